Background: an optimization exercise with open tools, aiming at small area. Do not read the settings as production practice. Only simulation tests tie the RTL to the original design; equivalence was not proved. Runs are listed by start time; runs that overlapped did not see each other's results, and the first one shown may already differ from the original design. The series may have gaps, and a smaller design here may also do less where the tests do not look. No driver is modelled on the clock port, so clocking that relies on it looks cheaper here than on a real chip. No activity file was given, so power comes from the tool's default toggle rates.

### flow/design.v
module kraken_enc (
    input  wire [31:0] cmd,
    output reg  [3:0]  err,      
    output reg         which,    
    output reg  [7:0]  val,      
    output reg  [4:0]  len,      
    output reg  [61:0] sym       
);
    localparam [1:0] S_ZERO  = 2'd0;
    localparam [1:0] S_ONE   = 2'd1;
    localparam [1:0] S_FLOAT = 2'd2;
    localparam [15:0] DARIO_ON  = {S_FLOAT, S_ZERO, S_ZERO, S_FLOAT, S_ZERO, S_FLOAT, S_FLOAT, S_ZERO};
    localparam [15:0] DARIO_OFF = {S_ZERO, S_FLOAT, S_ZERO, S_FLOAT, S_ZERO, S_FLOAT, S_FLOAT, S_ZERO};
    wire [3:0] fam   = cmd[7:4];
    wire [3:0] proto = cmd[11:8];
    wire       st    = cmd[12];
    wire [7:0] m     = cmd[23:16];
    wire [7:0] s     = cmd[31:24];
    function [1:0] bitmap(input b);
        bitmap = b ? S_ZERO : S_FLOAT;
    endfunction
    reg        m_ok, s_ok;
    reg [3:0]  s_idx;
    integer    i;
    always @(*) begin
        case (fam)
            4'd0:    begin m_ok = (m <= 8'd31); s_ok = (s <= 8'd31); end
            4'd1:    begin m_ok = (m <= 8'd15); s_ok = (s >= 8'd1) && (s <= 8'd16); end
            4'd2:    begin m_ok = (m <= 8'd3);  s_ok = (s >= 8'd1) && (s <= 8'd3); end
            4'd3:    begin m_ok = (m <= 8'd63); s_ok = (s <= 8'd63); end
            default: begin m_ok = 1'b0; s_ok = 1'b0; end
        endcase
        s_idx = s[3:0] - 4'd1;
        err   = 4'd0;
        which = 1'b0;
        val   = 8'd0;
        if (proto == 4'd0 || proto > 4'd3) begin
            err = 4'd2; val = {4'd0, proto};
        end else if (fam > 4'd3) begin
            err = 4'd1; val = {4'd0, fam};
        end else if (!m_ok) begin
            err = 4'd3; val = m;
        end else if (!s_ok) begin
            err = 4'd3; which = 1'b1; val = s;
        end
        sym = 62'd0;
        len = 5'd0;
        case (fam)
            4'd0: begin  
                len = 5'd12;
                for (i = 0; i < 5; i = i + 1) begin
                    sym[2*i +: 2]       = bitmap(m[4-i]);
                    sym[2*(i+5) +: 2]   = bitmap(s[4-i]);
                end
                sym[2*10 +: 2] = st ? S_ZERO  : S_FLOAT;
                sym[2*11 +: 2] = st ? S_FLOAT : S_ZERO;
            end
            4'd1: begin  
                len = 5'd12;
                for (i = 0; i < 4; i = i + 1) begin
                    sym[2*i +: 2]       = m[i]     ? S_FLOAT : S_ZERO;
                    sym[2*(i+4) +: 2]   = s_idx[i] ? S_FLOAT : S_ZERO;
                end
                sym[2*8  +: 2] = S_ZERO;
                sym[2*9  +: 2] = S_FLOAT;
                sym[2*10 +: 2] = S_FLOAT;
                sym[2*11 +: 2] = st ? S_FLOAT : S_ZERO;
            end
            4'd2: begin  
                len = 5'd12;
                for (i = 0; i < 4; i = i + 1)
                    sym[2*i +: 2] = (m[1:0] == i[1:0]) ? S_ONE : S_FLOAT;
                for (i = 0; i < 3; i = i + 1)
                    sym[2*(i+4) +: 2] = (s_idx[1:0] == i[1:0]) ? S_ONE : S_FLOAT;
                sym[2*7  +: 2] = S_FLOAT;
                sym[2*8  +: 2] = S_FLOAT;
                sym[2*9  +: 2] = S_FLOAT;
                sym[2*10 +: 2] = st ? S_FLOAT : S_ZERO;
                sym[2*11 +: 2] = st ? S_FLOAT : S_ZERO;
            end
            4'd3: begin  
                len = 5'd21;
                sym[1:0] = S_ZERO;
                for (i = 0; i < 6; i = i + 1) begin
                    sym[2*(i+1) +: 2] = bitmap(m[5-i]);
                    sym[2*(i+7) +: 2] = bitmap(s[5-i]);
                end
                sym[2*13 +: 16] = st ? DARIO_ON : DARIO_OFF;
            end
            default: ;
        endcase
    end
endmodule
module kraken_tx #(
    parameter integer CYC_PER_US = 1,      
    parameter integer UNIT_US_1  = 350,
    parameter integer UNIT_US_2  = 650,
    parameter integer UNIT_US_3  = 100,
    parameter integer DEFAULT_REPEAT = 10
) (
    input  wire        clk,
    input  wire        rst,
    input  wire        reg_sel,
    input  wire        reg_we,
    input  wire [3:0]  reg_addr,
    input  wire [31:0] reg_wdata,
    output reg  [31:0] reg_rdata,
    output wire        reg_ready,
    output reg         sl_req,
    output reg         sl_val,
    input  wire        sl_ack,
    input  wire        sl_err,
    output wire        line_en,
    input  wire        cancel_i
);
    localparam [3:0] A_CMD = 4'd0, A_CW_LEN = 4'd1, A_CW_LO = 4'd2, A_CW_HI = 4'd3,
                     A_ENCSTAT = 4'd4, A_TXSTAT = 4'd5, A_WRCNT = 4'd6, A_TXPOS = 4'd7;
    localparam [3:0] OP_ENC = 4'h1, OP_TX = 4'h2, OP_TXR = 4'h3, OP_CANCEL = 4'h4;
    localparam [1:0] ST_IDLE = 2'd0, ST_EXPORT = 2'd1, ST_FRAME = 2'd2, ST_REPEAT = 2'd3;
    localparam [3:0] E_OK = 4'd0, E_PROTO = 4'd2, E_LINE = 4'd4, E_CANCEL = 4'd5;
    localparam [1:0] S_ZERO = 2'd0, S_ONE = 2'd1, S_FLOAT = 2'd2;
    reg [4:0]  cw_len;
    reg [61:0] cw_sym;
    reg        e_done;
    reg [3:0]  e_err;
    reg        e_which;
    reg [7:0]  e_val;
    reg [1:0]  state;
    reg        exported;
    reg        line_lvl;
    reg        cancel_pend;
    reg        t_done;
    reg [3:0]  t_err;
    reg [7:0]  t_val;
    reg [15:0] pos_r;
    reg [4:0]  pos_i;
    reg [1:0]  pos_ph;
    reg        pos_sub;    
    reg [4:0]  t_len;
    reg [61:0] t_sym;
    reg [3:0]  t_proto;
    reg [15:0] t_rep;
    reg [31:0] wrcnt;
    reg [13:0] tmr;
    wire busy = (state != ST_IDLE);
    assign line_en = exported;
    wire       wr       = reg_sel & reg_we;
    wire       wr_cmd   = wr & (reg_addr == A_CMD);
    wire [3:0] op       = reg_wdata[3:0];
    wire       is_tx    = (op == OP_TX) | (op == OP_TXR);
    wire       tx_held  = wr_cmd & is_tx & busy;
    assign reg_ready    = ~tx_held;
    wire       do_enc    = wr_cmd & (op == OP_ENC);
    wire       do_tx     = wr_cmd & is_tx & ~busy;
    wire       do_cancel = (wr_cmd & (op == OP_CANCEL)) | cancel_i;
    wire       cancel_now = cancel_pend | do_cancel;    
    wire [3:0] cmd_proto = reg_wdata[11:8];
    wire       proto_ok  = (cmd_proto >= 4'd1) && (cmd_proto <= 4'd3);
    wire [3:0]  enc_err;
    wire        enc_which;
    wire [7:0]  enc_val;
    wire [4:0]  enc_len;
    wire [61:0] enc_sym;
    kraken_enc u_enc (
        .cmd   (reg_wdata),
        .err   (enc_err),
        .which (enc_which),
        .val   (enc_val),
        .len   (enc_len),
        .sym   (enc_sym)
    );
    wire        is_sync = (pos_i == t_len);
    wire [1:0]  cur_sym = t_sym[2*pos_i +: 2];
    wire [1:0]  last_ph = is_sync ? 2'd1 : 2'd3;
    reg  [6:0]  units;
    reg  [9:0]  unit_us;
    always @(*) begin
        if (is_sync) begin
            if (pos_ph[0] == 1'b0)
                units = 7'd1;
            else case (t_proto)
                4'd1:    units = 7'd31;
                4'd2:    units = 7'd10;
                default: units = 7'd71;
            endcase
        end else begin
            case (pos_ph)
                2'd0: units = (cur_sym == S_ONE) ? 7'd3 : 7'd1;
                2'd1: units = (cur_sym == S_ONE) ? 7'd1 : 7'd3;
                2'd2: units = (cur_sym == S_ZERO) ? 7'd1 : 7'd3;
                default: units = (cur_sym == S_ZERO) ? 7'd3 : 7'd1;
            endcase
        end
        case (t_proto)
            4'd1:    unit_us = UNIT_US_1[9:0];
            4'd2:    unit_us = UNIT_US_2[9:0];
            default: unit_us = UNIT_US_3[9:0];
        endcase
    end
    wire [31:0] wait_prod   = units * unit_us * CYC_PER_US;
    wire [13:0] wait_cycles = wait_prod[13:0];
    always @(posedge clk) begin
        if (rst) begin
            cw_len      <= 5'd0;
            cw_sym      <= 62'd0;
            e_done      <= 1'b0;
            e_err       <= 4'd0;
            e_which     <= 1'b0;
            e_val       <= 8'd0;
            state       <= ST_IDLE;
            exported    <= 1'b0;
            line_lvl    <= 1'b0;
            cancel_pend <= 1'b0;
            t_done      <= 1'b0;
            t_err       <= 4'd0;
            t_val       <= 8'd0;
            pos_r       <= 16'd0;
            pos_i       <= 5'd0;
            pos_ph      <= 2'd0;
            pos_sub     <= 1'b0;
            t_len       <= 5'd0;
            t_sym       <= 62'd0;
            t_proto     <= 4'd0;
            t_rep       <= 16'd0;
            wrcnt       <= 32'd0;
            tmr         <= 14'd0;
            sl_req      <= 1'b0;
            sl_val      <= 1'b0;
        end else begin
            if (wr && reg_addr == A_CW_LEN) cw_len <= reg_wdata[4:0];
            if (wr && reg_addr == A_CW_LO)  cw_sym[31:0]  <= reg_wdata;
            if (wr && reg_addr == A_CW_HI)  cw_sym[61:32] <= reg_wdata[29:0];
            if (do_enc) begin
                e_done  <= 1'b1;
                e_err   <= enc_err;
                e_which <= enc_which;
                e_val   <= enc_val;
                if (enc_err == 4'd0) begin
                    cw_len <= enc_len;
                    cw_sym <= enc_sym;
                end
            end
            if (do_cancel && busy)
                cancel_pend <= 1'b1;
            if (do_tx) begin
                if (!proto_ok) begin
                    t_err  <= E_PROTO;
                    t_val  <= {4'd0, cmd_proto};
                    t_done <= 1'b1;
                end else begin
                    t_len       <= cw_len;
                    t_sym       <= cw_sym;
                    t_proto     <= cmd_proto;
                    t_rep       <= (op == OP_TXR) ? reg_wdata[31:16] : DEFAULT_REPEAT[15:0];
                    wrcnt       <= 32'd0;
                    cancel_pend <= 1'b0;
                    t_done      <= 1'b0;
                    t_err       <= E_OK;
                    t_val       <= 8'd0;
                    state       <= ST_EXPORT;
                end
            end
            case (state)
                ST_EXPORT: begin
                    if (cancel_now) begin
                        state <= ST_IDLE; t_err <= E_CANCEL; t_done <= 1'b1; cancel_pend <= 1'b0;
                    end else begin
                        exported <= 1'b1;
                        if (t_rep == 16'd0) begin
                            state <= ST_IDLE; t_err <= E_OK; t_done <= 1'b1; cancel_pend <= 1'b0;
                        end else begin
                            pos_r   <= 16'd0;
                            pos_i   <= 5'd0;
                            pos_ph  <= 2'd0;
                            pos_sub <= 1'b0;
                            state   <= ST_FRAME;
                        end
                    end
                end
                ST_FRAME: begin
                    if (pos_sub == 1'b0) begin
                        if (!sl_req) begin
                            if (cancel_now) begin
                                state <= ST_IDLE; t_err <= E_CANCEL; t_done <= 1'b1; cancel_pend <= 1'b0;
                            end else begin
                                sl_req <= 1'b1;
                                sl_val <= ~pos_ph[0];
                                wrcnt  <= wrcnt + 32'd1;
                            end
                        end else if (sl_ack) begin
                            sl_req <= 1'b0;
                            if (sl_err) begin
                                state <= ST_IDLE; t_err <= E_LINE; t_done <= 1'b1; cancel_pend <= 1'b0;
                            end else begin
                                line_lvl <= sl_val;
                                pos_sub  <= 1'b1;
                                tmr      <= wait_cycles;
                            end
                        end
                    end else begin
                        if (cancel_pend) begin
                            state <= ST_IDLE; t_err <= E_CANCEL; t_done <= 1'b1; cancel_pend <= 1'b0;
                        end else begin
                            tmr <= tmr - 14'd1;
                            if (tmr == 14'd1) begin
                                if (pos_ph < last_ph) begin
                                    pos_ph  <= pos_ph + 2'd1;
                                    pos_sub <= 1'b0;
                                end else if (pos_i < t_len) begin
                                    pos_i   <= pos_i + 5'd1;
                                    pos_ph  <= 2'd0;
                                    pos_sub <= 1'b0;
                                end else begin
                                    state   <= ST_REPEAT;
                                end
                            end
                        end
                    end
                end
                ST_REPEAT: begin
                    if (cancel_now) begin
                        state <= ST_IDLE; t_err <= E_CANCEL; t_done <= 1'b1; cancel_pend <= 1'b0;
                    end else begin
                        pos_r <= pos_r + 16'd1;
                        if (pos_r + 16'd1 < t_rep) begin
                            pos_i   <= 5'd0;
                            pos_ph  <= 2'd0;
                            pos_sub <= 1'b0;
                            state   <= ST_FRAME;
                        end else begin
                            state <= ST_IDLE; t_err <= E_OK; t_done <= 1'b1; cancel_pend <= 1'b0;
                        end
                    end
                end
                default: ;
            endcase
        end
    end
    always @(*) begin
        case (reg_addr)
            A_CW_LEN:  reg_rdata = {27'd0, cw_len};
            A_CW_LO:   reg_rdata = cw_sym[31:0];
            A_CW_HI:   reg_rdata = {2'd0, cw_sym[61:32]};
            A_ENCSTAT: reg_rdata = {8'd0, e_val, 3'd0, e_which, e_err, 4'd0, e_done, 3'd0};
            A_TXSTAT:  reg_rdata = {8'd0, t_val, 4'd0, t_err, 1'b0, cancel_pend, line_lvl,
                                    exported, t_done, busy, state};
            A_WRCNT:   reg_rdata = wrcnt;
            A_TXPOS:   reg_rdata = {8'd0, pos_sub, pos_ph, pos_i, pos_r};
            default:   reg_rdata = 32'd0;
        endcase
    end
endmodule
### flow/constraint.sdc
create_clock -name core_clock -period 10.0 [get_ports {clk}]
set_input_delay 2.0000 -clock core_clock [delete_from_list [all_inputs] [get_ports {clk}]]
set_output_delay 2.0000 -clock core_clock [all_outputs]
set_load 0.01 [all_outputs]
### flow/config.mk
export PLATFORM = sky130hd
export DESIGN_NAME = kraken_tx
export DESIGN_NICKNAME = kraken_tx
export VERILOG_FILES = /design/flow/design.v
export SDC_FILE = /design/flow/constraint.sdc
export NUM_CORES = 4
export LEC_CHECK = 0
export CAP_MARGIN = 20
export CORE_MARGIN = 2
export CORE_UTILIZATION = 40
export SLEW_MARGIN = 20
### flow/run.sh
#!/bin/bash
# synth_recipe.tcl (not shown) runs the flow's synth.tcl, then flattens the netlist and writes it again
# the make line also repeats each setting of config.mk as NAME=value (left out here)
make -C /OpenROAD-flow-scripts/flow DESIGN_CONFIG=/design/flow/config.mk WORK_HOME=/design/flow/orfs CLKGATE_MAP_FILE= SYNTH_SCRIPT=/design/flow/synth_recipe.tcl finish
==> results.py, run 1 <==
metrics = {
    "run_status": {
        "status": "finished clean",
    },
    "power": {
        "total_power_mw": 2.251,
        "power_density_mw_per_mm2": 134.8,
        "p_leak_nw": 6.293,
        "vdd_drop_max_mv": 0.1141,
    },
    "timing": {
        "min_period_ns": 7.102,
        "slew_headroom_pct": 21.67,
        "slew_viol_final": 0,
        "finalSetupTns_ns": 0,
        "period_share_pct": 71.02,
        "rsz0062_at_grt": "false",
        "fmax_mhz": 140.8,
        "hold_viol_final": 0,
        "skew_ns": 0.01178,
        "setup_viol": 0,
        "tightest_slew_ns": 1.171,
    },
    "clock_tree": {
        "cts_tree": "built",
        "cts_buffer_depth": 3,
        "cts_sinks": 252,
        "postCtsSetupRepairBufs": 0,
        "path_clk_slew_ns": 0.06,
        "cts_buffers": 29,
        "cts_max_level": 1,
        "clk_latency_ns": 0.57,
        "post_cts_resized": 0,
        "root_buffer": "clkbuf_16",
        "cts_hold_buf": 0,
    },
    "critical_path": {
        "r2r_end": "tmr[11]",
        "path_max_fanout": 21,
        "critPathCaptureType": "register",
        "start_kind": "register",
        "r2r_start": "pos_i[0]",
        "r2r_cells": 21,
        "crit_type": "register to register",
        "crit_arrival_ns": 7.61,
        "ff2ff_setup_slack_ns": 2.90,
        "critical_path_required_ns": 10.50,
    },
    "synth": {
        "synth.cell_area_mm2": 0.01453,
        "synth_edf_count": 0,
        "synth_warnings": 2,
        "yosysTopAreaCell": "dfxtp_1",
        "avgSynthCellArea_um2": 7.739,
        "netlist_top_cells_count": "nand2_1, dfxtp_1, a21oi_1",
        "synth_top_area_share_pct": 34.71,
        "async_flop_share_pct": 0,
        "synthDistinctLibCells": 74,
        "synthCells": 1878,
        "synth_top_flop_cell": "dfxtp_1",
        "synth_seq_cells": 252,
        "synthTopCellsByArea": "dfxtp_1, nand2_1, a21oi_1",
        "yosysMostFrequentCell": "nand2_1",
        "ys_seq_area_share_pct": 34.71,
    },
    "placed_design": {
        "dp_hpwl_mm": 38.21,
        "gp_congestion": 0.9516,
        "io_buffers": 78,
    },
    "die": {
        "die_h_um": 194.6,
        "dieArea_mm2": 0.03788,
        "die_w_um": 194.6,
        "ios": 79,
        "coreArea_mm2": 0.03566,
        "rows": 69,
        "start_util_pct": 40.76,
    },
    "grt": {
        "grt_pass1_wl_mm": 80.25,
        "grt_max_degree": 79,
        "track_usage_pct": 27.25,
        "antenna_found_initial": 0,
        "overflow": 0,
        "grt_pass1_vias": 13230,
    },
    "cells_and_area": {
        "syn_to_final_growth_pct": 14.92,
        "multi_input_area_mm2": 0.008745,
        "nNetsFinal": 2032,
        "num_antenna_cells": 0,
        "drive_above_1_share_pct": 6.393,
        "nFillCells": 3572,
        "ff_latch_area_mm2": 0.005045,
    },
    "run": {
        "maxCapViolCount": 0,
    },
    "min_path": {
        "hp-class": "register to register",
        "holdPathEnd": "t_sym[31]",
        "min_from": "t_sym[31]",
        "whs_path_depth": 2,
    },
    "drt": {
        "finalWirelength_mm": 52.82,
        "vias_per_cell": 5.894,
        "drc_errors": 0,
        "drt_iter0_markers": 1448,
        "antenna_left": 0,
        "drtPass1Iterations": 8,
        "wl_per_cell_um": 22.15,
        "vias": 14060,
    },
}
worst max path at each step:
stage               startpoint       to  cells past startpoint
finish                pos_i[0]  tmr[11]                     21
CTS                   pos_i[0]  tmr[11]                     21
global route          pos_i[0]  tmr[11]                     21
detailed placement    pos_i[0]  tmr[11]                     21
floorplan             pos_i[0]  tmr[11]                     22
global placement      pos_i[0]  tmr[11]                     21
state kept, by name, summed over array words and instances, names as in the netlist, 5 cells and up:
signal  cells
pos_r      16
cw_sym     62
t_len       5
e_val       8
pos_i       5
t_rep      16
tmr        14
wrcnt      32
t_sym      62
cw_len      5
critical path, cell delays in order, from the launching register on:
cell and delay [ns]:
dfxtp_1 0.89, mux4_2 0.59, mux2_2 0.27, a21oi_1 0.18
o211ai_1 0.13, nor4_1 0.47, mux2i_1 0.55, o31ai_1 0.24
fa_1 0.56, inv_1 0.05, fa_1 0.47, inv_1 0.05
fa_1 0.53, inv_1 0.06, fa_1 0.52, inv_1 0.04
ha_1 0.33, nand2_1 0.07, o21ai_0 0.21, a21oi_1 0.11
or4b_2 0.61, nand3b_1 0.11
per-layer routing:
| metal | vias up | GRT usage, % | wire (um) |
|---|---|---|---|
| met1 | 6750 | 36.96 | 22880 |
| met4 | 0 | 10.23 | 2128 |
| li1 | 6599 | - | - |
| met5 | - | 0 | 0 |
| met3 | 128 | 4.720 | 3927 |
| met2 | 580 | 43.40 | 23880 |
kinds of logic (layout without fill, tap and decap cells):
| kind of cell | count (synthesis) | after routing | synth area share [%] |
|---|---|---|---|
| AND/OR/NAND/NOR | 784 | 784 | 24.36 |
| AO/OA/AOI/OAI | 449 | 449 | 19.15 |
| flip-flops | 252 | 252 | 34.71 |
| buffers and inverters | 213 | 252 | 5.716 |
| adder cells (fa/ha/maj) | 87 | 87 | 8.729 |
| XOR/XNOR | 50 | 50 | 3.013 |
| multiplexers | 42 | 42 | 4.287 |
| other | 1 | 8 | 0.02580 |
final cells by class:
cell class / instances / share of cell area (%)
clock buffers: 39 / 4.929
clock inverters: 14 / 0.9963
well taps: 461 / 3.453
inverters: 96 / 2.157
flip-flops and latches: 252 / 30.20
multi-input cells: 1420 / 52.36
repair buffers: 103 / 5.903
layout by cell type, fill, tap and decap left out, drive strengths merged, types with 39 or more instances in the layout:
cell / instances
inv: 97
nor2: 126
a21oi: 200
clkdlybuf4s50: 77
dfxtp: 252
nand2: 405
o21ai: 69
clkbuf: 39
nor3: 43
nand3: 63
a22oi: 62
ha: 63
stage by stage:
step | cell area, um2 | hold slack [ns] | utilization [%] | instances | setup WS, ns
floorplan | 14560 | 0.4316 | - | 1885 | 3.681
global placement | 15670 | 0.4410 | 43.96 | 2331 | 2.987
detailed placement | 15680 | 0.4449 | 43.98 | 2331 | 2.914
CTS | 16670 | 0.4531 | 46.76 | 2384 | 2.873
global route | 16700 | 0.4727 | 46.84 | 2385 | 2.430
finish | 16700 | 0.4542 | 46.84 | 2385 | 2.898
power by group:
group          total (mW)  switching (mW)  internal (mW)
Sequential           1.01         0.00244           1.01
Clock                1.12           0.461          0.654
Combinational       0.128          0.0882         0.0394
==> run 2, diff against run 1 <==
==> flow/design.v (replaced) <==
module kraken_enc (
    input  wire [31:0] cmd,
    output wire [1:0]  err,      
    output wire        which,    
    output wire [7:0]  val,      
    output reg  [4:0]  len,      
    output reg  [61:0] sym       
);
    wire [3:0] fam   = cmd[7:4];
    wire [3:0] proto = cmd[11:8];
    wire       st    = cmd[12];
    wire [7:0] m     = cmd[23:16];
    wire [7:0] s     = cmd[31:24];
    wire [3:0] sd = s[3:0] - 4'd1;
    reg m_ok, s_ok;
    always @(*) begin
        case (fam[1:0])
            2'd0: begin m_ok = (m[7:5] == 3'd0); s_ok = (s[7:5] == 3'd0); end
            2'd1: begin m_ok = (m[7:4] == 4'd0); s_ok = ((s[7:4] == 4'd0) && (s[3:0] != 4'd0)) || (s == 8'd16); end
            2'd2: begin m_ok = (m[7:2] == 6'd0); s_ok = (s[7:2] == 6'd0) && (s[1:0] != 2'd0); end
            default: begin m_ok = (m[7:6] == 2'd0); s_ok = (s[7:6] == 2'd0); end
        endcase
    end
    wire proto_bad = (proto[3:2] != 2'd0) || (proto[1:0] == 2'd0);
    wire fam_bad   = (fam[3:2] != 2'd0);
    assign err   = proto_bad ? 2'd2 : fam_bad ? 2'd1 : (!m_ok || !s_ok) ? 2'd3 : 2'd0;
    assign which = !proto_bad && !fam_bad && m_ok && !s_ok;
    assign val   = proto_bad ? {4'd0, proto} : fam_bad ? {4'd0, fam} : !m_ok ? m : !s_ok ? s : 8'd0;
    integer i;
    always @(*) begin
        sym = 62'd0;
        case (fam[1:0])
            2'd0: begin  
                len = 5'd12;
                for (i = 0; i < 5; i = i + 1) begin
                    sym[2*i+1]     = ~m[4-i];
                    sym[2*(i+5)+1] = ~s[4-i];
                end
                sym[2*10+1] = ~st;
                sym[2*11+1] = st;
            end
            2'd1: begin  
                len = 5'd12;
                for (i = 0; i < 4; i = i + 1) begin
                    sym[2*i+1]     = m[i];
                    sym[2*(i+4)+1] = sd[i];
                end
                sym[2*9+1]  = 1'b1;
                sym[2*10+1] = 1'b1;
                sym[2*11+1] = st;
            end
            2'd2: begin  
                len = 5'd12;
                for (i = 0; i < 4; i = i + 1) begin
                    sym[2*i]   = (m[1:0] == i);
                    sym[2*i+1] = (m[1:0] != i);
                end
                for (i = 0; i < 3; i = i + 1) begin
                    sym[2*(i+4)]   = (s[1:0] == i + 1);
                    sym[2*(i+4)+1] = (s[1:0] != i + 1);
                end
                sym[2*7+1]  = 1'b1;
                sym[2*8+1]  = 1'b1;
                sym[2*9+1]  = 1'b1;
                sym[2*10+1] = st;
                sym[2*11+1] = st;
            end
            default: begin  
                len = 5'd21;
                for (i = 0; i < 6; i = i + 1) begin
                    sym[2*(i+1)+1] = ~m[5-i];
                    sym[2*(i+7)+1] = ~s[5-i];
                end
                sym[2*14+1] = 1'b1;
                sym[2*15+1] = 1'b1;
                sym[2*17+1] = 1'b1;
                sym[2*19+1] = ~st;
                sym[2*20+1] = st;
            end
        endcase
    end
endmodule
module kraken_tx (
    input  wire        clk,
    input  wire        rst,
    input  wire        reg_sel,
    input  wire        reg_we,
    input  wire [3:0]  reg_addr,
    input  wire [31:0] reg_wdata,
    output reg  [31:0] reg_rdata,
    output wire        reg_ready,
    output reg         sl_req,
    output reg         sl_val,
    input  wire        sl_ack,
    input  wire        sl_err,
    output wire        line_en,
    input  wire        cancel_i
);
    localparam [13:0] TMR_END = 14'h3fff;
    localparam [1:0] ST_IDLE = 2'd0, ST_EXPORT = 2'd1, ST_FRAME = 2'd2, ST_REPEAT = 2'd3;
    reg [4:0]  cw_len;
    reg [61:0] cw_sym;
    reg        e_done;
    reg [1:0]  e_err;
    reg        e_which;
    reg [7:0]  e_val;
    reg [1:0]  state;
    reg        exported;
    reg        line_lvl;
    reg        cancel_pend;
    reg        t_done;
    reg        te_a;       
    reg        te_b;       
    reg [3:0]  t_val;
    reg [15:0] pos_r;
    reg [4:0]  pos_i;
    reg [1:0]  pos_ph;
    reg        pos_sub;    
    reg [4:0]  t_len;
    reg [61:0] t_sym;
    reg [1:0]  t_proto;
    reg [15:0] t_rep;
    reg [13:0] tmr;
    reg [22:0] wrcnt;
    wire busy = (state != ST_IDLE);
    assign line_en = exported;
    wire       wr        = reg_sel & reg_we;
    wire       wr_cmd    = wr & (reg_addr == 4'd0);
    wire [3:0] op        = reg_wdata[3:0];
    wire       is_tx     = (op[3:1] == 3'b001);
    assign reg_ready     = ~(wr_cmd & is_tx & busy);
    wire       do_enc    = wr_cmd & (op == 4'h1);
    wire       do_tx     = wr_cmd & is_tx & ~busy;
    wire       do_cancel = (wr_cmd & (op == 4'h4)) | cancel_i;
    wire       cancel_now = cancel_pend | do_cancel;
    wire [3:0] cmd_proto = reg_wdata[11:8];
    wire       proto_ok  = (cmd_proto[3:2] == 2'd0) && (cmd_proto[1:0] != 2'd0);
    wire [1:0]  enc_err;
    wire        enc_which;
    wire [7:0]  enc_val;
    wire [4:0]  enc_len;
    wire [61:0] enc_sym;
    kraken_enc u_enc (
        .cmd   (reg_wdata),
        .err   (enc_err),
        .which (enc_which),
        .val   (enc_val),
        .len   (enc_len),
        .sym   (enc_sym)
    );
    wire       is_sync = (pos_i == t_len);
    wire [1:0] cur_sym = t_sym[2*pos_i +: 2];
    wire       last_ph = is_sync ? (pos_ph[0]) : (pos_ph == 2'd3);
    reg        long_ph;
    always @(*) begin
        case (pos_ph)
            2'd0: long_ph = cur_sym[0];
            2'd1: long_ph = ~cur_sym[0];
            2'd2: long_ph = cur_sym[1] | cur_sym[0];
            default: long_ph = ~(cur_sym[1] | cur_sym[0]);
        endcase
        if (is_sync) long_ph = pos_ph[0];
    end
    reg [13:0] wait_cycles;
    always @(*) begin
        casez ({t_proto, is_sync, long_ph})
            4'b01_?_0: wait_cycles = 14'h1046;   
            4'b01_0_1: wait_cycles = 14'h0597;   
            4'b01_1_1: wait_cycles = 14'h0b1d;   
            4'b10_?_0: wait_cycles = 14'h3bef;   
            4'b10_0_1: wait_cycles = 14'h062d;   
            4'b10_1_1: wait_cycles = 14'h18f1;   
            4'b??_?_0: wait_cycles = 14'h179a;   
            4'b??_0_1: wait_cycles = 14'h28e1;   
            default:   wait_cycles = 14'h1458;   
        endcase
    end
    always @(posedge clk) begin
        if (do_tx && proto_ok) begin
            t_len   <= cw_len;
            t_sym   <= cw_sym;
            t_proto <= cmd_proto[1:0];
            t_rep   <= (op[0]) ? reg_wdata[31:16] : 16'd10;
        end
        if (!pos_sub) tmr <= wait_cycles;
        else          tmr <= {tmr[12:0], tmr[13] ^ tmr[12] ^ tmr[11] ^ tmr[1]};
    end
    always @(posedge clk) begin
        if (rst) begin
            cw_len      <= 5'd0;
            cw_sym      <= 62'd0;
            e_done      <= 1'b0;
            e_err       <= 2'd0;
            e_which     <= 1'b0;
            e_val       <= 8'd0;
            state       <= ST_IDLE;
            exported    <= 1'b0;
            line_lvl    <= 1'b0;
            cancel_pend <= 1'b0;
            t_done      <= 1'b0;
            te_a        <= 1'b0;
            te_b        <= 1'b0;
            t_val       <= 4'd0;
            pos_r       <= 16'd0;
            pos_i       <= 5'd0;
            pos_ph      <= 2'd0;
            pos_sub     <= 1'b0;
            wrcnt       <= 23'd0;
            sl_req      <= 1'b0;
            sl_val      <= 1'b0;
        end else begin
            if (wr && reg_addr == 4'd1) cw_len <= reg_wdata[4:0];
            if (wr && reg_addr == 4'd2) cw_sym[31:0]  <= reg_wdata;
            if (wr && reg_addr == 4'd3) cw_sym[61:32] <= reg_wdata[29:0];
            if (do_enc) begin
                e_done  <= 1'b1;
                e_err   <= enc_err;
                e_which <= enc_which;
                e_val   <= enc_val;
                if (enc_err == 2'd0) begin
                    cw_len <= enc_len;
                    cw_sym <= enc_sym;
                end
            end
            if (do_cancel && busy)
                cancel_pend <= 1'b1;
            if (do_tx) begin
                if (!proto_ok) begin
                    te_a   <= 1'b0;
                    te_b   <= 1'b1;
                    t_val  <= cmd_proto;
                    t_done <= 1'b1;
                end else begin
                    wrcnt       <= 23'd0;
                    cancel_pend <= 1'b0;
                    t_done      <= 1'b0;
                    te_a        <= 1'b0;
                    te_b        <= 1'b0;
                    t_val       <= 4'd0;
                    state       <= ST_EXPORT;
                end
            end
            case (state)
                ST_EXPORT: begin
                    if (cancel_now) begin
                        state <= ST_IDLE; te_a <= 1'b1; te_b <= 1'b1; t_done <= 1'b1; cancel_pend <= 1'b0;
                    end else begin
                        exported <= 1'b1;
                        if (t_rep == 16'd0) begin
                            state <= ST_IDLE; t_done <= 1'b1; cancel_pend <= 1'b0;
                        end else begin
                            pos_r   <= 16'd0;
                            pos_i   <= 5'd0;
                            pos_ph  <= 2'd0;
                            pos_sub <= 1'b0;
                            state   <= ST_FRAME;
                        end
                    end
                end
                ST_FRAME: begin
                    if (!pos_sub) begin
                        if (!sl_req) begin
                            if (cancel_now) begin
                                state <= ST_IDLE; te_a <= 1'b1; te_b <= 1'b1; t_done <= 1'b1; cancel_pend <= 1'b0;
                            end else begin
                                sl_req <= 1'b1;
                                sl_val <= ~pos_ph[0];
                                wrcnt  <= wrcnt + 23'd1;
                            end
                        end else if (sl_ack) begin
                            sl_req <= 1'b0;
                            if (sl_err) begin
                                state <= ST_IDLE; te_a <= 1'b1; te_b <= 1'b0; t_done <= 1'b1; cancel_pend <= 1'b0;
                            end else begin
                                line_lvl <= sl_val;
                                pos_sub  <= 1'b1;
                            end
                        end
                    end else begin
                        if (cancel_pend) begin
                            state <= ST_IDLE; te_a <= 1'b1; te_b <= 1'b1; t_done <= 1'b1; cancel_pend <= 1'b0;
                        end else if (tmr == TMR_END) begin
                            if (!last_ph) begin
                                pos_ph  <= pos_ph + 2'd1;
                                pos_sub <= 1'b0;
                            end else if (!is_sync) begin
                                pos_i   <= pos_i + 5'd1;
                                pos_ph  <= 2'd0;
                                pos_sub <= 1'b0;
                            end else begin
                                state   <= ST_REPEAT;
                            end
                        end
                    end
                end
                ST_REPEAT: begin
                    if (cancel_now) begin
                        state <= ST_IDLE; te_a <= 1'b1; te_b <= 1'b1; t_done <= 1'b1; cancel_pend <= 1'b0;
                    end else begin
                        pos_r <= pos_r + 16'd1;
                        if (pos_r + 16'd1 != t_rep) begin
                            pos_i   <= 5'd0;
                            pos_ph  <= 2'd0;
                            pos_sub <= 1'b0;
                            state   <= ST_FRAME;
                        end else begin
                            state <= ST_IDLE; t_done <= 1'b1; cancel_pend <= 1'b0;
                        end
                    end
                end
                default: ;
            endcase
        end
    end
    always @(*) begin
        case (reg_addr)
            4'd1:    reg_rdata = {27'd0, cw_len};
            4'd2:    reg_rdata = cw_sym[31:0];
            4'd3:    reg_rdata = {2'd0, cw_sym[61:32]};
            4'd4:    reg_rdata = {8'd0, e_val, 3'd0, e_which, 2'd0, e_err, 4'd0, e_done, 3'd0};
            4'd5:    reg_rdata = {12'd0, t_val, 5'd0, te_a, ~te_a & te_b, te_a & te_b, 1'b0, cancel_pend,
                                  line_lvl, exported, t_done, busy, state};
            4'd6:    reg_rdata = {9'd0, wrcnt};
            4'd7:    reg_rdata = {8'd0, pos_sub, pos_ph, pos_i, pos_r};
            default: reg_rdata = 32'd0;
        endcase
    end
endmodule
--- a/flow/config.mk
+++ b/flow/config.mk
@@ -9,3 +9,3 @@
 export CORE_MARGIN = 2
-export CORE_UTILIZATION = 40
+export CORE_UTILIZATION = 65
 export SLEW_MARGIN = 20
==> results.py, run 2 <==
metrics = {
    "synth": {
        "netlist_top_cells_count": "nand2_1, dfxtp_1, a21oi_1",
        "ys_seq_area_share_pct": 46.44,
        "synthTopCellsByArea": "dfxtp_1, edfxtp_1, nand2_1",
        "synth_edf_count": 85,
        "async_flop_share_pct": 0,
        "synthCells": 1306,
        "synthDistinctLibCells": 94,
        "synth_top_flop_cell": "dfxtp_1",
        "yosysMostFrequentCell": "nand2_1",
        "avgSynthCellArea_um2": 9.292,
        "synth_seq_cells": 239,
        "synth_warnings": 2,
        "yosysTopAreaCell": "dfxtp_1",
        "synth_top_area_share_pct": 25.40,
        "synth.cell_area_mm2": 0.01214,
    },
    "power": {
        "vdd_drop_max_mv": 0.1393,
        "power_density_mw_per_mm2": 153.2,
        "p_leak_nw": 4.841,
    },
    "grt": {
        "met1_usage_pct": 51.55,
        "busiest_layer": "met2",
        "track_usage_pct": 39.35,
        "grt_pass1_vias": 10020,
        "met3_usage_pct": 9.035,
        "grt.met2_usage_pct": 59.56,
        "grt_max_degree": 73,
        "grt_pass1_wl_mm": 59.28,
        "antenna_found_initial": 0,
        "overflow": 0,
    },
    "timing": {
        "setup_viol": 0,
        "finalSetupTns_ns": 0,
        "rsz0062_at_grt": "false",
        "whs_ns": 0.4575,
        "fmax_mhz": 144.5,
        "period_share_pct": 69.21,
        "tightest_slew_ns": 0.9381,
        "hold_viol_final": 0,
        "min_period_ns": 6.921,
        "skew_ns": 0.01343,
        "slew_viol_final": 0,
        "slew_headroom_pct": 37.23,
    },
    "min_path": {
        "hp-class": "register to register",
    },
    "drt": {
        "drt_iter0_markers": 1623,
        "vias": 10960,
        "antenna_left": 0,
        "drtPass1Iterations": 11,
        "vias_per_cell": 6.946,
        "finalWirelength_mm": 39.56,
        "wl_per_cell_um": 25.07,
        "drc_errors": 0,
    },
    "die": {
        "dieArea_mm2": 0.01978,
        "start_util_pct": 66.87,
        "coreArea_mm2": 0.01815,
        "rows": 49,
        "die_h_um": 140.6,
        "die_w_um": 140.6,
        "ios": 79,
    },
    "cells_and_area": {
        "reg_top3": "cw_sym x62, t_sym x62, wrcnt x23",
        "syn_to_final_growth_pct": 13.69,
        "post-route-cell-area_mm2": 0.01380,
        "final_cell_mix": "nand2_1, dfxtp_1, a21oi_1",
        "drive_above_1_share_pct": 6.449,
        "nNetsFinal": 1390,
        "final_util_pct": 76.03,
        "nFillCells": 1293,
        "instances_no_fill": 1578,
        "final_common_cell": "nand2_1",
        "num_antenna_cells": 0,
    },
    "run_status": {
        "status": "finished clean",
    },
    "clock_tree": {
        "post_cts_resized": 0,
        "clk_latency_ns": 0.52,
        "cts_buffers": 25,
        "root_buffer": "clkbuf_16",
        "cts_max_level": 1,
        "cts_tree": "built",
        "cts_buffer_depth": 3,
        "cts_hold_buf": 0,
        "path_clk_slew_ns": 0.06,
        "cts_sinks": 239,
        "postCtsSetupRepairBufs": 0,
    },
    "critical_path": {
        "path_max_fanout": 13,
        "crit_type": "input pin to output pin",
        "critical_path_required_ns": 8.00,
        "critPathCaptureType": "output pin",
        "start_kind": "input pin",
        "crit_arrival_ns": 4.92,
    },
    "placed_design": {
        "placed_cell_area_mm2": 0.01289,
        "io_buffers": 78,
        "gp_congestion": 1.059,
        "placedCellCount": 1532,
        "dp_hpwl_mm": 28.02,
    },
    "run": {
        "maxCapViolCount": 0,
    },
}
## run 2: cell count changes in the layout (fill, tap and decap cells not counted), moves of 22 or more
cell,delta
o21ai_0,-26
inv_1,-72
edfxtp_1,+85
dfxtp_1,-98
a22oi_1,-46
nand2_1,-224
fa_1,-24
mux2i_1,+22
ha_1,-46
a21oi_1,-82
## run 2: cell families (layout without fill, tap and decap cells)
kind of cell | Yosys count | count (layout) | share of synthesized area (%)
compound gates | 354 | 354 | 20.02
xor+xnor | 39 | 39 | 2.815
fa+ha+maj | 17 | 17 | 1.753
buf+inv | 121 | 164 | 4.310
flops | 239 | 239 | 46.44
mux | 50 | 50 | 5.279
simple gates | 486 | 486 | 19.38
## run 2: per-stage QoR
| step | setup WS, ns | total power, mW |
|---|---|---|
| 2_1_floorplan | 4.558 | 1.070 |
| 5_1_grt | 2.979 | 2.150 |
| 3_5_place_dp | 3.201 | 1.117 |
| 3_3_place_gp | 3.291 | 1.116 |
| 6_report | 3.079 | 2.113 |
| 4_1_cts | 3.178 | 2.108 |
## run 2: cell type report
class | instances | area, um2 | area share [%]
multi-input cells | 946 | 5989 | 43.41
flip-flops and latches | 239 | 5635 | 40.85
repair buffers | 93 | 888.4 | 6.439
clock buffers | 33 | 705.7 | 5.115
well taps | 229 | 286.5 | 2.077
clock inverters | 13 | 196.4 | 1.424
inverters | 25 | 95.09 | 0.6892
## run 2: worst paths after layout
| path | slack, ns | startpoint | cells after the start | to |
|---|---|---|---|---|
| setup reg to reg | 6.40 | state[1] | 8 | wrcnt[2] |
| hold reg to reg | 0.46 | cw_sym[27] | 0 | t_sym[27] |
| setup / recovery | 3.08 | reg_addr[2] | 7 | reg_rdata[2] |
| hold / removal | 0.46 | cw_sym[27] | 0 | t_sym[27] |
## run 2: metal layers
metal	up-vias	share of wire, %
met3	153	12
met1	5155	37
met2	758	44
li1	4894	-
met4	0	7.7
met5	-	0
## run 2: where the power goes
group / switching [mW] / internal [mW] / total (mW)
registers: 0.00339 / 1.00 / 1.01
clock network: 0.387 / 0.626 / 1.01
logic: 0.0631 / 0.0311 / 0.0942
total: 0.453 / 1.66 / 2.11
## run 2: critical path: stages
cell,delay (ns)
clkdlybuf4s50_1,0.78
nand2b_1,0.21
nor2_1,0.75
buf_4,0.35
a222oi_1,0.13
nand2_1,0.14
clkdlybuf4s50_1,0.54
==> run 3, diff against run 2 <==
--- a/flow/design.v
+++ b/flow/design.v
@@ -98,3 +98,3 @@
 );
-    localparam [13:0] TMR_END = 14'h3fff;
+    localparam [13:0] TMR_END = 14'h0c48;
     localparam [1:0] ST_IDLE = 2'd0, ST_EXPORT = 2'd1, ST_FRAME = 2'd2, ST_REPEAT = 2'd3;
@@ -166,11 +166,11 @@
         casez ({t_proto, is_sync, long_ph})
-            4'b01_?_0: wait_cycles = 14'h1046;   
-            4'b01_0_1: wait_cycles = 14'h0597;   
-            4'b01_1_1: wait_cycles = 14'h0b1d;   
-            4'b10_?_0: wait_cycles = 14'h3bef;   
-            4'b10_0_1: wait_cycles = 14'h062d;   
-            4'b10_1_1: wait_cycles = 14'h18f1;   
-            4'b??_?_0: wait_cycles = 14'h179a;   
-            4'b??_0_1: wait_cycles = 14'h28e1;   
-            default:   wait_cycles = 14'h1458;   
+            4'b01_?_0: wait_cycles = 14'h3ab9;   
+            4'b01_0_1: wait_cycles = 14'h02ab;   
+            4'b01_1_1: wait_cycles = 14'h0fe8;   
+            4'b10_?_0: wait_cycles = 14'h2c53;   
+            4'b10_0_1: wait_cycles = 14'h007d;   
+            4'b10_1_1: wait_cycles = 14'h297c;   
+            4'b??_?_0: wait_cycles = 14'h2e9b;   
+            4'b??_0_1: wait_cycles = 14'h12b1;   
+            default:   wait_cycles = 14'h3bd2;   
         endcase
@@ -187,10 +187,50 @@
     end
+    wire in_exp = (state == ST_EXPORT);
+    wire in_frm = (state == ST_FRAME);
+    wire in_rep = (state == ST_REPEAT);
+    wire wstep  = in_frm & ~pos_sub & ~sl_req;           
+    wire ack    = in_frm & ~pos_sub & sl_req & sl_ack;   
+    wire waits  = in_frm & pos_sub;
+    wire tend   = waits & ~cancel_pend & (tmr == TMR_END);
+    wire wr_issue    = wstep & ~cancel_now;
+    wire rep_step    = in_rep & ~cancel_now;
+    wire exp_go      = in_exp & ~cancel_now;
+    wire rep_zero    = (t_rep == 16'd0);
+    wire [15:0] pos_r_inc;
+    wire rep_last    = (pos_r_inc == t_rep);
+    wire cancel_done = ((in_exp | wstep | in_rep) & cancel_now) | (waits & cancel_pend);
+    wire line_fail   = ack & sl_err;
+    wire ok_done     = (exp_go & rep_zero) | (rep_step & rep_last);
+    wire complete    = cancel_done | line_fail | ok_done;
+    wire start_frame = (exp_go & ~rep_zero) | (rep_step & ~rep_last);
+    wire ph_adv      = tend & ~last_ph;
+    wire sym_adv     = tend & last_ph & ~is_sync;
+    wire to_rep      = tend & last_ph & is_sync;
+    wire ack_ok      = ack & ~sl_err;
+    wire tx_ok       = do_tx & proto_ok;
+    wire tx_bad      = do_tx & ~proto_ok;
+    wire [22:0] wrcnt_inc;
+    wire [23:0] wc;
+    wire [16:0] rc;
+    assign wc[0] = wr_issue;
+    assign rc[0] = rep_step;
+    genvar k;
+    generate
+        for (k = 0; k < 23; k = k + 1) begin : g_wc
+            assign wrcnt_inc[k] = wrcnt[k] ^ wc[k];
+            assign wc[k+1]      = wrcnt[k] & wc[k];
+        end
+        for (k = 0; k < 16; k = k + 1) begin : g_rc
+            assign pos_r_inc[k] = pos_r[k] ^ rc[k];
+            assign rc[k+1]      = pos_r[k] & rc[k];
+        end
+    endgenerate
+    always @(posedge clk) begin
+        if (rst || tx_ok) wrcnt <= 23'd0;
+        else              wrcnt <= wrcnt_inc;
+        if (rst || (exp_go && !rep_zero)) pos_r <= 16'd0;
+        else                              pos_r <= pos_r_inc;
+    end
     always @(posedge clk) begin
         if (rst) begin
-            cw_len      <= 5'd0;
-            cw_sym      <= 62'd0;
-            e_done      <= 1'b0;
-            e_err       <= 2'd0;
-            e_which     <= 1'b0;
-            e_val       <= 8'd0;
             state       <= ST_IDLE;
@@ -203,3 +243,2 @@
             t_val       <= 4'd0;
-            pos_r       <= 16'd0;
             pos_i       <= 5'd0;
@@ -207,3 +246,2 @@
             pos_sub     <= 1'b0;
-            wrcnt       <= 23'd0;
             sl_req      <= 1'b0;
@@ -211,2 +249,38 @@
         end else begin
+            if (tx_ok)            state <= ST_EXPORT;
+            else if (complete)    state <= ST_IDLE;
+            else if (start_frame) state <= ST_FRAME;
+            else if (to_rep)      state <= ST_REPEAT;
+            cancel_pend <= ~complete & (cancel_pend | (do_cancel & busy));
+            if (tx_bad | complete) t_done <= 1'b1;
+            else if (tx_ok)        t_done <= 1'b0;
+            if (tx_bad | tx_ok)                 begin te_a <= 1'b0; te_b <= tx_bad; end
+            else if (cancel_done | line_fail)   begin te_a <= 1'b1; te_b <= cancel_done; end
+            if (tx_bad)     t_val <= cmd_proto;
+            else if (tx_ok) t_val <= 4'd0;
+            if (exp_go) exported <= 1'b1;
+            if (start_frame)  pos_i <= 5'd0;
+            else if (sym_adv) pos_i <= pos_i + 5'd1;
+            if (start_frame | sym_adv) pos_ph <= 2'd0;
+            else if (ph_adv)           pos_ph <= pos_ph + 2'd1;
+            if (start_frame | ph_adv | sym_adv) pos_sub <= 1'b0;
+            else if (ack_ok)                    pos_sub <= 1'b1;
+            if (wr_issue) begin
+                sl_req <= 1'b1;
+                sl_val <= ~pos_ph[0];
+            end else if (ack) begin
+                sl_req <= 1'b0;
+            end
+            if (ack_ok) line_lvl <= sl_val;
+        end
+    end
+    always @(posedge clk) begin
+        if (rst) begin
+            cw_len  <= 5'd0;
+            cw_sym  <= 62'd0;
+            e_done  <= 1'b0;
+            e_err   <= 2'd0;
+            e_which <= 1'b0;
+            e_val   <= 8'd0;
+        end else begin
             if (wr && reg_addr == 4'd1) cw_len <= reg_wdata[4:0];
@@ -224,90 +298,2 @@
             end
-            if (do_cancel && busy)
-                cancel_pend <= 1'b1;
-            if (do_tx) begin
-                if (!proto_ok) begin
-                    te_a   <= 1'b0;
-                    te_b   <= 1'b1;
-                    t_val  <= cmd_proto;
-                    t_done <= 1'b1;
-                end else begin
-                    wrcnt       <= 23'd0;
-                    cancel_pend <= 1'b0;
-                    t_done      <= 1'b0;
-                    te_a        <= 1'b0;
-                    te_b        <= 1'b0;
-                    t_val       <= 4'd0;
-                    state       <= ST_EXPORT;
-                end
-            end
-            case (state)
-                ST_EXPORT: begin
-                    if (cancel_now) begin
-                        state <= ST_IDLE; te_a <= 1'b1; te_b <= 1'b1; t_done <= 1'b1; cancel_pend <= 1'b0;
-                    end else begin
-                        exported <= 1'b1;
-                        if (t_rep == 16'd0) begin
-                            state <= ST_IDLE; t_done <= 1'b1; cancel_pend <= 1'b0;
-                        end else begin
-                            pos_r   <= 16'd0;
-                            pos_i   <= 5'd0;
-                            pos_ph  <= 2'd0;
-                            pos_sub <= 1'b0;
-                            state   <= ST_FRAME;
-                        end
-                    end
-                end
-                ST_FRAME: begin
-                    if (!pos_sub) begin
-                        if (!sl_req) begin
-                            if (cancel_now) begin
-                                state <= ST_IDLE; te_a <= 1'b1; te_b <= 1'b1; t_done <= 1'b1; cancel_pend <= 1'b0;
-                            end else begin
-                                sl_req <= 1'b1;
-                                sl_val <= ~pos_ph[0];
-                                wrcnt  <= wrcnt + 23'd1;
-                            end
-                        end else if (sl_ack) begin
-                            sl_req <= 1'b0;
-                            if (sl_err) begin
-                                state <= ST_IDLE; te_a <= 1'b1; te_b <= 1'b0; t_done <= 1'b1; cancel_pend <= 1'b0;
-                            end else begin
-                                line_lvl <= sl_val;
-                                pos_sub  <= 1'b1;
-                            end
-                        end
-                    end else begin
-                        if (cancel_pend) begin
-                            state <= ST_IDLE; te_a <= 1'b1; te_b <= 1'b1; t_done <= 1'b1; cancel_pend <= 1'b0;
-                        end else if (tmr == TMR_END) begin
-                            if (!last_ph) begin
-                                pos_ph  <= pos_ph + 2'd1;
-                                pos_sub <= 1'b0;
-                            end else if (!is_sync) begin
-                                pos_i   <= pos_i + 5'd1;
-                                pos_ph  <= 2'd0;
-                                pos_sub <= 1'b0;
-                            end else begin
-                                state   <= ST_REPEAT;
-                            end
-                        end
-                    end
-                end
-                ST_REPEAT: begin
-                    if (cancel_now) begin
-                        state <= ST_IDLE; te_a <= 1'b1; te_b <= 1'b1; t_done <= 1'b1; cancel_pend <= 1'b0;
-                    end else begin
-                        pos_r <= pos_r + 16'd1;
-                        if (pos_r + 16'd1 != t_rep) begin
-                            pos_i   <= 5'd0;
-                            pos_ph  <= 2'd0;
-                            pos_sub <= 1'b0;
-                            state   <= ST_FRAME;
-                        end else begin
-                            state <= ST_IDLE; t_done <= 1'b1; cancel_pend <= 1'b0;
-                        end
-                    end
-                end
-                default: ;
-            endcase
         end
==> flow/flow/run.sh (new file) <==
#!/bin/bash
# Standard ORFS layout with two changes in how it is built:
#  - the port buffers that buffer_ports inserts are the smallest buffer cell;
#  - clock tree synthesis uses clkbuf_4 buffers, large sink clusters and no dummy loads.
set -euo pipefail
export BUFFER_PORTS_ARGS="-buffer_cell sky130_fd_sc_hd__buf_1"
export CTS_ARGS="-sink_clustering_enable -repair_clock_nets -dont_use_dummy_load -buf_list sky130_fd_sc_hd__clkbuf_8 -sink_clustering_size 16 -sink_clustering_max_diameter 60"
bash standard.sh > standard_flow.log 2>&1
==> flow/standard.sh (new file) <==
#!/bin/bash
# synth_recipe.tcl (not shown) runs the flow's synth.tcl, then flattens the netlist and writes it again
# the make line also repeats each setting of config.mk as NAME=value (left out here)
make -C /OpenROAD-flow-scripts/flow DESIGN_CONFIG=/design/flow/config.mk WORK_HOME=/design/flow/orfs CLKGATE_MAP_FILE= SYNTH_SCRIPT=/design/flow/synth_recipe.tcl "${@:-finish}"
--- a/flow/config.mk
+++ b/flow/config.mk
@@ -10,2 +10,5 @@
 export CORE_UTILIZATION = 65
+export CTS_BUF_LIST = sky130_fd_sc_hd__clkbuf_4
+export CTS_CLUSTER_DIAMETER = 60
+export CTS_CLUSTER_SIZE = 12
 export SLEW_MARGIN = 20
removed: flow/run.sh
==> results.py, run 3 <==
metrics = {
    "cells_and_area": {
        "reg_top3": "cw_sym x62, t_sym x62, wrcnt x23",
        "syn_to_final_growth_pct": 5.754,
        "nFillCells": 1401,
        "instances_no_fill": 1402,
        "final_common_cell": "nand2_1",
        "num_antenna_cells": 0,
        "drive_above_1_share_pct": 6.627,
        "final_cell_mix": "nand2_1, dfxtp_1, a21oi_1",
        "nNetsFinal": 1273,
    },
    "critical_path": {
        "crit_type": "input pin to register",
        "critical_path_required_ns": 10.44,
        "path_common_cell": "ha_1",
        "path_max_fanout": 11,
        "r2r_end": "pos_sub",
        "r2r_cells": 25,
        "ff2ff_setup_slack_ns": 4.60,
        "start_kind": "input pin",
        "cp_slowest_stage_delay_ns": 0.81,
        "crit_path_top_delay_cell": "o31ai_1",
        "r2r_start": "cancel_pend",
        "critPathCaptureType": "register",
        "crit_arrival_ns": 8.13,
    },
    "synth": {
        "synthCells": 1141,
        "synth_edf_count": 85,
        "async_flop_share_pct": 0,
        "synthTopCellsByArea": "dfxtp_1, edfxtp_1, ha_1",
        "synthDistinctLibCells": 69,
        "synth_seq_cells": 239,
        "synth_top_area_share_pct": 27.37,
        "synth.cell_area_mm2": 0.01126,
        "ys_seq_area_share_pct": 50.03,
        "netlist_top_cells_count": "nand2_1, dfxtp_1, nor2_1",
        "synth_top_flop_cell": "dfxtp_1",
        "synth_warnings": 2,
        "yosysMostFrequentCell": "nand2_1",
        "yosysTopAreaCell": "dfxtp_1",
        "avgSynthCellArea_um2": 9.871,
    },
    "drt": {
        "wl_per_cell_um": 23.68,
        "vias_per_cell": 6.397,
        "antenna_left": 0,
        "drtPass1Iterations": 6,
        "finalWirelength_mm": 33.20,
        "drt_iter0_markers": 1051,
        "vias": 8969,
        "drc_errors": 0,
    },
    "clock_tree": {
        "clk_latency_ns": 0.54,
        "cts_sinks": 239,
        "postCtsSetupRepairBufs": 0,
        "cts_hold_buf": 0,
        "cts_buffer_depth": 3,
        "path_clk_slew_ns": 0.10,
        "post_cts_resized": 0,
        "cts_buffers": 19,
        "cts_max_level": 1,
        "root_buffer": "clkbuf_8",
        "cts_tree": "built",
    },
    "timing": {
        "fmax_mhz": 130.1,
        "hold_viol_final": 0,
        "min_period_ns": 7.686,
        "tightest_slew_ns": 1.092,
        "period_share_pct": 76.86,
        "setup_viol": 0,
        "skew_ns": 0.05736,
        "rsz0062_at_grt": "false",
        "slew_viol_final": 0,
        "slew_headroom_pct": 27.17,
        "finalSetupTns_ns": 0,
    },
    "power": {
        "power.internal_mw": 1.195,
        "vdd_drop_max_mv": 0.1079,
        "clkPwrFrac_pct": 30.2,
        "swShare_pct": 23.34,
        "combPwrFrac_pct": 5.4,
        "power_density_mw_per_mm2": 130.9,
        "p_seq_share_pct": 64.4,
        "p_leak_nw": 4.541,
        "p_sw_mw": 0.3640,
    },
    "grt": {
        "grt_max_degree": 72,
        "grt_pass1_vias": 8285,
        "grt_pass1_wl_mm": 48.99,
        "overflow": 0,
        "antenna_found_initial": 0,
        "track_usage_pct": 35.98,
    },
    "placed_design": {
        "io_buffers": 78,
        "gp_congestion": 0.9424,
        "placedCellCount": 1383,
        "dp_hpwl_mm": 24.02,
    },
    "run_status": {
        "status": "finished clean",
    },
    "die": {
        "start_util_pct": 65.80,
        "dieArea_mm2": 0.01840,
        "die_w_um": 135.6,
        "coreArea_mm2": 0.01712,
        "die_h_um": 135.6,
        "rows": 48,
        "ios": 79,
    },
    "min_path": {
        "min_from": "tmr[6]",
        "holdPathEnd": "tmr[7]",
        "whs_path_depth": 2,
        "hp-class": "register to register",
    },
    "run": {
        "maxCapViolCount": 0,
    },
}
==> run 3: changes by cell type in the layout (fill, tap and decap cells not counted), moves of 17 or more <==
cell             change
a222oi_1            -19
a311oi_1            +17
a22oi_1             +32
and2_1              +35
nand3_1             -17
o21ai_0             -25
nor3_1              -18
buf_1               +77
clkdlybuf4s50_1     -77
a21oi_1             -29
ha_1                +34
clkbuf_16           -25
==> run 3: layout make-up <==
type                       count  area (um2)  share of cell area, %
timing repair buffer          94       414.1                  3.477
multi-input combinational    799        5220                  43.82
inverter                      26       98.84                 0.8298
clock buffer                  19       261.5                  2.195
tap                          225       281.5                  2.363
sequential                   239        5635                  47.31
==> run 3: kinds of logic after synthesis <==
| logic type | count (synthesis) | share of synthesized area, % |
|---|---|---|
| flip-flops | 239 | 50.03 |
| AND/OR/NAND/NOR | 431 | 18.64 |
| adder cells (fa/ha/maj) | 51 | 5.665 |
| multiplexers | 45 | 4.932 |
| XOR/XNOR | 31 | 2.411 |
| AO/OA/AOI/OAI | 241 | 14.47 |
| buffers and inverters | 103 | 3.844 |
==> run 3: worst max-delay path by stage <==
stage | from | end | slack [ns] | cells past startpoint
after global routing | reg_addr[2] | pos_sub | 1.98 | 29
final | reg_addr[2] | pos_sub | 2.31 | 29
after detailed placement | reg_addr[2] | pos_sub | 1.84 | 29
after floorplan | reg_addr[2] | wrcnt[22] | 2.52 | 29
after global placement | reg_addr[2] | pos_ph[1] | 1.98 | 29
after CTS | reg_addr[2] | wrcnt[22] | 2.38 | 31
==> run 3: metrics by stage <==
stage / worst slack [ns] / cell area (um2) / power (mW) / utilization, % / hold slack, ns
floorplan: 2.520 / 11260 / 1.074 / - / 0.4207
global placement: 1.977 / 11650 / 1.108 / 68.05 / 0.4432
detailed placement: 1.838 / 11650 / 1.108 / 68.06 / 0.4456
CTS: 2.379 / 11910 / 1.559 / 69.59 / 0.4586
global route: 1.983 / 11910 / 1.598 / 69.59 / 0.4731
finish: 2.314 / 11910 / 1.559 / 69.59 / 0.4642
==> run 3: critical path, delay by kind of cell <==
kind                     cells  cell delay [ns]
adder cells (fa/ha/maj)     15             2.75
AND/OR/NAND/NOR              9             1.73
XOR/XNOR                     2             0.41
buffers and inverters        2             0.42
AO/OA/AOI/OAI                1             0.81
==> run 3: metal layers <==
layer	wire (um)	GRT usage (%)	vias up
li1	-	-	4149
met4	1121	11.86	0
met2	15220	55.89	466
met3	3354	8.081	70
met5	0	0	-
met1	13500	50.21	4284
==> run 3: power by group through the flow <==
stage	combinational [mW]	clock, mW	sequential [mW]
after global routing	0.0900	0.503	1.00
after global placement	0.0814	0	1.03
after floorplan	0.0486	0	1.03
after CTS	0.0818	0.473	1.00
after detailed placement	0.0815	0	1.03
final	0.0845	0.470	1.00
==> run 4, diff against run 3 <==
--- a/flow/flow/run.sh
+++ b/flow/flow/run.sh
@@ -6,3 +6,3 @@
 export BUFFER_PORTS_ARGS="-buffer_cell sky130_fd_sc_hd__buf_1"
-export CTS_ARGS="-sink_clustering_enable -repair_clock_nets -dont_use_dummy_load -buf_list sky130_fd_sc_hd__clkbuf_8 -sink_clustering_size 16 -sink_clustering_max_diameter 60"
+export CTS_ARGS="-sink_clustering_enable -repair_clock_nets -dont_use_dummy_load -buf_list sky130_fd_sc_hd__clkbuf_4 -sink_clustering_size 8 -sink_clustering_max_diameter 40"
 bash standard.sh > standard_flow.log 2>&1
==> results.py, run 4 <==
metrics = {
    "run_status": {
        "status": "finished clean",
    },
    "timing": {
        "whs_ns": 0.4624,
        "skew_ns": 0.04681,
        "slew_viol_final": 0,
        "finalSetupTns_ns": 0,
        "min_period_ns": 7.593,
        "timing.final.ws_setup_ns": 2.407,
        "hold_viol_final": 0,
        "slew_headroom_pct": 25.94,
        "tightest_slew_ns": 1.111,
        "period_share_pct": 75.93,
        "rsz0062_at_grt": "false",
        "setup_viol": 0,
        "fmax_mhz": 131.7,
    },
    "drt": {
        "wl_per_cell_um": 23.59,
        "antenna_left": 0,
        "vias": 9133,
        "vias_per_cell": 6.418,
        "drt_iter0_markers": 1125,
        "drtPass1Iterations": 8,
        "drc_errors": 0,
        "finalWirelength_mm": 33.57,
    },
    "critical_path": {
        "path_max_fanout": 11,
        "crit_buf_inv": 2,
        "critPathCaptureType": "register",
        "crit_arrival_ns": 8.13,
        "crit_family": "adder cells",
        "path_common_cell": "ha_1",
        "cp_slowest_stage_delay_ns": 0.82,
        "start_kind": "input pin",
        "crit_type": "input pin to register",
        "critical_path_required_ns": 10.54,
        "crit_path_top_delay_cell": "o31ai_1",
    },
    "synth": {
        "synth_top_area_share_pct": 27.37,
        "async_flop_share_pct": 0,
        "avgSynthCellArea_um2": 9.871,
        "synth_warnings": 2,
        "synth_seq_cells": 239,
        "netlist_top_cells_count": "nand2_1, dfxtp_1, nor2_1",
        "synth.cell_area_mm2": 0.01126,
        "yosysTopAreaCell": "dfxtp_1",
        "synth_top_flop_cell": "dfxtp_1",
        "synthDistinctLibCells": 69,
        "synthCells": 1141,
        "ys_seq_area_share_pct": 50.03,
        "synth_edf_count": 85,
        "yosysMostFrequentCell": "nand2_1",
        "synthTopCellsByArea": "dfxtp_1, edfxtp_1, ha_1",
    },
    "power": {
        "combPwrFrac_pct": 5.3,
        "p_sw_mw": 0.3885,
        "power_density_mw_per_mm2": 133.2,
        "power.internal_mw": 1.203,
        "p_seq_share_pct": 63.1,
        "vdd_drop_max_mv": 0.1062,
        "swShare_pct": 24.41,
        "clkPwrFrac_pct": 31.6,
        "p_leak_nw": 4.584,
    },
    "clock_tree": {
        "path_clk_slew_ns": 0.09,
        "cts_buffers": 39,
        "postCtsSetupRepairBufs": 0,
        "post_cts_resized": 0,
        "clk_latency_ns": 0.66,
        "cts_tree": "built",
        "cts_sinks": 239,
        "cts_buffer_depth": 3,
        "cts_hold_buf": 0,
        "root_buffer": "clkbuf_4",
        "cts_max_level": 2,
    },
    "cells_and_area": {
        "drive_above_1_share_pct": 8.187,
        "final_common_cell": "nand2_1",
        "final_cell_mix": "nand2_1, dfxtp_1, a21oi_1",
        "final_util_pct": 69.79,
        "syn_to_final_growth_pct": 6.054,
        "reg_top3": "cw_sym x62, t_sym x62, wrcnt x23",
        "nNetsFinal": 1293,
    },
    "run": {
        "maxCapViolCount": 0,
    },
    "placed_design": {
        "dp_hpwl_mm": 24.02,
        "gp_congestion": 0.9424,
        "pre_cts_ws_ns": 1.838,
        "io_buffers": 78,
    },
    "die": {
        "die_h_um": 135.6,
        "ios": 79,
        "coreArea_mm2": 0.01712,
        "dieArea_mm2": 0.01840,
        "rows": 48,
        "start_util_pct": 65.80,
        "die_w_um": 135.6,
    },
    "grt": {
        "grt_max_degree": 72,
        "grt_pass1_wl_mm": 49.60,
        "grt_pass1_vias": 8467,
        "overflow": 0,
        "antenna_found_initial": 1,
        "track_usage_pct": 36.70,
    },
    "min_path": {
        "hp-class": "register to register",
    },
}
## run 4: metal layers
metal  part of all wire [%]  global-route usage (%)  vias up
met5                      0                       0        -
met4                    4.3                   15.28        0
met3                     11                   10.96       94
met2                     45                   55.92      513
met1                     40                   49.02     4318
li1                       -                       -     4208
## run 4: area by class of cell
| type | count | area, um2 |
|---|---|---|
| Tap cell | 225 | 281.5 |
| Antenna cell | 1 | 2.502 |
| Clock buffer | 39 | 292.8 |
| Timing Repair Buffer | 94 | 414.1 |
| Inverter | 26 | 98.84 |
| Multi-Input combinational cell | 799 | 5220 |
| Sequential cell | 239 | 5635 |
| Fill cell | 1410 | 5171 |
## run 4: tightest hold or removal path, stage by stage (launching register included)
cell,delay [ns]
dfxtp_1,0.31
inv_1,0.06
a21oi_1,0.06
## run 4: logic make-up (layout without fill, tap and decap cells)
| group | after synthesis | after routing | synth area share (%) |
|---|---|---|---|
| fa+ha+maj | 51 | 51 | 5.665 |
| mux | 45 | 45 | 4.932 |
| simple gates | 431 | 431 | 18.64 |
| compound gates | 241 | 241 | 14.47 |
| xor+xnor | 31 | 31 | 2.411 |
| flops | 239 | 239 | 50.03 |
| buf+inv | 103 | 159 | 3.844 |
| other cells | 0 | 1 | 0 |
## run 4: power groups by stage
stage | clock network (mW) | registers, mW | logic, mW
floorplan | 0 | 1.03 | 0.0486
global placement | 0 | 1.03 | 0.0814
detailed placement | 0 | 1.03 | 0.0815
CTS | 0.508 | 1.00 | 0.0818
global route | 0.546 | 1.00 | 0.0900
finish | 0.503 | 1.00 | 0.0842
## run 4: stage by stage
step	std cells	power, mW	instance area (um2)
after floorplan	1141	1.074	11260
after global placement	1383	1.108	11650
after detailed placement	1383	1.108	11650
after CTS	1422	1.594	11940
after global routing	1423	1.641	11950
final	1423	1.592	11950
## run 4: worst paths after layout
kind / start / to / slack, ns / cells past startpoint
max: reg_addr[2] / pos_sub / 2.41 / 29
min: tmr[6] / tmr[7] / 0.46 / 2
max reg2reg: state[0] / wrcnt[22] / 4.57 / 27
min reg2reg: tmr[6] / tmr[7] / 0.46 / 2
==> run 5, diff against run 4 <==
==> flow/flow/run.sh (replaced) <==
#!/bin/bash
# Standard ORFS layout with two changes in how it is built:
#  - the port buffers that buffer_ports inserts are the smallest buffer cell;
#  - clock tree synthesis uses clkbuf_8 buffers, sink clusters of 16 and no dummy loads.
set -euo pipefail
export BUFFER_PORTS_ARGS="-buffer_cell sky130_fd_sc_hd__buf_1"
export CTS_ARGS="-sink_clustering_enable -repair_clock_nets -dont_use_dummy_load -buf_list sky130_fd_sc_hd__clkbuf_8 -sink_clustering_size 16 -sink_clustering_max_diameter 60"
bash standard.sh > standard_flow.log 2>&1
--- a/flow/config.mk
+++ b/flow/config.mk
@@ -10,5 +10,5 @@
 export CORE_UTILIZATION = 65
-export CTS_BUF_LIST = sky130_fd_sc_hd__clkbuf_4
+export CTS_BUF_LIST = sky130_fd_sc_hd__clkbuf_8
 export CTS_CLUSTER_DIAMETER = 60
-export CTS_CLUSTER_SIZE = 12
+export CTS_CLUSTER_SIZE = 16
 export SLEW_MARGIN = 20
==> results.py, run 5 <==
metrics = {
    "drt": {
        "drc_errors": 0,
        "highest_layer": "met4",
        "drt-met1-wl_mm": 13.50,
        "wl_per_cell_um": 23.68,
        "drt_iter0_markers": 1051,
        "vias": 8969,
        "met2_length_mm": 15.22,
        "vias_per_cell": 6.397,
        "drtPass1Iterations": 6,
        "wl_met3_mm": 3.354,
        "antenna_left": 0,
        "finalWirelength_mm": 33.20,
    },
    "clock_tree": {
        "clk_latency_ns": 0.54,
        "post_cts_resized": 0,
        "cts_hold_buf": 0,
        "cts_buffer_depth": 3,
        "cts_max_level": 1,
        "cts_tree": "built",
        "root_buffer": "clkbuf_8",
        "cts_sinks": 239,
        "postCtsSetupRepairBufs": 0,
        "path_clk_slew_ns": 0.10,
        "cts_buffers": 19,
    },
    "placed_design": {
        "pre_cts_ws_ns": 1.838,
        "dp_hpwl_mm": 24.02,
        "io_buffers": 78,
        "gp_congestion": 0.9424,
    },
    "timing": {
        "finalSetupTns_ns": 0,
        "period_share_pct": 76.86,
        "setup_viol": 0,
        "tightest_slew_ns": 1.092,
        "slew_viol_final": 0,
        "timing.final.ws_setup_ns": 2.314,
        "min_period_ns": 7.686,
        "slew_headroom_pct": 27.17,
        "hold_viol_final": 0,
        "rsz0062_at_grt": "false",
        "skew_ns": 0.05736,
        "fmax_mhz": 130.1,
    },
    "power": {
        "power_density_mw_per_mm2": 130.9,
        "p_leak_nw": 4.541,
        "vdd_drop_max_mv": 0.1079,
    },
    "cells_and_area": {
        "drive_above_1_share_pct": 6.627,
        "multi_input_area_mm2": 0.005220,
        "nNetsFinal": 1273,
        "final_common_cell": "nand2_1",
        "reg_top3": "cw_sym x62, t_sym x62, wrcnt x23",
        "ff_latch_area_mm2": 0.005635,
        "final_cell_mix": "nand2_1, dfxtp_1, a21oi_1",
        "syn_to_final_growth_pct": 5.754,
        "num_antenna_cells": 0,
        "nFillCells": 1401,
    },
    "synth": {
        "avgSynthCellArea_um2": 9.871,
        "synth.cell_area_mm2": 0.01126,
        "synth_seq_cells": 239,
        "ys_seq_area_share_pct": 50.03,
        "yosysTopAreaCell": "dfxtp_1",
        "yosysMostFrequentCell": "nand2_1",
        "async_flop_share_pct": 0,
        "synthDistinctLibCells": 69,
        "synthTopCellsByArea": "dfxtp_1, edfxtp_1, ha_1",
        "synth_edf_count": 85,
        "netlist_top_cells_count": "nand2_1, dfxtp_1, nor2_1",
        "synthCells": 1141,
        "synth_top_flop_cell": "dfxtp_1",
        "synth_top_area_share_pct": 27.37,
        "synth_warnings": 2,
    },
    "run": {
        "maxCapViolCount": 0,
    },
    "die": {
        "start_util_pct": 65.80,
        "rows": 48,
        "dieArea_mm2": 0.01840,
        "ios": 79,
        "die_w_um": 135.6,
        "die_h_um": 135.6,
        "coreArea_mm2": 0.01712,
    },
    "min_path": {
        "holdPathEnd": "tmr[7]",
        "min_from": "tmr[6]",
        "hp-class": "register to register",
        "whs_path_depth": 2,
    },
    "critical_path": {
        "crit_path_top_delay_cell": "o31ai_1",
        "crit_arrival_ns": 8.13,
        "path_max_fanout": 11,
        "path_common_cell": "ha_1",
        "crit_type": "input pin to register",
        "start_kind": "input pin",
        "r2r_start": "cancel_pend",
        "critical_path_required_ns": 10.44,
        "crit_buf_inv": 2,
        "crit_family": "adder cells",
        "cp_slowest_stage_delay_ns": 0.81,
        "ff2ff_setup_slack_ns": 4.60,
        "r2r_end": "pos_sub",
        "critPathCaptureType": "register",
        "r2r_cells": 25,
    },
    "grt": {
        "overflow": 0,
        "grt_pass1_vias": 8285,
        "grt_pass1_wl_mm": 48.99,
        "antenna_found_initial": 0,
        "track_usage_pct": 35.98,
        "grt_max_degree": 72,
    },
    "run_status": {
        "status": "finished clean",
    },
}
-- run 5: cell type report --
type	instances	area share, %
clock buffers	19	2.195
inverters	26	0.8298
multi-input cells	799	43.82
flip-flops and latches	239	47.31
well taps	225	2.363
repair buffers	94	3.477
-- run 5: power breakdown --
| part | internal [mW] | switching, mW |
|---|---|---|
| Sequential | 1.00 | 0.00253 |
| Clock | 0.172 | 0.299 |
| Combinational | 0.0219 | 0.0626 |
-- run 5: worst max-delay path by stage --
stage          slack (ns)   startpoint         to  cells past startpoint
2_1_floorplan        2.52  reg_addr[2]  wrcnt[22]                     29
3_3_place_gp         1.98  reg_addr[2]  pos_ph[1]                     29
6_report             2.31  reg_addr[2]    pos_sub                     29
3_5_place_dp         1.84  reg_addr[2]    pos_sub                     29
4_1_cts              2.38  reg_addr[2]  wrcnt[22]                     31
5_1_grt              1.98  reg_addr[2]    pos_sub                     29
-- run 5: logic make-up after synthesis --
family                   after synthesis  synth area share (%)
AO/OA/AOI/OAI                        241                 14.47
adder cells (fa/ha/maj)               51                 5.665
XOR/XNOR                              31                 2.411
buffers and inverters                103                 3.844
flip-flops                           239                 50.03
multiplexers                          45                 4.932
AND/OR/NAND/NOR                      431                 18.64
-- run 5: worst reg2reg max path, delay by kind of cell (launching register included) --
kind            cells  cell delay, ns
fa+ha+maj          15            2.75
compound gates      1            0.81
simple gates        6            0.63
flops               1            0.52
xor+xnor            2            0.41
buf+inv             1            0.18
-- run 5: per-stage QoR --
step                power [mW]  utilization, %  instances  area [um2]  hold slack (ns)
floorplan                1.074               -       1141       11260           0.4207
global placement         1.108           68.05       1383       11650           0.4432
detailed placement       1.108           68.06       1383       11650           0.4456
CTS                      1.559           69.59       1402       11910           0.4586
global route             1.598           69.59       1402       11910           0.4731
finish                   1.559           69.59       1402       11910           0.4642
-- run 5: layer usage --
metal,up-vias,GRT usage [%]
met5,-,0
met4,0,11.86
met3,70,8.081
met2,466,55.89
met1,4284,50.21
li1,4149,-
==> run 6, diff against run 5 <==
--- a/flow/flow/run.sh
+++ b/flow/flow/run.sh
@@ -6,3 +6,3 @@
 export BUFFER_PORTS_ARGS="-buffer_cell sky130_fd_sc_hd__buf_1"
-export CTS_ARGS="-sink_clustering_enable -repair_clock_nets -dont_use_dummy_load -buf_list sky130_fd_sc_hd__clkbuf_8 -sink_clustering_size 16 -sink_clustering_max_diameter 60"
+export CTS_ARGS="-sink_clustering_enable -repair_clock_nets -dont_use_dummy_load -buf_list sky130_fd_sc_hd__clkbuf_8 -sink_clustering_size 20 -sink_clustering_max_diameter 50"
 bash standard.sh > standard_flow.log 2>&1
--- a/flow/config.mk
+++ b/flow/config.mk
@@ -9,6 +9,6 @@
 export CORE_MARGIN = 2
-export CORE_UTILIZATION = 65
+export CORE_UTILIZATION = 80
 export CTS_BUF_LIST = sky130_fd_sc_hd__clkbuf_8
-export CTS_CLUSTER_DIAMETER = 60
-export CTS_CLUSTER_SIZE = 16
+export CTS_CLUSTER_DIAMETER = 50
+export CTS_CLUSTER_SIZE = 20
 export SLEW_MARGIN = 20
==> results.py, run 6 <==
metrics = {
    "critical_path": {
        "crit_type": "input pin to register",
        "r2r_start": "state[0]",
        "critical_path_required_ns": 10.42,
        "r2r_cells": 27,
        "critPathLaunch": "reg_addr[2]",
        "crit_path_top_delay_cell": "o31ai_1",
        "path_depth": 28,
        "ff2ff_setup_slack_ns": 4.52,
        "cp_slowest_stage_delay_ns": 0.84,
        "path_common_cell": "ha_1",
        "crit_end": "pos_ph[1]",
        "crit_buf_inv": 1,
        "critPathCaptureType": "register",
        "path_max_fanout": 11,
        "r2r_end": "wrcnt[22]",
        "crit_family": "adder cells",
        "crit_arrival_ns": 8.32,
        "start_kind": "input pin",
    },
    "die": {
        "ios": 79,
        "rows": 43,
        "coreArea_mm2": 0.01383,
        "die_h_um": 122.7,
        "start_util_pct": 81.46,
        "die_w_um": 122.7,
        "dieArea_mm2": 0.01504,
    },
    "timing": {
        "period_share_pct": 79.00,
        "finalSetupTns_ns": 0,
        "setup_viol": 0,
        "skew_ns": 0.05078,
        "rsz0062_at_grt": "false",
        "min_period_ns": 7.900,
        "whs_ns": 0.4463,
        "slew_viol_final": 0,
        "fmax_mhz": 126.6,
        "slew_headroom_pct": 29.44,
        "tightest_slew_ns": 1.057,
        "hold_viol_final": 0,
    },
    "clock_tree": {
        "cts_sinks": 239,
        "post_cts_resized": 0,
        "path_clk_slew_ns": 0.11,
        "postCtsSetupRepairBufs": 0,
        "root_buffer": "clkbuf_8",
        "cts_max_level": 1,
        "cts_tree": "built",
        "cts_buffers": 21,
        "cts_hold_buf": 0,
        "cts_buffer_depth": 3,
        "clk_latency_ns": 0.55,
    },
    "synth": {
        "synth-xor-area-share_pct": 2.411,
        "yosysTopAreaCell": "dfxtp_1",
        "ys_seq_area_share_pct": 50.03,
        "synth_compound_area_share_pct": 14.47,
        "synth.cell_area_mm2": 0.01126,
        "async_flop_share_pct": 0,
        "synth_comb_area_leader": "simple AND/OR/NAND/NOR gates",
        "synth_warnings": 2,
        "synthCells": 1141,
        "synthDistinctLibCells": 69,
        "synth_top_area_share_pct": 27.37,
        "synthTopCellsByArea": "dfxtp_1, edfxtp_1, ha_1",
        "netlist_top_cells_count": "nand2_1, dfxtp_1, nor2_1",
        "synthMuxAreaShare_pct": 4.932,
        "yosysMostFrequentCell": "nand2_1",
        "synth_seq_cells": 239,
        "synth_top_flop_cell": "dfxtp_1",
        "synth_edf_count": 85,
        "synthSimpleGateAreaFrac_pct": 18.64,
        "avgSynthCellArea_um2": 9.871,
        "synthAdderAreaFrac_pct": 5.665,
    },
    "drt": {
        "drtPass1Iterations": 6,
        "vias": 9325,
        "wl_per_cell_um": 24.34,
        "vias_per_cell": 6.857,
        "drc_errors": 0,
        "antenna_left": 0,
        "drt_iter0_markers": 1451,
        "finalWirelength_mm": 33.10,
    },
    "placed_design": {
        "placedCellCount": 1338,
        "io_buffers": 78,
        "dp_hpwl_mm": 23.51,
        "gp_congestion": 1.033,
    },
    "cells_and_area": {
        "syn_to_final_growth_pct": 5.454,
        "drive_above_1_share_pct": 6.701,
        "final_common_cell": "nand2_1",
        "instances_no_fill": 1360,
        "final_cell_mix": "nand2_1, dfxtp_1, a21oi_1",
        "reg_top3": "cw_sym x62, t_sym x62, wrcnt x23",
        "nNetsFinal": 1275,
        "final_util_pct": 85.90,
    },
    "power": {
        "power_density_mw_per_mm2": 132.7,
        "vdd_drop_max_mv": 0.1388,
        "total_power_mw": 1.576,
        "p_leak_nw": 4.556,
    },
    "grt": {
        "grt_pass1_wl_mm": 49.63,
        "grt_pass1_vias": 8824,
        "overflow": 0,
        "antenna_found_initial": 1,
        "track_usage_pct": 44.47,
        "grt_max_degree": 72,
    },
    "run": {
        "maxCapViolCount": 0,
    },
    "min_path": {
        "hp-class": "register to register",
    },
    "run_status": {
        "status": "finished clean",
    },
}
[run 6: cell counts after synthesis]
No cell type changed its count.
[run 6: stage by stage]
| stage | cell area, um2 | worst slack [ns] |
|---|---|---|
| after floorplan | 11260 | 2.520 |
| after global placement | 11580 | 1.988 |
| after detailed placement | 11580 | 1.707 |
| after CTS | 11870 | 2.186 |
| after global routing | 11880 | 1.808 |
| final | 11880 | 2.100 |
[run 6: cells by family after synthesis]
| group | Yosys count |
|---|---|
| simple gates | 431 |
| compound gates | 241 |
| flops | 239 |
| buf+inv | 103 |
| fa+ha+maj | 51 |
| mux | 45 |
| xor+xnor | 31 |
[run 6: cell type report]
type / instances / area, um2
diodes: 1 / 2.502
clock buffers: 21 / 289.0
fillers: 781 / 1949
inverters: 26 / 98.84
multi-input cells: 799 / 5213
flip-flops and latches: 239 / 5635
well taps: 180 / 225.2
repair buffers: 94 / 414.1
[run 6: worst reg2reg max path, stage by stage, from the launching register on]
cell and delay [ns]:
dfxtp_1 0.53, nand2b_1 0.26, nor2_1 0.10, and3b_1 0.24
ha_1 0.20, ha_1 0.18, ha_1 0.18, ha_1 0.18
ha_1 0.18, ha_1 0.19, ha_1 0.18, ha_1 0.18
ha_1 0.18, ha_1 0.18, ha_1 0.18, ha_1 0.19
ha_1 0.19, ha_1 0.18, ha_1 0.18, ha_1 0.18
ha_1 0.18, ha_1 0.18, ha_1 0.18, ha_1 0.18
ha_1 0.18, ha_1 0.19, xnor2_1 0.13, nor3_1 0.05
[run 6: power by group]
part / switching, mW / internal, mW
registers: 0.00258 / 1.00
logic: 0.0630 / 0.0219
clock network: 0.298 / 0.188
total: 0.364 / 1.21
[run 6: layer usage]
metal	wire [um]	part of all wire (%)	track usage, %	up-vias
li1	-	-	-	4152
met1	11660	35	59.18	4274
met2	14880	45	68.37	739
met3	4542	14	11.34	160
met4	2016	6.1	21.34	0
met5	0	0	0	-
[run 6: worst min path at each step]
stage	startpoint	endpoint	slack, ns	depth (start not counted)
after detailed placement	cw_sym[42]	t_sym[42]	0.44	0
after floorplan	cw_len[3]	t_len[3]	0.42	0
after CTS	cw_sym[57]	t_sym[57]	0.44	0
final	cw_sym[13]	t_sym[13]	0.45	0
after global routing	cw_sym[57]	t_sym[57]	0.45	0
after global placement	cw_sym[14]	t_sym[14]	0.44	0
==> run 7, diff against run 6 <==
--- a/flow/design.v
+++ b/flow/design.v
@@ -28,2 +28,27 @@
     assign val   = proto_bad ? {4'd0, proto} : fam_bad ? {4'd0, fam} : !m_ok ? m : !s_ok ? s : 8'd0;
+    wire f0 = (fam[1:0] == 2'd0), f1 = (fam[1:0] == 2'd1), f2 = (fam[1:0] == 2'd2), f3 = (fam[1:0] == 2'd3);
+    wire [3:0] mo = {m[1:0] == 2'd3, m[1:0] == 2'd2, m[1:0] == 2'd1, m[1:0] == 2'd0};
+    wire [2:0] so = {s[1:0] == 2'd3, s[1:0] == 2'd2, s[1:0] == 2'd1};
+    wire [20:0] fl;
+    assign fl[0]  = f0 & ~m[4] | f1 & m[0] | f2 & ~mo[0];
+    assign fl[1]  = f0 & ~m[3] | f1 & m[1] | f2 & ~mo[1] | f3 & ~m[5];
+    assign fl[2]  = f0 & ~m[2] | f1 & m[2] | f2 & ~mo[2] | f3 & ~m[4];
+    assign fl[3]  = f0 & ~m[1] | f1 & m[3] | f2 & ~mo[3] | f3 & ~m[3];
+    assign fl[4]  = f0 & ~m[0] | f1 & sd[0] | f2 & ~so[0] | f3 & ~m[2];
+    assign fl[5]  = f0 & ~s[4] | f1 & sd[1] | f2 & ~so[1] | f3 & ~m[1];
+    assign fl[6]  = f0 & ~s[3] | f1 & sd[2] | f2 & ~so[2] | f3 & ~m[0];
+    assign fl[7]  = f0 & ~s[2] | f1 & sd[3] | f2          | f3 & ~s[5];
+    assign fl[8]  = f0 & ~s[1]              | f2          | f3 & ~s[4];
+    assign fl[9]  = f0 & ~s[0] | f1         | f2          | f3 & ~s[3];
+    assign fl[10] = f0 & ~st   | f1         | f2 & st     | f3 & ~s[2];
+    assign fl[11] = ~f3 & st                              | f3 & ~s[1];
+    assign fl[12] = f3 & ~s[0];
+    assign fl[13] = 1'b0;
+    assign fl[14] = f3;
+    assign fl[15] = f3;
+    assign fl[16] = 1'b0;
+    assign fl[17] = f3;
+    assign fl[18] = 1'b0;
+    assign fl[19] = f3 & ~st;
+    assign fl[20] = f3 & st;
     integer i;
@@ -31,51 +56,6 @@
         sym = 62'd0;
-        case (fam[1:0])
-            2'd0: begin  
-                len = 5'd12;
-                for (i = 0; i < 5; i = i + 1) begin
-                    sym[2*i+1]     = ~m[4-i];
-                    sym[2*(i+5)+1] = ~s[4-i];
-                end
-                sym[2*10+1] = ~st;
-                sym[2*11+1] = st;
-            end
-            2'd1: begin  
-                len = 5'd12;
-                for (i = 0; i < 4; i = i + 1) begin
-                    sym[2*i+1]     = m[i];
-                    sym[2*(i+4)+1] = sd[i];
-                end
-                sym[2*9+1]  = 1'b1;
-                sym[2*10+1] = 1'b1;
-                sym[2*11+1] = st;
-            end
-            2'd2: begin  
-                len = 5'd12;
-                for (i = 0; i < 4; i = i + 1) begin
-                    sym[2*i]   = (m[1:0] == i);
-                    sym[2*i+1] = (m[1:0] != i);
-                end
-                for (i = 0; i < 3; i = i + 1) begin
-                    sym[2*(i+4)]   = (s[1:0] == i + 1);
-                    sym[2*(i+4)+1] = (s[1:0] != i + 1);
-                end
-                sym[2*7+1]  = 1'b1;
-                sym[2*8+1]  = 1'b1;
-                sym[2*9+1]  = 1'b1;
-                sym[2*10+1] = st;
-                sym[2*11+1] = st;
-            end
-            default: begin  
-                len = 5'd21;
-                for (i = 0; i < 6; i = i + 1) begin
-                    sym[2*(i+1)+1] = ~m[5-i];
-                    sym[2*(i+7)+1] = ~s[5-i];
-                end
-                sym[2*14+1] = 1'b1;
-                sym[2*15+1] = 1'b1;
-                sym[2*17+1] = 1'b1;
-                sym[2*19+1] = ~st;
-                sym[2*20+1] = st;
-            end
-        endcase
+        len = f3 ? 5'd21 : 5'd12;
+        for (i = 0; i < 21; i = i + 1) sym[2*i+1] = fl[i];
+        for (i = 0; i < 4; i = i + 1) sym[2*i] = f2 & mo[i];
+        for (i = 0; i < 3; i = i + 1) sym[2*(i+4)] = f2 & so[i];
     end
==> flow/flow/run.sh (replaced) <==
#!/bin/bash
# Standard ORFS layout with three changes in how it is built:
#  - the port buffers that buffer_ports inserts are the smallest buffer cell;
#  - clock tree synthesis uses clkbuf_16 buffers, sink clusters of 30 and no dummy loads;
#  - after clock tree synthesis, cells on paths with slack to spare are downsized.
set -euo pipefail
here=$(pwd)
export BUFFER_PORTS_ARGS="-buffer_cell sky130_fd_sc_hd__buf_1"
export CTS_ARGS="-sink_clustering_enable -repair_clock_nets -dont_use_dummy_load -buf_list sky130_fd_sc_hd__clkbuf_16 -sink_clustering_size 30 -sink_clustering_max_diameter 60"
export POST_CTS_TCL="$here/flow/post_cts.tcl"
bash standard.sh > standard_flow.log 2>&1
==> flow/flow/post_cts.tcl (new file) <==
# Downsize cells on paths that keep positive slack, then legalize again.
repair_timing -recover_power 100 -verbose
detailed_placement
check_placement -verbose
==> flow/config.mk (replaced) <==
export PLATFORM = sky130hd
export DESIGN_NAME = kraken_tx
export DESIGN_NICKNAME = kraken_tx
export VERILOG_FILES = /design/flow/design.v
export SDC_FILE = /design/flow/constraint.sdc
export NUM_CORES = 4
export LEC_CHECK = 0
export CAP_MARGIN = 0
export CORE_MARGIN = 2
export CORE_UTILIZATION = 65
export CTS_BUF_LIST = sky130_fd_sc_hd__clkbuf_8
export CTS_CLUSTER_DIAMETER = 60
export CTS_CLUSTER_SIZE = 16
export SLEW_MARGIN = 0
==> results.py, run 7 <==
metrics = {
    "placed_design": {
        "pre_cts_ws_ns": 2.002,
        "placed_cell_area_mm2": 0.01162,
        "io_buffers": 78,
        "dp_hpwl_mm": 23.55,
        "gp_congestion": 0.9562,
    },
    "grt": {
        "track_usage_pct": 36.62,
        "grt_max_degree": 56,
        "grt_pass1_wl_mm": 49.54,
        "grt_pass1_vias": 8248,
        "overflow": 0,
        "antenna_found_initial": 0,
    },
    "synth": {
        "yosysTopAreaCell": "dfxtp_1",
        "synthTopCellsByArea": "dfxtp_1, edfxtp_1, nand2_1",
        "synth_top_flop_cell": "dfxtp_1",
        "synthDistinctLibCells": 72,
        "ys_seq_area_share_pct": 50.39,
        "synth_seq_cells": 239,
        "synth_warnings": 2,
        "yosysMostFrequentCell": "nand2_1",
        "netlist_top_cells_count": "nand2_1, dfxtp_1, edfxtp_1",
        "synth_top_area_share_pct": 27.57,
        "synthCells": 1115,
        "async_flop_share_pct": 0,
        "avgSynthCellArea_um2": 10.03,
        "synth_edf_count": 85,
        "synth.cell_area_mm2": 0.01118,
    },
    "critical_path": {
        "path_common_cell": "ha_1",
        "ff2ff_setup_slack_ns": 4.41,
        "critPathCaptureType": "register",
        "r2r_cells": 24,
        "critical_path_required_ns": 10.38,
        "r2r_start": "cancel_pend",
        "critPathLaunch": "reg_addr[2]",
        "start_kind": "input pin",
        "crit_buf_inv": 2,
        "crit_end": "pos_ph[0]",
        "crit_family": "adder cells",
        "cp_slowest_stage_delay_ns": 0.50,
        "crit_type": "input pin to register",
        "r2r_end": "pos_ph[0]",
        "path_depth": 26,
        "crit_path_top_delay_cell": "or4_1",
        "path_max_fanout": 8,
        "crit_arrival_ns": 8.01,
    },
    "cells_and_area": {
        "final_cell_mix": "nand2_1, dfxtp_1, edfxtp_1",
        "final_common_cell": "nand2_1",
        "num_antenna_cells": 0,
        "final_util_pct": 71.87,
        "post-route-cell-area_mm2": 0.01200,
        "nNetsFinal": 1249,
        "drive_above_1_share_pct": 5.791,
        "ff_latch_area_mm2": 0.005635,
        "multi_input_area_mm2": 0.005134,
        "syn_to_final_growth_pct": 7.329,
        "reg_top3": "cw_sym x62, t_sym x62, wrcnt x23",
        "nFillCells": 1304,
    },
    "clock_tree": {
        "cts_sinks": 239,
        "cts_tree": "built",
        "clk_latency_ns": 0.51,
        "path_clk_slew_ns": 0.11,
    },
    "die": {
        "rows": 47,
        "coreArea_mm2": 0.01670,
        "dieArea_mm2": 0.01827,
        "die_w_um": 135.2,
        "ios": 79,
        "start_util_pct": 66.96,
        "die_h_um": 135.2,
    },
    "power": {
        "vdd_drop_max_mv": 0.1535,
        "power_density_mw_per_mm2": 141.7,
        "p_leak_nw": 4.476,
        "total_power_mw": 1.701,
    },
    "timing": {
        "skew_ns": 0.05407,
        "finalSetupTns_ns": 0,
        "timing.final.ws_setup_ns": 2.362,
        "fmax_mhz": 130.9,
        "slew_headroom_pct": 10.56,
        "period_share_pct": 76.38,
        "min_period_ns": 7.638,
        "slew_viol_final": 0,
        "setup_viol": 0,
        "rsz0062_at_grt": "false",
        "hold_viol_final": 0,
        "tightest_slew_ns": 1.331,
    },
    "drt": {
        "antenna_left": 0,
        "drtPass1Iterations": 6,
        "finalWirelength_mm": 33.33,
        "vias_per_cell": 6.582,
        "drt_iter0_markers": 1350,
        "wl_per_cell_um": 24.20,
        "vias": 9063,
        "drc_errors": 0,
    },
    "run": {
        "maxCapViolCount": 0,
    },
    "min_path": {
        "hp-class": "register to register",
    },
    "run_status": {
        "status": "finished clean",
    },
}
run 7: per-layer routing:
layer  part of all wire [%]  wire length (um)  up-vias  track usage [%]
met1                     41             13760     4312            53.39
li1                       -                 -     4110                -
met3                     11              3533       76            5.200
met2                     44             14500      565            55.39
met5                      0                 0        -                0
met4                    4.6              1534        0            15.10
run 7: cell families (layout without fill, tap and decap cells):
family	after synthesis	in the layout	synth area share, %
AOI/OAI and AO/OA	234	234	14.43
buffers and inverters	96	138	3.547
xor gates and xnor gates	32	32	2.506
muxes	50	50	6.288
DFF	239	239	50.39
adders and majority gates	47	47	5.258
and+or+nand+nor	417	417	17.58
run 7: power by group:
part	internal, mW	switching [mW]
sequential	1.00	0.00243
clock	0.302	0.311
combinational	0.0209	0.0619
run 7: area by class of cell:
cell class / instances / area share, %
Sequential cell: 239 / 46.95
Multi-Input combinational cell: 780 / 42.77
Timing Repair Buffer: 99 / 3.721
Clock buffer: 17 / 3.544
Tap cell: 220 / 2.293
Inverter: 22 / 0.7193
run 7: per-stage QoR:
stage	std cells	hold WS, ns
global route	1377	0.4368
global placement	1359	0.4343
finish	1377	0.4270
floorplan	1115	0.4218
detailed placement	1359	0.4414
run 7: how the worst min path moves through the flow:
stage	startpoint	end	slack, ns	cells after the start
3_3_place_gp	cw_sym[43]	t_sym[43]	0.43	0
6_report	cw_sym[24]	t_sym[24]	0.43	0
2_1_floorplan	cw_sym[30]	t_sym[30]	0.42	0
3_5_place_dp	cw_sym[18]	t_sym[18]	0.44	0
5_1_grt	cw_sym[24]	t_sym[24]	0.44	0
==> run 8, diff against run 7 <==
==> flow/flow/run.sh (replaced) <==
#!/bin/bash
# Standard ORFS layout with three changes in how it is built:
#  - the port buffers that buffer_ports inserts are the smallest buffer cell;
#  - clock tree synthesis uses clkbuf_4 buffers, sink clusters of 10 and no dummy loads;
#  - after clock tree synthesis, cells on paths with slack to spare are downsized.
set -euo pipefail
here=$(pwd)
export BUFFER_PORTS_ARGS="-buffer_cell sky130_fd_sc_hd__buf_1"
export CTS_ARGS="-sink_clustering_enable -repair_clock_nets -dont_use_dummy_load -buf_list sky130_fd_sc_hd__clkbuf_4 -sink_clustering_size 10 -sink_clustering_max_diameter 40"
export POST_CTS_TCL="$here/flow/post_cts.tcl"
bash standard.sh > standard_flow.log 2>&1
==> results.py, run 8 <==
metrics = {
    "run_status": {
        "status": "finished clean",
    },
    "critical_path": {
        "critical_path_required_ns": 10.50,
        "start_kind": "input pin",
        "crit_path_top_delay_cell": "or4_1",
        "crit_type": "input pin to register",
        "crit_arrival_ns": 7.98,
        "path_max_fanout": 8,
        "critPathCaptureType": "register",
        "crit_family": "adder cells",
        "cp_slowest_stage_delay_ns": 0.51,
        "r2r_cells": 27,
        "path_depth": 26,
        "path_common_cell": "ha_1",
        "ff2ff_setup_slack_ns": 4.40,
        "crit_buf_inv": 2,
    },
    "timing": {
        "finalSetupTns_ns": 0,
        "skew_ns": 0.05702,
        "timing.final.ws_setup_ns": 2.523,
        "period_share_pct": 74.77,
        "slew_viol_final": 0,
        "rsz0062_at_grt": "false",
        "tightest_slew_ns": 1.269,
        "fmax_mhz": 133.7,
        "min_period_ns": 7.477,
        "setup_viol": 0,
        "hold_viol_final": 0,
        "slew_headroom_pct": 14.78,
    },
    "cells_and_area": {
        "final_cell_mix": "nand2_1, dfxtp_1, edfxtp_1",
        "nFillCells": 1339,
        "final_common_cell": "nand2_1",
        "nNetsFinal": 1267,
        "syn_to_final_growth_pct": 5.896,
        "drive_above_1_share_pct": 7.234,
        "reg_top3": "cw_sym x62, t_sym x62, wrcnt x23",
    },
    "placed_design": {
        "pre_cts_ws_ns": 2.002,
        "io_buffers": 78,
        "dp_hpwl_mm": 23.55,
        "gp_congestion": 0.9562,
    },
    "grt": {
        "grt_max_degree": 56,
        "antenna_found_initial": 1,
        "track_usage_pct": 36.90,
        "grt_pass1_vias": 8389,
        "overflow": 0,
        "grt_pass1_wl_mm": 49.67,
    },
    "synth": {
        "avgSynthCellArea_um2": 10.03,
        "synth.cell_area_mm2": 0.01118,
        "synth_top_area_share_pct": 27.57,
        "synth_compound_area_share_pct": 14.43,
        "synth_comb_area_leader": "simple AND/OR/NAND/NOR gates",
        "synthSimpleGateAreaFrac_pct": 17.58,
        "synthDistinctLibCells": 72,
        "synthMuxAreaShare_pct": 6.288,
        "synth_edf_count": 85,
        "ys_seq_area_share_pct": 50.39,
        "async_flop_share_pct": 0,
        "yosysTopAreaCell": "dfxtp_1",
        "synthCells": 1115,
        "netlist_top_cells_count": "nand2_1, dfxtp_1, edfxtp_1",
        "synth-xor-area-share_pct": 2.506,
        "synth_warnings": 2,
        "synthAdderAreaFrac_pct": 5.258,
        "synth_seq_cells": 239,
        "yosysMostFrequentCell": "nand2_1",
        "synthTopCellsByArea": "dfxtp_1, edfxtp_1, nand2_1",
        "synth_top_flop_cell": "dfxtp_1",
    },
    "min_path": {
        "hp-class": "register to register",
        "whs_path_depth": 2,
    },
    "die": {
        "start_util_pct": 66.96,
        "ios": 79,
        "die_h_um": 135.2,
        "die_w_um": 135.2,
        "rows": 47,
        "coreArea_mm2": 0.01670,
        "dieArea_mm2": 0.01827,
    },
    "drt": {
        "drc_errors": 0,
        "drt_iter0_markers": 1184,
        "drtPass1Iterations": 8,
        "wl_per_cell_um": 23.92,
        "vias_per_cell": 6.528,
        "vias": 9113,
        "finalWirelength_mm": 33.40,
        "antenna_left": 0,
    },
    "clock_tree": {
        "path_clk_slew_ns": 0.11,
        "clk_latency_ns": 0.63,
        "cts_sinks": 239,
        "cts_tree": "built",
    },
    "run": {
        "maxCapViolCount": 0,
    },
    "power": {
        "p_leak_nw": 4.429,
        "power_density_mw_per_mm2": 131.3,
        "vdd_drop_max_mv": 0.1046,
    },
}
run 8: cell counts after synthesis:
Identical to the previous run, type by type.
run 8: cell families (layout without fill, tap and decap cells):
| family | after synthesis | in the layout |
|---|---|---|
| xor gates and xnor gates | 32 | 32 |
| other | 0 | 1 |
| adders and majority gates | 47 | 47 |
| DFF | 239 | 239 |
| and+or+nand+nor | 417 | 417 |
| buffers and inverters | 96 | 156 |
| AOI/OAI and AO/OA | 234 | 234 |
| muxes | 50 | 50 |
run 8: final timing paths:
kind / start / end
max: reg_addr[2] / pos_ph[0]
min: tmr[12] / tmr[13]
max reg2reg: pos_sub / wrcnt[22]
min reg2reg: tmr[12] / tmr[13]
run 8: worst reg2reg max path, stage by stage (launching register included):
cell	delay, ns
dfxtp_1	0.84
nor3b_1	0.22
nand2_1	0.12
nor2_1	0.07
ha_1	0.21
ha_1	0.19
ha_1	0.18
ha_1	0.18
ha_1	0.18
ha_1	0.18
ha_1	0.18
ha_1	0.19
ha_1	0.19
ha_1	0.19
ha_1	0.18
ha_1	0.18
ha_1	0.18
ha_1	0.18
ha_1	0.18
ha_1	0.18
ha_1	0.18
ha_1	0.18
ha_1	0.18
ha_1	0.18
ha_1	0.18
ha_1	0.19
xnor2_1	0.12
nor3_1	0.11
run 8: layout make-up:
type                            instances  area (um2)  share of cell area [%]
Timing Repair Buffer                   99       446.7                   3.772
Clock buffer                           35       262.8                   2.219
Tap cell                              220       275.3                   2.324
Multi-Input combinational cell        780        5134                   43.35
Sequential cell                       239        5635                   47.59
Antenna cell                            1       2.502                 0.02113
Inverter                               22       86.33                  0.7290
run 8: layer usage:
metal,wire [um],track usage (%),part of all wire (%)
met5,0,0,0
met3,3838,8.043,11
met2,14180,54.15,42
met4,1825,17.19,5.5
met1,13550,52.59,41
run 8: power breakdown:
group	switching [mW]	total (mW)	internal, mW
Sequential	0.00240	1.00	1.00
Clock	0.305	0.467	0.162
Combinational	0.0621	0.0830	0.0209
run 8: per-stage QoR:
step                cell area [um2]  hold WS, ns  std cells  util, %  total power, mW
floorplan                     11180       0.4218       1115        -            1.069
detailed placement            11620       0.4414       1359    69.55            1.107
finish                        11840       0.4501       1396    70.91            1.555
global route                  11840       0.4697       1396    70.91            1.605
global placement              11620       0.4343       1359    69.55            1.106
==> run 9, diff against run 8 <==
==> flow/flow/run.sh (replaced) <==
#!/bin/bash
# Standard ORFS layout with three changes in how it is built:
#  - the port buffers that buffer_ports inserts are the smallest buffer cell;
#  - clock tree synthesis uses clkbuf_8 buffers, sink clusters of 16 and no dummy loads;
#  - after clock tree synthesis, cells on paths with slack to spare are downsized.
set -euo pipefail
here=$(pwd)
export BUFFER_PORTS_ARGS="-buffer_cell sky130_fd_sc_hd__buf_1"
export CTS_ARGS="-sink_clustering_enable -repair_clock_nets -dont_use_dummy_load -buf_list sky130_fd_sc_hd__clkbuf_8 -sink_clustering_size 16 -sink_clustering_max_diameter 60"
export POST_CTS_TCL="$here/flow/post_cts.tcl"
bash standard.sh > standard_flow.log 2>&1
==> results.py, run 9 <==
metrics = {
    "run_status": {
        "status": "finished clean",
    },
    "timing": {
        "rsz0062_at_grt": "false",
        "hold_viol_final": 0,
        "slew_viol_final": 0,
        "finalSetupTns_ns": 0,
        "tightest_slew_ns": 1.357,
        "timing.final.ws_setup_ns": 2.456,
        "min_period_ns": 7.544,
        "fmax_mhz": 132.6,
        "skew_ns": 0.07313,
        "period_share_pct": 75.44,
        "slew_headroom_pct": 8.841,
        "setup_viol": 0,
    },
    "die": {
        "start_util_pct": 66.96,
        "dieArea_mm2": 0.01827,
        "die_h_um": 135.2,
        "coreArea_mm2": 0.01670,
        "rows": 47,
        "die_w_um": 135.2,
        "ios": 79,
    },
    "cells_and_area": {
        "nNetsFinal": 1251,
        "syn_to_final_growth_pct": 5.863,
        "final_util_pct": 70.89,
        "drive_above_1_share_pct": 5.953,
        "reg_top3": "cw_sym x62, t_sym x62, wrcnt x23",
        "num_antenna_cells": 0,
        "final_common_cell": "nand2_1",
        "final_cell_mix": "nand2_1, dfxtp_1, edfxtp_1",
    },
    "grt": {
        "antenna_found_initial": 0,
        "grt_max_degree": 56,
        "track_usage_pct": 36.44,
        "overflow": 0,
        "grt_pass1_vias": 8285,
        "grt_pass1_wl_mm": 49.40,
    },
    "power": {
        "power.internal_mw": 1.194,
        "p_sw_mw": 0.3587,
        "swShare_pct": 23.09,
        "vdd_drop_max_mv": 0.1276,
        "p_leak_nw": 4.404,
        "power_density_mw_per_mm2": 131.2,
        "p_seq_share_pct": 64.7,
        "clkPwrFrac_pct": 30.0,
        "combPwrFrac_pct": 5.3,
    },
    "synth": {
        "avgSynthCellArea_um2": 10.03,
        "synthTopCellsByArea": "dfxtp_1, edfxtp_1, nand2_1",
        "synth_edf_count": 85,
        "ys_seq_area_share_pct": 50.39,
        "synth_warnings": 2,
        "synth.cell_area_mm2": 0.01118,
        "synth_seq_cells": 239,
        "synthDistinctLibCells": 72,
        "synth_top_flop_cell": "dfxtp_1",
        "async_flop_share_pct": 0,
        "netlist_top_cells_count": "nand2_1, dfxtp_1, edfxtp_1",
        "synthCells": 1115,
        "yosysMostFrequentCell": "nand2_1",
        "synth_top_area_share_pct": 27.57,
        "yosysTopAreaCell": "dfxtp_1",
    },
    "critical_path": {
        "critical_path_required_ns": 10.42,
        "r2r_cells": 27,
        "r2r_end": "wrcnt[22]",
        "crit_arrival_ns": 7.97,
        "crit_type": "input pin to register",
        "path_common_cell": "ha_1",
        "cp_slowest_stage_delay_ns": 0.50,
        "crit_path_top_delay_cell": "or4_1",
        "r2r_start": "pos_sub",
        "start_kind": "input pin",
        "ff2ff_setup_slack_ns": 4.44,
        "path_max_fanout": 8,
        "critPathCaptureType": "register",
    },
    "drt": {
        "drtPass1Iterations": 6,
        "vias_per_cell": 6.530,
        "drc_errors": 0,
        "drt_iter0_markers": 1164,
        "finalWirelength_mm": 33.26,
        "vias": 9005,
        "wl_per_cell_um": 24.12,
        "antenna_left": 0,
    },
    "min_path": {
        "whs_path_depth": 0,
        "hp-class": "register to register",
        "min_from": "cw_sym[45]",
        "holdPathEnd": "t_sym[45]",
    },
    "placed_design": {
        "pre_cts_ws_ns": 2.002,
        "dp_hpwl_mm": 23.55,
        "gp_congestion": 0.9562,
        "io_buffers": 78,
    },
    "run": {
        "maxCapViolCount": 0,
    },
    "clock_tree": {
        "cts_tree": "built",
        "cts_sinks": 239,
        "path_clk_slew_ns": 0.10,
        "clk_latency_ns": 0.54,
    },
}
run 9: worst max-delay path by stage:
| stage | from | end | slack (ns) | cells past startpoint |
|---|---|---|---|---|
| floorplan | reg_addr[1] | wrcnt[22] | 2.63 | 29 |
| global placement | reg_addr[2] | pos_ph[0] | 2.19 | 26 |
| detailed placement | reg_addr[2] | wrcnt[22] | 2.00 | 30 |
| global route | reg_addr[2] | pos_ph[0] | 2.15 | 26 |
| finish | reg_addr[2] | pos_ph[0] | 2.46 | 26 |
run 9: stage by stage:
stage          power (mW)  instances  hold slack, ns  area, um2
6_report            1.553       1379          0.4377      11840
5_1_grt             1.592       1379          0.4777      11840
3_5_place_dp        1.107       1359          0.4414      11620
2_1_floorplan       1.069       1115          0.4218      11180
3_3_place_gp        1.106       1359          0.4343      11620
run 9: cell families after synthesis:
group           after synthesis  synth area share, %
fa+ha+maj                    47                5.258
simple gates                417                17.58
compound gates              234                14.43
flops                       239                50.39
buf+inv                      96                3.547
mux                          50                6.288
xor+xnor                     32                2.506
run 9: critical path: cells and delay by family:
kind,cells,cell delay [ns]
simple gates,4,1.33
fa+ha+maj,15,2.70
buf+inv,2,0.20
xor+xnor,2,0.31
compound gates,3,1.41
run 9: power by group through the flow:
stage | sequential (mW) | combinational, mW | clock, mW
after global placement | 1.03 | 0.0794 | 0
after floorplan | 1.03 | 0.0440 | 0
after detailed placement | 1.03 | 0.0803 | 0
final | 1.00 | 0.0830 | 0.465
after global routing | 1.00 | 0.0867 | 0.501
run 9: cell type report:
cell class	count	area, um2
Timing Repair Buffer	99	446.7
Fill cell	1329	4862
Clock buffer	19	261.5
Sequential cell	239	5635
Multi-Input combinational cell	780	5134
Tap cell	220	275.3
Inverter	22	86.33
run 9: routing by layer:
| metal | vias up | share of wire, % | global-route usage (%) |
|---|---|---|---|
| li1 | 4107 | - | - |
| met1 | 4256 | 40 | 52.27 |
| met2 | 548 | 43 | 54.15 |
| met3 | 94 | 11 | 7.071 |
| met4 | 0 | 5.6 | 16.15 |
| met5 | - | 0 | 0 |
==> run 10, diff against run 9 <==
--- a/flow/flow/run.sh
+++ b/flow/flow/run.sh
@@ -1,3 +1,5 @@
 #!/bin/bash
-# Standard ORFS layout with three changes in how it is built:
+# Standard ORFS layout with these changes in how it is built:
+#  - synthesis is the standard flow's script with ABC's mapping script replaced by flow/area.abc
+#    (area-oriented; registers are mapped before ABC runs, so they stay the same);
 #  - the port buffers that buffer_ports inserts are the smallest buffer cell;
@@ -7,2 +9,6 @@
 here=$(pwd)
+{ head -n 1 synth_recipe.tcl; cat flow/abc_override.tcl; tail -n +2 synth_recipe.tcl; } > my_synth.tcl
+sed "s#SYNTH_SCRIPT=[^ ]*synth_recipe.tcl#SYNTH_SCRIPT=$here/my_synth.tcl#" standard.sh > my_standard.sh
+grep -q "SYNTH_SCRIPT=$here/my_synth.tcl" my_standard.sh
+export MY_ABC_SCRIPT="$here/flow/area.abc"
 export BUFFER_PORTS_ARGS="-buffer_cell sky130_fd_sc_hd__buf_1"
@@ -10,2 +16,2 @@
 export POST_CTS_TCL="$here/flow/post_cts.tcl"
-bash standard.sh > standard_flow.log 2>&1
+bash my_standard.sh > standard_flow.log 2>&1
==> flow/flow/abc_override.tcl (new file) <==
# Map the combinational logic with flow/area.abc (an area-oriented ABC script)
# instead of ORFS's speed script; flip-flops are mapped before this step and
# are left as the standard synthesis makes them.
proc abc {args} {
  set i [lsearch -exact $args -script]
  if { $i >= 0 } { lset args [expr {$i + 1}] $::env(MY_ABC_SCRIPT) }
  yosys abc {*}$args
}
==> flow/flow/area.abc (new file) <==
strash
ifraig
scorr
dc2
strash
&get -n
&deepsyn -J 100
&put
dch -f
amap -m -F 4 -A 8
topo
==> results.py, run 10 <==
metrics = {
    "synth": {
        "synthCells": 996,
        "yosysMostFrequentCell": "dfxtp_1",
        "ys_seq_area_share_pct": 55.64,
        "synth.cell_area_mm2": 0.01013,
        "synth_edf_count": 85,
        "synth_compound_area_share_pct": 20.95,
        "synth_top_area_share_pct": 30.44,
        "synth_warnings": 2,
        "synthMuxAreaShare_pct": 0.09883,
        "avgSynthCellArea_um2": 10.17,
        "synthSimpleGateAreaFrac_pct": 12.28,
        "synthAdderAreaFrac_pct": 5.806,
        "yosysTopAreaCell": "dfxtp_1",
        "synthDistinctLibCells": 46,
        "synth_top_flop_cell": "dfxtp_1",
        "synthTopCellsByArea": "dfxtp_1, edfxtp_1, ha_1",
        "synth_seq_cells": 239,
        "async_flop_share_pct": 0,
        "synth-xor-area-share_pct": 0,
        "synth_comb_area_leader": "compound AO/OA/AOI/OAI gates",
        "netlist_top_cells_count": "dfxtp_1, clkinv_1, nor2_1",
    },
    "drt": {
        "wl_per_cell_um": 25.35,
        "drt_iter0_markers": 1430,
        "vias_per_cell": 6.911,
        "finalWirelength_mm": 32.86,
        "antenna_left": 0,
        "drc_errors": 0,
        "drtPass1Iterations": 9,
        "vias": 8957,
    },
    "cells_and_area": {
        "reg_top3": "cw_sym x62, t_sym x62, wrcnt x23",
        "post-route-cell-area_mm2": 0.01106,
        "final_cell_mix": "dfxtp_1, clkinv_1, nor2_1",
        "nNetsFinal": 1200,
        "drive_above_1_share_pct": 2.888,
        "multi_input_area_mm2": 0.003981,
        "nFillCells": 1140,
        "ff_latch_area_mm2": 0.005635,
        "final_common_cell": "dfxtp_1",
        "num_antenna_cells": 0,
        "syn_to_final_growth_pct": 9.154,
    },
    "critical_path": {
        "start_kind": "input pin",
        "crit_arrival_ns": 5.64,
        "path_max_fanout": 21,
        "critPathCaptureType": "output pin",
        "cp_cell_sequence": "buf_1, clkinv_1, nor3_1, clkbuf_1, clkinv_1, o22ai_1, a221oi_1, o211ai_1, buf_1",
        "crit_family": "buffers and inverters",
        "crit_buf_inv": 5,
        "critical_path_required_ns": 8.00,
        "crit_path_top_delay_cell": "clkbuf_1",
        "cp_slowest_stage_delay_ns": 1.13,
        "crit_type": "input pin to output pin",
    },
    "power": {
        "total_power_mw": 1.551,
        "p_leak_nw": 3.987,
        "vdd_drop_max_mv": 0.1406,
        "power_density_mw_per_mm2": 140.3,
    },
    "placed_design": {
        "gp_congestion": 1.105,
        "placed_cell_area_mm2": 0.01077,
        "io_buffers": 78,
        "dp_hpwl_mm": 24.65,
    },
    "timing": {
        "setup_viol": 0,
        "tightest_slew_ns": 1.513,
        "fmax_mhz": 131.0,
        "min_period_ns": 7.636,
        "rsz0062_at_grt": "false",
        "slew_headroom_pct": -0.8688,
        "skew_ns": 0.1120,
        "hold_viol_final": 0,
        "period_share_pct": 76.36,
        "slew_viol_final": 22,
        "finalSetupTns_ns": 0,
    },
    "die": {
        "dieArea_mm2": 0.01660,
        "start_util_pct": 66.63,
        "ios": 79,
        "die_w_um": 128.8,
        "die_h_um": 128.8,
        "coreArea_mm2": 0.01520,
        "rows": 45,
    },
    "run": {
        "maxCapViolCount": 1,
    },
    "run_status": {
        "status": "complete, but fails checks",
        "violations": "capacitance limit, slew limit",
    },
    "grt": {
        "grt_max_degree": 74,
        "antenna_found_initial": 1,
        "grt_pass1_wl_mm": 49.34,
        "overflow": 0,
        "grt.met2_usage_pct": 63.62,
        "met1_usage_pct": 52.85,
        "busiest_layer": "met2",
        "met3_usage_pct": 9.688,
        "grt_pass1_vias": 8437,
        "track_usage_pct": 39.99,
    },
    "clock_tree": {
        "cts_sinks": 239,
        "path_clk_slew_ns": 0.09,
        "cts_tree": "built",
        "clk_latency_ns": 0.56,
    },
    "min_path": {
        "hp-class": "register to register",
    },
}
## run 10: area by class of cell
| type | count | share of cell area (%) |
|---|---|---|
| clock buffer | 20 | 2.490 |
| inverter | 141 | 4.787 |
| multi-input combinational | 616 | 36.01 |
| sequential | 239 | 50.97 |
| tap | 188 | 2.128 |
| timing repair buffer | 92 | 3.610 |
## run 10: power by group
part	internal, mW	leakage (nW)	switching (mW)
sequential	1.00	2.11	0.00218
clock	0.179	0.144	0.292
combinational	0.0156	1.73	0.0598
## run 10: routing by layer
metal / routed length (um) / share of wire [%] / up-vias
met3: 4316 / 13 / 144
met4: 1694 / 5.2 / 2
met2: 14640 / 45 / 693
met5: 16 / 0.049 / -
li1: - / - / 3975
met1: 12190 / 37 / 4143
## run 10: worst reg2reg max path, cell delays in order, from the launching register on
cell,delay (ns)
dfxtp_1,0.54
a311o_1,0.30
nor3_1,0.11
ha_1,0.19
ha_1,0.18
ha_1,0.19
ha_1,0.19
ha_1,0.18
ha_1,0.18
ha_1,0.18
ha_1,0.18
ha_1,0.18
ha_1,0.18
ha_1,0.18
ha_1,0.18
ha_1,0.18
ha_1,0.31
nor2_1,0.12
a21oi_1,0.05
nor3_1,0.19
nand3_1,0.10
a2111oi_0,0.31
o2111ai_1,0.22
a21oi_1,0.60
nand2_1,0.25
a221oi_1,0.26
## run 10: stage by stage
step,instances,setup slack (ns),hold slack [ns],utilization (%)
2_1_floorplan,996,2.549,0.4161,-
3_3_place_gp,1273,2.432,0.4166,70.87
3_5_place_dp,1273,2.224,0.4216,70.87
5_1_grt,1296,2.288,0.4266,72.72
6_report,1296,2.364,0.4203,72.72
## run 10: kinds of logic after synthesis
family,Yosys count
fa+ha+maj,47
compound gates,291
buf+inv,141
mux,1
simple gates,277
flops,239
## run 10: path summary, 6_finish.rpt
check / cells after the start / start / slack (ns) / end
setup / recovery: 9 / reg_addr[1] / 2.36 / reg_rdata[2]
hold / removal: 0 / cw_sym[44] / 0.42 / t_sym[44]
setup reg to reg: 25 / cancel_pend / 4.18 / pos_ph[0]
hold reg to reg: 0 / cw_sym[44] / 0.42 / t_sym[44]
==> run 11, diff against run 10 <==
--- a/flow/design.v
+++ b/flow/design.v
@@ -91,5 +91,3 @@
     reg        t_done;
-    reg        te_a;       
-    reg        te_b;       
-    reg [3:0]  t_val;
+    reg [3:0]  t_code;
     reg [15:0] pos_r;
@@ -194,2 +192,6 @@
     wire [16:0] rc;
+    wire [6:0]  pos_ip = {pos_i, pos_ph};
+    wire [6:0]  pos_ip_inc;
+    wire [7:0]  ic;
+    assign ic[0] = ph_adv | sym_adv;
     assign wc[0] = wr_issue;
@@ -206,2 +208,6 @@
         end
+        for (k = 0; k < 7; k = k + 1) begin : g_ic
+            assign pos_ip_inc[k] = pos_ip[k] ^ ic[k];
+            assign ic[k+1]       = pos_ip[k] & ic[k];
+        end
     endgenerate
@@ -220,5 +226,3 @@
             t_done      <= 1'b0;
-            te_a        <= 1'b0;
-            te_b        <= 1'b0;
-            t_val       <= 4'd0;
+            t_code      <= 4'd0;
             pos_i       <= 5'd0;
@@ -236,11 +240,9 @@
             else if (tx_ok)        t_done <= 1'b0;
-            if (tx_bad | tx_ok)                 begin te_a <= 1'b0; te_b <= tx_bad; end
-            else if (cancel_done | line_fail)   begin te_a <= 1'b1; te_b <= cancel_done; end
-            if (tx_bad)     t_val <= cmd_proto;
-            else if (tx_ok) t_val <= 4'd0;
+            if (tx_bad)           t_code <= {cmd_proto[3:1], cmd_proto[0] | (cmd_proto[3:1] == 3'd0)};
+            else if (tx_ok)       t_code <= 4'd0;
+            else if (cancel_done) t_code <= 4'd3;
+            else if (line_fail)   t_code <= 4'd2;
             if (exp_go) exported <= 1'b1;
-            if (start_frame)  pos_i <= 5'd0;
-            else if (sym_adv) pos_i <= pos_i + 5'd1;
-            if (start_frame | sym_adv) pos_ph <= 2'd0;
-            else if (ph_adv)           pos_ph <= pos_ph + 2'd1;
+            if (start_frame) {pos_i, pos_ph} <= 7'd0;
+            else             {pos_i, pos_ph} <= pos_ip_inc;
             if (start_frame | ph_adv | sym_adv) pos_sub <= 1'b0;
@@ -280,2 +282,5 @@
     end
+    wire       tc_hi = (t_code[3:2] != 2'd0);
+    wire [3:0] t_val = tc_hi ? t_code : 4'd0;
+    wire [2:0] t_err = {~tc_hi & t_code[1], tc_hi | (~t_code[1] & t_code[0]), ~tc_hi & t_code[1] & t_code[0]};
     always @(*) begin
@@ -286,3 +291,3 @@
             4'd4:    reg_rdata = {8'd0, e_val, 3'd0, e_which, 2'd0, e_err, 4'd0, e_done, 3'd0};
-            4'd5:    reg_rdata = {12'd0, t_val, 5'd0, te_a, ~te_a & te_b, te_a & te_b, 1'b0, cancel_pend,
+            4'd5:    reg_rdata = {12'd0, t_val, 5'd0, t_err, 1'b0, cancel_pend,
                                   line_lvl, exported, t_done, busy, state};
==> flow/flow/area.abc (replaced) <==
strash
ifraig
scorr
dc2
strash
&get -n
&deepsyn -J 100
&dch -f
&nf -R 1000 -p
&put
topo
--- a/flow/config.mk
+++ b/flow/config.mk
@@ -7,3 +7,3 @@
 export LEC_CHECK = 0
-export CAP_MARGIN = 0
+export CAP_MARGIN = 20
 export CORE_MARGIN = 2
@@ -13,2 +13,2 @@
 export CTS_CLUSTER_SIZE = 16
-export SLEW_MARGIN = 0
+export SLEW_MARGIN = 20
==> results.py, run 11 <==
metrics = {
    "die": {
        "die_h_um": 127.7,
        "start_util_pct": 65.90,
        "coreArea_mm2": 0.01509,
        "ios": 79,
        "rows": 45,
        "dieArea_mm2": 0.01630,
        "die_w_um": 127.7,
    },
    "drt": {
        "drc_errors": 0,
        "vias": 8525,
        "drtPass1Iterations": 8,
        "vias_per_cell": 6.971,
        "finalWirelength_mm": 30.50,
        "antenna_left": 0,
        "drt_iter0_markers": 1317,
        "wl_per_cell_um": 24.94,
    },
    "timing": {
        "whs_ns": 0.4167,
        "timing.final.ws_setup_ns": 2.429,
        "min_period_ns": 7.571,
        "finalSetupTns_ns": 0,
        "rsz0062_at_grt": "false",
        "slew_headroom_pct": 35.27,
        "slew_viol_final": 0,
        "setup_viol": 0,
        "tightest_slew_ns": 0.9709,
        "fmax_mhz": 132.1,
        "hold_viol_final": 0,
        "skew_ns": 0.05241,
        "period_share_pct": 75.71,
    },
    "critical_path": {
        "cp_slowest_stage_delay_ns": 0.56,
        "path_common_cell": "ha_1",
        "path_max_fanout": 21,
        "crit_path_top_delay_cell": "nor4b_1",
        "crit_family": "adder cells",
        "crit_arrival_ns": 8.04,
        "critical_path_required_ns": 10.46,
        "r2r_cells": 26,
        "start_kind": "input pin",
        "crit_buf_inv": 2,
        "path_depth": 29,
        "critPathCaptureType": "register",
        "crit_type": "input pin to register",
    },
    "synth": {
        "synthDistinctLibCells": 43,
        "async_flop_share_pct": 0,
        "synth_top_flop_cell": "dfxtp_1",
        "synth_warnings": 2,
        "synth_edf_count": 85,
        "ys_seq_area_share_pct": 56.27,
        "synthCells": 917,
        "avgSynthCellArea_um2": 10.84,
        "synth_seq_cells": 237,
        "synthTopCellsByArea": "dfxtp_1, edfxtp_1, ha_1",
        "yosysTopAreaCell": "dfxtp_1",
        "synth_top_area_share_pct": 30.60,
        "netlist_top_cells_count": "dfxtp_1, nand2_1, edfxtp_1",
        "yosysMostFrequentCell": "dfxtp_1",
        "synth.cell_area_mm2": 0.009943,
    },
    "power": {
        "power_density_mw_per_mm2": 139.6,
        "vdd_drop_max_mv": 0.1387,
        "total_power_mw": 1.536,
        "p_leak_nw": 4.339,
    },
    "cells_and_area": {
        "nNetsFinal": 1128,
        "ff_latch_area_mm2": 0.005595,
        "multi_input_area_mm2": 0.004274,
        "final_common_cell": "dfxtp_1",
        "post-route-cell-area_mm2": 0.01101,
        "final_cell_mix": "dfxtp_1, nand2_1, edfxtp_1",
        "num_antenna_cells": 0,
        "drive_above_1_share_pct": 4.444,
        "nFillCells": 1115,
        "reg_top3": "cw_sym x62, t_sym x62, wrcnt x23",
        "syn_to_final_growth_pct": 10.70,
    },
    "min_path": {
        "hp-class": "register to register",
        "whs_path_depth": 0,
    },
    "grt": {
        "overflow": 0,
        "grt_pass1_wl_mm": 46.69,
        "track_usage_pct": 37.76,
        "met3_usage_pct": 7.012,
        "grt_pass1_vias": 8233,
        "grt.met2_usage_pct": 58.54,
        "grt_max_degree": 55,
        "met1_usage_pct": 51.15,
        "antenna_found_initial": 0,
        "busiest_layer": "met2",
    },
    "placed_design": {
        "dp_hpwl_mm": 20.96,
        "gp_congestion": 0.9938,
        "placed_cell_area_mm2": 0.01064,
        "pre_cts_ws_ns": 2.085,
        "io_buffers": 78,
    },
    "run_status": {
        "status": "finished clean",
    },
    "clock_tree": {
        "cts_tree": "built",
        "cts_sinks": 237,
        "clk_latency_ns": 0.54,
        "path_clk_slew_ns": 0.11,
    },
    "run": {
        "maxCapViolCount": 0,
    },
}
[run 11: cells by family after synthesis]
family / share of synthesized area (%)
fa+ha+maj: 6.040
mux: 0.2013
simple gates: 16.38
compound gates: 18.54
xor+xnor: 1.321
buf+inv: 1.246
flops: 56.27
[run 11: area by class of cell]
cell class,instances,share of cell area [%]
inverter,33,1.125
tap,188,2.137
timing repair buffer,99,4.695
sequential,237,50.84
multi-input combinational,647,38.83
clock buffer,19,2.376
[run 11: layer usage]
metal	share of wire, %	routed length (um)
met1	39	11880
met2	45	13690
met3	10	3191
met4	5.7	1737
met5	0	0
[run 11: per-stage QoR]
stage / instances / utilization (%)
3_5_place_dp: 1200 / 70.53
6_report: 1223 / 72.94
5_1_grt: 1223 / 72.94
2_1_floorplan: 917 / -
3_3_place_gp: 1200 / 70.53
[run 11: where the power goes]
part | internal, mW | total, mW | switching, mW
clock | 0.171 | 0.465 | 0.293
sequential | 0.994 | 0.996 | 0.00194
combinational | 0.0200 | 0.0759 | 0.0559
total | 1.19 | 1.54 | 0.351
[run 11: worst paths after layout]
path              slack (ns)   endpoint         start
hold reg to reg         0.42  t_sym[30]    cw_sym[30]
setup reg to reg        4.46  wrcnt[22]   cancel_pend
hold / removal          0.42  t_sym[30]    cw_sym[30]
setup / recovery        2.43  wrcnt[22]  reg_wdata[0]
==> run 12, diff against run 11 <==
--- a/flow/flow/run.sh
+++ b/flow/flow/run.sh
@@ -6,3 +6,4 @@
 #  - clock tree synthesis uses clkbuf_8 buffers, sink clusters of 16 and no dummy loads;
-#  - after clock tree synthesis, cells on paths with slack to spare are downsized.
+#  - after clock tree synthesis, cells on paths with slack to spare are downsized;
+#  - after synthesis, the largest buffer cells are not used.
 set -euo pipefail
@@ -16,2 +17,6 @@
 export POST_CTS_TCL="$here/flow/post_cts.tcl"
+bash my_standard.sh synth > synth_flow.log 2>&1
+# after synthesis, leave the largest buffers to the clock tree's own list: slew repair
+# then builds its trees from smaller buffers
+export DONT_USE_CELLS="sky130_fd_sc_hd__buf_8 sky130_fd_sc_hd__buf_12 sky130_fd_sc_hd__buf_16 sky130_fd_sc_hd__bufbuf_8 sky130_fd_sc_hd__bufbuf_16 sky130_fd_sc_hd__clkbuf_16"
 bash my_standard.sh > standard_flow.log 2>&1
--- a/flow/config.mk
+++ b/flow/config.mk
@@ -9,3 +9,3 @@
 export CORE_MARGIN = 2
-export CORE_UTILIZATION = 65
+export CORE_UTILIZATION = 75
 export CTS_BUF_LIST = sky130_fd_sc_hd__clkbuf_8
==> results.py, run 12 <==
metrics = {
    "timing": {
        "period_share_pct": 75.82,
        "setup_viol": 0,
        "rsz0062_at_grt": "false",
        "tightest_slew_ns": 1.091,
        "finalSetupTns_ns": 0,
        "min_period_ns": 7.582,
        "skew_ns": 0.01983,
        "slew_viol_final": 0,
        "hold_viol_final": 0,
        "slew_headroom_pct": 26.94,
        "fmax_mhz": 131.9,
    },
    "synth": {
        "synth_seq_cells": 237,
        "ys_seq_area_share_pct": 56.27,
        "synthTopCellsByArea": "dfxtp_1, edfxtp_1, ha_1",
        "yosysTopAreaCell": "dfxtp_1",
        "synthDistinctLibCells": 43,
        "avgSynthCellArea_um2": 10.84,
        "async_flop_share_pct": 0,
        "synth_edf_count": 85,
        "synth_top_area_share_pct": 30.60,
        "synth.cell_area_mm2": 0.009943,
        "netlist_top_cells_count": "dfxtp_1, nand2_1, edfxtp_1",
        "synth_warnings": 2,
        "synthCells": 917,
        "synth_top_flop_cell": "dfxtp_1",
        "yosysMostFrequentCell": "dfxtp_1",
    },
    "run": {
        "maxCapViolCount": 0,
    },
    "grt": {
        "grt_pass1_vias": 8539,
        "track_usage_pct": 43.11,
        "grt_pass1_wl_mm": 46.59,
        "overflow": 0,
        "grt_max_degree": 51,
        "antenna_found_initial": 0,
    },
    "cells_and_area": {
        "ff_latch_area_mm2": 0.005595,
        "multi_input_area_mm2": 0.004260,
        "final_common_cell": "dfxtp_1",
        "syn_to_final_growth_pct": 9.890,
        "drive_above_1_share_pct": 3.876,
        "nNetsFinal": 1125,
        "num_antenna_cells": 0,
        "reg_top3": "cw_sym x62, t_sym x62, wrcnt x23",
        "nFillCells": 738,
        "post-route-cell-area_mm2": 0.01093,
        "final_cell_mix": "dfxtp_1, nand2_1, edfxtp_1",
    },
    "critical_path": {
        "start_kind": "input pin",
        "r2r_start": "pos_sub",
        "path_common_cell": "ha_1",
        "path_max_fanout": 21,
        "r2r_end": "wrcnt[22]",
        "cp_slowest_stage_delay_ns": 0.50,
        "critical_path_required_ns": 10.44,
        "ff2ff_setup_slack_ns": 4.06,
        "crit_buf_inv": 2,
        "critPathCaptureType": "register",
        "crit_arrival_ns": 8.02,
        "crit_type": "input pin to register",
        "r2r_cells": 26,
        "crit_path_top_delay_cell": "nor4b_1",
        "crit_family": "adder cells",
    },
    "drt": {
        "drc_errors": 0,
        "vias": 8830,
        "finalWirelength_mm": 30.85,
        "drtPass1Iterations": 10,
        "vias_per_cell": 7.310,
        "drt_iter0_markers": 1628,
        "antenna_left": 0,
        "wl_per_cell_um": 25.54,
    },
    "die": {
        "ios": 79,
        "die_h_um": 119.1,
        "rows": 42,
        "dieArea_mm2": 0.01419,
        "start_util_pct": 75.99,
        "coreArea_mm2": 0.01309,
        "die_w_um": 119.1,
    },
    "clock_tree": {
        "clk_latency_ns": 0.52,
        "cts_tree": "built",
        "path_clk_slew_ns": 0.10,
        "cts_sinks": 237,
    },
    "min_path": {
        "holdPathEnd": "tmr[7]",
        "whs_path_depth": 2,
        "min_from": "tmr[6]",
        "hp-class": "register to register",
    },
    "run_status": {
        "status": "finished clean",
    },
    "power": {
        "vdd_drop_max_mv": 0.1536,
        "p_leak_nw": 4.309,
        "power_density_mw_per_mm2": 139.3,
        "total_power_mw": 1.522,
    },
    "placed_design": {
        "gp_congestion": 0.9927,
        "dp_hpwl_mm": 21.20,
        "placed_cell_area_mm2": 0.01062,
        "io_buffers": 78,
    },
}
## run 12: cell counts after synthesis
No cell type changed its count.
## run 12: area by class of cell
class,instances,share of cell area [%]
clock buffers,18,2.267
inverters,33,1.134
well taps,176,2.015
repair buffers,97,4.386
multi-input cells,647,38.99
flip-flops and latches,237,51.21
## run 12: power breakdown
group          internal, mW  leakage (nW)  switching [mW]
Clock                 0.163         0.129           0.288
Sequential            0.994          2.17         0.00197
Combinational        0.0186          2.01          0.0564
Total                  1.18          4.31           0.346
## run 12: through the flow
stage / worst slack, ns / hold slack [ns] / util, % / cells
floorplan: 2.086 / 0.4230 / - / 917
global placement: 2.349 / 0.4310 / 81.16 / 1187
detailed placement: 2.110 / 0.4363 / 81.16 / 1187
global route: 2.212 / 0.4715 / 83.51 / 1208
finish: 2.418 / 0.4515 / 83.51 / 1208
## run 12: cell families (layout without fill, tap and decap cells)
group	count (synthesis)	in the layout	synth area share, %
simple gates	337	337	16.38
compound gates	245	245	18.54
flops	237	237	56.27
fa+ha+maj	48	48	6.040
buf+inv	33	148	1.246
xor+xnor	15	15	1.321
mux	2	2	0.2013
## run 12: how the worst max path moves through the flow
stage | start | endpoint | slack [ns] | cells after the start
detailed placement | reg_sel | wrcnt[22] | 2.11 | 31
floorplan | reg_sel | wrcnt[0] | 2.09 | 8
global route | reg_wdata[0] | wrcnt[22] | 2.21 | 29
finish | reg_wdata[0] | wrcnt[22] | 2.42 | 29
global placement | reg_sel | wrcnt[22] | 2.35 | 31
## run 12: worst min-delay path, stage by stage, from the launching register on
cell	delay, ns
dfxtp_1	0.31
clkinv_1	0.05
a21oi_1	0.06
## run 12: per-layer routing
metal | GRT usage [%] | wire length, um | vias to the layer above
li1 | - | - | 3717
met1 | 55.98 | 10750 | 4146
met2 | 67.78 | 13930 | 801
met3 | 9.052 | 4233 | 166
met4 | 24.11 | 1937 | 0
met5 | 0 | 0 | -
==> run 13, diff against run 12 <==
--- a/flow/flow/run.sh
+++ b/flow/flow/run.sh
@@ -7,3 +7,3 @@
 #  - after clock tree synthesis, cells on paths with slack to spare are downsized;
-#  - after synthesis, the largest buffer cells are not used.
+#  - the steps after synthesis also mark the largest buffer cells dont-use.
 set -euo pipefail
@@ -18,4 +18,4 @@
 bash my_standard.sh synth > synth_flow.log 2>&1
-# after synthesis, leave the largest buffers to the clock tree's own list: slew repair
-# then builds its trees from smaller buffers
+# the steps after synthesis also mark the largest buffers dont-use, so that slew repair
+# prefers smaller buffers
 export DONT_USE_CELLS="sky130_fd_sc_hd__buf_8 sky130_fd_sc_hd__buf_12 sky130_fd_sc_hd__buf_16 sky130_fd_sc_hd__bufbuf_8 sky130_fd_sc_hd__bufbuf_16 sky130_fd_sc_hd__clkbuf_16"
==> results.py, run 13 <==
metrics = {
    "placed_design": {
        "dp_hpwl_mm": 21.20,
        "placed_cell_area_mm2": 0.01062,
        "gp_congestion": 0.9927,
        "io_buffers": 78,
        "pre_cts_ws_ns": 2.110,
    },
    "critical_path": {
        "path_max_fanout": 21,
        "r2r_cells": 26,
        "crit_path_top_delay_cell": "nor4b_1",
        "crit_end": "wrcnt[22]",
        "start_kind": "input pin",
        "crit_arrival_ns": 8.02,
        "critical_path_required_ns": 10.44,
        "r2r_end": "wrcnt[22]",
        "crit_type": "input pin to register",
        "path_common_cell": "ha_1",
        "cp_slowest_stage_delay_ns": 0.50,
        "r2r_start": "pos_sub",
        "ff2ff_setup_slack_ns": 4.06,
        "critPathCaptureType": "register",
        "critPathLaunch": "reg_wdata[0]",
    },
    "grt": {
        "grt_pass1_wl_mm": 46.59,
        "met3_usage_pct": 9.052,
        "grt.met2_usage_pct": 67.78,
        "antenna_found_initial": 0,
        "grt_pass1_vias": 8539,
        "busiest_layer": "met2",
        "grt_max_degree": 51,
        "met1_usage_pct": 55.98,
        "track_usage_pct": 43.11,
        "overflow": 0,
    },
    "timing": {
        "slew_headroom_pct": 26.94,
        "period_share_pct": 75.82,
        "finalSetupTns_ns": 0,
        "tightest_slew_ns": 1.091,
        "min_period_ns": 7.582,
        "hold_viol_final": 0,
        "slew_viol_final": 0,
        "rsz0062_at_grt": "false",
        "whs_ns": 0.4515,
        "setup_viol": 0,
        "fmax_mhz": 131.9,
        "timing.final.ws_setup_ns": 2.418,
        "skew_ns": 0.01983,
    },
    "cells_and_area": {
        "final_common_cell": "dfxtp_1",
        "num_antenna_cells": 0,
        "final_cell_mix": "dfxtp_1, nand2_1, edfxtp_1",
        "post-route-cell-area_mm2": 0.01093,
        "drive_above_1_share_pct": 3.876,
        "reg_top3": "cw_sym x62, t_sym x62, wrcnt x23",
        "nNetsFinal": 1125,
        "syn_to_final_growth_pct": 9.890,
    },
    "synth": {
        "synth_warnings": 2,
        "synth_top_flop_cell": "dfxtp_1",
        "synth_edf_count": 85,
        "synthTopCellsByArea": "dfxtp_1, edfxtp_1, ha_1",
        "yosysTopAreaCell": "dfxtp_1",
        "netlist_top_cells_count": "dfxtp_1, nand2_1, edfxtp_1",
        "async_flop_share_pct": 0,
        "synth_top_area_share_pct": 30.60,
        "ys_seq_area_share_pct": 56.27,
        "synthCells": 917,
        "yosysMostFrequentCell": "dfxtp_1",
        "avgSynthCellArea_um2": 10.84,
        "synthDistinctLibCells": 43,
        "synth_seq_cells": 237,
        "synth.cell_area_mm2": 0.009943,
    },
    "run_status": {
        "status": "finished clean",
    },
    "drt": {
        "wl_per_cell_um": 25.54,
        "drc_errors": 0,
        "finalWirelength_mm": 30.85,
        "vias_per_cell": 7.310,
        "antenna_left": 0,
        "vias": 8830,
        "drtPass1Iterations": 10,
        "drt_iter0_markers": 1628,
    },
    "die": {
        "rows": 42,
        "die_h_um": 119.1,
        "coreArea_mm2": 0.01309,
        "dieArea_mm2": 0.01419,
        "start_util_pct": 75.99,
        "ios": 79,
        "die_w_um": 119.1,
    },
    "power": {
        "vdd_drop_max_mv": 0.1536,
        "power_density_mw_per_mm2": 139.3,
        "total_power_mw": 1.522,
        "p_leak_nw": 4.309,
    },
    "clock_tree": {
        "path_clk_slew_ns": 0.10,
        "cts_sinks": 237,
        "clk_latency_ns": 0.52,
        "cts_tree": "built",
    },
    "min_path": {
        "hp-class": "register to register",
    },
    "run": {
        "maxCapViolCount": 0,
    },
}
## run 13: cell counts in the layout (fill, tap and decap cells not counted)
Identical to the previous run, type by type.
## run 13: worst min-delay path by stage
stage | from | endpoint | slack [ns] | depth (start not counted)
floorplan | cw_len[2] | t_len[2] | 0.42 | 0
global placement | tmr[8] | tmr[9] | 0.43 | 2
detailed placement | tmr[6] | tmr[7] | 0.44 | 2
global route | tmr[8] | tmr[9] | 0.47 | 2
finish | tmr[6] | tmr[7] | 0.45 | 2
## run 13: cells by family (layout without fill, tap and decap cells)
family	Yosys count	in the layout	share of synthesized area (%)
mux	2	2	0.2013
buf+inv	33	148	1.246
fa+ha+maj	48	48	6.040
compound gates	245	245	18.54
xor+xnor	15	15	1.321
flops	237	237	56.27
simple gates	337	337	16.38
## run 13: worst max-delay path: cells and delay by family
family	cells	cell delay (ns)
xor+xnor	1	0.12
fa+ha+maj	22	4.30
buf+inv	2	0.46
simple gates	4	1.12
## run 13: power breakdown
group	total [mW]	internal, mW	leakage, nW	switching, mW
Sequential	0.996	0.994	2.17	0.00197
Combinational	0.0750	0.0186	2.01	0.0564
Clock	0.451	0.163	0.129	0.288
## run 13: layer usage
| layer | routed length [um] | vias to the layer above |
|---|---|---|
| met1 | 10750 | 4146 |
| met3 | 4233 | 166 |
| met4 | 1937 | 0 |
| met2 | 13930 | 801 |
| li1 | - | 3717 |
| met5 | 0 | - |
## run 13: area by class of cell
cell class	instances	area, um2
Multi-Input combinational cell	647	4260
Clock buffer	18	247.7
Fill cell	738	2158
Sequential cell	237	5595
Inverter	33	123.9
Tap cell	176	220.2
Timing Repair Buffer	97	479.2
## run 13: per-stage QoR
| stage | utilization (%) | cells |
|---|---|---|
| finish | 83.51 | 1208 |
| global route | 83.51 | 1208 |
| detailed placement | 81.16 | 1187 |
| global placement | 81.16 | 1187 |
| floorplan | - | 917 |
==> run 14, diff against run 13 <==
--- a/flow/design.v
+++ b/flow/design.v
@@ -82,5 +82,3 @@
     reg [61:0] cw_sym;
-    reg        e_done;
-    reg [1:0]  e_err;
-    reg        e_which;
+    reg [2:0]  e_code;
     reg [7:0]  e_val;
@@ -262,5 +260,3 @@
             cw_sym  <= 62'd0;
-            e_done  <= 1'b0;
-            e_err   <= 2'd0;
-            e_which <= 1'b0;
+            e_code  <= 3'd0;
             e_val   <= 8'd0;
@@ -271,5 +267,3 @@
             if (do_enc) begin
-                e_done  <= 1'b1;
-                e_err   <= enc_err;
-                e_which <= enc_which;
+                e_code  <= {enc_err == 2'd3, enc_err[1] ^ enc_err[0], ~enc_err[1] | enc_which};
                 e_val   <= enc_val;
@@ -282,2 +276,5 @@
     end
+    wire       e_done  = (e_code != 3'd0);
+    wire [1:0] e_err   = {e_code[2] | (e_code[1] & ~e_code[0]), e_code[2] | (e_code[1] & e_code[0])};
+    wire       e_which = e_code[2] & e_code[0];
     wire       tc_hi = (t_code[3:2] != 2'd0);
==> results.py, run 14 <==
metrics = {
    "timing": {
        "period_share_pct": 76.18,
        "slew_viol_final": 0,
        "setup_viol": 0,
        "skew_ns": 0.02459,
        "fmax_mhz": 131.3,
        "min_period_ns": 7.618,
        "rsz0062_at_grt": "false",
        "tightest_slew_ns": 1.033,
        "hold_viol_final": 0,
        "finalSetupTns_ns": 0,
        "slew_headroom_pct": 31.00,
        "timing.final.ws_setup_ns": 2.382,
    },
    "critical_path": {
        "r2r_cells": 26,
        "crit_arrival_ns": 8.05,
        "crit_path_top_delay_cell": "a21boi_0",
        "cp_slowest_stage_delay_ns": 0.76,
        "path_common_cell": "ha_1",
        "critPathCaptureType": "register",
        "start_kind": "input pin",
        "crit_buf_inv": 1,
        "path_depth": 27,
        "critical_path_required_ns": 10.43,
        "path_max_fanout": 8,
        "crit_type": "input pin to register",
        "crit_family": "adder cells",
    },
    "cells_and_area": {
        "nNetsFinal": 1107,
        "drive_above_1_share_pct": 4.142,
        "num_antenna_cells": 0,
        "final_cell_mix": "dfxtp_1, nand2_1, edfxtp_1",
        "syn_to_final_growth_pct": 9.647,
        "nFillCells": 705,
        "reg_top3": "cw_sym x62, t_sym x62, wrcnt x23",
        "final_common_cell": "dfxtp_1",
    },
    "die": {
        "die_h_um": 118.9,
        "dieArea_mm2": 0.01413,
        "die_w_um": 118.9,
        "start_util_pct": 77.47,
        "coreArea_mm2": 0.01277,
        "rows": 41,
        "ios": 79,
    },
    "grt": {
        "overflow": 0,
        "grt_pass1_wl_mm": 46.96,
        "grt_max_degree": 88,
        "track_usage_pct": 43.39,
        "antenna_found_initial": 1,
        "grt_pass1_vias": 8505,
    },
    "min_path": {
        "whs_path_depth": 2,
        "hp-class": "register to register",
    },
    "drt": {
        "drtPass1Iterations": 10,
        "drt_iter0_markers": 1881,
        "vias": 8802,
        "finalWirelength_mm": 30.96,
        "vias_per_cell": 7.422,
        "drc_errors": 0,
        "wl_per_cell_um": 26.10,
        "antenna_left": 0,
    },
    "clock_tree": {
        "clk_latency_ns": 0.51,
        "path_clk_slew_ns": 0.09,
        "cts_sinks": 236,
        "cts_tree": "built",
    },
    "power": {
        "p_leak_nw": 4.266,
        "vdd_drop_max_mv": 0.1310,
        "power_density_mw_per_mm2": 139.5,
    },
    "synth": {
        "synthCells": 898,
        "synth_top_flop_cell": "dfxtp_1",
        "synth.cell_area_mm2": 0.009896,
        "async_flop_share_pct": 0,
        "synth_edf_count": 85,
        "yosysMostFrequentCell": "dfxtp_1",
        "synth_seq_cells": 236,
        "synth_top_area_share_pct": 30.55,
        "yosysTopAreaCell": "dfxtp_1",
        "synth_warnings": 2,
        "netlist_top_cells_count": "dfxtp_1, nand2_1, edfxtp_1",
        "ys_seq_area_share_pct": 56.34,
        "avgSynthCellArea_um2": 11.02,
        "synthDistinctLibCells": 51,
        "synthTopCellsByArea": "dfxtp_1, edfxtp_1, ha_1",
    },
    "placed_design": {
        "gp_congestion": 1.055,
        "io_buffers": 78,
        "pre_cts_ws_ns": 2.035,
        "dp_hpwl_mm": 21.51,
    },
    "run_status": {
        "status": "finished clean",
    },
    "run": {
        "maxCapViolCount": 0,
    },
}
-- run 14: changes by cell type in the layout (fill, tap and decap cells not counted), sizes merged, moves of 5 or more --
| cell | previous run | this run |
|---|---|---|
| nand2 | 124 | 104 |
| o211ai | 15 | 6 |
| nor2 | 55 | 49 |
| o21ai | 22 | 31 |
| a22o | 46 | 52 |
| a21oi | 37 | 32 |
| a221o | 0 | 6 |
-- run 14: per-layer routing --
metal	track usage (%)	wire length [um]
met1	56.28	10590
met3	10.97	4571
met5	0	0
met2	68.75	13810
met4	20.39	1989
-- run 14: cells by family (layout without fill, tap and decap cells) --
family	after synthesis	count (layout)	synth area share, %
buffers and inverters	34	150	1.290
AO/OA/AOI/OAI	250	250	19.16
XOR/XNOR	17	17	1.505
flip-flops	236	236	56.34
AND/OR/NAND/NOR	311	311	15.44
multiplexers	2	2	0.2023
adder cells (fa/ha/maj)	48	48	6.069
-- run 14: where the power goes --
group | leakage, nW | switching (mW) | internal (mW)
combinational | 1.98 | 0.0538 | 0.0175
sequential | 2.16 | 0.00199 | 0.990
clock | 0.129 | 0.288 | 0.163
-- run 14: final timing paths --
kind	from	end	slack, ns
worst max register to register	pos_sub	wrcnt[22]	4.19
worst min-delay path	tmr[8]	tmr[9]	0.46
worst max-delay path	reg_sel	pos_sub	2.38
worst min register to register	tmr[8]	tmr[9]	0.46
-- run 14: cell type report --
type                    count  area (um2)  area share, %
clock buffers              18       247.7          2.283
inverters                  34       127.6          1.176
multi-input cells         628        4225          38.94
flip-flops and latches    236        5575          51.38
well taps                 172       215.2          1.983
repair buffers             98       459.2          4.232
-- run 14: metrics by stage --
step	hold WS (ns)	util (%)	total power, mW	instances	area (um2)
floorplan	0.4223	-	1.040	898	9901
global placement	0.4321	82.84	1.077	1166	10580
detailed placement	0.4393	82.84	1.080	1166	10580
global route	0.4711	84.94	1.544	1186	10850
finish	0.4561	84.94	1.514	1186	10850
-- run 14: worst min-delay path: cells and delay by family, from the launching register on --
kind | cells | cell delay [ns]
DFF | 1 | 0.32
AOI/OAI and AO/OA | 1 | 0.05
buffers and inverters | 1 | 0.04
==> run 15, diff against run 14 <==
--- a/flow/flow/run.sh
+++ b/flow/flow/run.sh
@@ -6,3 +6,4 @@
 #  - clock tree synthesis uses clkbuf_8 buffers, sink clusters of 16 and no dummy loads;
-#  - after clock tree synthesis, cells on paths with slack to spare are downsized;
+#  - after clock tree synthesis and after global routing, cells on paths with slack
+#    to spare are downsized;
 #  - the steps after synthesis also mark the largest buffer cells dont-use.
@@ -17,2 +18,3 @@
 export POST_CTS_TCL="$here/flow/post_cts.tcl"
+export RECOVER_POWER=100
 bash my_standard.sh synth > synth_flow.log 2>&1
==> results.py, run 15 <==
metrics = {
    "run_status": {
        "status": "complete, but fails checks",
        "violations": "capacitance limit, slew limit",
    },
    "critical_path": {
        "critPathCaptureType": "register",
        "r2r_start": "pos_sub",
        "crit_arrival_ns": 7.97,
        "crit_path_top_delay_cell": "nor4b_1",
        "crit_family": "adder cells",
        "critical_path_required_ns": 10.31,
        "path_common_cell": "ha_1",
        "crit_type": "input pin to register",
        "r2r_cells": 26,
        "cp_slowest_stage_delay_ns": 0.43,
        "crit_buf_inv": 1,
        "start_kind": "input pin",
        "path_max_fanout": 6,
        "ff2ff_setup_slack_ns": 4.14,
        "r2r_end": "wrcnt[22]",
    },
    "min_path": {
        "whs_path_depth": 2,
        "holdPathEnd": "tmr[9]",
        "min_from": "tmr[8]",
        "hp-class": "register to register",
    },
    "placed_design": {
        "placedCellCount": 1166,
        "pre_cts_ws_ns": 2.035,
        "io_buffers": 78,
        "dp_hpwl_mm": 21.51,
        "gp_congestion": 1.055,
        "placed_cell_area_mm2": 0.01058,
    },
    "timing": {
        "tightest_slew_ns": 2.513,
        "period_share_pct": 76.59,
        "slew_headroom_pct": -67.52,
        "hold_viol_final": 0,
        "finalSetupTns_ns": 0,
        "slew_viol_final": 114,
        "fmax_mhz": 130.6,
        "skew_ns": 0.02898,
        "min_period_ns": 7.659,
        "rsz0062_at_grt": "false",
        "whs_ns": 0.4562,
        "setup_viol": 0,
        "timing.final.ws_setup_ns": 2.341,
    },
    "synth": {
        "synthDistinctLibCells": 51,
        "synth_edf_count": 85,
        "netlist_top_cells_count": "dfxtp_1, nand2_1, edfxtp_1",
        "synth_top_area_share_pct": 30.55,
        "synthCells": 898,
        "synthTopCellsByArea": "dfxtp_1, edfxtp_1, ha_1",
        "avgSynthCellArea_um2": 11.02,
        "synth_seq_cells": 236,
        "synth_top_flop_cell": "dfxtp_1",
        "yosysMostFrequentCell": "dfxtp_1",
        "async_flop_share_pct": 0,
        "synth.cell_area_mm2": 0.009896,
        "synth_warnings": 2,
        "ys_seq_area_share_pct": 56.34,
        "yosysTopAreaCell": "dfxtp_1",
    },
    "cells_and_area": {
        "nNetsFinal": 1107,
        "drive_above_1_share_pct": 3.254,
        "final_common_cell": "dfxtp_1",
        "final_cell_mix": "dfxtp_1, nand2_1, edfxtp_1",
        "nFillCells": 720,
        "syn_to_final_growth_pct": 8.977,
        "reg_top3": "cw_sym x62, t_sym x62, wrcnt x23",
        "post-route-cell-area_mm2": 0.01078,
        "final_util_pct": 84.43,
        "instances_no_fill": 1186,
        "num_antenna_cells": 0,
    },
    "power": {
        "total_power_mw": 1.514,
        "p_seq_share_pct": 65.5,
        "vdd_drop_max_mv": 0.1310,
        "power_density_mw_per_mm2": 140.3,
        "clkPwrFrac_pct": 29.8,
        "power.internal_mw": 1.169,
        "combPwrFrac_pct": 4.7,
        "swShare_pct": 22.73,
        "p_leak_nw": 4.233,
        "p_sw_mw": 0.3440,
    },
    "grt": {
        "grt_max_degree": 88,
        "track_usage_pct": 43.39,
        "overflow": 0,
        "grt_pass1_vias": 8505,
        "grt_pass1_wl_mm": 46.96,
        "antenna_found_initial": 2,
    },
    "drt": {
        "finalWirelength_mm": 31.00,
        "antenna_left": 0,
        "drc_errors": 0,
        "vias_per_cell": 7.361,
        "drtPass1Iterations": 10,
        "vias": 8730,
        "wl_per_cell_um": 26.14,
        "drt_iter0_markers": 1863,
    },
    "die": {
        "die_h_um": 118.9,
        "rows": 41,
        "coreArea_mm2": 0.01277,
        "die_w_um": 118.9,
        "start_util_pct": 77.47,
        "dieArea_mm2": 0.01413,
        "ios": 79,
    },
    "run": {
        "maxCapViolCount": 3,
    },
    "clock_tree": {
        "clk_latency_ns": 0.52,
        "cts_tree": "built",
        "cts_sinks": 236,
        "path_clk_slew_ns": 0.10,
    },
}
-- run 15: tightest hold or removal path: cells and delay by family (launching register included) --
| kind | cells | cell delay [ns] |
|---|---|---|
| flip-flops | 1 | 0.32 |
| AO/OA/AOI/OAI | 1 | 0.05 |
| buffers and inverters | 1 | 0.04 |
-- run 15: layout make-up --
class                   instances  area [um2]  area share, %
clock buffers                  18       247.7          2.297
inverters                      34       127.6          1.183
multi-input cells             628        4209          39.03
flip-flops and latches        236        5575          51.70
well taps                     172       215.2          1.996
repair buffers                 98       409.1          3.794
-- run 15: worst max path at each step --
stage | startpoint | depth (start not counted) | end
after floorplan | reg_sel | 8 | wrcnt[0]
after global placement | reg_sel | 31 | wrcnt[22]
after detailed placement | reg_sel | 31 | wrcnt[22]
after global routing | reg_sel | 27 | pos_sub
final | reg_sel | 31 | wrcnt[22]
-- run 15: routing by layer --
| metal | global-route usage, % | up-vias | wire (um) |
|---|---|---|---|
| li1 | - | 3684 | - |
| met1 | 56.28 | 4020 | 10680 |
| met2 | 68.75 | 833 | 13820 |
| met3 | 10.97 | 193 | 4465 |
| met4 | 20.39 | 0 | 2036 |
| met5 | 0 | - | 0 |
-- run 15: power groups by stage --
stage | logic (mW) | registers (mW) | clock network (mW)
finish | 0.0704 | 0.992 | 0.451
detailed placement | 0.0661 | 1.01 | 0
floorplan | 0.0265 | 1.01 | 0
global placement | 0.0635 | 1.01 | 0
global route | 0.0721 | 0.992 | 0.479
-- run 15: logic make-up after synthesis --
| family | Yosys count | synth area share (%) |
|---|---|---|
| flip-flops | 236 | 56.34 |
| AO/OA/AOI/OAI | 250 | 19.16 |
| multiplexers | 2 | 0.2023 |
| XOR/XNOR | 17 | 1.505 |
| buffers and inverters | 34 | 1.290 |
| adder cells (fa/ha/maj) | 48 | 6.069 |
| AND/OR/NAND/NOR | 311 | 15.44 |
==> run 16, diff against run 15 <==
--- a/flow/flow/run.sh
+++ b/flow/flow/run.sh
@@ -5,5 +5,4 @@
 #  - the port buffers that buffer_ports inserts are the smallest buffer cell;
-#  - clock tree synthesis uses clkbuf_8 buffers, sink clusters of 16 and no dummy loads;
-#  - after clock tree synthesis and after global routing, cells on paths with slack
-#    to spare are downsized;
+#  - clock tree synthesis uses clkbuf_4 buffers, sink clusters of 10 and no dummy loads;
+#  - after clock tree synthesis, cells on paths with slack to spare are downsized;
 #  - the steps after synthesis also mark the largest buffer cells dont-use.
@@ -16,5 +15,4 @@
 export BUFFER_PORTS_ARGS="-buffer_cell sky130_fd_sc_hd__buf_1"
-export CTS_ARGS="-sink_clustering_enable -repair_clock_nets -dont_use_dummy_load -buf_list sky130_fd_sc_hd__clkbuf_8 -sink_clustering_size 16 -sink_clustering_max_diameter 60"
+export CTS_ARGS="-sink_clustering_enable -repair_clock_nets -dont_use_dummy_load -buf_list sky130_fd_sc_hd__clkbuf_4 -sink_clustering_size 10 -sink_clustering_max_diameter 50"
 export POST_CTS_TCL="$here/flow/post_cts.tcl"
-export RECOVER_POWER=100
 bash my_standard.sh synth > synth_flow.log 2>&1
--- a/flow/config.mk
+++ b/flow/config.mk
@@ -10,5 +10,5 @@
 export CORE_UTILIZATION = 75
-export CTS_BUF_LIST = sky130_fd_sc_hd__clkbuf_8
-export CTS_CLUSTER_DIAMETER = 60
-export CTS_CLUSTER_SIZE = 16
+export CTS_BUF_LIST = sky130_fd_sc_hd__clkbuf_4
+export CTS_CLUSTER_DIAMETER = 50
+export CTS_CLUSTER_SIZE = 10
 export SLEW_MARGIN = 20
==> results.py, run 16 <==
metrics = {
    "run_status": {
        "status": "finished clean",
    },
    "timing": {
        "slew_headroom_pct": 34.08,
        "skew_ns": 0.02429,
        "timing.final.ws_setup_ns": 2.567,
        "tightest_slew_ns": 0.9867,
        "min_period_ns": 7.433,
        "hold_viol_final": 0,
        "fmax_mhz": 134.5,
        "period_share_pct": 74.33,
        "setup_viol": 0,
        "rsz0062_at_grt": "false",
        "slew_viol_final": 0,
        "finalSetupTns_ns": 0,
    },
    "cells_and_area": {
        "syn_to_final_growth_pct": 9.268,
        "drive_above_1_share_pct": 4.985,
        "nFillCells": 714,
        "num_antenna_cells": 0,
        "nNetsFinal": 1116,
        "reg_top3": "cw_sym x62, t_sym x62, wrcnt x23",
        "final_common_cell": "dfxtp_1",
        "final_cell_mix": "dfxtp_1, nand2_1, edfxtp_1",
    },
    "synth": {
        "synth_edf_count": 85,
        "synth_top_area_share_pct": 30.55,
        "netlist_top_cells_count": "dfxtp_1, nand2_1, edfxtp_1",
        "yosysMostFrequentCell": "dfxtp_1",
        "synth_top_flop_cell": "dfxtp_1",
        "yosysTopAreaCell": "dfxtp_1",
        "ys_seq_area_share_pct": 56.34,
        "synth_warnings": 2,
        "avgSynthCellArea_um2": 11.02,
        "synth.cell_area_mm2": 0.009896,
        "synthCells": 898,
        "async_flop_share_pct": 0,
        "synthDistinctLibCells": 51,
        "synth_seq_cells": 236,
        "synthTopCellsByArea": "dfxtp_1, edfxtp_1, ha_1",
    },
    "placed_design": {
        "io_buffers": 78,
        "pre_cts_ws_ns": 2.035,
        "dp_hpwl_mm": 21.51,
        "gp_congestion": 1.055,
    },
    "drt": {
        "wl_per_cell_um": 26.13,
        "vias": 8883,
        "drt_iter0_markers": 1872,
        "drtPass1Iterations": 10,
        "drc_errors": 0,
        "finalWirelength_mm": 31.22,
        "vias_per_cell": 7.433,
        "antenna_left": 0,
    },
    "critical_path": {
        "crit_type": "input pin to register",
        "path_max_fanout": 6,
        "critPathCaptureType": "register",
        "crit_path_top_delay_cell": "nor4b_1",
        "cp_slowest_stage_delay_ns": 0.46,
        "r2r_cells": 26,
        "path_depth": 31,
        "crit_end": "wrcnt[22]",
        "start_kind": "input pin",
        "critPathLaunch": "reg_sel",
        "r2r_start": "pos_sub",
        "path_common_cell": "ha_1",
        "critical_path_required_ns": 10.58,
        "r2r_end": "wrcnt[22]",
        "crit_buf_inv": 1,
        "crit_arrival_ns": 8.01,
        "ff2ff_setup_slack_ns": 4.18,
        "crit_family": "adder cells",
    },
    "die": {
        "start_util_pct": 77.47,
        "dieArea_mm2": 0.01413,
        "rows": 41,
        "ios": 79,
        "die_w_um": 118.9,
        "coreArea_mm2": 0.01277,
        "die_h_um": 118.9,
    },
    "grt": {
        "track_usage_pct": 43.65,
        "overflow": 0,
        "antenna_found_initial": 0,
        "grt_pass1_wl_mm": 47.03,
        "grt_pass1_vias": 8565,
        "grt_max_degree": 88,
    },
    "clock_tree": {
        "cts_tree": "built",
        "cts_sinks": 236,
        "clk_latency_ns": 0.66,
        "path_clk_slew_ns": 0.10,
    },
    "power": {
        "vdd_drop_max_mv": 0.1337,
        "p_leak_nw": 4.264,
        "power_density_mw_per_mm2": 136.7,
    },
    "run": {
        "maxCapViolCount": 0,
    },
    "min_path": {
        "hp-class": "register to register",
    },
}
run 16: through the flow:
step / instances / power, mW / hold WS (ns) / cell area (um2) / utilization [%]
after global placement: 1166 / 1.077 / 0.4321 / 10580 / 82.84
after floorplan: 898 / 1.040 / 0.4223 / 9901 / -
after global routing: 1195 / 1.512 / 0.4702 / 10810 / 84.65
after detailed placement: 1166 / 1.080 / 0.4393 / 10580 / 82.84
final: 1195 / 1.478 / 0.4568 / 10810 / 84.65
run 16: how the worst min path moves through the flow:
stage,from,endpoint,slack [ns],cells after the start
detailed placement,cw_sym[31],t_sym[31],0.44,0
global route,cw_sym[27],t_sym[27],0.47,0
floorplan,cw_len[2],t_len[2],0.42,0
global placement,tmr[8],tmr[9],0.43,2
finish,tmr[3],tmr[4],0.46,2
run 16: routing by layer:
metal	track usage (%)	vias up	part of all wire (%)
met1	55.40	4103	34
met5	0	-	0
met3	11.83	230	15
met4	21.58	0	6.9
li1	-	3713	-
met2	69.43	837	44
run 16: final cells by class:
cell class	instances	area [um2]	share of cell area, %
tap	172	215.2	1.990
timing repair buffer	98	466.7	4.316
sequential	236	5575	51.56
clock buffer	27	202.7	1.875
multi-input combinational	628	4225	39.08
inverter	34	127.6	1.180
run 16: power breakdown:
part           total, mW  leakage, nW  switching (mW)  internal (mW)
Sequential         0.992         2.16         0.00199          0.990
Combinational     0.0712         1.98          0.0536         0.0175
Clock              0.415        0.124           0.291          0.124
run 16: cells by family (layout without fill, tap and decap cells):
family                     count (synthesis)  count (layout)  synth area share [%]
buffers and inverters                     34             159                 1.290
AOI/OAI and AO/OA                        250             250                 19.16
xor gates and xnor gates                  17              17                 1.505
adders and majority gates                 48              48                 6.069
and+or+nand+nor                          311             311                 15.44
DFF                                      236             236                 56.34
muxes                                      2               2                0.2023
run 16: worst register-to-register path: stages, from the launching register on:
cell and delay [ns]:
dfxtp_1 0.84, nor2_1 0.10, and3_1 0.25, ha_1 0.19
ha_1 0.19, ha_1 0.19, ha_1 0.18, ha_1 0.18
ha_1 0.20, ha_1 0.20, ha_1 0.24, ha_1 0.20
ha_1 0.19, ha_1 0.20, ha_1 0.20, ha_1 0.19
ha_1 0.18, ha_1 0.18, ha_1 0.23, ha_1 0.21
ha_1 0.19, ha_1 0.19, ha_1 0.18, ha_1 0.18
ha_1 0.19, xnor2_1 0.12, nor3_1 0.15

==> separate check: timing with driven ports <==
No port has a modelled driver above. Below, the same layouts with a new extraction and two added sets of constraints. Step 1 assumes that a clkbuf_16 drives the clock port and a buf_2 every other input. Step 2 times the ports against the registers' clock, not the clock port: input delays grow and output delays shrink by t, the midpoint of the rising clock arrivals with the driver on. Slacks: ideal ports / drivers / drivers and shift; pairs: ideal ports / drivers.
run	shift t [ns]	setup WS [ns]	hold WS [ns]	worst setup path at the end
run 1	0.617	2.898 / 2.844 / 2.844	0.454 / 0.454 / 0.454	input to output
run 2	0.565	3.079 / 3.022 / 3.022	0.457 / 0.457 / 0.457	input to output
run 3	0.553	2.314 / 2.338 / 1.784	0.464 / 0.464 / 0.464	input to register
run 4	0.679	2.407 / 2.434 / 1.755	0.462 / 0.462 / 0.462	input to register
run 5	0.553	2.314 / 2.338 / 1.784	0.464 / 0.464 / 0.464	input to register
run 6	0.565	2.100 / 2.084 / 1.520	0.446 / 0.446 / 0.446	input to register
run 7	0.534	2.362 / 2.387 / 1.852	0.427 / 0.427 / 0.427	input to register
run 8	0.641	2.523 / 2.539 / 1.898	0.450 / 0.450 / 0.450	input to register
run 9	0.544	2.456 / 2.472 / 1.928	0.438 / 0.438 / 0.438	input to register
run 10	0.546	2.364 / 2.334 / 2.195	0.420 / 0.420 / 0.420	input to register
run 11	0.555	2.429 / 2.446 / 1.891	0.417 / 0.417 / 0.417	input to register
run 12	0.552	2.418 / 2.438 / 1.887	0.452 / 0.452 / 0.452	input to register
run 13	0.552	2.418 / 2.438 / 1.887	0.452 / 0.452 / 0.452	input to register
run 14	0.542	2.382 / 2.395 / 1.854	0.456 / 0.456 / 0.456	input to register
run 15	0.545	2.341 / 2.353 / 1.808	0.456 / 0.456 / 0.456	input to register
run 16	0.697	2.567 / 2.580 / 1.883	0.457 / 0.457 / 0.457	input to register
For run 16, which loses most, drivers alone change the setup slack by +0.013 ns; drivers and shift together by -0.684 ns.
